This is an optimization exercise on Yosys and OpenROAD, whose aim is small area, a short achievable clock period and few clock cycles, not a production implementation. Where RTL was checked, it was by simulation tests only, not by an equivalence proof against the original. The runs stand in the order in which they began. Some may have run side by side, so a run need not build on the results above it, and the first need not be the original design. The series may have gaps, and a smaller design here may also do less where the tests do not look. For runs 1, 3, 4, 15, 16, 21 and 26, only the layout was checked, not whether the RTL still works. The clock cells of runs 19 to 31 come from the design's own scripts or RTL, not from TritonCTS. The clock input has no modelled driver; a real chip could not lean on it and would need a root buffer or a full tree. Power figures rest on the tool's default switching activity, not on a simulated workload.

`design/flow/design.v`:
```
module sbi_monitor (
    input  wire         clk,
    input  wire         rst,
    input  wire         svc_start,
    output wire         svc_ready,
    output wire         svc_done,
    output wire         svc_pending,
    output wire         svc_err,
    output wire         mem_req,
    output wire         mem_we,
    output wire         mem_batch,
    output wire [3:0]   mem_word,
    output wire [31:0]  mem_wdata,
    input  wire         mem_ack,
    input  wire         mem_ok,
    input  wire [255:0] mem_rdata,
    output wire         fatal,
    output wire         rst_req_valid,
    output wire [31:0]  rst_req_type,
    output wire [31:0]  rst_req_reason,
    output wire         ev_valid,
    output wire [1:0]   ev_kind,
    output wire [4:0]   ev_len,
    output wire [127:0] ev_line
);
    localparam [31:0] EID_CONSOLE = 32'h0000_0001;
    localparam [31:0] EID_BASE    = 32'h0000_0010;
    localparam [31:0] EID_SRST    = 32'h5352_5354;
    localparam [31:0] SBI_SUCCESS       = 32'h0000_0000;
    localparam [31:0] SBI_NOT_SUPPORTED = 32'hFFFF_FFFE;
    localparam [31:0] SPEC_VERSION = 32'h0100_0000;
    localparam [31:0] IMPL_ID      = 32'h4744_4D00;
    localparam [31:0] IMPL_VERSION = 32'h0000_0007;
    localparam [31:0] MVENDORID    = 32'h0000_0000;
    localparam [31:0] MARCHID      = 32'h0000_0000;
    localparam [31:0] MIMPID       = 32'h0000_0001;
    localparam [2:0]  RETRY_MAX   = 3'd4;
    localparam [4:0]  LINEBUF_CAP = 5'd16;
    localparam [7:0]  NEWLINE     = 8'h0A;
    localparam [1:0]  EFF_NONE  = 2'd0,
                      EFF_PUTC  = 2'd1,
                      EFF_RESET = 2'd2;
    localparam [1:0]  EV_LOGLINE = 2'd0,
                      EV_RESET   = 2'd1,
                      EV_FATAL   = 2'd2;
    localparam [3:0]  S_IDLE  = 4'd0,
                      S_POLL  = 4'd1,
                      S_READ  = 4'd2,
                      S_DISP  = 4'd3,
                      S_WERR  = 4'd4,
                      S_WVAL  = 4'd5,
                      S_CLEAR = 4'd6,
                      S_APPLY = 4'd7,
                      S_FAIL  = 4'd8,
                      S_DONE  = 4'd9;
    reg [3:0]   state;
    reg [2:0]   retry_cnt;
    reg         fatal_q;
    reg         pending_q;
    reg         err_q;
    reg [31:0]  snap [0:7];
    reg [31:0]  ret_err;
    reg [31:0]  ret_val;
    reg [1:0]   eff;
    reg [7:0]   linebuf [0:15];
    reg [4:0]   line_len;
    reg         rreq_valid;
    reg [31:0]  rreq_type;
    reg [31:0]  rreq_reason;
    reg         ev_valid_q;
    reg [1:0]   ev_kind_q;
    reg [4:0]   ev_len_q;
    reg [127:0] ev_line_q;
    wire [31:0] s_eid = snap[0];
    wire [31:0] s_fid = snap[1];
    wire [31:0] s_a0  = snap[2];
    reg [31:0]  d_err;
    reg [31:0]  d_val;
    reg [1:0]   d_eff;
    always @(*) begin
        d_err = SBI_NOT_SUPPORTED;
        d_val = 32'd0;
        d_eff = EFF_NONE;
        if (s_eid == EID_CONSOLE && s_fid == 32'd0) begin
            d_err = SBI_SUCCESS;
            d_val = {24'd0, s_a0[7:0]};
            d_eff = EFF_PUTC;
        end else if (s_eid == EID_SRST && s_fid == 32'd0) begin
            d_err = SBI_SUCCESS;
            d_val = 32'd0;
            d_eff = EFF_RESET;
        end else if (s_eid == EID_BASE) begin
            case (s_fid)
                32'd0: begin d_err = SBI_SUCCESS; d_val = SPEC_VERSION; end
                32'd1: begin d_err = SBI_SUCCESS; d_val = IMPL_ID;      end
                32'd2: begin d_err = SBI_SUCCESS; d_val = IMPL_VERSION; end
                32'd3: begin
                    d_err = SBI_SUCCESS;
                    d_val = (s_a0 == EID_BASE || s_a0 == EID_CONSOLE || s_a0 == EID_SRST)
                            ? 32'd1 : 32'd0;
                end
                32'd4: begin d_err = SBI_SUCCESS; d_val = MVENDORID;    end
                32'd5: begin d_err = SBI_SUCCESS; d_val = MARCHID;      end
                32'd6: begin d_err = SBI_SUCCESS; d_val = MIMPID;       end
                default: ;
            endcase
        end
    end
    assign svc_ready   = (state == S_IDLE) && !fatal_q;
    assign svc_done    = (state == S_DONE);
    assign svc_pending = pending_q;
    assign svc_err     = err_q;
    assign mem_req   = (state == S_POLL) || (state == S_READ) || (state == S_WERR)
                       || (state == S_WVAL) || (state == S_CLEAR);
    assign mem_we    = (state == S_WERR) || (state == S_WVAL) || (state == S_CLEAR);
    assign mem_batch = (state == S_READ);
    assign mem_word  = (state == S_READ) ? 4'd1 :
                       (state == S_WERR) ? 4'd9 :
                       (state == S_WVAL) ? 4'd10 : 4'd0;
    assign mem_wdata = (state == S_WERR) ? ret_err :
                       (state == S_WVAL) ? ret_val : 32'd0;
    assign fatal          = fatal_q;
    assign rst_req_valid  = rreq_valid;
    assign rst_req_type   = rreq_type;
    assign rst_req_reason = rreq_reason;
    assign ev_valid = ev_valid_q;
    assign ev_kind  = ev_kind_q;
    assign ev_len   = ev_len_q;
    assign ev_line  = ev_line_q;
    wire [127:0] line_flat = {linebuf[15], linebuf[14], linebuf[13], linebuf[12],
                              linebuf[11], linebuf[10], linebuf[9],  linebuf[8],
                              linebuf[7],  linebuf[6],  linebuf[5],  linebuf[4],
                              linebuf[3],  linebuf[2],  linebuf[1],  linebuf[0]};
    wire xfer = mem_req && mem_ack;
    integer k;
    always @(posedge clk) begin
        if (rst) begin
            state      <= S_IDLE;
            retry_cnt  <= 3'd0;
            fatal_q    <= 1'b0;
            pending_q  <= 1'b0;
            err_q      <= 1'b0;
            line_len   <= 5'd0;
            rreq_valid <= 1'b0;
            ev_valid_q <= 1'b0;
        end else begin
            ev_valid_q <= 1'b0;
            case (state)
                S_IDLE: begin
                    if (svc_start && !fatal_q) begin
                        pending_q <= 1'b0;
                        err_q     <= 1'b0;
                        state     <= S_POLL;
                    end
                end
                S_POLL: begin
                    if (xfer) begin
                        if (!mem_ok)
                            state <= S_FAIL;
                        else if (mem_rdata[31:0] != 32'd0) begin
                            pending_q <= 1'b1;
                            state     <= S_READ;
                        end else begin
                            retry_cnt <= 3'd0;
                            state     <= S_DONE;
                        end
                    end
                end
                S_READ: begin
                    if (xfer) begin
                        if (!mem_ok)
                            state <= S_FAIL;
                        else begin
                            for (k = 0; k < 8; k = k + 1)
                                snap[k] <= mem_rdata[k*32 +: 32];
                            state <= S_DISP;
                        end
                    end
                end
                S_DISP: begin
                    ret_err <= d_err;
                    ret_val <= d_val;
                    eff     <= d_eff;
                    state   <= S_WERR;
                end
                S_WERR: begin
                    if (xfer)
                        state <= mem_ok ? S_WVAL : S_FAIL;
                end
                S_WVAL: begin
                    if (xfer)
                        state <= mem_ok ? S_CLEAR : S_FAIL;
                end
                S_CLEAR: begin
                    if (xfer)
                        state <= mem_ok ? S_APPLY : S_FAIL;
                end
                S_APPLY: begin
                    retry_cnt <= 3'd0;
                    if (eff == EFF_PUTC) begin
                        if (snap[2][7:0] == NEWLINE) begin
                            ev_valid_q <= 1'b1;
                            ev_kind_q  <= EV_LOGLINE;
                            ev_len_q   <= line_len;
                            ev_line_q  <= line_flat;
                            line_len   <= 5'd0;
                        end else if (line_len == LINEBUF_CAP) begin
                            ev_valid_q <= 1'b1;
                            ev_kind_q  <= EV_LOGLINE;
                            ev_len_q   <= line_len;
                            ev_line_q  <= line_flat;
                            linebuf[0] <= snap[2][7:0];
                            line_len   <= 5'd1;
                        end else begin
                            linebuf[line_len[3:0]] <= snap[2][7:0];
                            line_len <= line_len + 5'd1;
                        end
                    end else if (eff == EFF_RESET) begin
                        rreq_valid  <= 1'b1;
                        rreq_type   <= snap[2];
                        rreq_reason <= snap[3];
                        ev_valid_q  <= 1'b1;
                        ev_kind_q   <= EV_RESET;
                        ev_len_q    <= 5'd0;
                        ev_line_q   <= {64'd0, snap[3], snap[2]};
                    end
                    state <= S_DONE;
                end
                S_FAIL: begin
                    err_q     <= 1'b1;
                    retry_cnt <= retry_cnt + 3'd1;
                    if (retry_cnt + 3'd1 == RETRY_MAX) begin
                        fatal_q    <= 1'b1;
                        ev_valid_q <= 1'b1;
                        ev_kind_q  <= EV_FATAL;
                        ev_len_q   <= 5'd0;
                        ev_line_q  <= 128'd0;
                    end
                    state <= S_DONE;
                end
                S_DONE: begin
                    state <= S_IDLE;
                end
                default: state <= S_IDLE;
            endcase
        end
    end
endmodule
```
`design/flow/run.sh`:
```
#!/bin/bash
# synth_recipe.tcl (not shown) runs the flow's synth.tcl, then flattens the netlist and writes it again
# the make line also repeats each setting of config.mk as NAME=value (left out here)
make -C /OpenROAD-flow-scripts/flow DESIGN_CONFIG=/design/flow/config.mk WORK_HOME=/design/flow/orfs CLKGATE_MAP_FILE= SYNTH_SCRIPT=/design/flow/synth_recipe.tcl finish
```
`design/flow/config.mk`:
```
export PLATFORM = sky130hd
export DESIGN_NAME = sbi_monitor
export DESIGN_NICKNAME = sbi_monitor
export VERILOG_FILES = /design/flow/design.v
export SDC_FILE = /design/flow/constraint.sdc
export NUM_CORES = 4
export LEC_CHECK = 0
export CAP_MARGIN = 20
export CORE_MARGIN = 2
export CORE_UTILIZATION = 40
export SLEW_MARGIN = 20
```
`design/flow/constraint.sdc`:
```
create_clock -name core_clock -period 10.0 [get_ports {clk}]
set_input_delay 2.0000 -clock core_clock [delete_from_list [all_inputs] [get_ports {clk}]]
set_output_delay 2.0000 -clock core_clock [all_outputs]
set_load 0.01 [all_outputs]
```
==> results.toml, run 1 <==
[run_status]
status = "no timing/DRC/antenna violations"

[floorplanning]
io_pins = 506
die_area_um2 = 45750
rows = 76
die_y_um = 213.9
start_util = 0.4073
core_um2 = 43270
die_width_um = 213.9

[drt]
wl_per_cell_um = 21.50
wl_met1_um = 17440
firstDrtPassIters = 4
via_count = 9948
dr_wl_met3_um = 3330
wirelength_um = 43080
wl_met2_um = 21090
postRouteAntennaNets = 0
drcViolationCount = 0
vias_per_cell = 4.964
dr.max_layer_used = "met4"
first_iter_violations = 697

[sta]
hold-worst-slack_ns = 0.4456
finalSetupViolCount = 0
finalCriticalPeriod_ns = 5.110
grt_setup_unrepaired = "no"
tns_ns = 0
skew_ns = 0.01966
tightest_slew_ns = 1.048
slew_headroom = 0.2987
max_freq_mhz = 195.7
period_share = 0.5110
hold_viol = 0
drv_slew = 0

[final_layout]
fin_nets = 1653
regArea_um2 = 14390
syn_to_final_growth_pct = 32.67
multi_input_area_um2 = 2892
mostFrequentLayoutCells = "edfxtp_1, clkdlybuf4s50_1, nor2_1"
nFillCells = 3498
drive_gt1_frac = 0.07546
utilization = 0.5403
final_common_cell = "edfxtp_1"

[setup_path]
slowest_stage = "nor2_1"
rrSetupSlack_ns = 5.94
cp-start-kind = "flip-flop"
path_cells = "nand2b_1 -> nor2_1 -> nand2_1 -> nand2_1 -> clkdlybuf4s50_1"
path_class = "reg2out"
reg2reg_from = "state[2]$_SDFFE_PP0P_"
crit_required_ns = 8.00
crit_path_frequent_cell = "nand2_1"
worstPathArrival_ns = 3.11
critical_path.startpoint = "state[2]$_SDFFE_PP0P_"
crit_family = "simple AND/OR/NAND/NOR gates"
cp-end-kind = "output port"
critPathCapture = "mem_wdata[14]"
crit_fanout = 12
max_stage_delay_ns = 0.66
crit_cells = 5
crit_buf_inv = 1
ff2ff_path_depth = 6
timing.rr.end = "ev_line_q[49]$_SDFFCE_PP0P_"

[yosys]
ys_ff_latch = 485
synthesis.nets = 1274
synth-edff-count = 468
synthXorXnorAreaFrac = 0.002485
synth_mux_area_frac = 0.03635
synth-compound-area-share = 0.01690
syn_area_per_cell_um2 = 17.50
synth_cells = 1007
synthSimpleGateAreaFrac = 0.1008
ys.flop_type = "edfxtp_1"
yosysSeqAreaShare = 0.8168
synth_cell_type_count = 64
synth_comb_area_leader = "simple AND/OR/NAND/NOR gates"
yosys_warnings = 2
synth_area_um2 = 17620
synthAdderAreaFrac = 0.004260
async_flop_share = 0

[clock_tree]
root_buffer = "clkbuf_16"
cts_buffers = 49
cts.sinks = 485
post-cts-setup-buffer-count = 0
cts_hold_buf = 0
htree_levels = 2
post_cts_resized = 0
cts_tree = "done"
clk_pin_slew_ns = 0.06
clock_latency_ns = 0.57
cts_buffer_depth = 3

[grt]
grt_pass1_wl_um = 61690
antenna_found_initial = 2
grt_max_degree = 101
grt_use_total = 0.1850
grt-ovfl-total = 0
grt_pass1_vias = 10031

[worst_hold_path]
hold_path.class = "reg2reg"
hold_path_startpoint = "snap[3][26]$_DFFE_PP_"

[pwr]
pwr_density_cell_nw_per_um2 = 178.9
p_total_w = 0.004183
leakage_nw = 7.984
peakVddDrop_v = 0.0001117

[placement]
place_congestion = 0.8458
dp_hpwl_um = 27490
io_buffers = 376

[run]
cap_violations = 0
where the power goes:
part | leakage, nW | internal [W] | switching (W)
registers | 4.37 | 0.00226 | 0.0000229
clock network | 0.679 | 0.000914 | 0.000722
logic | 2.94 | 0.000131 | 0.000134
total | 7.98 | 0.00330 | 0.000879
worst min path at each step:
stage / endpoint / cells after the start
after floorplan: rreq_reason[0]$_DFFE_PP_ / 0
after global placement: rreq_reason[5]$_DFFE_PP_ / 0
after detailed placement: rreq_reason[26]$_DFFE_PP_ / 0
after CTS: rreq_reason[26]$_DFFE_PP_ / 0
after global routing: rreq_reason[27]$_DFFE_PP_ / 0
final: rreq_reason[26]$_DFFE_PP_ / 0
layout make-up:
class                   instances  area share
multi-input cells             442      0.1237
diodes                          1   0.0001070
flip-flops and latches        485      0.6157
inverters                      17    0.002729
clock inverters                17    0.004067
well taps                     585     0.03131
repair buffers                391      0.1663
clock buffers                  66     0.05609
synth_stat cells (all sizes together) (3+ instances only):
master    n  share of area
nor3     17         0.0060
or4       3         0.0017
clkbuf   33         0.0070
nand2b    5         0.0018
and3     72          0.026
mux2i    64          0.036
nand3     9         0.0026
xor2      4         0.0020
nor2b     6         0.0021
buf      30          0.012
and2      4         0.0014
inv      17         0.0036
a21oi    16         0.0045
edfxtp  468           0.80
nor2    115          0.026
nand2    34         0.0074
nand4b    3         0.0015
ha        6         0.0043
nand4    13         0.0055
nand3b    5         0.0028
o21ai     5         0.0014
nor4     27          0.012
dfxtp    17          0.019
metal layers:
metal,vias up,track usage
met3,67,0.05023
met5,-,0
li1,4587,-
met4,0,0.06537
met1,4907,0.2343
met2,387,0.3072
metrics by stage:
| step | cell area (um2) | std cells | worst slack (ns) |
|---|---|---|---|
| finish | 23380 | 2004 | 4.890 |
| global route | 23380 | 2004 | 4.655 |
| CTS | 23340 | 2002 | 4.859 |
| detailed placement | 21930 | 1919 | 4.503 |
| global placement | 21930 | 1919 | 4.581 |
| floorplan | 17620 | 1007 | 0.2180 |
worst register-to-register path, stage by stage, from the launching register on:
cell and delay [ns]:
dfxtp_1 0.43, nand2b_1 0.22, or3_4 0.61, o21ai_0 0.35, o211ai_1 0.25, a21oi_4 0.84
buf_4 0.91
flip-flops by register name (all words and copies together), names as in the netlist, 2 cells and up:
name and count:
retry_cnt 3, state 4, snap 128, eff 2
ev_line_q 128, ret_val 10, ev_len_q 5, line_len 5
rreq_type 32, rreq_reason 32, ev_kind_q 2, linebuf 128
cells by family (layout without fill, tap and decap cells):
group | after synthesis | count (layout)
adder cells (fa/ha/maj) | 6 | 6
multiplexers | 64 | 64
XOR/XNOR | 5 | 5
AO/OA/AOI/OAI | 45 | 45
buffers and inverters | 80 | 491
flip-flops | 485 | 485
other | 1 | 2
AND/OR/NAND/NOR | 321 | 321
==> run 2: changes to the inputs <==
==> design/flow/design.v (replaced) <==
module sbi_monitor (
    input  wire         clk,
    input  wire         rst,
    input  wire         svc_start,
    output wire         svc_ready,
    output wire         svc_done,
    output wire         svc_pending,
    output wire         svc_err,
    output wire         mem_req,
    output wire         mem_we,
    output wire         mem_batch,
    output wire [3:0]   mem_word,
    output wire [31:0]  mem_wdata,
    input  wire         mem_ack,
    input  wire         mem_ok,
    input  wire [255:0] mem_rdata,
    output wire         fatal,
    output wire         rst_req_valid,
    output wire [31:0]  rst_req_type,
    output wire [31:0]  rst_req_reason,
    output wire         ev_valid,
    output wire [1:0]   ev_kind,
    output wire [4:0]   ev_len,
    output wire [127:0] ev_line
);
    localparam [31:0] EID_CONSOLE = 32'h0000_0001;
    localparam [31:0] EID_BASE    = 32'h0000_0010;
    localparam [31:0] EID_SRST    = 32'h5352_5354;
    localparam [7:0]  NEWLINE     = 8'h0A;
    reg s_poll, s_read, s_werr, s_wval, s_clr, s_done;
    reg req_q, we_q, rdy_q;
    reg [1:0] retry;
    reg fatal_q, pend_q, err_q;
    reg c_uns;         
    reg c_putc;        
    reg c_nl;          
    reg c_rst;         
    reg c_v24;         
    reg c_f1;          
    reg c_f2;          
    reg c_lsb;         
    reg [31:0] a0_q, a1_q;
    reg [127:0] lb;
    reg [4:0]   len;
    reg         w_pend;    
    reg         nl_pend;   
    reg         rv_q;
    reg [31:0]  rt_q, rr_q;
    reg         ev_v;
    reg [1:0]   ev_k;
    wire [31:0] r_eid = mem_rdata[31:0];
    wire [31:0] r_fid = mem_rdata[63:32];
    wire [31:0] r_a0  = mem_rdata[95:64];
    wire fid_hi0  = (r_fid[31:3] == 29'd0);
    wire fid0     = fid_hi0 && (r_fid[2:0] == 3'd0);
    wire is_con   = (r_eid == EID_CONSOLE);
    wire is_base  = (r_eid == EID_BASE);
    wire is_srst  = (r_eid == EID_SRST);
    wire d_putc   = is_con && fid0;
    wire d_rst    = is_srst && fid0;
    wire d_base   = is_base && fid_hi0 && (r_fid[2:0] != 3'd7);
    wire probe    = (r_a0 == EID_BASE) || (r_a0 == EID_CONSOLE) || (r_a0 == EID_SRST);
    wire bf1      = is_base && fid_hi0 && (r_fid[2:0] == 3'd1);
    wire bf0      = is_base && fid0;
    wire bf2      = is_base && fid_hi0 && (r_fid[2:0] == 3'd2);
    wire bf3      = is_base && fid_hi0 && (r_fid[2:0] == 3'd3);
    wire bf6      = is_base && fid_hi0 && (r_fid[2:0] == 3'd6);
    assign svc_ready   = rdy_q;
    assign svc_done    = s_done;
    assign svc_pending = pend_q;
    assign svc_err     = err_q;
    assign mem_req   = req_q;
    assign mem_we    = we_q;
    assign mem_batch = s_read;
    assign mem_word  = {s_werr | s_wval, 1'b0, s_wval, s_read | s_werr};
    wire [31:0] val = {1'b0, c_f1, 3'b000, c_f1, c_f1, c_v24,        
                       1'b0, c_f1, 3'b000, c_f1, 2'b00,               
                       1'b0, c_f1, 2'b00, c_f1, c_f1, 1'b0, c_f1,     
                       {5{c_putc}} & a0_q[7:3],
                       ({2{c_putc}} & a0_q[2:1]) | {2{c_f2}},
                       (c_putc & a0_q[0]) | c_lsb};
    wire uns_w = s_werr & c_uns;
    assign mem_wdata = ({32{s_wval}} & val) | {{31{uns_w}}, 1'b0};
    assign fatal          = fatal_q;
    assign rst_req_valid  = rv_q;
    assign rst_req_type   = rt_q;
    assign rst_req_reason = rr_q;
    assign ev_valid = ev_v;
    assign ev_kind  = ev_k;
    assign ev_len   = len;
    assign ev_line  = {lb[127:64], ev_k[0] ? {rr_q, rt_q} : lb[63:0]};
    wire start = svc_start && rdy_q;
    wire fail  = mem_ack && !mem_ok && (s_poll | s_read | s_werr | s_wval | s_clr);
    wire last_fail = fail && (retry == 2'd3);
    wire poll_zero = (mem_rdata[31:0] == 32'd0);
    wire commit = s_clr && mem_ack && mem_ok;
    wire fin = fail || commit || (s_poll && mem_ack && mem_ok && poll_zero);
    always @(posedge clk) begin
        if (rst) begin
            s_poll  <= 1'b0;
            s_read  <= 1'b0;
            s_werr  <= 1'b0;
            s_wval  <= 1'b0;
            s_clr   <= 1'b0;
            s_done  <= 1'b0;
            req_q   <= 1'b0;
            we_q    <= 1'b0;
            rdy_q   <= 1'b1;
            retry   <= 2'd0;
            fatal_q <= 1'b0;
            rv_q    <= 1'b0;
            ev_v    <= 1'b0;
            w_pend  <= 1'b0;
            nl_pend <= 1'b0;
        end else begin
            ev_v    <= 1'b0;
            w_pend  <= 1'b0;
            nl_pend <= 1'b0;
            if (start) begin
                s_poll <= 1'b1;
                s_done <= 1'b0;
                req_q  <= 1'b1;
                rdy_q  <= 1'b0;
                pend_q <= 1'b0;
                err_q  <= 1'b0;
            end else if (s_done) begin
                s_done <= 1'b0;
            end
            if (s_poll && mem_ack && mem_ok && !poll_zero) begin
                s_poll <= 1'b0;
                s_read <= 1'b1;
                pend_q <= 1'b1;
            end
            if (s_read && mem_ack && mem_ok) begin
                s_read <= 1'b0;
                s_werr <= 1'b1;
                we_q   <= 1'b1;
            end
            if (s_werr && mem_ack && mem_ok) begin
                s_werr <= 1'b0;
                s_wval <= 1'b1;
            end
            if (s_wval && mem_ack && mem_ok) begin
                s_wval <= 1'b0;
                s_clr  <= 1'b1;
            end
            if (fin) begin
                s_poll <= 1'b0;
                s_read <= 1'b0;
                s_werr <= 1'b0;
                s_wval <= 1'b0;
                s_clr  <= 1'b0;
                s_done <= 1'b1;
                req_q  <= 1'b0;
                we_q   <= 1'b0;
                rdy_q  <= !last_fail;
            end
            if (fail) begin
                err_q <= 1'b1;
                retry <= retry + 2'd1;
                if (last_fail) begin
                    fatal_q <= 1'b1;
                    ev_v    <= 1'b1;
                    ev_k    <= 2'd2;
                end
            end else if (fin) begin
                retry <= 2'd0;
            end
            if (commit) begin
                if (c_putc) begin
                    w_pend  <= !c_nl;
                    nl_pend <= c_nl;
                    if (c_nl || len[4]) begin
                        ev_v <= 1'b1;
                        ev_k <= 2'd0;
                    end
                end
                if (c_rst) begin
                    rv_q <= 1'b1;
                    rt_q <= a0_q;
                    rr_q <= a1_q;
                    ev_v <= 1'b1;
                    ev_k <= 2'd1;
                end
            end
            if (nl_pend)
                len <= 5'd0;
            else if (w_pend)
                len <= len[4] ? 5'd1 : len + 5'd1;
        end
        if (rst)
            len <= 5'd0;
        if (w_pend)
            lb[len[3:0]*8 +: 8] <= a0_q[7:0];
        if (s_read) begin
            a0_q   <= r_a0;
            a1_q   <= mem_rdata[127:96];
            c_uns  <= !(d_putc || d_rst || d_base);
            c_putc <= d_putc;
            c_nl   <= (r_a0[7:0] == NEWLINE);
            c_rst  <= d_rst;
            c_v24  <= bf0 || bf1;
            c_f1   <= bf1;
            c_f2   <= bf2;
            c_lsb  <= bf2 || bf6 || (bf3 && probe);
        end
    end
endmodule
==> run 2 against run 1 <==
Still clean. Core utilization rose by 0.91 points. Via count shrank 17%. Count of clock-buffer cells in the layout shrank 33. Design area is 26% lower. Routed wire length down 19%. Sequential power fell by 42%.
==> results.toml, run 2 <==
[worst_hold_path]
hold-path-endpoint = "rr_q[27]$_DFFE_PP_"
hold_path_startpoint = "a1_q[27]$_DFFE_PP_"
hold_depth = 0
hold_path.class = "reg2reg"

[yosys]
synth_top_area_frac = 0.6321
ys.flop_type = "edfxtp_1"
synth_commonest_cells = "edfxtp_1, buf_4, mux2_2"
yosysSeqAreaShare = 0.6652
syn_area_per_cell_um2 = 14.86
synthesis.nets = 1122
async_flop_share = 0
synth_top_area_cell = "edfxtp_1"
yosysMostFrequentCell = "edfxtp_1"
yosys_warnings = 1
synth_area_um2 = 12730
synth-edff-count = 268
synth_area_leaders = "edfxtp_1, mux2_2, buf_4"
ys_ff_latch = 289
synth_cells = 857
synth_cell_type_count = 67

[run_status]
status = "no timing/DRC/antenna violations"

[setup_path]
crit_required_ns = 8.00
ff2ff_path_depth = 9
cp-end-kind = "output port"
worstPathArrival_ns = 2.67
cp-start-kind = "flip-flop"
rrSetupSlack_ns = 7.16
reg2reg_from = "len[0]$_SDFFE_PP0P_"
path_class = "reg2out"
timing.rr.end = "lb[62]$_DFFE_PP_"
crit_fanout = 64

[sta]
tns_ns = 0
finalCriticalPeriod_ns = 4.669
tightest_slew_ns = 1.068
slew_headroom = 0.2883
finalSetupViolCount = 0
hold_viol = 0
period_share = 0.4669
skew_ns = 0.02245
drv_slew = 0
max_freq_mhz = 214.2
grt_setup_unrepaired = "no"

[run]
cap_violations = 0

[drt]
first_iter_violations = 501
via_count = 8282
postRouteAntennaNets = 0
drcViolationCount = 0
firstDrtPassIters = 5
wirelength_um = 35060
wl_per_cell_um = 22.21
vias_per_cell = 5.245

[grt]
antenna_found_initial = 1
grt-ovfl-total = 0
grt_use_total = 0.2058
grt_pass1_wl_um = 51580
grt_pass1_vias = 8321
grt_max_degree = 76

[placement]
place_congestion = 0.8402
io_buffers = 376
dp_hpwl_um = 25060

[final_layout]
syn_to_final_growth_pct = 35.84
nFillCells = 2596
fin_nets = 1418
largest_reg_flops = 128
drive_gt1_frac = 0.1504
final_common_cell = "clkdlybuf4s50_1"
antenna_cells = 0
utilization = 0.5495
mostFrequentLayoutCells = "clkdlybuf4s50_1, edfxtp_1, mux2_2"

[clock_tree]
clock_latency_ns = 0.57
cts_buffers = 30
cts_hold_buf = 0
htree_levels = 1
post_cts_resized = 0
clk_pin_slew_ns = 0.06
post-cts-setup-buffer-count = 0
root_buffer = "clkbuf_16"
cts_buffer_depth = 3
cts_tree = "done"
cts.sinks = 289

[floorplanning]
start_util = 0.4045
io_pins = 506
rows = 65
die_width_um = 182.4
core_um2 = 31470
die_y_um = 182.4
die_area_um2 = 33270

[pwr]
peakVddDrop_v = 0.0001614
power.switching_w = 0.0005209
clkPwrFrac = 0.452
pwr_density_cell_nw_per_um2 = 152.1
comb_power_share = 0.045
internal_power_w = 0.002109
pwr-share-seq = 0.503
leakage_nw = 5.944
swShare = 0.1980
run 2: cell types whose count changed after synthesis, moves of 62 or more:
| cell | delta |
|---|---|
| nor2_1 | -70 |
| mux2_2 | +78 |
| mux2i_1 | -62 |
| and3_1 | -63 |
| edfxtp_1 | -200 |
| buf_4 | +69 |
run 2: worst max-delay path by stage:
stage,start,end,slack (ns),cells past startpoint
6_report,ev_k[0]$_DFFE_PN_,ev_line[56],5.33,3
5_1_grt,ev_k[0]$_DFFE_PN_,ev_line[56],5.25,3
4_1_cts,ev_k[0]$_DFFE_PN_,ev_line[30],5.30,3
3_5_place_dp,rst,rr_q[11]$_DFFE_PP_,5.61,3
3_3_place_gp,rst,rr_q[5]$_DFFE_PP_,5.65,3
2_1_floorplan,s_read$_SDFFE_PP0P_,mem_word[0],5.63,1
run 2: worst max-delay path, cell delays in order, from the launching register on:
cell and delay (ns):
edfxtp_1 0.38, buf_4 0.68, mux2_2 0.41, clkdlybuf4s50_1 0.53
run 2: layout make-up:
| cell class | count | area [um2] | area share |
|---|---|---|---|
| clock buffer | 33 | 782.0 | 0.04522 |
| clock inverter | 23 | 276.5 | 0.01599 |
| inverter | 10 | 37.54 | 0.002170 |
| multi-input combinational | 441 | 3418 | 0.1977 |
| sequential | 289 | 8476 | 0.4901 |
| tap | 402 | 503.0 | 0.02908 |
| timing repair buffer | 381 | 3801 | 0.2198 |
run 2: stage by stage:
stage | hold WS (ns) | cells | worst slack, ns | instance area, um2 | total power (W)
2_1_floorplan | 0.3979 | 857 | 5.634 | 12730 | 0.001382
3_3_place_gp | 0.4006 | 1523 | 5.645 | 16240 | 0.001467
3_5_place_dp | 0.4045 | 1523 | 5.611 | 16240 | 0.001468
4_1_cts | 0.4073 | 1579 | 5.301 | 17290 | 0.002660
5_1_grt | 0.4118 | 1579 | 5.248 | 17290 | 0.002712
6_report | 0.4035 | 1579 | 5.331 | 17290 | 0.002630
run 2: kinds of logic after synthesis:
logic type / synth area share
AOI/OAI and AO/OA: 0.08954
xor gates and xnor gates: 0.003342
adders and majority gates: 0.003931
buffers and inverters: 0.06673
DFF: 0.6652
muxes: 0.08059
other: 0.0002946
and+or+nand+nor: 0.09042
run 2: power by group through the flow:
stage	logic [W]	registers [W]	clock network (W)
after floorplan	0.0000333	0.00135	0
after global placement	0.000118	0.00135	0
after detailed placement	0.000120	0.00135	0
after CTS	0.000120	0.00132	0.00122
after global routing	0.000127	0.00132	0.00126
final	0.000119	0.00132	0.00119
run 2: metal layers:
metal  global-route usage  up-vias  wire (um)
met2               0.3583      351      17670
met1               0.2581     4048      14050
li1                     -     3831          -
met4              0.06516        0        991
met3              0.04151       52       2349
met5                    0        -          0
Testbench counts for the RTL of run 2, summed over its fixed seeds: cycles 6,880.
==> run 3: changes to the inputs <==
==> design/flow/design.v (replaced) <==
module sbi_monitor (
    input  wire         clk,
    input  wire         rst,
    input  wire         svc_start,
    output wire         svc_ready,
    output wire         svc_done,
    output wire         svc_pending,
    output wire         svc_err,
    output wire         mem_req,
    output wire         mem_we,
    output wire         mem_batch,
    output wire [3:0]   mem_word,
    output wire [31:0]  mem_wdata,
    input  wire         mem_ack,
    input  wire         mem_ok,
    input  wire [255:0] mem_rdata,
    output wire         fatal,
    output wire         rst_req_valid,
    output wire [31:0]  rst_req_type,
    output wire [31:0]  rst_req_reason,
    output wire         ev_valid,
    output wire [1:0]   ev_kind,
    output wire [4:0]   ev_len,
    output wire [127:0] ev_line
);
    localparam [31:0] EID_CONSOLE = 32'h0000_0001;
    localparam [31:0] EID_BASE    = 32'h0000_0010;
    localparam [31:0] EID_SRST    = 32'h5352_5354;
    localparam [7:0]  NEWLINE     = 8'h0A;
    reg s_poll, s_read, s_werr, s_wval, s_clr, s_done;
    reg req_q, we_q, w0_q, w3_q, rdy_q;
    reg [1:0] retry;
    reg fatal_q, pend_q, err_q;
    reg c_putc;        
    reg c_nl;          
    reg c_rst;         
    reg c_f1;          
    reg c_v24;         
    reg c_f2;          
    reg c_lsb;         
    reg [7:0]  c_chr;  
    reg [63:0] stg;    
    reg wd_e;          
    reg wd_f1;         
    reg wd_24;         
    reg [7:0] wd_lo;   
    reg [127:0] lb;
    reg [4:0]   len;
    reg         w_pend;    
    reg         nl_pend;   
    reg         r_pend;    
    reg         rv_q;
    reg [31:0]  rt_q, rr_q;
    reg         ev_v;
    reg [1:0]   ev_k;
    wire [31:0] r_eid = mem_rdata[31:0];
    wire [31:0] r_fid = mem_rdata[63:32];
    wire [31:0] r_a0  = mem_rdata[95:64];
    wire fid_hi0  = (r_fid[31:3] == 29'd0);
    wire fid0     = fid_hi0 && (r_fid[2:0] == 3'd0);
    wire is_base  = (r_eid == EID_BASE);
    wire d_putc   = (r_eid == EID_CONSOLE) && fid0;
    wire d_rst    = (r_eid == EID_SRST) && fid0;
    wire d_base   = is_base && fid_hi0 && (r_fid[2:0] != 3'd7);
    wire d_uns    = !(d_putc || d_rst || d_base);
    wire probe    = (r_a0 == EID_BASE) || (r_a0 == EID_CONSOLE) || (r_a0 == EID_SRST);
    wire bf0      = is_base && fid0;
    wire bf1      = is_base && fid_hi0 && (r_fid[2:0] == 3'd1);
    wire bf2      = is_base && fid_hi0 && (r_fid[2:0] == 3'd2);
    wire bf3      = is_base && fid_hi0 && (r_fid[2:0] == 3'd3);
    wire bf6      = is_base && fid_hi0 && (r_fid[2:0] == 3'd6);
    wire [7:0] val_lo = ({8{c_putc}} & c_chr) | {5'd0, c_f2, c_f2, c_lsb};
    assign svc_ready   = rdy_q;
    assign svc_done    = s_done;
    assign svc_pending = pend_q;
    assign svc_err     = err_q;
    assign mem_req   = req_q;
    assign mem_we    = we_q;
    assign mem_batch = s_read;
    assign mem_word  = {w3_q, 1'b0, s_wval, w0_q};
    assign mem_wdata = {wd_e,  wd_f1, wd_e,  wd_e,  wd_e,  wd_f1, wd_f1, wd_24,
                        wd_e,  wd_f1, wd_e,  wd_e,  wd_e,  wd_f1, wd_e,  wd_e,
                        wd_e,  wd_f1, wd_e,  wd_e,  wd_f1, wd_f1, wd_e,  wd_f1,
                        wd_lo};
    assign fatal          = fatal_q;
    assign rst_req_valid  = rv_q;
    assign rst_req_type   = rt_q;
    assign rst_req_reason = rr_q;
    assign ev_valid = ev_v;
    assign ev_kind  = ev_k;
    assign ev_len   = len;
    assign ev_line  = {lb[127:64], stg};
    wire start     = svc_start && rdy_q;
    wire poll_nz   = (mem_rdata[31:0] != 32'd0);
    wire fail      = mem_ack && !mem_ok && req_q;
    wire last_fail = fail && (retry == 2'd3);
    wire commit    = s_clr && mem_ack && mem_ok;
    wire fin       = fail || commit || (s_poll && mem_ack && mem_ok && !poll_nz);
    wire adv_read  = s_poll && mem_ack && mem_ok && poll_nz;
    wire adv_werr  = s_read && mem_ack && mem_ok;
    wire adv_wval  = s_werr && mem_ack && mem_ok;
    wire adv_clr   = s_wval && mem_ack && mem_ok;
    integer k;
    always @(posedge clk) begin
        if (rst) begin
            s_poll  <= 1'b0;
            s_read  <= 1'b0;
            s_werr  <= 1'b0;
            s_wval  <= 1'b0;
            s_clr   <= 1'b0;
            s_done  <= 1'b0;
            req_q   <= 1'b0;
            we_q    <= 1'b0;
            w0_q    <= 1'b0;
            w3_q    <= 1'b0;
            rdy_q   <= 1'b1;
            retry   <= 2'd0;
            fatal_q <= 1'b0;
            rv_q    <= 1'b0;
            ev_v    <= 1'b0;
            w_pend  <= 1'b0;
            nl_pend <= 1'b0;
            r_pend  <= 1'b0;
            len     <= 5'd0;
        end else begin
            s_poll <= start || (s_poll && !mem_ack);
            s_read <= adv_read || (s_read && !mem_ack);
            s_werr <= adv_werr || (s_werr && !mem_ack);
            s_wval <= adv_wval || (s_wval && !mem_ack);
            s_clr  <= adv_clr || (s_clr && !mem_ack);
            s_done <= fin;
            req_q  <= start || (req_q && !fin);
            we_q   <= adv_werr || (we_q && !fin);
            w0_q   <= adv_read || adv_werr || ((s_read || s_werr) && !mem_ack);
            w3_q   <= adv_werr || adv_wval || ((s_werr || s_wval) && !mem_ack);
            if (start) begin
                rdy_q  <= 1'b0;
                pend_q <= 1'b0;
                err_q  <= 1'b0;
            end
            if (fin)
                rdy_q <= !last_fail;
            if (s_poll && mem_ack)
                pend_q <= mem_ok && poll_nz;
            if (fail) begin
                err_q <= 1'b1;
                retry <= retry + 2'd1;
            end else if (fin) begin
                retry <= 2'd0;
            end
            if (last_fail)
                fatal_q <= 1'b1;
            ev_v    <= last_fail || (commit && ((c_putc && (c_nl || len[4])) || c_rst));
            w_pend  <= commit && c_putc && !c_nl;
            nl_pend <= commit && c_putc && c_nl;
            r_pend  <= commit && c_rst;
            if (last_fail)
                ev_k <= 2'd2;
            else if (commit)
                ev_k <= {1'b0, c_rst};
            if (nl_pend)
                len <= 5'd0;
            else if (w_pend)
                len <= len[4] ? 5'd1 : len + 5'd1;
            if (r_pend)
                rv_q <= 1'b1;
        end
        if (s_read) begin
            wd_e  <= d_uns;
            wd_f1 <= d_uns;
            wd_24 <= d_uns;
            wd_lo <= {{7{d_uns}}, 1'b0};
        end else if (s_werr) begin
            if (mem_ack) begin
                wd_e  <= 1'b0;
                wd_f1 <= c_f1;
                wd_24 <= c_v24;
                wd_lo <= val_lo;
            end
        end else if (!s_wval || mem_ack) begin
            wd_e  <= 1'b0;
            wd_f1 <= 1'b0;
            wd_24 <= 1'b0;
            wd_lo <= 8'd0;
        end
        if (s_read) begin
            stg    <= mem_rdata[127:64];
            c_chr  <= r_a0[7:0];
            c_putc <= d_putc;
            c_nl   <= (r_a0[7:0] == NEWLINE);
            c_rst  <= d_rst;
            c_f1   <= bf1;
            c_v24  <= bf0 || bf1;
            c_f2   <= bf2;
            c_lsb  <= bf2 || bf6 || (bf3 && probe);
        end else if (s_clr && c_putc) begin
            stg <= lb[63:0];
        end
        for (k = 0; k < 16; k = k + 1)
            if (w_pend && len[3:0] == k)
                lb[8*k +: 8] <= c_chr;
        if (r_pend) begin
            rt_q <= stg[31:0];
            rr_q <= stg[63:32];
        end
    end
endmodule
==> design/flow/flow/run.sh (new file) <==
#!/bin/bash
# Standard layout, with the smallest buffer on every port.
set -euo pipefail
bash standard.sh "BUFFER_PORTS_ARGS=-buffer_cell sky130_fd_sc_hd__buf_1" finish > standard.log 2>&1
==> design/flow/standard.sh (new file) <==
#!/bin/bash
# synth_recipe.tcl (not shown) runs the flow's synth.tcl, then flattens the netlist and writes it again
# the make line also repeats each setting of config.mk as NAME=value (left out here)
make -C /OpenROAD-flow-scripts/flow DESIGN_CONFIG=/design/flow/config.mk WORK_HOME=/design/flow/orfs CLKGATE_MAP_FILE= SYNTH_SCRIPT=/design/flow/synth_recipe.tcl "${@:-finish}"
removed: design/flow/run.sh
==> run 3 against run 2 <==
Area after synthesis shrank 7.2%. Sequential power is 8% higher. Global-route usage fell by 3.3 points. Via count decreased by 17%. Combinational power decreased by 45%. Core utilization is 6.8 points lower. Flip-flop and latch count rose by 21. Clock power is 9% lower. Critical path type is now in2reg. Largest cell class unchanged.
==> results.toml, run 3 <==
[run_status]
status = "no timing/DRC/antenna violations"

[sta]
finalCriticalPeriod_ns = 3.638
hold-worst-slack_ns = 0.4474
tightest_slew_ns = 1.049
finalSetupViolCount = 0
max_freq_mhz = 274.9
drv_slew = 0
period_share = 0.3638
slew_headroom = 0.3004
hold_viol = 0
tns_ns = 0
grt_setup_unrepaired = "no"
skew_ns = 0.01402

[floorplanning]
die_width_um = 175.9
io_pins = 506
start_util = 0.4085
rows = 62
die_y_um = 175.9
core_um2 = 28940
die_area_um2 = 30940

[yosys]
synth_area_um2 = 11820
ys.flop_type = "edfxtp_1"
synth_area_leaders = "edfxtp_1, buf_4, mux2_2"
yosysSeqAreaShare = 0.7665
syn_area_per_cell_um2 = 17.08
synth_top_area_frac = 0.7241
synthesis.nets = 958
synth_top_area_cell = "edfxtp_1"
synth_cells = 692
yosysMostFrequentCell = "edfxtp_1"
synth_commonest_cells = "edfxtp_1, buf_4, mux2_2"
ys_ff_latch = 310
synth_cell_type_count = 47
yosys_warnings = 1
async_flop_share = 0
synth-edff-count = 285

[pwr]
power.switching_w = 0.0005135
leakage_nw = 4.392
p_total_w = 0.002563
swShare = 0.2003
peakVddDrop_v = 0.0001241
internal_power_w = 0.002050
clkPwrFrac = 0.420
pwr_density_cell_nw_per_um2 = 184.0
pwr-share-seq = 0.554
comb_power_share = 0.026

[final_layout]
stdcell_count = 1402
fin_area_um2 = 13930
syn_to_final_growth_pct = 17.90
fin_nets = 1263
reg_top3 = "lb x128, stg x64"
mostFrequentLayoutCells = "buf_1, edfxtp_1, mux2_2"
drive_gt1_frac = 0.1120
largest_reg_flops = 128
final_common_cell = "buf_1"
antenna_cells = 0

[grt]
grt-ovfl-total = 0
antenna_found_initial = 0
grt_pass1_vias = 6553
grt_pass1_wl_um = 39790
grt_max_degree = 66
grt_use_total = 0.1731

[setup_path]
cp-end-kind = "flip-flop"
worstPathArrival_ns = 4.02
crit_required_ns = 10.38
cp-start-kind = "primary input"
crit_fanout = 2
path_class = "in2reg"

[clock_tree]
cts_buffers = 31
cts.sinks = 310
post_cts_resized = 0
htree_levels = 1
post-cts-setup-buffer-count = 0
cts_hold_buf = 0
clock_latency_ns = 0.55
root_buffer = "clkbuf_16"
cts_tree = "done"
cts_buffer_depth = 3
clk_pin_slew_ns = 0.06

[drt]
firstDrtPassIters = 5
wirelength_um = 27990
drcViolationCount = 0
wl_per_cell_um = 19.96
vias_per_cell = 4.877
first_iter_violations = 445
postRouteAntennaNets = 0
via_count = 6837

[worst_hold_path]
hold_path.class = "reg2reg"

[run]
cap_violations = 0

[placement]
place_congestion = 0.8013
dp_cells = 1348
placed_cell_area_um2 = 13000
io_buffers = 376
dp_hpwl_um = 19310
run 3: changes by cell type after synthesis, sizes merged, moves of 9 or more:
cell     previous run  this run
a22o               49         1
buf               101        92
edfxtp            268       285
mux2               87        65
nand2              60        25
nor2               40        14
o2bb2ai            49         1
run 3: cell type report:
cell class | instances | area (um2)
tap | 384 | 480.5
inverter | 12 | 45.04
sequential | 310 | 9066
clock buffer | 36 | 794.5
timing repair buffer | 379 | 1434
fill | 2578 | 15000
clock inverter | 18 | 138.9
multi-input combinational | 263 | 1976
run 3: routing by layer:
layer	track usage	wire, um	vias to the layer above
met5	0	0	-
met1	0.2226	11680	3317
met4	0.04511	622	0
li1	-	-	3153
met3	0.04481	2352	42
met2	0.2927	13340	325
run 3: metrics by stage:
stage	util	setup WS, ns
final	0.4816	6.362
after global placement	0.4493	5.923
after floorplan	-	6.311
after CTS	0.4816	6.411
after detailed placement	0.4493	5.870
after global routing	0.4816	6.318
run 3: power by group through the flow:
stage / combinational (W) / sequential (W) / clock [W]
final: 0.0000659 / 0.00142 / 0.00108
after CTS: 0.0000666 / 0.00142 / 0.00110
after global placement: 0.0000653 / 0.00145 / 0
after floorplan: 0.0000300 / 0.00145 / 0
after detailed placement: 0.0000662 / 0.00145 / 0
after global routing: 0.0000730 / 0.00142 / 0.00115
run 3: cell families after synthesis:
kind of cell | after synthesis | synth area share
compound gates | 47 | 0.02509
other cells | 1 | 0.0003173
mux | 68 | 0.06447
simple gates | 141 | 0.07061
xor+xnor | 1 | 0.0007412
fa+ha+maj | 5 | 0.005293
buf+inv | 119 | 0.06701
flops | 310 | 0.7665
run 3: path summary, 6_finish.rpt:
path                                         from  cells after the start  slack (ns)                  to
worst max-delay path                mem_rdata[95]                      6        6.36     c_lsb$_DFFE_PP_
worst min-delay path            stg[15]$_DFFE_PP_                      0        0.45  rt_q[15]$_DFFE_PP_
worst max register to register  s_read$_SDFF_PP0_                      2        7.70    stg[6]$_DFFE_PP_
worst min register to register  stg[15]$_DFFE_PP_                      0        0.45  rt_q[15]$_DFFE_PP_
run 3: worst max-delay path, stage by stage:
cell and delay (ns):
buf_1 0.11, nor4_1 0.64, nand4_1 0.31, nor4_1 0.37, o21ai_0 0.33, a21oi_1 0.26
==> run 4: changes to the inputs <==
==> design/flow/run.sh (new file) <==
#!/bin/bash
# synth_recipe.tcl (not shown) runs the flow's synth.tcl, then flattens the netlist and writes it again
# the make line also repeats each setting of config.mk as NAME=value (left out here)
make -C /OpenROAD-flow-scripts/flow DESIGN_CONFIG=/design/flow/config.mk WORK_HOME=/design/flow/orfs CLKGATE_MAP_FILE= SYNTH_SCRIPT=/design/flow/synth_recipe.tcl finish
removed: design/flow/flow/run.sh
removed: design/flow/standard.sh
==> run 4 against run 3 <==
Sequential power hardly changed. Critical path depth did not move. Synthesized cell count is the same. Final cell count is 0.29% higher. Critical path type unchanged. Worst hold slack got worse by 0.00075 ns. Register-to-register slack better by 0.04 ns. Critical endpoint unchanged. Flip-flop and latch count did not move. Area after synthesis unchanged. Clock power increased by 13%. Total power grew 7.2%. Highest routed layer is now met5.
==> results.toml, run 4 <==
[floorplanning]
io_pins = 506
core_um2 = 28940
die_area_um2 = 30940
die_width_um = 175.9
die_y_um = 175.9
start_util = 0.4085
rows = 62

[setup_path]
critical_path.startpoint = "mem_rdata[95]"
crit_fanout = 2
reg2reg_from = "s_read$_SDFF_PP0_"
cp-end-kind = "flip-flop"
crit_required_ns = 10.33
worstPathArrival_ns = 4.29
cp-start-kind = "primary input"
path_class = "in2reg"
ff2ff_path_depth = 5
rrSetupSlack_ns = 7.74

[drt]
firstDrtPassIters = 6
postRouteAntennaNets = 0
vias_per_cell = 4.825
wirelength_um = 29480
wl_per_cell_um = 20.96
first_iter_violations = 377
drcViolationCount = 0
via_count = 6784

[final_layout]
final_common_cell = "clkdlybuf4s50_1"
antenna_cells = 0
syn_to_final_growth_pct = 39.00
reg_top3 = "lb x128, stg x64"
largest_reg_flops = 128
fin_nets = 1265
drive_gt1_frac = 0.1135
mostFrequentLayoutCells = "clkdlybuf4s50_1, edfxtp_1, mux2_2"
fin_area_um2 = 16430
regArea_um2 = 9066
multi_input_area_um2 = 1976
nFillCells = 2330

[yosys]
syn_area_per_cell_um2 = 17.08
synth-edff-count = 285
synthesis.nets = 958
async_flop_share = 0
synth_top_area_frac = 0.7241
synth_cells = 692
synth_area_leaders = "edfxtp_1, buf_4, mux2_2"
yosysSeqAreaShare = 0.7665
synth_area_um2 = 11820
ys.flop_type = "edfxtp_1"
synth_commonest_cells = "edfxtp_1, buf_4, mux2_2"
yosysMostFrequentCell = "edfxtp_1"
synth_cell_type_count = 47
yosys_warnings = 1
synth_top_area_cell = "edfxtp_1"
ys_ff_latch = 310

[pwr]
leakage_nw = 5.458
peakVddDrop_v = 0.00008533
pwr_density_cell_nw_per_um2 = 167.3

[sta]
finalCriticalPeriod_ns = 3.960
setup_ws_ns = 6.040
grt_setup_unrepaired = "no"
drv_slew = 0
tightest_slew_ns = 1.067
tns_ns = 0
hold_viol = 0
finalSetupViolCount = 0
period_share = 0.3960
slew_headroom = 0.2889
max_freq_mhz = 252.5
skew_ns = 0.01933

[clock_tree]
cts_buffers = 34
cts_hold_buf = 0
cts.sinks = 310
htree_levels = 2
clk_pin_slew_ns = 0.05
root_buffer = "clkbuf_16"
post-cts-setup-buffer-count = 0
cts_buffer_depth = 3
clock_latency_ns = 0.50
post_cts_resized = 0
cts_tree = "done"

[placement]
dp_hpwl_um = 20480
io_buffers = 376
place_ws_ns = 5.587
place_congestion = 0.8404
placed_cell_area_um2 = 15350

[grt]
grt_pass1_wl_um = 42840
grt_max_degree = 66
grt_pass1_vias = 6757
grt-ovfl-total = 0
grt_use_total = 0.1878
antenna_found_initial = 1

[run]
cap_violations = 0

[worst_hold_path]
hold_path_startpoint = "stg[8]$_DFFE_PP_"
hold_depth = 0
hold_path.class = "reg2reg"

[run_status]
status = "no timing/DRC/antenna violations"
==> run 4: cell counts after synthesis <==
No cell type changed its count.
==> run 4: cell families (layout without fill, tap and decap cells) <==
kind of cell / Yosys count / in the layout / synth area share
AND/OR/NAND/NOR: 141 / 141 / 0.07061
buffers and inverters: 119 / 449 / 0.06701
multiplexers: 68 / 68 / 0.06447
other: 1 / 1 / 0.0003173
adder cells (fa/ha/maj): 5 / 5 / 0.005293
flip-flops: 310 / 310 / 0.7665
XOR/XNOR: 1 / 1 / 0.0007412
AO/OA/AOI/OAI: 47 / 47 / 0.02509
==> run 4: final cells by class <==
type | instances | share of cell area
clock buffer | 45 | 0.05560
clock inverter | 14 | 0.01028
inverter | 12 | 0.002742
multi-input combinational | 263 | 0.1203
sequential | 310 | 0.5519
tap | 384 | 0.02925
timing repair buffer | 378 | 0.2300
==> run 4: path summary, 6_finish.rpt <==
check | to
max | c_lsb$_DFFE_PP_
min | rt_q[8]$_DFFE_PP_
max reg2reg | wd_lo[3]$_DFFE_PP_
min reg2reg | rt_q[8]$_DFFE_PP_
==> run 4: per-layer routing <==
layer	part of all wire	wire length, um	track usage	vias to the layer above
met5	0.00044	13	0	-
met4	0.013	369	0.03960	2
met3	0.087	2570	0.05801	28
met2	0.48	14270	0.3150	294
met1	0.42	12260	0.2416	3307
li1	-	-	-	3153
==> run 4: worst max-delay path, cell delays in order <==
cell and delay, ns:
clkdlybuf4s50_1 0.45, nor4_1 0.64, nand4_1 0.31, nor4_1 0.35
o21ai_0 0.31, a21oi_1 0.23
==> run 4: power breakdown <==
group	leakage [nW]	internal, W	switching, W
Sequential	2.79	0.00141	0.0000112
Combinational	2.14	0.0000712	0.0000394
Clock	0.522	0.000744	0.000472
==> run 4: through the flow <==
| step | total power, W | hold WS (ns) | utilization | instances |
|---|---|---|---|---|
| 5_1_grt | 0.002835 | 0.4640 | 0.5678 | 1406 |
| 4_1_cts | 0.002777 | 0.4482 | 0.5678 | 1406 |
| 6_report | 0.002748 | 0.4467 | 0.5678 | 1406 |
| 3_3_place_gp | 0.001558 | 0.4318 | 0.5304 | 1347 |
| 3_5_place_dp | 0.001560 | 0.4334 | 0.5304 | 1347 |
| 2_1_floorplan | 0.001476 | 0.4278 | - | 692 |
==> run 5: changes to the inputs <==
--- a/design/flow/design.v
+++ b/design/flow/design.v
@@ -38,5 +38,6 @@
     reg c_v24;         
     reg c_f2;          
-    reg c_lsb;         
+    reg c_f3;          
+    reg c_f6;          
     reg [7:0]  c_chr;  
     reg [63:0] stg;    
@@ -64,5 +65,4 @@
     wire d_base   = is_base && fid_hi0 && (r_fid[2:0] != 3'd7);
     wire d_uns    = !(d_putc || d_rst || d_base);
-    wire probe    = (r_a0 == EID_BASE) || (r_a0 == EID_CONSOLE) || (r_a0 == EID_SRST);
     wire bf0      = is_base && fid0;
     wire bf1      = is_base && fid_hi0 && (r_fid[2:0] == 3'd1);
@@ -70,5 +70,8 @@
     wire bf3      = is_base && fid_hi0 && (r_fid[2:0] == 3'd3);
     wire bf6      = is_base && fid_hi0 && (r_fid[2:0] == 3'd6);
-    wire [7:0] val_lo = ({8{c_putc}} & c_chr) | {5'd0, c_f2, c_f2, c_lsb};
+    wire probe = (stg[31:0] == EID_BASE) || (stg[31:0] == EID_CONSOLE) ||
+                 (stg[31:0] == EID_SRST);
+    wire [7:0] val_lo = ({8{c_putc}} & c_chr) |
+                        {5'd0, c_f2, c_f2, c_f2 | c_f6 | (c_f3 & probe)};
     assign svc_ready   = rdy_q;
     assign svc_done    = s_done;
@@ -193,5 +196,6 @@
             c_v24  <= bf0 || bf1;
             c_f2   <= bf2;
-            c_lsb  <= bf2 || bf6 || (bf3 && probe);
+            c_f3   <= bf3;
+            c_f6   <= bf6;
         end else if (s_clr && c_putc) begin
             stg <= lb[63:0];
==> design/flow/flow/run.sh (new file) <==
#!/bin/bash
# Standard layout, with the smallest buffer on every port, and timing repair
# aiming at 7 ns of setup slack.
set -euo pipefail
bash standard.sh "BUFFER_PORTS_ARGS=-buffer_cell sky130_fd_sc_hd__buf_1" SETUP_SLACK_MARGIN=7 finish > standard.log 2>&1
==> design/flow/standard.sh (new file) <==
#!/bin/bash
# synth_recipe.tcl (not shown) runs the flow's synth.tcl, then flattens the netlist and writes it again
# the make line also repeats each setting of config.mk as NAME=value (left out here)
make -C /OpenROAD-flow-scripts/flow DESIGN_CONFIG=/design/flow/config.mk WORK_HOME=/design/flow/orfs CLKGATE_MAP_FILE= SYNTH_SCRIPT=/design/flow/synth_recipe.tcl "${@:-finish}"
removed: design/flow/run.sh
==> run 5 against run 4 <==
Worst setup slack improved by 0.78 ns. Fmax increased by 25%. Synthesized cell count shrank 0.14%. Non-clock buffer count grew 73. Final cell count rose by 5.1%. Worst hold slack got worse by 0.0036 ns. Flip-flop and latch count grew 1. Total power fell by 1.3%. Area after synthesis is 0.18% higher. Still clean on timing, DRC and antenna.
==> results.toml, run 5 <==
[yosys]
ys.flop_type = "edfxtp_1"
yosysSeqAreaShare = 0.7676
synth_commonest_cells = "edfxtp_1, buf_4, mux2_2"
synth_area_um2 = 11840
ys_ff_latch = 311
synth_top_area_frac = 0.7254
yosysMostFrequentCell = "edfxtp_1"
synth-edff-count = 286
synth_area_leaders = "edfxtp_1, mux2_2, buf_4"
syn_area_per_cell_um2 = 17.13
async_flop_share = 0
synth_cell_type_count = 51
yosys_warnings = 1
synth_top_area_cell = "edfxtp_1"
synth_cells = 691
synthesis.nets = 957

[setup_path]
crit_fanout = 4
crit_path_frequent_cell = "buf_6"
crit_required_ns = 8.00
path_cells = "buf_6 -> buf_6"
path_class = "reg2out"
worstPathArrival_ns = 1.18
slowest_stage = "edfxtp_1"
cp-end-kind = "output port"
max_stage_delay_ns = 0.42
cp-start-kind = "flip-flop"
crit_family = "flip-flops"
crit_buf_inv = 2

[clock_tree]
root_buffer = "clkbuf_16"
cts_hold_buf = 0
cts_buffers = 34
clock_latency_ns = 0.50
clk_pin_slew_ns = 0.06
cts_buffer_depth = 3
htree_levels = 2
cts_tree = "done"
cts.sinks = 311

[drt]
firstDrtPassIters = 6
vias_per_cell = 4.817
drcViolationCount = 0
wl_per_cell_um = 20.31
first_iter_violations = 586
via_count = 7120
wirelength_um = 30010
postRouteAntennaNets = 0

[sta]
tns_ns = 0
finalSetupViolCount = 0
slew_headroom = 0.2928
drv_slew = 0
hold_viol = 0
finalCriticalPeriod_ns = 3.180
period_share = 0.3180
grt_setup_unrepaired = "yes"
max_freq_mhz = 314.5
tightest_slew_ns = 1.061
skew_ns = 0.01842

[pwr]
pwr_density_cell_nw_per_um2 = 176.0
leakage_nw = 5.639
peakVddDrop_v = 0.0001423

[run]
cap_violations = 0

[grt]
grt_pass1_vias = 6947
grt_use_total = 0.1854
grt_pass1_wl_um = 42770
grt-ovfl-total = 0
antenna_found_initial = 1
grt_max_degree = 66

[final_layout]
drive_gt1_frac = 0.4126
syn_to_final_growth_pct = 30.18
reg_top3 = "lb x128, stg x64"
stdcell_count = 1478
mostFrequentLayoutCells = "edfxtp_1, buf_1, clkbuf_2"
fin_nets = 1337
final_common_cell = "edfxtp_1"
largest_reg_flops = 128

[placement]
dp_hpwl_um = 19620
io_buffers = 376
dp_cells = 1343
place_congestion = 0.8173

[floorplanning]
die_width_um = 176.0
die_area_um2 = 30990
io_pins = 506
rows = 62
start_util = 0.4092
core_um2 = 28940
die_y_um = 176.0

[run_status]
status = "no timing/DRC/antenna violations"

[worst_hold_path]
hold_path.class = "reg2reg"
run 5: cell count changes after synthesis, sizes merged, moves of 2 or more:
cell | previous run | this run
o22ai | 3 | 0
and3 | 6 | 13
a21oi | 21 | 16
clkbuf | 15 | 13
o31ai | 1 | 7
and4 | 4 | 1
o21ai | 12 | 3
buf | 92 | 96
nor4 | 19 | 22
or4 | 8 | 3
and2 | 14 | 9
run 5: cells by family after synthesis:
| group | count (synthesis) | synth area share |
|---|---|---|
| flops | 311 | 0.7676 |
| compound gates | 42 | 0.02441 |
| buf+inv | 122 | 0.06858 |
| simple gates | 141 | 0.06869 |
| fa+ha+maj | 5 | 0.005284 |
| xor+xnor | 1 | 0.0007399 |
| other cells | 1 | 0.0003167 |
| mux | 68 | 0.06436 |
run 5: what timing repair did:
action,4_1_cts,5_1_grt
endpoints found under the hold margin,0,0
gates resized for setup,105,198
endpoints found under the setup margin,237,265
pin swaps,14,13
gates cloned,2,0
setup buffers,58,16
run 5: through the flow:
stage               hold WS [ns]  utilization  setup WS, ns  power (W)  instance area [um2]
floorplan                 0.4278            -         6.699   0.001482                11960
global placement          0.4326       0.4524         6.319   0.001517                13090
detailed placement        0.4364       0.4524         6.266   0.001519                13090
CTS                       0.4462       0.5162         6.798   0.002735                14940
global route              0.4511       0.5326         6.756   0.002800                15410
finish                    0.4431       0.5327         6.820   0.002713                15410
run 5: power by group:
part           internal (W)  switching, W
sequential          0.00141    0.00000914
clock              0.000731      0.000474
combinational     0.0000394     0.0000455
total               0.00218      0.000529
run 5: per-layer routing:
layer | GRT usage | share of wire | vias up
li1 | - | - | 3311
met1 | 0.2493 | 0.42 | 3466
met2 | 0.3124 | 0.50 | 306
met3 | 0.03919 | 0.067 | 37
met4 | 0.03857 | 0.015 | 0
met5 | 0 | 0 | -
run 5: worst paths after layout:
| check | slack (ns) | depth (start not counted) | endpoint | start |
|---|---|---|---|---|
| setup reg to reg | 7.69 | 6 | wd_lo[4]$_DFFE_PP_ | s_read$_SDFF_PP0_ |
| setup / recovery | 6.82 | 2 | mem_wdata[11] | wd_f1$_DFFE_PP_ |
| hold / removal | 0.44 | 0 | rr_q[22]$_DFFE_PP_ | stg[54]$_DFFE_PP_ |
| hold reg to reg | 0.44 | 0 | rr_q[22]$_DFFE_PP_ | stg[54]$_DFFE_PP_ |
run 5: layout make-up:
type	count	area [um2]
tap	384	480.5
antenna	1	2.502
sequential	311	9125
clock inverter	13	137.6
fill	2424	13520
inverter	13	48.80
multi-input combinational	260	2281
clock buffer	45	933.4
timing repair buffer	451	2405
run 5: worst register-to-register path, cell delays in order (launching register included):
cell and delay [ns]:
dfxtp_4 0.36, buf_4 0.29, buf_4 0.67, nor2b_1 0.25, and2_1 0.27, nand2_1 0.11
o31ai_2 0.09
Testbench counts for the RTL of run 5, summed over its fixed seeds: cycles 6,880.
==> run 6: changes to the inputs <==
==> design/flow/flow/run.sh (replaced) <==
#!/bin/bash
# Standard layout, with the smallest buffer on every port.
set -euo pipefail
bash standard.sh "BUFFER_PORTS_ARGS=-buffer_cell sky130_fd_sc_hd__buf_1" finish > standard.log 2>&1
--- a/design/flow/config.mk
+++ b/design/flow/config.mk
@@ -6,4 +6,5 @@
 export NUM_CORES = 4
 export LEC_CHECK = 0
+export ABC_CLOCK_PERIOD_IN_PS = 2000
 export CAP_MARGIN = 20
 export CORE_MARGIN = 2
==> run 6 against run 5 <==
Still clean on timing, DRC and antenna. Core utilization shrank 5.0 points. Routed wire length shrank 6.3%. Total power shrank 3.8%. Clock skew shrank 0.0028 ns.
==> results.toml, run 6 <==
[run_status]
status = "no timing/DRC/antenna violations"

[yosys]
synth_top_area_frac = 0.7254
synth_top_area_cell = "edfxtp_1"
syn_area_per_cell_um2 = 17.13
synthesis.nets = 957
yosysMostFrequentCell = "edfxtp_1"
ys_ff_latch = 311
synth_cells = 691
yosysSeqAreaShare = 0.7676
async_flop_share = 0
synth_area_leaders = "edfxtp_1, mux2_2, buf_4"
ys.flop_type = "edfxtp_1"
synth_area_um2 = 11840
synth-edff-count = 286
synth_cell_type_count = 51
yosys_warnings = 1
synth_commonest_cells = "edfxtp_1, buf_4, mux2_2"

[drt]
firstDrtPassIters = 4
vias_per_cell = 4.846
wl_per_cell_um = 20.08
via_count = 6784
first_iter_violations = 389
drcViolationCount = 0
wirelength_um = 28110
postRouteAntennaNets = 0

[placement]
io_buffers = 376
dp_hpwl_um = 19420
place_congestion = 0.7784
place_ws_ns = 6.092

[grt]
grt_use_total = 0.1755
grt_pass1_wl_um = 40940
grt_max_degree = 66
antenna_found_initial = 0
grt-ovfl-total = 0
grt_pass1_vias = 6672

[final_layout]
mostFrequentLayoutCells = "buf_1, edfxtp_1, mux2_2"
largest_reg_flops = 128
drive_gt1_frac = 0.1211
syn_to_final_growth_pct = 17.98
antenna_cells = 0
utilization = 0.4827
final_common_cell = "buf_1"
reg_top3 = "lb x128, stg x64"
fin_nets = 1258

[worst_hold_path]
hold_path.class = "reg2reg"

[sta]
hold_viol = 0
setup_ws_ns = 6.543
drv_slew = 0
finalSetupViolCount = 0
max_freq_mhz = 289.3
grt_setup_unrepaired = "no"
tns_ns = 0
period_share = 0.3457
finalCriticalPeriod_ns = 3.457
skew_ns = 0.01558
tightest_slew_ns = 0.9890
slew_headroom = 0.3406

[setup_path]
reg2reg_from = "s_read$_SDFF_PP0_"
cp-end-kind = "output port"
crit_family = "flip-flops"
path_class = "reg2out"
max_stage_delay_ns = 0.70
cp-start-kind = "flip-flop"
worstPathArrival_ns = 1.46
critical_path.startpoint = "s_read$_SDFF_PP0_"
slowest_stage = "dfxtp_4"
path_cells = "buf_1"
crit_fanout = 36
timing.rr.end = "wd_lo[5]$_DFFE_PP_"
crit_buf_inv = 1
critPathCapture = "mem_batch"
crit_cells = 1
crit_required_ns = 8.00
ff2ff_path_depth = 5
rrSetupSlack_ns = 7.66

[clock_tree]
clk_pin_slew_ns = 0.06
root_buffer = "clkbuf_16"
cts_hold_buf = 0
cts_buffer_depth = 3
post-cts-setup-buffer-count = 0
cts_tree = "done"
cts.sinks = 311
htree_levels = 1
cts_buffers = 31
clock_latency_ns = 0.55
post_cts_resized = 0

[floorplanning]
die_area_um2 = 30990
rows = 62
start_util = 0.4092
io_pins = 506
core_um2 = 28940
die_width_um = 176.0
die_y_um = 176.0

[pwr]
peakVddDrop_v = 0.0001093
p_total_w = 0.002609
pwr_density_cell_nw_per_um2 = 186.8
leakage_nw = 4.443

[run]
cap_violations = 0
[run 6: cell counts after synthesis]
No cell type changed its count.
[run 6: per-stage QoR]
step | instances | area [um2] | hold slack, ns
after detailed placement | 1343 | 12990 | 0.4363
after global placement | 1343 | 12990 | 0.4347
after global routing | 1400 | 13970 | 0.4708
after CTS | 1400 | 13970 | 0.4502
after floorplan | 691 | 11840 | 0.4278
final | 1400 | 13970 | 0.4488
[run 6: layout make-up]
cell class,count,area (um2)
multi-input combinational,258,1947
tap,384,480.5
inverter,13,48.80
clock buffer,37,798.3
timing repair buffer,377,1419
fill,2557,14970
clock inverter,20,178.9
sequential,311,9096
[run 6: worst min path at each step]
stage | start | end | cells past startpoint
floorplan | c_nl$_DFFE_PP_ | w_pend$_SDFF_PP0_ | 1
global placement | stg[55]$_DFFE_PP_ | rr_q[23]$_DFFE_PP_ | 0
detailed placement | stg[47]$_DFFE_PP_ | rr_q[15]$_DFFE_PP_ | 0
CTS | stg[47]$_DFFE_PP_ | rr_q[15]$_DFFE_PP_ | 0
global route | stg[47]$_DFFE_PP_ | rr_q[15]$_DFFE_PP_ | 0
finish | stg[47]$_DFFE_PP_ | rr_q[15]$_DFFE_PP_ | 0
[run 6: cell families (layout without fill, tap and decap cells)]
group / count (synthesis) / after routing / synth area share
AO/OA/AOI/OAI: 42 / 42 / 0.02441
XOR/XNOR: 1 / 1 / 0.0007399
adder cells (fa/ha/maj): 5 / 5 / 0.005284
buffers and inverters: 122 / 447 / 0.06858
flip-flops: 311 / 311 / 0.7676
multiplexers: 68 / 68 / 0.06436
other: 1 / 1 / 0.0003167
AND/OR/NAND/NOR: 141 / 141 / 0.06869
[run 6: report_power, final]
group / internal (W) / leakage, nW / switching [W]
combinational: 0.0000260 / 1.16 / 0.0000341
sequential: 0.00141 / 2.80 / 0.0000124
clock: 0.000645 / 0.483 / 0.000477
total: 0.00208 / 4.44 / 0.000524
[run 6: routing by layer]
layer	vias up	global-route usage	part of all wire
met5	-	0	0
met4	0	0.04098	0.017
met3	36	0.02950	0.062
met2	289	0.2984	0.49
met1	3317	0.2371	0.43
li1	3142	-	-
==> run 7: changes to the inputs <==
==> design/flow/flow/run.sh (replaced) <==
#!/bin/bash
# Standard layout, with the smallest buffer on every port, port buffers kept
# as they are, and timing repair aiming at 7 ns of setup slack.
set -euo pipefail
F=$(pwd)/flow
bash standard.sh "BUFFER_PORTS_ARGS=-buffer_cell sky130_fd_sc_hd__buf_1" SETUP_SLACK_MARGIN=7 \
  PRE_CTS_TCL=$F/keep_ports.tcl PRE_GLOBAL_ROUTE_TCL=$F/keep_ports.tcl finish > standard.log 2>&1
==> design/flow/flow/keep_ports.tcl (new file) <==
# Keep the port buffers as placed: timing repair may not resize or move them.
foreach inst [get_cells -quiet {input* output*}] {
  set_dont_touch $inst
}
puts "dont_touch on [llength [get_cells -quiet {input* output*}]] port buffers"
==> run 7 against run 6 <==
Synthesized cell count stayed put. The flow now stops in clock tree synthesis (4_1_cts). Area after synthesis unchanged.
==> results.toml, run 7 <==
[run_status]
lastStage = "clock tree synthesis (4_1_cts)"
error_line = "[ERROR RSZ-3006] Failed to insert buffer before loads for net net282"
status = "stopped before the end"

[floorplanning]
die_width_um = 176.0
die_y_um = 176.0
io_pins = 506
start_util = 0.4092
rows = 62

[yosys]
synth_cells = 691
synth_cell_type_count = 51
synth_top_area_cell = "edfxtp_1"
yosysSeqAreaShare = 0.7676
ys.flop_type = "edfxtp_1"
synth_area_leaders = "edfxtp_1, mux2_2, buf_4"
synth-edff-count = 286
syn_area_per_cell_um2 = 17.13
synth_commonest_cells = "edfxtp_1, buf_4, mux2_2"
async_flop_share = 0
ys_ff_latch = 311
synth_area_um2 = 11840
yosys_warnings = 1
synth_top_area_frac = 0.7254
yosysMostFrequentCell = "edfxtp_1"
synthesis.nets = 957

[placement]
io_buffers = 376
placed_cell_area_um2 = 13090
dp_hpwl_um = 19620
place_congestion = 0.8173
dp_cells = 1343

[clock_tree]
cts_buffers = 34
cts.sinks = 311
run 7: cell counts after synthesis:
Identical to the previous run, type by type.
run 7: worst max path at each step:
stage / startpoint / endpoint / slack [ns] / cells after the start
floorplan: mem_rdata[17] / wd_lo[1]$_DFFE_PP_ / 6.70 / 6
detailed placement: mem_rdata[36] / wd_f1$_DFFE_PP_ / 6.27 / 6
global placement: mem_rdata[2] / wd_lo[2]$_DFFE_PP_ / 6.32 / 6
run 7: cell families after synthesis:
kind of cell	after synthesis	synth area share
flops	311	0.7676
simple gates	141	0.06869
buf+inv	122	0.06858
mux	68	0.06436
compound gates	42	0.02441
fa+ha+maj	5	0.005284
other cells	1	0.0003167
xor+xnor	1	0.0007399
run 7: per-stage QoR:
stage	setup WS, ns	total power, W
2_1_floorplan	6.699	0.001482
3_3_place_gp	6.319	0.001517
3_5_place_dp	6.266	0.001519
run 7: power groups by stage:
stage	Combinational [W]	Clock (W)	Sequential (W)
3_5_place_dp	0.0000642	0	0.00145
3_3_place_gp	0.0000632	0	0.00145
2_1_floorplan	0.0000308	0	0.00145
==> run 8: changes to the inputs <==
==> design/flow/flow/run.sh (replaced) <==
#!/bin/bash
# Standard layout, with the smallest buffer on every port.
set -euo pipefail
bash standard.sh "BUFFER_PORTS_ARGS=-buffer_cell sky130_fd_sc_hd__buf_1" finish > standard.log 2>&1
--- a/design/flow/config.mk
+++ b/design/flow/config.mk
@@ -10,3 +10,4 @@
 export CORE_MARGIN = 2
 export CORE_UTILIZATION = 40
+export CTS_BUF_LIST = sky130_fd_sc_hd__clkbuf_4 sky130_fd_sc_hd__clkbuf_8
 export SLEW_MARGIN = 20
removed: design/flow/flow/keep_ports.tcl
==> run 8 against run 7 <==
Now clean on timing, DRC and antenna. Area after synthesis unchanged. Synthesized cell count unchanged.
==> results.toml, run 8 <==
[yosys]
yosysSeqAreaShare = 0.7676
synthesis.nets = 957
synth_area_um2 = 11840
synth_commonest_cells = "edfxtp_1, buf_4, mux2_2"
synth_cells = 691
synth_top_area_cell = "edfxtp_1"
synth-edff-count = 286
async_flop_share = 0
synth_cell_type_count = 51
yosys_warnings = 1
synth_top_area_frac = 0.7254
yosysMostFrequentCell = "edfxtp_1"
ys_ff_latch = 311
ys.flop_type = "edfxtp_1"
syn_area_per_cell_um2 = 17.13
synth_area_leaders = "edfxtp_1, mux2_2, buf_4"

[run_status]
status = "no timing/DRC/antenna violations"

[grt]
grt_use_total = 0.1795
grt_pass1_vias = 6876
grt-ovfl-total = 0
grt_max_degree = 66
antenna_found_initial = 0
grt_pass1_wl_um = 41580

[setup_path]
max_stage_delay_ns = 0.69
cp-start-kind = "flip-flop"
path_class = "reg2out"
reg2reg_from = "s_read$_SDFF_PP0_"
timing.rr.end = "wd_lo[6]$_DFFE_PP_"
path_cells = "buf_1"
ff2ff_path_depth = 5
crit_family = "flip-flops"
rrSetupSlack_ns = 7.66
cp-end-kind = "output port"
crit_buf_inv = 1
slowest_stage = "dfxtp_4"
crit_required_ns = 8.00
worstPathArrival_ns = 1.46
crit_fanout = 36

[final_layout]
final_common_cell = "buf_1"
fin_nets = 1277
fin_area_um2 = 13980
syn_to_final_growth_pct = 18.10
reg_top3 = "lb x128, stg x64"
utilization = 0.4833
largest_reg_flops = 128
drive_gt1_frac = 0.1465
mostFrequentLayoutCells = "buf_1, edfxtp_1, mux2_2"

[sta]
tns_ns = 0
max_freq_mhz = 289.3
hold_viol = 0
hold-worst-slack_ns = 0.4473
finalSetupViolCount = 0
tightest_slew_ns = 0.9833
finalCriticalPeriod_ns = 3.457
drv_slew = 0
slew_headroom = 0.3444
skew_ns = 0.02973
grt_setup_unrepaired = "no"
setup_ws_ns = 6.543
period_share = 0.3457

[placement]
dp_hpwl_um = 19420
place_ws_ns = 6.092
io_buffers = 376
placed_cell_area_um2 = 12990
place_congestion = 0.7784

[clock_tree]
post-cts-setup-buffer-count = 0
root_buffer = "clkbuf_8"
cts_tree = "done"
htree_levels = 2
clock_latency_ns = 0.57
cts_hold_buf = 0
clk_pin_slew_ns = 0.06
post_cts_resized = 0
cts_buffer_depth = 3
cts.sinks = 311
cts_buffers = 50

[drt]
vias_per_cell = 4.831
wl_met1_um = 12120
wirelength_um = 28470
firstDrtPassIters = 4
postRouteAntennaNets = 0
dr_wl_met3_um = 2018
dr.max_layer_used = "met4"
drcViolationCount = 0
first_iter_violations = 364
wl_per_cell_um = 19.83
wl_met2_um = 13860
via_count = 6938

[floorplanning]
start_util = 0.4092
die_y_um = 176.0
die_area_um2 = 30990
rows = 62
die_width_um = 176.0
core_um2 = 28940
io_pins = 506

[pwr]
peakVddDrop_v = 0.00007330
pwr_density_cell_nw_per_um2 = 183.4
leakage_nw = 4.478

[run]
cap_violations = 0

[worst_hold_path]
hold-path-endpoint = "rr_q[27]$_DFFE_PP_"
hold_path.class = "reg2reg"
hold_path_startpoint = "stg[59]$_DFFE_PP_"
hold_depth = 0
==> run 8: cell counts after synthesis <==
No cell type changed its count.
==> run 8: layer usage <==
metal / up-vias / GRT usage
li1: 3191 / -
met1: 3399 / 0.2379
met2: 307 / 0.2992
met3: 41 / 0.03941
met4: 0 / 0.05062
met5: - / 0
==> run 8: metrics by stage <==
| stage | total power, W | cells |
|---|---|---|
| floorplan | 0.001481 | 691 |
| global placement | 0.001514 | 1343 |
| detailed placement | 0.001515 | 1343 |
| CTS | 0.002594 | 1435 |
| global route | 0.002658 | 1435 |
| finish | 0.002565 | 1436 |
==> run 8: kinds of logic (layout without fill, tap and decap cells) <==
kind of cell               count (synthesis)  count (layout)  synth area share
and+or+nand+nor                          141             141           0.06869
adders and majority gates                  5               5          0.005284
AOI/OAI and AO/OA                         42              42           0.02441
xor gates and xnor gates                   1               1         0.0007399
buffers and inverters                    122             482           0.06858
DFF                                      311             311            0.7676
other                                      1               2         0.0003167
muxes                                     68              68           0.06436
==> run 8: where the power goes <==
| part | total, W | switching, W | internal (W) |
|---|---|---|---|
| clock network | 0.00108 | 0.000490 | 0.000588 |
| registers | 0.00143 | 0.0000125 | 0.00141 |
| logic | 0.0000602 | 0.0000343 | 0.0000260 |
==> run 8: cell type report <==
class                           count  area, um2
Fill cell                        2561      14950
Sequential cell                   311       9096
Multi-Input combinational cell    258       1947
Timing Repair Buffer              377       1419
Clock buffer                       67      822.0
Tap cell                          384      480.5
Clock inverter                     25      167.7
Inverter                           13      48.80
Antenna cell                        1      2.502
==> run 8: how the worst max path moves through the flow <==
stage | from | to | slack, ns | cells after the start
after global placement | mem_rdata[23] | c_f3$_DFFE_PP_ | 6.11 | 6
after CTS | s_read$_SDFF_PP0_ | mem_batch | 6.48 | 1
after global routing | s_read$_SDFF_PP0_ | mem_batch | 6.44 | 1
after detailed placement | mem_rdata[23] | c_f3$_DFFE_PP_ | 6.09 | 6
after floorplan | mem_rdata[33] | wd_lo[1]$_DFFE_PP_ | 6.58 | 6
final | s_read$_SDFF_PP0_ | mem_batch | 6.54 | 1
==> run 9: changes to the inputs <==
==> design/flow/flow/run.sh (replaced) <==
#!/bin/bash
# Standard layout, with the smallest buffer on every port, and timing repair
# aiming at 6.8 ns of setup slack.
set -euo pipefail
bash standard.sh "BUFFER_PORTS_ARGS=-buffer_cell sky130_fd_sc_hd__buf_1" SETUP_SLACK_MARGIN=6.8 finish > standard.log 2>&1
--- a/design/flow/config.mk
+++ b/design/flow/config.mk
@@ -10,4 +10,3 @@
 export CORE_MARGIN = 2
 export CORE_UTILIZATION = 40
-export CTS_BUF_LIST = sky130_fd_sc_hd__clkbuf_4 sky130_fd_sc_hd__clkbuf_8
 export SLEW_MARGIN = 20
==> run 9 against run 8 <==
Routed wire length increased by 2.4%. Still clean on timing, DRC and antenna. Global-route usage increased by 0.20 points. Highest routed layer unchanged. Register-to-register slack improved by 0.08 ns. Critical path type unchanged.
==> results.toml, run 9 <==
[setup_path]
crit_required_ns = 8.00
worstPathArrival_ns = 1.19
cp-start-kind = "flip-flop"
ff2ff_path_depth = 6
path_class = "reg2out"
crit_fanout = 14
cp-end-kind = "output port"

[yosys]
synthAdderAreaFrac = 0.005284
synthSimpleGateAreaFrac = 0.06869
synth_area_leaders = "edfxtp_1, mux2_2, buf_4"
synth_area_um2 = 11840
synth_cells = 691
synth_top_area_frac = 0.7254
synthXorXnorAreaFrac = 0.0007397
synthesis.nets = 957
synth_commonest_cells = "edfxtp_1, buf_4, mux2_2"
synth_top_area_cell = "edfxtp_1"
synth_cell_type_count = 51
synth_mux_area_frac = 0.06436
yosysSeqAreaShare = 0.7676
synth_comb_area_leader = "simple AND/OR/NAND/NOR gates"
yosysMostFrequentCell = "edfxtp_1"
ys.flop_type = "edfxtp_1"
synth-compound-area-share = 0.02441
ys_ff_latch = 311
async_flop_share = 0
yosys_warnings = 1
syn_area_per_cell_um2 = 17.13
synth-edff-count = 286

[drt]
first_iter_violations = 525
via_count = 6898
wl_per_cell_um = 20.62
firstDrtPassIters = 5
wirelength_um = 29150
drcViolationCount = 0
postRouteAntennaNets = 0
vias_per_cell = 4.878

[pwr]
leakage_nw = 4.572
pwr_density_cell_nw_per_um2 = 186.0
peakVddDrop_v = 0.00009256
p_total_w = 0.002651

[final_layout]
reg_top3 = "lb x128, stg x64"
drive_gt1_frac = 0.1563
largest_reg_flops = 128
mostFrequentLayoutCells = "buf_1, edfxtp_1, mux2_2"
antenna_cells = 0
stdcell_count = 1414
fin_nets = 1273
final_common_cell = "buf_1"
syn_to_final_growth_pct = 20.42

[run_status]
status = "no timing/DRC/antenna violations"

[clock_tree]
cts_hold_buf = 0
cts_buffers = 34
cts_buffer_depth = 3
cts_tree = "done"
htree_levels = 2
root_buffer = "clkbuf_16"
cts.sinks = 311
clk_pin_slew_ns = 0.06
clock_latency_ns = 0.50

[placement]
io_buffers = 376
dp_cells = 1344
place_congestion = 0.8147
dp_hpwl_um = 19890

[floorplanning]
rows = 62
start_util = 0.4092
die_y_um = 176.0
core_um2 = 28940
die_width_um = 176.0
io_pins = 506
die_area_um2 = 30990

[sta]
tns_ns = 0
period_share = 0.3194
finalSetupViolCount = 0
slew_headroom = 0.3411
tightest_slew_ns = 0.9884
hold-worst-slack_ns = 0.4447
grt_setup_unrepaired = "yes"
drv_slew = 0
finalCriticalPeriod_ns = 3.194
max_freq_mhz = 313.1
hold_viol = 0
skew_ns = 0.01445

[grt]
grt_pass1_wl_um = 41660
grt_pass1_vias = 6578
grt-ovfl-total = 0
grt_use_total = 0.1815
antenna_found_initial = 0
grt_max_degree = 66

[run]
cap_violations = 0

[worst_hold_path]
hold_depth = 0
hold_path.class = "reg2reg"
run 9: cell counts after synthesis:
No cell type changed its count.
run 9: logic make-up after synthesis:
kind of cell               after synthesis
xor gates and xnor gates                 1
AOI/OAI and AO/OA                       42
muxes                                   68
other                                    1
adders and majority gates                5
buffers and inverters                  122
DFF                                    311
and+or+nand+nor                        141
run 9: where the power goes:
part	total, W	switching (W)	internal (W)
clock	0.00116	0.000497	0.000661
sequential	0.00142	0.0000106	0.00141
combinational	0.0000684	0.0000401	0.0000283
total	0.00265	0.000548	0.00210
run 9: metal layers:
metal  wire length (um)  GRT usage
met1              12260     0.2423
met2              14460     0.3049
met3               1931    0.03747
met4                505    0.04580
met5                  0          0
run 9: repair_timing:
| action | CTS | global route |
|---|---|---|
| pin swaps | 0 | 1 |
| setup buffers | 4 | 7 |
| gates resized for setup | 5 | 19 |
| endpoints found under the setup margin | 29 | 44 |
run 9: through the flow:
stage                     worst slack, ns    util  instance area (um2)
after detailed placement            6.206  0.4514                13060
after global placement              6.296  0.4514                13060
after global routing                6.759  0.4927                14260
after floorplan                     6.699       -                11910
final                               6.806  0.4927                14260
after CTS                           6.779  0.4895                14160
run 9: final cells by class:
cell class | count | area (um2)
timing repair buffer | 389 | 1549
fill | 2525 | 14680
clock buffer | 38 | 875.8
multi-input combinational | 258 | 2046
clock inverter | 21 | 153.9
sequential | 311 | 9104
tap | 384 | 480.5
inverter | 13 | 48.80
run 9: worst max-delay path: stages, from the launching register on:
cell	delay (ns)
edfxtp_1	0.41
buf_12	0.16
clkbuf_2	0.12
run 9: path summary, 6_finish.rpt:
path	startpoint	endpoint	slack [ns]
max reg2reg	s_read$_SDFF_PP0_	wd_lo[7]$_DFFE_PP_	7.74
min	stg[33]$_DFFE_PP_	rr_q[1]$_DFFE_PP_	0.44
min reg2reg	stg[33]$_DFFE_PP_	rr_q[1]$_DFFE_PP_	0.44
max	wd_e$_SDFFCE_PN0P_	mem_wdata[19]	6.81
==> run 10: changes to the inputs <==
--- a/design/flow/design.v
+++ b/design/flow/design.v
@@ -169,22 +169,12 @@
                 rv_q <= 1'b1;
         end
-        if (s_read) begin
-            wd_e  <= d_uns;
-            wd_f1 <= d_uns;
-            wd_24 <= d_uns;
-            wd_lo <= {{7{d_uns}}, 1'b0};
-        end else if (s_werr) begin
-            if (mem_ack) begin
-                wd_e  <= 1'b0;
-                wd_f1 <= c_f1;
-                wd_24 <= c_v24;
-                wd_lo <= val_lo;
-            end
-        end else if (!s_wval || mem_ack) begin
-            wd_e  <= 1'b0;
-            wd_f1 <= 1'b0;
-            wd_24 <= 1'b0;
-            wd_lo <= 8'd0;
-        end
+        wd_e  <= (s_read & d_uns) | (s_werr & !mem_ack & wd_e);
+        wd_f1 <= (s_read & d_uns) | (s_werr & (mem_ack ? c_f1 : wd_f1)) |
+                 (s_wval & !mem_ack & wd_f1);
+        wd_24 <= (s_read & d_uns) | (s_werr & (mem_ack ? c_v24 : wd_24)) |
+                 (s_wval & !mem_ack & wd_24);
+        wd_lo <= ({8{s_read & d_uns}} & 8'hFE) |
+                 ({8{s_werr}} & (mem_ack ? val_lo : wd_lo)) |
+                 ({8{s_wval & !mem_ack}} & wd_lo);
         if (s_read) begin
             stg    <= mem_rdata[127:64];
--- a/design/flow/config.mk
+++ b/design/flow/config.mk
@@ -10,3 +10,5 @@
 export CORE_MARGIN = 2
 export CORE_UTILIZATION = 40
+export CTS_CLUSTER_DIAMETER = 80
+export CTS_CLUSTER_SIZE = 30
 export SLEW_MARGIN = 20
==> run 10 against run 9 <==
Still clean on timing, DRC and antenna. Area after synthesis hardly changed. Register-to-register slack better by 0.14 ns. Via count is 2.4% lower. Worst setup slack worse by 0.11 ns. First-iteration DRC count is 14% lower. Sequential power hardly changed. Critical path depth is 4 higher. Largest power group unchanged. Highest routed layer unchanged.
==> results.toml, run 10 <==
[sta]
hold_viol = 0
slew_headroom = 0.3020
finalCriticalPeriod_ns = 3.302
finalSetupViolCount = 0
tightest_slew_ns = 1.047
max_freq_mhz = 302.8
drv_slew = 0
tns_ns = 0
period_share = 0.3302
grt_setup_unrepaired = "yes"
skew_ns = 0.01439

[pwr]
comb_power_share = 0.031
power.switching_w = 0.0004344
peakVddDrop_v = 0.00008975
swShare = 0.1991
pwr_density_cell_nw_per_um2 = 158.8
clkPwrFrac = 0.319
p_total_w = 0.002182
internal_power_w = 0.001747
pwr-share-seq = 0.649
leakage_nw = 4.234

[clock_tree]
htree_levels = 1
cts_buffers = 14
clk_pin_slew_ns = 0.11
cts_buffer_depth = 3
cts_hold_buf = 0
clock_latency_ns = 0.51
cts.sinks = 311
root_buffer = "clkbuf_16"
cts_tree = "done"

[setup_path]
critical_path.startpoint = "mem_rdata[5]"
crit_path_frequent_cell = "or4_4"
path_cells = "buf_1 -> or4_4 -> or4_4 -> o41ai_4 -> a21oi_2 -> or2_1"
timing.rr.end = "wd_lo[0]$_DFF_P_"
crit_fanout = 3
worstPathArrival_ns = 3.69
crit_required_ns = 10.39
cp-start-kind = "primary input"
rrSetupSlack_ns = 7.88
critPathCapture = "w0_q$_SDFF_PP0_"
max_stage_delay_ns = 0.55
path_class = "in2reg"
slowest_stage = "or4_4"
cp-end-kind = "flip-flop"
ff2ff_path_depth = 4
reg2reg_from = "stg[3]$_DFFE_PP_"

[drt]
wirelength_um = 28140
via_count = 6733
postRouteAntennaNets = 0
firstDrtPassIters = 7
first_iter_violations = 452
vias_per_cell = 4.802
wl_per_cell_um = 20.07
drcViolationCount = 0

[yosys]
ys_ff_latch = 311
yosysMostFrequentCell = "edfxtp_1"
yosysSeqAreaShare = 0.7584
synthesis.nets = 973
synth_area_um2 = 11850
synth_cells = 707
synth_area_leaders = "edfxtp_1, mux2_2, dfxtp_1"
yosys_warnings = 1
synth_commonest_cells = "edfxtp_1, buf_4, mux2_2"
async_flop_share = 0
synth_top_area_frac = 0.6993
synth_cell_type_count = 48
synth-edff-count = 276
synth_top_area_cell = "edfxtp_1"
syn_area_per_cell_um2 = 16.76
ys.flop_type = "edfxtp_1"

[final_layout]
antenna_cells = 0
largest_reg_flops = 128
final_common_cell = "buf_1"
mostFrequentLayoutCells = "buf_1, edfxtp_1, mux2_2"
utilization = 0.4671
drive_gt1_frac = 0.1364
reg_top3 = "lb x128, stg x64"
fin_area_um2 = 13730
fin_nets = 1273
stdcell_count = 1402
syn_to_final_growth_pct = 15.89

[floorplanning]
core_um2 = 29400
rows = 63
io_pins = 506
die_area_um2 = 31020
start_util = 0.4031
die_y_um = 176.1
die_width_um = 176.1

[grt]
grt_max_degree = 66
grt-ovfl-total = 0
antenna_found_initial = 0
grt_use_total = 0.1739
grt_pass1_wl_um = 40370
grt_pass1_vias = 6509

[placement]
placed_cell_area_um2 = 13140
dp_hpwl_um = 19390
io_buffers = 376
place_congestion = 0.7722
dp_cells = 1367

[run_status]
status = "no timing/DRC/antenna violations"

[worst_hold_path]
hold_path.class = "reg2reg"

[run]
cap_violations = 0
-- run 10: cell count changes after synthesis, sizes merged, moves of 4 or more --
cell | before | now
nand3 | 9 | 19
o31ai | 7 | 0
a22oi | 1 | 9
o22ai | 0 | 4
nand2 | 25 | 9
edfxtp | 286 | 276
o21ai | 3 | 19
dfxtp | 25 | 35
-- run 10: final cells by class --
class                   instances  area [um2]
well taps                     390       488.0
inverters                      14       52.55
fillers                      2658       15670
repair buffers                395        1580
flip-flops and latches        311        9007
multi-input cells             271        2163
clock inverters                 3       46.29
clock buffers                  18       396.6
-- run 10: stage by stage --
stage / worst slack [ns] / hold WS (ns)
3_5_place_dp: 5.976 / 0.4343
6_report: 6.698 / 0.4590
5_1_grt: 6.663 / 0.4696
3_3_place_gp: 5.980 / 0.4323
2_1_floorplan: 6.371 / 0.4172
4_1_cts: 6.722 / 0.4606
-- run 10: worst min-delay path by stage --
stage                            from  cells after the start                 end  slack, ns
floorplan              c_nl$_DFFE_PP_                      1   w_pend$_SDFF_PP0_       0.42
global placement    stg[59]$_DFFE_PP_                      0  rr_q[27]$_DFFE_PP_       0.43
detailed placement  stg[36]$_DFFE_PP_                      0   rr_q[4]$_DFFE_PP_       0.43
CTS                 stg[36]$_DFFE_PP_                      0   rr_q[4]$_DFFE_PP_       0.46
global route        stg[36]$_DFFE_PP_                      0   rr_q[4]$_DFFE_PP_       0.47
finish              stg[59]$_DFFE_PP_                      0  rr_q[27]$_DFFE_PP_       0.46
-- run 10: per-layer routing --
layer | wire (um) | vias to the layer above | track usage
met5 | 0 | - | 0
met1 | 12070 | 3255 | 0.2306
met4 | 556 | 0 | 0.04787
met2 | 13610 | 274 | 0.2935
met3 | 1893 | 33 | 0.03359
li1 | - | 3171 | -
-- run 10: what timing repair did --
action	4_1_cts	5_1_grt
pin swaps	5	0
gates resized for setup	8	4
setup buffers	8	5
setup endpoints to repair	45	40
-- run 10: power groups by stage --
stage                     Clock, W  Combinational (W)  Sequential [W]
after floorplan                  0          0.0000301         0.00145
after global placement           0          0.0000644         0.00145
after detailed placement         0          0.0000656         0.00145
after CTS                 0.000721          0.0000683         0.00142
after global routing      0.000759          0.0000759         0.00142
final                     0.000697          0.0000682         0.00142
-- run 10: kinds of logic after synthesis --
kind of cell,after synthesis,synth area share
compound gates,57,0.03252
xor+xnor,1,0.0007392
fa+ha+maj,5,0.005279
buf+inv,125,0.06873
flops,311,0.7584
mux,69,0.06524
other cells,1,0.0003164
simple gates,138,0.06873
-- run 10: worst max-delay path, delay by kind of cell --
family / cells / cell delay [ns]
compound gates: 2 / 0.36
buf+inv: 1 / 0.07
simple gates: 3 / 1.26
Testbench counts for the RTL of run 10, summed over its fixed seeds: cycles 6,880.
==> run 11: changes to the inputs <==
==> design/flow/flow/run.sh (replaced) <==
#!/bin/bash
# Standard layout, with the smallest buffer on every port, and timing repair
# aiming at 6.95 ns of setup slack.
set -euo pipefail
bash standard.sh "BUFFER_PORTS_ARGS=-buffer_cell sky130_fd_sc_hd__buf_1" SETUP_SLACK_MARGIN=6.95 finish > standard.log 2>&1
==> run 11 against run 10 <==
Count of clock-buffer cells in the layout fell by 3. Final cell count is 4.3% higher. Non-clock buffer count grew 59. Die area unchanged. Global-route usage up 0.36 points. Sequential power hardly changed. Clock power rose by 3%. Register-to-register slack got worse by 0.11 ns.
==> results.toml, run 11 <==
[setup_path]
worstPathArrival_ns = 3.69
path_cells = "buf_1 -> or4_4 -> or4_4 -> o41ai_4 -> a21oi_2 -> or2_1"
crit_fanout = 3
max_stage_delay_ns = 0.54
crit_required_ns = 10.38
cp-end-kind = "flip-flop"
crit_path_frequent_cell = "or4_4"
cp-start-kind = "primary input"
slowest_stage = "or4_4"
path_class = "in2reg"

[pwr]
pwr_density_cell_nw_per_um2 = 151.0
peakVddDrop_v = 0.00008862
leakage_nw = 5.204

[grt]
grt_pass1_vias = 6716
grt-ovfl-total = 0
grt_max_degree = 73
grt_use_total = 0.1775
grt_pass1_wl_um = 41240
antenna_found_initial = 1

[floorplanning]
die_width_um = 176.1
start_util = 0.4031
core_um2 = 29400
die_y_um = 176.1
rows = 63
die_area_um2 = 31020
io_pins = 506

[clock_tree]
cts_tree = "done"
cts_buffers = 15
htree_levels = 1
cts_buffer_depth = 3
root_buffer = "clkbuf_16"
clk_pin_slew_ns = 0.11
cts_hold_buf = 0
clock_latency_ns = 0.50
cts.sinks = 311

[yosys]
ys_ff_latch = 311
synth_area_leaders = "edfxtp_1, mux2_2, dfxtp_1"
synth_comb_area_leader = "simple AND/OR/NAND/NOR gates"
synth_cell_type_count = 48
yosysSeqAreaShare = 0.7584
synthXorXnorAreaFrac = 0.0007390
yosysMostFrequentCell = "edfxtp_1"
syn_area_per_cell_um2 = 16.76
yosys_warnings = 1
synth_area_um2 = 11850
ys.flop_type = "edfxtp_1"
synthSimpleGateAreaFrac = 0.06873
async_flop_share = 0
synth_cells = 707
synth_top_area_cell = "edfxtp_1"
synth-compound-area-share = 0.03252
synth_mux_area_frac = 0.06524
synthAdderAreaFrac = 0.005279
synth-edff-count = 276
synth_top_area_frac = 0.6993
synthesis.nets = 973
synth_commonest_cells = "edfxtp_1, buf_4, mux2_2"

[final_layout]
final_common_cell = "edfxtp_1"
regArea_um2 = 9035
drive_gt1_frac = 0.3881
antenna_cells = 0
mostFrequentLayoutCells = "edfxtp_1, buf_1, clkbuf_2"
syn_to_final_growth_pct = 23.47
stdcell_count = 1462
multi_input_area_um2 = 2208
reg_top3 = "lb x128, stg x64"
fin_nets = 1333
nFillCells = 2568
largest_reg_flops = 128

[sta]
grt_setup_unrepaired = "yes"
tightest_slew_ns = 0.9938
slew_headroom = 0.3375
max_freq_mhz = 302.2
period_share = 0.3309
skew_ns = 0.01286
tns_ns = 0
drv_slew = 0
hold_viol = 0
finalCriticalPeriod_ns = 3.309
finalSetupViolCount = 0

[drt]
postRouteAntennaNets = 0
first_iter_violations = 465
wirelength_um = 29370
via_count = 7064
drcViolationCount = 0
wl_per_cell_um = 20.09
vias_per_cell = 4.832
firstDrtPassIters = 5

[run]
cap_violations = 0

[placement]
dp_hpwl_um = 19530
place_congestion = 0.7804
io_buffers = 376
dp_cells = 1369

[worst_hold_path]
hold_path.class = "reg2reg"

[run_status]
status = "no timing/DRC/antenna violations"
run 11: cell counts after synthesis:
No cell type changed its count.
run 11: final timing paths:
kind,cells after the start,startpoint,end,slack (ns)
setup / recovery,6,mem_rdata[5],w0_q$_SDFF_PP0_,6.69
hold reg to reg,0,stg[59]$_DFFE_PP_,rr_q[27]$_DFFE_PP_,0.45
setup reg to reg,5,stg[3]$_DFFE_PP_,wd_lo[0]$_DFF_P_,7.77
hold / removal,0,stg[59]$_DFFE_PP_,rr_q[27]$_DFFE_PP_,0.45
run 11: area by class of cell:
class	count	share of cell area
clock inverters	7	0.005729
multi-input cells	271	0.1509
inverters	14	0.003591
clock buffers	15	0.02565
well taps	390	0.03335
repair buffers	454	0.1633
flip-flops and latches	311	0.6174
run 11: logic make-up (layout without fill, tap and decap cells):
kind of cell,count (synthesis),in the layout
AOI/OAI and AO/OA,57,57
and+or+nand+nor,138,138
adders and majority gates,5,5
buffers and inverters,125,490
muxes,69,69
DFF,311,311
other,1,1
xor gates and xnor gates,1,1
run 11: timing repair:
item | in CTS | in global routing
endpoints found under the setup margin | 159 | 236
resized for setup | 62 | 215
pin swaps | 6 | 4
setup buffers | 46 | 25
run 11: metal layers:
metal | global-route usage | vias up | share of wire
met4 | 0.02927 | 0 | 0.0096
met1 | 0.2306 | 3455 | 0.42
met3 | 0.03316 | 21 | 0.070
met5 | 0 | - | 0
li1 | - | 3307 | -
met2 | 0.3152 | 281 | 0.50
run 11: per-stage QoR:
step           worst slack [ns]  hold slack (ns)  instance area [um2]  total power, W  utilization
3_5_place_dp              5.948           0.4325                13160        0.001514       0.4475
6_report                  6.691           0.4463                14630        0.002210       0.4977
2_1_floorplan             6.371           0.4172                11970        0.001475            -
4_1_cts                   6.713           0.4537                14080        0.002222       0.4787
5_1_grt                   6.655           0.4552                14630        0.002281       0.4977
3_3_place_gp              5.948           0.4320                13160        0.001513       0.4475
run 11: report_power, final:
part | leakage (nW) | switching, W | internal (W)
combinational | 2.21 | 0.0000449 | 0.0000371
sequential | 2.77 | 0.00000777 | 0.00140
clock | 0.223 | 0.000404 | 0.000312
total | 5.20 | 0.000456 | 0.00175
run 11: worst max-delay path: cells and delay by family:
family,cells,cell delay [ns]
AND/OR/NAND/NOR,3,1.26
AO/OA/AOI/OAI,2,0.36
buffers and inverters,1,0.07
==> run 12: changes to the inputs <==
==> design/flow/flow/run.sh (replaced) <==
#!/bin/bash
# Standard layout, with the smallest buffer on every port, and timing repair
# aiming at 6.8 ns of setup slack.
set -euo pipefail
bash standard.sh "BUFFER_PORTS_ARGS=-buffer_cell sky130_fd_sc_hd__buf_1" SETUP_SLACK_MARGIN=6.8 finish > standard.log 2>&1
--- a/design/flow/config.mk
+++ b/design/flow/config.mk
@@ -6,5 +6,5 @@
 export NUM_CORES = 4
 export LEC_CHECK = 0
-export ABC_CLOCK_PERIOD_IN_PS = 2000
+export ABC_CLOCK_PERIOD_IN_PS = 1200
 export CAP_MARGIN = 20
 export CORE_MARGIN = 2
==> run 12 against run 11 <==
Non-clock buffer count fell by 59. First-iteration DRC count fell by 2.8%. Clock power fell by 3%. Worst setup slack improved by 0.0067 ns. Largest power group unchanged. Routed wire length fell by 4.2%. Largest cell class unchanged. Fmax rose by 0.20%. Still clean on timing, DRC and antenna. Synthesized cell count did not move.
==> results.toml, run 12 <==
[run_status]
status = "no timing/DRC/antenna violations"

[yosys]
yosysMostFrequentCell = "edfxtp_1"
ys_ff_latch = 311
synthesis.nets = 973
synth-edff-count = 276
synth_cell_type_count = 48
yosys_warnings = 1
synthXorXnorAreaFrac = 0.0007390
synth_cells = 707
synth_commonest_cells = "edfxtp_1, buf_4, mux2_2"
synth_top_area_frac = 0.6993
syn_area_per_cell_um2 = 16.76
synth_area_leaders = "edfxtp_1, mux2_2, dfxtp_1"
async_flop_share = 0
synth_mux_area_frac = 0.06524
synth_comb_area_leader = "simple AND/OR/NAND/NOR gates"
yosysSeqAreaShare = 0.7584
synth-compound-area-share = 0.03252
synthSimpleGateAreaFrac = 0.06873
synthAdderAreaFrac = 0.005279
ys.flop_type = "edfxtp_1"
synth_top_area_cell = "edfxtp_1"
synth_area_um2 = 11850

[sta]
slew_headroom = 0.3020
drv_slew = 0
hold_viol = 0
finalCriticalPeriod_ns = 3.302
hold-worst-slack_ns = 0.4590
period_share = 0.3302
tightest_slew_ns = 1.047
max_freq_mhz = 302.8
tns_ns = 0
finalSetupViolCount = 0
grt_setup_unrepaired = "yes"
skew_ns = 0.01439

[grt]
use_met3 = 0.03359
grt-ovfl-total = 0
gr-usage-met2 = 0.2935
use_met1 = 0.2306
grt_pass1_vias = 6509
grt_use_total = 0.1739
grt_pass1_wl_um = 40370
top_usage_layer = "met2"
antenna_found_initial = 0
grt_max_degree = 66

[placement]
place_congestion = 0.7722
dp_cells = 1367
placed_cell_area_um2 = 13140
io_buffers = 376
dp_hpwl_um = 19390

[pwr]
pwr_density_cell_nw_per_um2 = 158.8
peakVddDrop_v = 0.00008975
leakage_nw = 4.234

[final_layout]
fin_area_um2 = 13730
antenna_cells = 0
drive_gt1_frac = 0.1364
fin_nets = 1273
syn_to_final_growth_pct = 15.89
reg_top3 = "lb x128, stg x64"
final_common_cell = "buf_1"
mostFrequentLayoutCells = "buf_1, edfxtp_1, mux2_2"
stdcell_count = 1402
largest_reg_flops = 128

[floorplanning]
core_um2 = 29400
die_area_um2 = 31020
rows = 63
die_width_um = 176.1
die_y_um = 176.1
io_pins = 506
start_util = 0.4031

[drt]
via_count = 6733
postRouteAntennaNets = 0
drcViolationCount = 0
firstDrtPassIters = 7
vias_per_cell = 4.802
first_iter_violations = 452
wirelength_um = 28140
wl_per_cell_um = 20.07

[clock_tree]
cts_buffer_depth = 3
root_buffer = "clkbuf_16"
cts.sinks = 311
cts_tree = "done"
clk_pin_slew_ns = 0.11
htree_levels = 1
cts_buffers = 14
clock_latency_ns = 0.51

[setup_path]
crit_fanout = 3
worstPathArrival_ns = 3.69
path_cells = "buf_1 -> or4_4 -> or4_4 -> o41ai_4 -> a21oi_2 -> or2_1"
cp-end-kind = "flip-flop"
slowest_stage = "or4_4"
timing.rr.end = "wd_lo[0]$_DFF_P_"
cp-start-kind = "primary input"
crit_buf_inv = 1
crit_required_ns = 10.39
path_class = "in2reg"
rrSetupSlack_ns = 7.88
max_stage_delay_ns = 0.55
ff2ff_path_depth = 4
reg2reg_from = "stg[3]$_DFFE_PP_"
crit_family = "simple AND/OR/NAND/NOR gates"
crit_path_frequent_cell = "or4_4"

[worst_hold_path]
hold_depth = 0
hold_path_startpoint = "stg[59]$_DFFE_PP_"
hold_path.class = "reg2reg"
hold-path-endpoint = "rr_q[27]$_DFFE_PP_"

[run]
cap_violations = 0
-- run 12: cell counts after synthesis --
No cell type changed its count.
-- run 12: what timing repair did --
action / 4_1_cts / 5_1_grt
pin swaps: 5 / 0
setup buffers: 8 / 5
hold buffers: 0 / 0
gates resized for setup: 8 / 4
setup endpoints to repair: 45 / 40
-- run 12: final cells by class --
type | instances | area, um2
Multi-Input combinational cell | 271 | 2163
Clock buffer | 18 | 396.6
Tap cell | 390 | 488.0
Inverter | 14 | 52.55
Fill cell | 2658 | 15670
Sequential cell | 311 | 9007
Clock inverter | 3 | 46.29
Timing Repair Buffer | 395 | 1580
-- run 12: worst max path at each step --
| stage | start | end | cells after the start | slack (ns) |
|---|---|---|---|---|
| after detailed placement | mem_rdata[55] | wd_e$_DFF_P_ | 6 | 5.98 |
| after global routing | mem_rdata[5] | w0_q$_SDFF_PP0_ | 6 | 6.66 |
| after global placement | mem_rdata[55] | wd_e$_DFF_P_ | 6 | 5.98 |
| after CTS | mem_rdata[5] | w0_q$_SDFF_PP0_ | 6 | 6.72 |
| final | mem_rdata[5] | w0_q$_SDFF_PP0_ | 6 | 6.70 |
| after floorplan | mem_rdata[5] | w0_q$_SDFF_PP0_ | 5 | 6.37 |
-- run 12: power by group --
part / internal (W) / switching, W / leakage (nW)
combinational: 0.0000291 / 0.0000391 / 1.26
clock: 0.000312 / 0.000384 / 0.213
sequential: 0.00141 / 0.0000109 / 2.76
total: 0.00175 / 0.000434 / 4.23
-- run 12: logic make-up (layout without fill, tap and decap cells) --
logic type               after synthesis  after routing
AO/OA/AOI/OAI                         57             57
XOR/XNOR                               1              1
adder cells (fa/ha/maj)                5              5
buffers and inverters                125            430
flip-flops                           311            311
multiplexers                          69             69
other                                  1              1
AND/OR/NAND/NOR                      138            138
-- run 12: worst reg2reg max path, delay by kind of cell, from the launching register on --
family / cells / cell delay (ns)
simple gates: 2 / 1.05
compound gates: 2 / 0.56
flops: 1 / 0.44
-- run 12: stage by stage --
stage	total power (W)	setup WS (ns)	util
final	0.002182	6.698	0.4671
after global routing	0.002254	6.663	0.4671
after CTS	0.002207	6.722	0.4651
after detailed placement	0.001514	5.976	0.4467
after global placement	0.001512	5.980	0.4467
after floorplan	0.001475	6.371	-
-- run 12: per-layer routing --
layer	routed length, um	up-vias	part of all wire
li1	-	3171	-
met1	12070	3255	0.43
met2	13610	274	0.48
met3	1893	33	0.067
met4	556	0	0.020
met5	0	-	0
==> run 13: changes to the inputs <==
--- a/design/flow/config.mk
+++ b/design/flow/config.mk
@@ -6,5 +6,5 @@
 export NUM_CORES = 4
 export LEC_CHECK = 0
-export ABC_CLOCK_PERIOD_IN_PS = 1200
+export ABC_CLOCK_PERIOD_IN_PS = 800
 export CAP_MARGIN = 20
 export CORE_MARGIN = 2
==> run 13 against run 12 <==
Still clean. Clock skew stayed put. Worst hold slack stayed put. Flip-flop and latch count stayed put. Critical path depth stayed put. Die area stayed put. Core utilization stayed put. Count of clock-buffer cells in the layout stayed put. Global-route usage stayed put. First-iteration DRC count stayed put. Area after synthesis stayed put. Largest power group unchanged.
==> results.toml, run 13 <==
[final_layout]
largest_reg_flops = 128
antenna_cells = 0
fin_nets = 1273
reg_top3 = "lb x128, stg x64"
final_common_cell = "buf_1"
syn_to_final_growth_pct = 15.89
nFillCells = 2658
mostFrequentLayoutCells = "buf_1, edfxtp_1, mux2_2"
drive_gt1_frac = 0.1364

[floorplanning]
die_y_um = 176.1
io_pins = 506
core_um2 = 29400
die_area_um2 = 31020
start_util = 0.4031
rows = 63
die_width_um = 176.1

[clock_tree]
cts_buffer_depth = 3
cts_hold_buf = 0
cts.sinks = 311
root_buffer = "clkbuf_16"
clock_latency_ns = 0.51
clk_pin_slew_ns = 0.11
htree_levels = 1
cts_buffers = 14
cts_tree = "done"

[yosys]
synth_cells = 707
syn_area_per_cell_um2 = 16.76
synth_cell_type_count = 48
synth_area_leaders = "edfxtp_1, mux2_2, dfxtp_1"
yosysSeqAreaShare = 0.7584
yosys_warnings = 1
yosysMostFrequentCell = "edfxtp_1"
synth_area_um2 = 11850
async_flop_share = 0
ys_ff_latch = 311
synth-edff-count = 276
ys.flop_type = "edfxtp_1"
synth_top_area_frac = 0.6993
synthesis.nets = 973
synth_top_area_cell = "edfxtp_1"
synth_commonest_cells = "edfxtp_1, buf_4, mux2_2"

[drt]
wl_met2_um = 13610
via_count = 6733
wl_met1_um = 12070
wl_per_cell_um = 20.07
postRouteAntennaNets = 0
first_iter_violations = 452
drcViolationCount = 0
dr_wl_met3_um = 1893
wirelength_um = 28140
vias_per_cell = 4.802
firstDrtPassIters = 7
dr.max_layer_used = "met4"

[sta]
drv_slew = 0
hold_viol = 0
tightest_slew_ns = 1.047
tns_ns = 0
setup_ws_ns = 6.698
max_freq_mhz = 302.8
finalCriticalPeriod_ns = 3.302
skew_ns = 0.01439
period_share = 0.3302
slew_headroom = 0.3020
hold-worst-slack_ns = 0.4590
finalSetupViolCount = 0
grt_setup_unrepaired = "yes"

[setup_path]
cp-start-kind = "primary input"
path_class = "in2reg"
cp-end-kind = "flip-flop"
critical_path.startpoint = "mem_rdata[5]"
worstPathArrival_ns = 3.69
crit_fanout = 3
reg2reg_from = "stg[3]$_DFFE_PP_"
crit_required_ns = 10.39

[grt]
grt_max_degree = 66
grt_pass1_vias = 6509
grt-ovfl-total = 0
antenna_found_initial = 0
grt_use_total = 0.1739
grt_pass1_wl_um = 40370

[pwr]
leakage_nw = 4.234
peakVddDrop_v = 0.00008975
p_total_w = 0.002182
pwr_density_cell_nw_per_um2 = 158.8

[worst_hold_path]
hold_path_startpoint = "stg[59]$_DFFE_PP_"
hold_path.class = "reg2reg"

[placement]
io_buffers = 376
place_ws_ns = 5.976
dp_hpwl_um = 19390
place_congestion = 0.7722

[run_status]
status = "no timing/DRC/antenna violations"

[run]
cap_violations = 0
## run 13: cell counts after synthesis
Identical to the previous run, type by type.
## run 13: critical path: stages
cell and delay (ns):
buf_1 0.07, or4_4 0.55, or4_4 0.47, o41ai_4 0.27, a21oi_2 0.09, or2_1 0.24
## run 13: repair_timing
item                                    in CTS  in global routing
resized for setup                            8                  4
pin swaps                                    5                  0
endpoints found under the setup margin      45                 40
setup buffers                                8                  5
## run 13: path summary, 6_finish.rpt
| check | to | slack [ns] | depth (start not counted) |
|---|---|---|---|
| max | w0_q$_SDFF_PP0_ | 6.70 | 6 |
| min reg2reg | rr_q[27]$_DFFE_PP_ | 0.46 | 0 |
| min | rr_q[27]$_DFFE_PP_ | 0.46 | 0 |
| max reg2reg | wd_lo[0]$_DFF_P_ | 7.88 | 4 |
## run 13: where the power goes
part           switching (W)  total (W)  internal (W)
registers          0.0000109    0.00142       0.00141
clock network       0.000384   0.000697      0.000312
logic              0.0000391  0.0000682     0.0000291
## run 13: cell families (layout without fill, tap and decap cells)
family / count (synthesis) / count (layout) / synth area share
XOR/XNOR: 1 / 1 / 0.0007392
buffers and inverters: 125 / 430 / 0.06873
flip-flops: 311 / 311 / 0.7584
AND/OR/NAND/NOR: 138 / 138 / 0.06873
other: 1 / 1 / 0.0003164
adder cells (fa/ha/maj): 5 / 5 / 0.005279
AO/OA/AOI/OAI: 57 / 57 / 0.03252
multiplexers: 69 / 69 / 0.06524
## run 13: layout make-up
| type | count | area [um2] | share of cell area |
|---|---|---|---|
| Timing Repair Buffer | 395 | 1580 | 0.1151 |
| Tap cell | 390 | 488.0 | 0.03553 |
| Clock buffer | 18 | 396.6 | 0.02888 |
| Clock inverter | 3 | 46.29 | 0.003371 |
| Multi-Input combinational cell | 271 | 2163 | 0.1575 |
| Sequential cell | 311 | 9007 | 0.6558 |
| Inverter | 14 | 52.55 | 0.003826 |
## run 13: metrics by stage
stage,utilization,cell area [um2],std cells
CTS,0.4651,13680,1396
global route,0.4671,13730,1402
global placement,0.4467,13140,1367
finish,0.4671,13730,1402
floorplan,-,11970,707
detailed placement,0.4467,13140,1367
## run 13: layer usage
layer | track usage | up-vias
li1 | - | 3171
met1 | 0.2306 | 3255
met2 | 0.2935 | 274
met3 | 0.03359 | 33
met4 | 0.04787 | 0
met5 | 0 | -
==> run 14: changes to the inputs <==
--- a/design/flow/design.v
+++ b/design/flow/design.v
@@ -169,12 +169,22 @@
                 rv_q <= 1'b1;
         end
-        wd_e  <= (s_read & d_uns) | (s_werr & !mem_ack & wd_e);
-        wd_f1 <= (s_read & d_uns) | (s_werr & (mem_ack ? c_f1 : wd_f1)) |
-                 (s_wval & !mem_ack & wd_f1);
-        wd_24 <= (s_read & d_uns) | (s_werr & (mem_ack ? c_v24 : wd_24)) |
-                 (s_wval & !mem_ack & wd_24);
-        wd_lo <= ({8{s_read & d_uns}} & 8'hFE) |
-                 ({8{s_werr}} & (mem_ack ? val_lo : wd_lo)) |
-                 ({8{s_wval & !mem_ack}} & wd_lo);
+        if (s_read) begin
+            wd_e  <= d_uns;
+            wd_f1 <= d_uns;
+            wd_24 <= d_uns;
+            wd_lo <= {{7{d_uns}}, 1'b0};
+        end else if (s_werr) begin
+            if (mem_ack) begin
+                wd_e  <= 1'b0;
+                wd_f1 <= c_f1;
+                wd_24 <= c_v24;
+                wd_lo <= val_lo;
+            end
+        end else if (!s_wval || mem_ack) begin
+            wd_e  <= 1'b0;
+            wd_f1 <= 1'b0;
+            wd_24 <= 1'b0;
+            wd_lo <= 8'd0;
+        end
         if (s_read) begin
             stg    <= mem_rdata[127:64];
--- a/design/flow/config.mk
+++ b/design/flow/config.mk
@@ -6,5 +6,5 @@
 export NUM_CORES = 4
 export LEC_CHECK = 0
-export ABC_CLOCK_PERIOD_IN_PS = 800
+export ABC_CLOCK_PERIOD_IN_PS = 2000
 export CAP_MARGIN = 20
 export CORE_MARGIN = 2
==> run 14 against run 13 <==
Register-to-register slack worse by 0.13 ns. Core utilization is 0.84 points higher. Largest cell class unchanged. Worst hold slack worse by 0.0034 ns. Routed wire length is 2.0% higher. Clock skew hardly changed. Non-clock buffer count is 2 higher. Combinational power is 1% higher. Still clean on timing, DRC and antenna. Via count hardly changed. Critical endpoint is now mem_wdata[19]. Worst setup slack better by 0.10 ns. Die area hardly changed.
==> results.toml, run 14 <==
[yosys]
yosysSeqAreaShare = 0.7676
synth_cell_type_count = 51
synth_area_um2 = 11840
yosys_warnings = 1
synthAdderAreaFrac = 0.005284
synth_commonest_cells = "edfxtp_1, buf_4, mux2_2"
synth_cells = 691
ys_ff_latch = 311
synth_top_area_frac = 0.7254
synth_comb_area_leader = "simple AND/OR/NAND/NOR gates"
async_flop_share = 0
synth-compound-area-share = 0.02441
synth-edff-count = 286
synthesis.nets = 957
synth_mux_area_frac = 0.06436
synthSimpleGateAreaFrac = 0.06869
synthXorXnorAreaFrac = 0.0007397
synth_top_area_cell = "edfxtp_1"
yosysMostFrequentCell = "edfxtp_1"
syn_area_per_cell_um2 = 17.13
synth_area_leaders = "edfxtp_1, mux2_2, buf_4"
ys.flop_type = "edfxtp_1"

[clock_tree]
cts_buffer_depth = 3
cts_tree = "done"
htree_levels = 1
clk_pin_slew_ns = 0.10
cts.sinks = 311
root_buffer = "clkbuf_16"
cts_buffers = 15
cts_hold_buf = 0
clock_latency_ns = 0.50

[sta]
skew_ns = 0.01479
tightest_slew_ns = 0.9992
grt_setup_unrepaired = "yes"
finalCriticalPeriod_ns = 3.200
hold_viol = 0
finalSetupViolCount = 0
slew_headroom = 0.3339
drv_slew = 0
max_freq_mhz = 312.5
tns_ns = 0
period_share = 0.3200

[final_layout]
final_common_cell = "buf_1"
mostFrequentLayoutCells = "buf_1, edfxtp_1, mux2_2"
fin_nets = 1262
largest_reg_flops = 128
syn_to_final_growth_pct = 16.21
reg_top3 = "lb x128, stg x64"
antenna_cells = 0
stdcell_count = 1385
drive_gt1_frac = 0.1439

[placement]
dp_cells = 1344
place_congestion = 0.8147
dp_hpwl_um = 19890
io_buffers = 376

[grt]
grt_pass1_wl_um = 40610
grt_pass1_vias = 6343
grt_use_total = 0.1768
grt_max_degree = 66
grt-ovfl-total = 0
antenna_found_initial = 0

[pwr]
leakage_nw = 4.339
pwr-share-seq = 0.645
clkPwrFrac = 0.324
power.switching_w = 0.0004532
swShare = 0.2054
comb_power_share = 0.031
peakVddDrop_v = 0.00008304
p_total_w = 0.002207
pwr_density_cell_nw_per_um2 = 160.4
internal_power_w = 0.001754

[drt]
vias_per_cell = 4.858
wirelength_um = 28700
postRouteAntennaNets = 0
first_iter_violations = 573
wl_per_cell_um = 20.72
drcViolationCount = 0
firstDrtPassIters = 4
via_count = 6728

[setup_path]
cp-start-kind = "flip-flop"
rrSetupSlack_ns = 7.75
path_class = "reg2out"
worstPathArrival_ns = 1.20
cp-end-kind = "output port"
crit_required_ns = 8.00
crit_fanout = 14

[run]
cap_violations = 0

[run_status]
status = "no timing/DRC/antenna violations"

[floorplanning]
io_pins = 506
die_width_um = 176.0
die_area_um2 = 30990
core_um2 = 28940
start_util = 0.4092
die_y_um = 176.0
rows = 62

[worst_hold_path]
hold_path.class = "reg2reg"
-- run 14: worst max-delay path: stages (launching register included) --
cell	delay, ns
edfxtp_1	0.42
buf_12	0.16
clkbuf_2	0.12
-- run 14: cell type report --
cell class	count	area, um2
Tap cell	384	480.5
Multi-Input combinational cell	258	2046
Timing Repair Buffer	397	1617
Fill cell	2560	15180
Clock inverter	6	85.08
Sequential cell	311	9104
Clock buffer	16	379.1
Inverter	13	48.80
-- run 14: logic make-up (layout without fill, tap and decap cells) --
family	Yosys count	count (layout)
fa+ha+maj	5	5
compound gates	42	42
mux	68	68
xor+xnor	1	1
other cells	1	1
flops	311	311
buf+inv	122	432
simple gates	141	141
-- run 14: timing repair --
action                     4_1_cts  5_1_grt
hold endpoints to repair         0        0
pin swaps                        0        1
gates cloned                     0        0
resized for setup                5       22
setup endpoints to repair       27       50
setup buffers                    4       15
-- run 14: final timing paths --
| check | depth (start not counted) | endpoint | from |
|---|---|---|---|
| worst max-delay path | 2 | mem_wdata[19] | wd_e$_SDFFCE_PN0P_ |
| worst min-delay path | 0 | rr_q[1]$_DFFE_PP_ | stg[33]$_DFFE_PP_ |
| worst max register to register | 6 | wd_lo[7]$_DFFE_PP_ | s_read$_SDFF_PP0_ |
| worst min register to register | 0 | rr_q[1]$_DFFE_PP_ | stg[33]$_DFFE_PP_ |
-- run 14: stage by stage --
stage            util  hold WS, ns  setup slack, ns  area [um2]
6_report       0.4755       0.4556            6.800       13760
5_1_grt        0.4755       0.4790            6.745       13760
4_1_cts        0.4699       0.4580            6.764       13600
3_5_place_dp   0.4514       0.4324            6.206       13060
3_3_place_gp   0.4514       0.4314            6.296       13060
2_1_floorplan       -       0.4278            6.699       11910
-- run 14: power by group through the flow --
stage	Combinational [W]	Sequential, W	Clock, W
6_report	0.0000691	0.00142	0.000715
5_1_grt	0.0000763	0.00142	0.000779
4_1_cts	0.0000680	0.00142	0.000736
3_5_place_dp	0.0000643	0.00145	0
3_3_place_gp	0.0000635	0.00145	0
2_1_floorplan	0.0000298	0.00145	0
-- run 14: routing by layer --
metal,vias up,track usage,part of all wire
li1,3128,-,-
met3,23,0.03402,0.069
met5,-,0,0
met2,284,0.3010,0.50
met4,0,0.03409,0.014
met1,3293,0.2384,0.42
Testbench counts for the RTL of run 14, summed over its fixed seeds: cycles 6,880.
==> run 15: changes to the inputs <==
--- a/design/flow/design.v
+++ b/design/flow/design.v
@@ -54,5 +54,4 @@
     reg [31:0]  rt_q, rr_q;
     reg         ev_v;
-    reg [1:0]   ev_k;
     wire [31:0] r_eid = mem_rdata[31:0];
     wire [31:0] r_fid = mem_rdata[63:32];
@@ -91,5 +90,5 @@
     assign rst_req_reason = rr_q;
     assign ev_valid = ev_v;
-    assign ev_kind  = ev_k;
+    assign ev_kind  = {fatal_q, r_pend};
     assign ev_len   = len;
     assign ev_line  = {lb[127:64], stg};
@@ -158,8 +157,4 @@
             nl_pend <= commit && c_putc && c_nl;
             r_pend  <= commit && c_rst;
-            if (last_fail)
-                ev_k <= 2'd2;
-            else if (commit)
-                ev_k <= {1'b0, c_rst};
             if (nl_pend)
                 len <= 5'd0;
==> run 15 against run 14 <==
Routed wire length up 1.1%. Die area shrank 0.18%. Final cell count up 0.29%. Area after synthesis is 0.19% lower. Core utilization is 0.68 points higher. Critical path depth is 5 higher. Synthesized cell count decreased by 0.72%. Total power increased by 4.0%. Worst setup slack lost 0.043 ns. Via count up 0.58%. First-iteration DRC count down 13%. Worst hold slack better by 0.0058 ns. Critical path type is now in2reg. Critical endpoint is now wd_lo[3]$_DFFE_PP_. Largest power group unchanged.
==> results.toml, run 15 <==
[pwr]
leakage_nw = 4.390
p_total_w = 0.002294
pwr_density_cell_nw_per_um2 = 164.4
peakVddDrop_v = 0.00009749

[grt]
grt_max_degree = 65
grt_pass1_vias = 6519
grt-ovfl-total = 0
grt_use_total = 0.1803
grt_pass1_wl_um = 41270
antenna_found_initial = 1

[yosys]
synth_commonest_cells = "edfxtp_1, buf_4, mux2_2"
yosysSeqAreaShare = 0.7640
synth_top_area_frac = 0.7217
ys_ff_latch = 309
synth_cell_type_count = 51
yosys_warnings = 1
synth-edff-count = 284
async_flop_share = 0
synth_area_leaders = "edfxtp_1, mux2_2, buf_4"
synth_top_area_cell = "edfxtp_1"
synthesis.nets = 952
ys.flop_type = "edfxtp_1"
syn_area_per_cell_um2 = 17.23
synth_area_um2 = 11820
synth_cells = 686
yosysMostFrequentCell = "edfxtp_1"

[placement]
place_congestion = 0.8121
io_buffers = 376
dp_hpwl_um = 19150
placed_cell_area_um2 = 13000
place_ws_ns = 5.998

[clock_tree]
cts.sinks = 309
htree_levels = 1
cts_buffers = 16
root_buffer = "clkbuf_16"
clock_latency_ns = 0.51
cts_buffer_depth = 3
cts_hold_buf = 0
clk_pin_slew_ns = 0.10
cts_tree = "done"

[floorplanning]
rows = 62
die_width_um = 175.9
die_y_um = 175.9
core_um2 = 28940
start_util = 0.4084
die_area_um2 = 30940
io_pins = 506

[final_layout]
drive_gt1_frac = 0.1524
largest_reg_flops = 128
final_common_cell = "buf_1"
syn_to_final_growth_pct = 18.10
fin_area_um2 = 13960
fin_nets = 1263
nFillCells = 2515
mostFrequentLayoutCells = "buf_1, edfxtp_1, mux2_2"
reg_top3 = "lb x128, stg x64"

[sta]
skew_ns = 0.02050
hold-worst-slack_ns = 0.4614
slew_headroom = 0.2980
tightest_slew_ns = 1.053
finalCriticalPeriod_ns = 3.243
hold_viol = 0
finalSetupViolCount = 0
max_freq_mhz = 308.4
setup_ws_ns = 6.757
period_share = 0.3243
grt_setup_unrepaired = "yes"
drv_slew = 0
tns_ns = 0

[setup_path]
crit_required_ns = 10.26
cp-start-kind = "primary input"
cp-end-kind = "flip-flop"
crit_fanout = 10
worstPathArrival_ns = 3.51
rrSetupSlack_ns = 7.90
path_class = "in2reg"

[drt]
drcViolationCount = 0
wirelength_um = 29020
via_count = 6767
wl_per_cell_um = 20.89
firstDrtPassIters = 4
postRouteAntennaNets = 0
vias_per_cell = 4.872
first_iter_violations = 500

[run]
cap_violations = 0

[worst_hold_path]
hold_path.class = "reg2reg"

[run_status]
status = "no timing/DRC/antenna violations"
[run 15: cell types whose count changed after synthesis, sizes merged, moves of 3 or more]
cell    change
inv         -3
clkbuf      -4
o21ai       +8
or3         +3
o211ai      +3
nor4        -6
and2        +4
o31ai       -6
nand2       -3
nand2b      -4
o22ai       +3
[run 15: per-layer routing]
metal,track usage,routed length [um]
met5,0,0
met2,0.3081,14250
met1,0.2424,12450
met3,0.03268,1885
met4,0.03719,442
[run 15: through the flow]
| step | util | std cells |
|---|---|---|
| finish | 0.4824 | 1389 |
| global route | 0.4824 | 1389 |
| CTS | 0.4791 | 1383 |
| detailed placement | 0.4493 | 1340 |
| global placement | 0.4493 | 1340 |
| floorplan | - | 686 |
[run 15: final timing paths]
kind                           from            endpoint  cells after the start
setup / recovery      mem_rdata[27]  wd_lo[3]$_DFFE_PP_                      7
hold / removal    stg[45]$_DFFE_PP_  rr_q[13]$_DFFE_PP_                      0
setup reg to reg  s_read$_SDFF_PP0_  wd_lo[3]$_DFFE_PP_                      6
hold reg to reg   stg[45]$_DFFE_PP_  rr_q[13]$_DFFE_PP_                      0
[run 15: logic make-up (layout without fill, tap and decap cells)]
family | count (synthesis) | count (layout) | synth area share
flops | 309 | 309 | 0.7640
simple gates | 140 | 140 | 0.07231
buf+inv | 117 | 435 | 0.06702
mux | 68 | 68 | 0.06448
compound gates | 45 | 45 | 0.02584
fa+ha+maj | 5 | 5 | 0.005294
other cells | 1 | 2 | 0.0003173
xor+xnor | 1 | 1 | 0.0007413
[run 15: repair_timing]
item,in CTS,in global routing
setup buffers,18,5
gates resized for setup,19,22
pin swaps,5,5
setup endpoints to repair,45,46
hold endpoints to repair,0,0
[run 15: area by class of cell]
class	count	area, um2	share of cell area
sequential	309	9045	0.6481
multi-input combinational	260	2052	0.1470
timing repair buffer	400	1765	0.1265
tap	384	480.5	0.03442
clock buffer	17	425.4	0.03048
clock inverter	8	148.9	0.01067
inverter	10	37.54	0.002689
antenna	1	2.502	0.0001793
[run 15: power by group]
| part | switching [W] | leakage (nW) | internal [W] |
|---|---|---|---|
| Clock | 0.000430 | 0.276 | 0.000381 |
| Combinational | 0.0000389 | 1.33 | 0.0000307 |
| Sequential | 0.0000108 | 2.78 | 0.00140 |
| Total | 0.000480 | 4.39 | 0.00181 |
[run 15: critical path: stages]
cell and delay (ns):
buf_1 0.08, or3_4 0.40, nor4_2 0.27, nand4_1 0.22, o32ai_4 0.30, buf_12 0.16, o21ai_0 0.07
==> run 16: changes to the inputs <==
--- a/design/flow/design.v
+++ b/design/flow/design.v
@@ -164,22 +164,12 @@
                 rv_q <= 1'b1;
         end
-        if (s_read) begin
-            wd_e  <= d_uns;
-            wd_f1 <= d_uns;
-            wd_24 <= d_uns;
-            wd_lo <= {{7{d_uns}}, 1'b0};
-        end else if (s_werr) begin
-            if (mem_ack) begin
-                wd_e  <= 1'b0;
-                wd_f1 <= c_f1;
-                wd_24 <= c_v24;
-                wd_lo <= val_lo;
-            end
-        end else if (!s_wval || mem_ack) begin
-            wd_e  <= 1'b0;
-            wd_f1 <= 1'b0;
-            wd_24 <= 1'b0;
-            wd_lo <= 8'd0;
-        end
+        wd_e  <= (s_read & d_uns) | (s_werr & !mem_ack & wd_e);
+        wd_f1 <= (s_read & d_uns) | (s_werr & (mem_ack ? c_f1 : wd_f1)) |
+                 (s_wval & !mem_ack & wd_f1);
+        wd_24 <= (s_read & d_uns) | (s_werr & (mem_ack ? c_v24 : wd_24)) |
+                 (s_wval & !mem_ack & wd_24);
+        wd_lo <= ({8{s_read & d_uns}} & 8'hFE) |
+                 ({8{s_werr}} & (mem_ack ? val_lo : wd_lo)) |
+                 ({8{s_wval & !mem_ack}} & wd_lo);
         if (s_read) begin
             stg    <= mem_rdata[127:64];
==> run 16 against run 15 <==
Area after synthesis down 0.37%. Via count grew 2.0%. Die area down 0.36%. Clock skew grew 0.0083 ns. Flip-flop and latch count did not move. Core utilization decreased by 0.87 points. Non-clock buffer count decreased by 3. Synthesized cell count rose by 1.9%. Routed wire length grew 1.8%. Critical path depth is 1 lower. Fmax fell by 6.0%. Critical path type unchanged. Largest cell class unchanged. Highest routed layer unchanged.
==> results.toml, run 16 <==
[run_status]
status = "no timing/DRC/antenna violations"

[yosys]
syn_area_per_cell_um2 = 16.84
ys_ff_latch = 309
yosys_warnings = 1
ys.flop_type = "edfxtp_1"
synth_area_um2 = 11770
synth_area_leaders = "edfxtp_1, mux2_2, buf_4"
synthesis.nets = 965
synth-edff-count = 274
synth_cell_type_count = 52
synth_top_area_frac = 0.6988
async_flop_share = 0
synth_commonest_cells = "edfxtp_1, buf_4, mux2_2"
synth_cells = 699
yosysSeqAreaShare = 0.7583
yosysMostFrequentCell = "edfxtp_1"
synth_top_area_cell = "edfxtp_1"

[final_layout]
largest_reg_flops = 128
reg_top3 = "lb x128, stg x64"
final_common_cell = "buf_1"
multi_input_area_um2 = 2172
mostFrequentLayoutCells = "buf_1, edfxtp_1, mux2_2"
stdcell_count = 1389
drive_gt1_frac = 0.1413
regArea_um2 = 8945
utilization = 0.4737
fin_nets = 1266
antenna_cells = 0
syn_to_final_growth_pct = 16.10
fin_area_um2 = 13670
nFillCells = 2591

[setup_path]
timing.rr.end = "stg[37]$_DFFE_PP_"
worstPathArrival_ns = 3.88
path_class = "in2reg"
cp-start-kind = "primary input"
reg2reg_from = "s_read$_SDFF_PP0_"
rrSetupSlack_ns = 7.84
ff2ff_path_depth = 3
crit_required_ns = 10.43
crit_fanout = 5
cp-end-kind = "flip-flop"

[sta]
max_freq_mhz = 289.9
finalCriticalPeriod_ns = 3.450
period_share = 0.3450
tns_ns = 0
skew_ns = 0.02879
finalSetupViolCount = 0
slew_headroom = 0.3066
tightest_slew_ns = 1.040
hold_viol = 0
hold-worst-slack_ns = 0.4600
grt_setup_unrepaired = "yes"
drv_slew = 0

[floorplanning]
die_width_um = 175.6
io_pins = 506
core_um2 = 28860
rows = 62
die_y_um = 175.6
die_area_um2 = 30820
start_util = 0.4080

[drt]
wl_per_cell_um = 21.27
postRouteAntennaNets = 0
wirelength_um = 29540
via_count = 6900
firstDrtPassIters = 7
first_iter_violations = 520
vias_per_cell = 4.968
drcViolationCount = 0

[worst_hold_path]
hold_path_startpoint = "stg[53]$_DFFE_PP_"
hold_depth = 0
hold_path.class = "reg2reg"
hold-path-endpoint = "rr_q[21]$_DFFE_PP_"

[clock_tree]
clock_latency_ns = 0.51
cts_hold_buf = 0
root_buffer = "clkbuf_16"
htree_levels = 1
clk_pin_slew_ns = 0.10
cts.sinks = 309
cts_buffer_depth = 3
cts_tree = "done"
cts_buffers = 15

[grt]
grt-ovfl-total = 0
grt_use_total = 0.1834
antenna_found_initial = 1
grt_pass1_wl_um = 41880
grt_pass1_vias = 6680
grt_max_degree = 72

[placement]
io_buffers = 376
placed_cell_area_um2 = 12970
place_congestion = 0.8265
dp_cells = 1352
dp_hpwl_um = 20100

[pwr]
clkPwrFrac = 0.324
comb_power_share = 0.031
leakage_nw = 4.164
pwr-share-seq = 0.644
swShare = 0.2054
internal_power_w = 0.001735
pwr_density_cell_nw_per_um2 = 159.7
peakVddDrop_v = 0.0001062
power.switching_w = 0.0004485

[run]
cap_violations = 0
[run 16: cell count changes in the layout (fill, tap and decap cells not counted), sizes merged, moves of 6 or more]
cell    delta
edfxtp    -10
dfxtp     +10
a22oi      +9
nand3      +6
nand2     -11
inv        -6
[run 16: layer usage]
| metal | vias to the layer above | wire, um | GRT usage |
|---|---|---|---|
| met5 | - | 0 | 0 |
| met1 | 3427 | 12510 | 0.2446 |
| li1 | 3170 | - | - |
| met3 | 22 | 2002 | 0.03398 |
| met2 | 281 | 14530 | 0.3169 |
| met4 | 0 | 500 | 0.03444 |
[run 16: cells by family after synthesis]
logic type                 share of synthesized area
AOI/OAI and AO/OA                            0.03539
xor gates and xnor gates                   0.0007440
adders and majority gates                   0.005313
buffers and inverters                        0.06823
DFF                                           0.7583
muxes                                        0.06567
other                                      0.0003185
and+or+nand+nor                              0.06600
[run 16: repair_timing]
| item | in CTS | in global routing |
|---|---|---|
| setup endpoints to repair | 47 | 31 |
| gates resized for setup | 16 | 10 |
| setup buffers | 12 | 3 |
| pin swaps | 12 | 5 |
[run 16: worst max-delay path, stage by stage]
cell     delay (ns)
buf_1          0.07
or4_4          0.52
or4_4          0.43
or4_4          0.46
o21ai_4        0.20
nor3b_2        0.20
[run 16: metrics by stage]
step,total power (W),setup WS [ns]
2_1_floorplan,0.001466,6.213
3_3_place_gp,0.001501,5.912
3_5_place_dp,0.001503,5.860
4_1_cts,0.002205,6.561
5_1_grt,0.002247,6.510
6_report,0.002183,6.550
[run 16: worst max path at each step]
stage,startpoint,to,slack [ns],cells after the start
CTS,mem_rdata[5],w0_q$_SDFF_PP0_,6.56,7
floorplan,mem_rdata[5],req_q$_SDFF_PP0_,6.21,5
finish,mem_rdata[5],s_done$_SDFF_PP0_,6.55,6
global placement,mem_rdata[55],wd_24$_DFF_P_,5.91,6
detailed placement,mem_rdata[55],wd_lo[7]$_DFF_P_,5.86,6
global route,mem_rdata[5],s_done$_SDFF_PP0_,6.51,6
[run 16: cell type report]
class	instances	share of cell area
tap	384	0.03515
inverter	6	0.001648
sequential	309	0.6544
timing repair buffer	397	0.1163
clock inverter	7	0.006133
clock buffer	15	0.02746
multi-input combinational	271	0.1589
[run 16: power by group through the flow]
stage | sequential (W) | combinational, W | clock (W)
finish | 0.00141 | 0.0000685 | 0.000708
detailed placement | 0.00144 | 0.0000655 | 0
global route | 0.00141 | 0.0000756 | 0.000763
floorplan | 0.00144 | 0.0000305 | 0
CTS | 0.00141 | 0.0000684 | 0.000729
global placement | 0.00144 | 0.0000643 | 0
==> run 17: changes to the inputs <==
--- a/design/flow/design.v
+++ b/design/flow/design.v
@@ -54,4 +54,5 @@
     reg [31:0]  rt_q, rr_q;
     reg         ev_v;
+    reg [1:0]   ev_k;
     wire [31:0] r_eid = mem_rdata[31:0];
     wire [31:0] r_fid = mem_rdata[63:32];
@@ -90,5 +91,5 @@
     assign rst_req_reason = rr_q;
     assign ev_valid = ev_v;
-    assign ev_kind  = {fatal_q, r_pend};
+    assign ev_kind  = ev_k;
     assign ev_len   = len;
     assign ev_line  = {lb[127:64], stg};
@@ -157,4 +158,8 @@
             nl_pend <= commit && c_putc && c_nl;
             r_pend  <= commit && c_rst;
+            if (last_fail)
+                ev_k <= 2'd2;
+            else if (commit)
+                ev_k <= {1'b0, c_rst};
             if (nl_pend)
                 len <= 5'd0;
@@ -164,12 +169,22 @@
                 rv_q <= 1'b1;
         end
-        wd_e  <= (s_read & d_uns) | (s_werr & !mem_ack & wd_e);
-        wd_f1 <= (s_read & d_uns) | (s_werr & (mem_ack ? c_f1 : wd_f1)) |
-                 (s_wval & !mem_ack & wd_f1);
-        wd_24 <= (s_read & d_uns) | (s_werr & (mem_ack ? c_v24 : wd_24)) |
-                 (s_wval & !mem_ack & wd_24);
-        wd_lo <= ({8{s_read & d_uns}} & 8'hFE) |
-                 ({8{s_werr}} & (mem_ack ? val_lo : wd_lo)) |
-                 ({8{s_wval & !mem_ack}} & wd_lo);
+        if (s_read) begin
+            wd_e  <= d_uns;
+            wd_f1 <= d_uns;
+            wd_24 <= d_uns;
+            wd_lo <= {{7{d_uns}}, 1'b0};
+        end else if (s_werr) begin
+            if (mem_ack) begin
+                wd_e  <= 1'b0;
+                wd_f1 <= c_f1;
+                wd_24 <= c_v24;
+                wd_lo <= val_lo;
+            end
+        end else if (!s_wval || mem_ack) begin
+            wd_e  <= 1'b0;
+            wd_f1 <= 1'b0;
+            wd_24 <= 1'b0;
+            wd_lo <= 8'd0;
+        end
         if (s_read) begin
             stg    <= mem_rdata[127:64];
==> design/flow/flow/run.sh (replaced) <==
#!/bin/bash
# Standard layout with three changes: the smallest buffer on every port,
# timing repair aiming at 6.8 ns of setup slack, and the OR cells (slow in
# this library) added to the platform's don't-use list, so synthesis builds
# the wide comparisons from NAND/NOR gates.
set -euo pipefail
DONT_USE="sky130_fd_sc_hd__probe_p_8 sky130_fd_sc_hd__probec_p_8 sky130_fd_sc_hd__lpflow_bleeder_1 sky130_fd_sc_hd__lpflow_clkbufkapwr_1 sky130_fd_sc_hd__lpflow_clkbufkapwr_16 sky130_fd_sc_hd__lpflow_clkbufkapwr_2 sky130_fd_sc_hd__lpflow_clkbufkapwr_4 sky130_fd_sc_hd__lpflow_clkbufkapwr_8 sky130_fd_sc_hd__lpflow_clkinvkapwr_1 sky130_fd_sc_hd__lpflow_clkinvkapwr_16 sky130_fd_sc_hd__lpflow_clkinvkapwr_2 sky130_fd_sc_hd__lpflow_clkinvkapwr_4 sky130_fd_sc_hd__lpflow_clkinvkapwr_8 sky130_fd_sc_hd__lpflow_decapkapwr_12 sky130_fd_sc_hd__lpflow_decapkapwr_3 sky130_fd_sc_hd__lpflow_decapkapwr_4 sky130_fd_sc_hd__lpflow_decapkapwr_6 sky130_fd_sc_hd__lpflow_decapkapwr_8 sky130_fd_sc_hd__lpflow_inputiso0n_1 sky130_fd_sc_hd__lpflow_inputiso0p_1 sky130_fd_sc_hd__lpflow_inputiso1n_1 sky130_fd_sc_hd__lpflow_inputiso1p_1 sky130_fd_sc_hd__lpflow_inputisolatch_1 sky130_fd_sc_hd__lpflow_isobufsrc_1 sky130_fd_sc_hd__lpflow_isobufsrc_16 sky130_fd_sc_hd__lpflow_isobufsrc_2 sky130_fd_sc_hd__lpflow_isobufsrc_4 sky130_fd_sc_hd__lpflow_isobufsrc_8 sky130_fd_sc_hd__lpflow_isobufsrckapwr_16 sky130_fd_sc_hd__lpflow_lsbuf_lh_hl_isowell_tap_1 sky130_fd_sc_hd__lpflow_lsbuf_lh_hl_isowell_tap_2 sky130_fd_sc_hd__lpflow_lsbuf_lh_hl_isowell_tap_4 sky130_fd_sc_hd__lpflow_lsbuf_lh_isowell_4 sky130_fd_sc_hd__lpflow_lsbuf_lh_isowell_tap_1 sky130_fd_sc_hd__lpflow_lsbuf_lh_isowell_tap_2 sky130_fd_sc_hd__lpflow_lsbuf_lh_isowell_tap_4 sky130_fd_sc_hd__or2_0 sky130_fd_sc_hd__or2_1 sky130_fd_sc_hd__or2_2 sky130_fd_sc_hd__or2_4 sky130_fd_sc_hd__or2b_1 sky130_fd_sc_hd__or2b_2 sky130_fd_sc_hd__or2b_4 sky130_fd_sc_hd__or3_1 sky130_fd_sc_hd__or3_2 sky130_fd_sc_hd__or3_4 sky130_fd_sc_hd__or3b_1 sky130_fd_sc_hd__or3b_2 sky130_fd_sc_hd__or3b_4 sky130_fd_sc_hd__or4_1 sky130_fd_sc_hd__or4_2 sky130_fd_sc_hd__or4_4 sky130_fd_sc_hd__or4b_1 sky130_fd_sc_hd__or4b_2 sky130_fd_sc_hd__or4b_4 sky130_fd_sc_hd__or4bb_1 sky130_fd_sc_hd__or4bb_2 sky130_fd_sc_hd__or4bb_4 "
bash standard.sh "BUFFER_PORTS_ARGS=-buffer_cell sky130_fd_sc_hd__buf_1" SETUP_SLACK_MARGIN=6.8 \
  "DONT_USE_CELLS=$DONT_USE" finish > standard.log 2>&1
==> run 17 against run 16 <==
Still clean on timing, DRC and antenna. Worst setup slack gained 0.20 ns. First-iteration DRC count shrank 15%. Clock power shrank 2%. Synthesized cell count shrank 1.3%. Flip-flop and latch count grew 2. Area after synthesis grew 0.56%. Sequential share of layout area is essentially flat. Count of clock-buffer cells in the layout grew 3. Worst hold slack gained 0.0066 ns. Via count shrank 1.8%. Critical path depth grew 1. Sequential power is essentially flat. Critical path type unchanged.
==> results.toml, run 17 <==
[floorplanning]
io_pins = 506
start_util = 0.4092
die_width_um = 176.0
core_um2 = 28940
die_area_um2 = 30990
rows = 62
die_y_um = 176.0

[sta]
tightest_slew_ns = 1.000
finalCriticalPeriod_ns = 3.249
setup_ws_ns = 6.751
skew_ns = 0.02065
tns_ns = 0
max_freq_mhz = 307.8
drv_slew = 0
grt_setup_unrepaired = "yes"
finalSetupViolCount = 0
hold_viol = 0
slew_headroom = 0.3331
period_share = 0.3249

[clock_tree]
cts_buffer_depth = 3
cts_buffers = 15
htree_levels = 1
clock_latency_ns = 0.50
cts.sinks = 311
clk_pin_slew_ns = 0.11
root_buffer = "clkbuf_16"
cts_tree = "done"
cts_hold_buf = 0

[setup_path]
slowest_stage = "a2111oi_4"
crit_fanout = 5
cp-start-kind = "primary input"
path_cells = "buf_1 -> nor3_1 -> nand4_4 -> o21bai_4 -> a2111oi_4 -> buf_6 -> o32ai_2"
cp-end-kind = "flip-flop"
crit_buf_inv = 2
max_stage_delay_ns = 0.46
worstPathArrival_ns = 3.48
crit_required_ns = 10.23
crit_family = "compound AO/OA/AOI/OAI gates"
critical_path.startpoint = "mem_rdata[25]"
reg2reg_from = "s_read$_SDFF_PP0_"
path_class = "in2reg"

[yosys]
synth_area_leaders = "edfxtp_1, mux2_2, buf_4"
synth_cell_type_count = 45
synth_area_um2 = 11840
synth_cells = 690
yosysSeqAreaShare = 0.7676
synth_commonest_cells = "edfxtp_1, buf_4, mux2_2"
synth_top_area_cell = "edfxtp_1"
yosysMostFrequentCell = "edfxtp_1"
synth-edff-count = 286
ys.flop_type = "edfxtp_1"
syn_area_per_cell_um2 = 17.16
yosys_warnings = 1
synth_top_area_frac = 0.7254
synthesis.nets = 956
async_flop_share = 0
ys_ff_latch = 311

[drt]
wirelength_um = 28400
first_iter_violations = 441
wl_per_cell_um = 20.48
via_count = 6778
vias_per_cell = 4.887
firstDrtPassIters = 4
drcViolationCount = 0
postRouteAntennaNets = 0

[placement]
place_congestion = 0.7750
place_ws_ns = 5.990
io_buffers = 376
dp_hpwl_um = 19610

[grt]
grt_pass1_wl_um = 40290
antenna_found_initial = 1
grt_max_degree = 66
grt_pass1_vias = 6529
grt-ovfl-total = 0
grt_use_total = 0.1737

[final_layout]
nFillCells = 2568
regArea_um2 = 9104
final_common_cell = "buf_1"
fin_nets = 1260
multi_input_area_um2 = 2161
reg_top3 = "lb x128, stg x64"
drive_gt1_frac = 0.1497
syn_to_final_growth_pct = 17.49
largest_reg_flops = 128
mostFrequentLayoutCells = "buf_1, edfxtp_1, mux2_2"

[pwr]
p_total_w = 0.002186
peakVddDrop_v = 0.00009259
pwr_density_cell_nw_per_um2 = 157.1
leakage_nw = 4.359

[worst_hold_path]
hold_path_startpoint = "stg[55]$_DFFE_PP_"
hold_path.class = "reg2reg"

[run]
cap_violations = 0

[run_status]
status = "no timing/DRC/antenna violations"
run 17: changes by cell type after synthesis, moves of 7 or more:
cell	before	now
o31ai_1	0	7
edfxtp_1	274	286
a22oi_1	9	1
nand2_1	11	21
o21ai_0	10	3
dfxtp_1	35	25
and3_1	6	13
run 17: area by class of cell:
| cell class | count | share of cell area |
|---|---|---|
| flip-flops and latches | 311 | 0.6544 |
| multi-input cells | 259 | 0.1553 |
| repair buffers | 395 | 0.1200 |
| well taps | 384 | 0.03454 |
| clock buffers | 18 | 0.02779 |
| clock inverters | 7 | 0.004497 |
| inverters | 12 | 0.003238 |
| diodes | 1 | 0.0001799 |
run 17: kinds of logic (layout without fill, tap and decap cells):
group	count (synthesis)	after routing	synth area share
AO/OA/AOI/OAI	44	44	0.02779
XOR/XNOR	1	1	0.0007399
adder cells (fa/ha/maj)	5	5	0.005284
buffers and inverters	120	432	0.06721
flip-flops	311	311	0.7676
multiplexers	68	68	0.06436
other	1	2	0.0003167
AND/OR/NAND/NOR	140	140	0.06668
run 17: final timing paths:
check | slack, ns | cells past startpoint | to
worst max-delay path | 6.75 | 7 | wd_lo[1]$_DFFE_PP_
worst min-delay path | 0.47 | 0 | rr_q[23]$_DFFE_PP_
worst max register to register | 7.67 | 6 | wd_lo[4]$_DFFE_PP_
worst min register to register | 0.47 | 0 | rr_q[23]$_DFFE_PP_
run 17: what timing repair did:
item / CTS / global route
gates resized for setup: 23 / 34
gates cloned: 1 / 0
endpoints found under the setup margin: 37 / 49
pin swaps: 6 / 5
setup buffers: 8 / 9
run 17: per-stage QoR:
stage / hold slack, ns / utilization / std cells / cell area [um2]
5_1_grt: 0.4780 / 0.4807 / 1386 / 13910
2_1_floorplan: 0.4278 / - / 690 / 11930
3_5_place_dp: 0.4379 / 0.4525 / 1343 / 13090
6_report: 0.4666 / 0.4808 / 1387 / 13910
4_1_cts: 0.4661 / 0.4745 / 1377 / 13730
3_3_place_gp: 0.4328 / 0.4525 / 1343 / 13090
run 17: power by group:
group	switching, W	total (W)	internal (W)
Clock	0.000400	0.000691	0.000291
Combinational	0.0000403	0.0000716	0.0000313
Sequential	0.0000106	0.00142	0.00141
run 17: routing by layer:
metal,global-route usage,vias up,share of wire
li1,-,3124,-
met1,0.2258,3346,0.42
met2,0.3008,279,0.50
met3,0.03553,29,0.067
met4,0.03960,0,0.014
met5,0,-,0
Testbench counts for the RTL of run 17, summed over its fixed seeds: cycles 6,880.
==> run 18: changes to the inputs <==
--- a/design/flow/design.v
+++ b/design/flow/design.v
@@ -169,22 +169,12 @@
                 rv_q <= 1'b1;
         end
-        if (s_read) begin
-            wd_e  <= d_uns;
-            wd_f1 <= d_uns;
-            wd_24 <= d_uns;
-            wd_lo <= {{7{d_uns}}, 1'b0};
-        end else if (s_werr) begin
-            if (mem_ack) begin
-                wd_e  <= 1'b0;
-                wd_f1 <= c_f1;
-                wd_24 <= c_v24;
-                wd_lo <= val_lo;
-            end
-        end else if (!s_wval || mem_ack) begin
-            wd_e  <= 1'b0;
-            wd_f1 <= 1'b0;
-            wd_24 <= 1'b0;
-            wd_lo <= 8'd0;
-        end
+        wd_e  <= (s_read & d_uns) | (s_werr & !mem_ack & wd_e);
+        wd_f1 <= (s_read & d_uns) | (s_werr & (mem_ack ? c_f1 : wd_f1)) |
+                 (s_wval & !mem_ack & wd_f1);
+        wd_24 <= (s_read & d_uns) | (s_werr & (mem_ack ? c_v24 : wd_24)) |
+                 (s_wval & !mem_ack & wd_24);
+        wd_lo <= ({8{s_read & d_uns}} & 8'hFE) |
+                 ({8{s_werr}} & (mem_ack ? val_lo : wd_lo)) |
+                 ({8{s_wval & !mem_ack}} & wd_lo);
         if (s_read) begin
             stg    <= mem_rdata[127:64];
==> run 18 against run 17 <==
Combinational power is 7.8% lower. First-iteration DRC count increased by 6.3%. Critical path type is now reg2out. Synthesized cell count rose by 2.6%. Critical endpoint is now ev_line[24]. Still clean on timing, DRC and antenna. Fmax rose by 3.5%. Die area is the same.
==> results.toml, run 18 <==
[yosys]
ys_ff_latch = 311
async_flop_share = 0
yosys_warnings = 1
synth_area_leaders = "edfxtp_1, mux2_2, dfxtp_1"
synthesis.nets = 974
synth_commonest_cells = "edfxtp_1, buf_4, mux2_2"
synth_top_area_cell = "edfxtp_1"
synth_cells = 708
yosysSeqAreaShare = 0.7592
synth-edff-count = 276
synth_cell_type_count = 45
ys.flop_type = "edfxtp_1"
synth_top_area_frac = 0.7000
synth_area_um2 = 11840
syn_area_per_cell_um2 = 16.72
yosysMostFrequentCell = "edfxtp_1"

[setup_path]
cp-start-kind = "flip-flop"
reg2reg_from = "s_read$_SDFF_PP0_"
path_class = "reg2out"
rrSetupSlack_ns = 7.91
path_cells = "buf_1"
crit_required_ns = 8.00
crit_fanout = 4
crit_buf_inv = 1
worstPathArrival_ns = 1.14
ff2ff_path_depth = 3
cp-end-kind = "output port"
slowest_stage = "edfxtp_1"
max_stage_delay_ns = 0.48
timing.rr.end = "stg[27]$_DFFE_PP_"
crit_family = "flip-flops"

[drt]
vias_per_cell = 4.837
wl_per_cell_um = 19.99
wirelength_um = 27940
first_iter_violations = 469
drcViolationCount = 0
firstDrtPassIters = 4
via_count = 6762
postRouteAntennaNets = 0

[sta]
period_share = 0.3138
skew_ns = 0.02033
grt_setup_unrepaired = "no"
slew_headroom = 0.3377
hold_viol = 0
drv_slew = 0
max_freq_mhz = 318.7
finalCriticalPeriod_ns = 3.138
tns_ns = 0
hold-worst-slack_ns = 0.4499
tightest_slew_ns = 0.9934
finalSetupViolCount = 0

[clock_tree]
clock_latency_ns = 0.50
htree_levels = 1
cts_buffers = 15
root_buffer = "clkbuf_16"
cts_tree = "done"
clk_pin_slew_ns = 0.11
cts.sinks = 311
cts_buffer_depth = 3

[worst_hold_path]
hold_path_startpoint = "stg[43]$_DFFE_PP_"
hold-path-endpoint = "rr_q[11]$_DFFE_PP_"
hold_depth = 0
hold_path.class = "reg2reg"

[final_layout]
syn_to_final_growth_pct = 14.98
stdcell_count = 1398
nFillCells = 2620
reg_top3 = "lb x128, stg x64"
antenna_cells = 0
drive_gt1_frac = 0.1223
final_common_cell = "buf_1"
fin_nets = 1275
largest_reg_flops = 128
mostFrequentLayoutCells = "buf_1, edfxtp_1, mux2_2"

[floorplanning]
die_y_um = 176.0
die_area_um2 = 30990
rows = 62
core_um2 = 28940
start_util = 0.4092
die_width_um = 176.0
io_pins = 506

[pwr]
p_total_w = 0.002171
clkPwrFrac = 0.317
pwr_density_cell_nw_per_um2 = 159.5
swShare = 0.2070
comb_power_share = 0.030
internal_power_w = 0.001722
peakVddDrop_v = 0.0001024
leakage_nw = 4.224
pwr-share-seq = 0.652
power.switching_w = 0.0004495

[run_status]
status = "no timing/DRC/antenna violations"

[run]
cap_violations = 0

[grt]
grt_pass1_wl_um = 39400
grt-ovfl-total = 0
grt_use_total = 0.1706
antenna_found_initial = 0
grt_max_degree = 66
grt_pass1_vias = 6404

[placement]
dp_hpwl_um = 19320
io_buffers = 376
place_congestion = 0.7845
dp_cells = 1365
==> run 18: kinds of logic (layout without fill, tap and decap cells) <==
kind of cell | after synthesis | in the layout | synth area share
mux | 69 | 69 | 0.06531
buf+inv | 124 | 430 | 0.06879
xor+xnor | 1 | 1 | 0.0007399
compound gates | 58 | 58 | 0.03244
fa+ha+maj | 5 | 5 | 0.005284
simple gates | 139 | 139 | 0.06795
other cells | 1 | 1 | 0.0003167
flops | 311 | 311 | 0.7592
==> run 18: per-layer routing <==
layer | share of wire | global-route usage
met1 | 0.43 | 0.2287
met2 | 0.49 | 0.2920
met3 | 0.065 | 0.03079
met4 | 0.015 | 0.03581
met5 | 0 | 0
==> run 18: final cells by class <==
type,instances,area (um2),area share
tap,384,480.5,0.03529
sequential,311,9006,0.6615
clock inverter,6,60.06,0.004411
multi-input combinational,273,2058,0.1512
timing repair buffer,393,1574,0.1156
inverter,15,56.30,0.004136
clock buffer,16,379.1,0.02785
==> run 18: what timing repair did <==
action                                  in CTS  in global routing
hold buffers                                 0                  0
gates cloned                                 0                  0
pin swaps                                    0                  3
setup buffers                                2                  9
resized for setup                            5                  3
endpoints found under the setup margin      28                 22
==> run 18: worst max path at each step <==
stage,from,slack [ns],end,cells past startpoint
global route,wd_e$_DFF_P_,6.80,mem_wdata[17],1
global placement,mem_rdata[26],6.41,wd_lo[6]$_DFF_P_,6
finish,stg[24]$_DFFE_PP_,6.86,ev_line[24],1
CTS,s_read$_SDFF_PP0_,6.75,mem_batch,1
detailed placement,mem_rdata[26],6.36,wd_lo[5]$_DFF_P_,6
floorplan,mem_rdata[50],6.77,wd_e$_DFF_P_,5
==> run 18: stage by stage <==
| stage | utilization | setup slack [ns] | instance area (um2) |
|---|---|---|---|
| final | 0.4705 | 6.862 | 13610 |
| after global routing | 0.4705 | 6.803 | 13610 |
| after CTS | 0.4671 | 6.748 | 13520 |
| after detailed placement | 0.4509 | 6.364 | 13050 |
| after global placement | 0.4509 | 6.413 | 13050 |
| after floorplan | - | 6.772 | 11860 |
==> run 18: power by group through the flow <==
| stage | Clock, W | Sequential [W] | Combinational (W) |
|---|---|---|---|
| floorplan | 0 | 0.00145 | 0.0000290 |
| global placement | 0 | 0.00145 | 0.0000633 |
| detailed placement | 0 | 0.00145 | 0.0000638 |
| CTS | 0.000710 | 0.00142 | 0.0000652 |
| global route | 0.000750 | 0.00142 | 0.0000729 |
| finish | 0.000689 | 0.00142 | 0.0000660 |
Testbench counts for the RTL of run 18, summed over its fixed seeds: cycles 6,880.
==> run 19: changes to the inputs <==
==> design/flow/flow/run.sh (replaced) <==
#!/bin/bash
# Standard layout with four changes: the smallest buffer on every port,
# timing repair aiming at 6.8 ns of setup slack, the OR cells (slow in this
# library) added to the platform's don't-use list, so synthesis builds the
# wide comparisons from NAND/NOR gates, and a two-level clock tree built by
# flow/clock_tree.tcl in place of TritonCTS's three levels.
set -euo pipefail
DONT_USE="sky130_fd_sc_hd__probe_p_8 sky130_fd_sc_hd__probec_p_8 sky130_fd_sc_hd__lpflow_bleeder_1 sky130_fd_sc_hd__lpflow_clkbufkapwr_1 sky130_fd_sc_hd__lpflow_clkbufkapwr_16 sky130_fd_sc_hd__lpflow_clkbufkapwr_2 sky130_fd_sc_hd__lpflow_clkbufkapwr_4 sky130_fd_sc_hd__lpflow_clkbufkapwr_8 sky130_fd_sc_hd__lpflow_clkinvkapwr_1 sky130_fd_sc_hd__lpflow_clkinvkapwr_16 sky130_fd_sc_hd__lpflow_clkinvkapwr_2 sky130_fd_sc_hd__lpflow_clkinvkapwr_4 sky130_fd_sc_hd__lpflow_clkinvkapwr_8 sky130_fd_sc_hd__lpflow_decapkapwr_12 sky130_fd_sc_hd__lpflow_decapkapwr_3 sky130_fd_sc_hd__lpflow_decapkapwr_4 sky130_fd_sc_hd__lpflow_decapkapwr_6 sky130_fd_sc_hd__lpflow_decapkapwr_8 sky130_fd_sc_hd__lpflow_inputiso0n_1 sky130_fd_sc_hd__lpflow_inputiso0p_1 sky130_fd_sc_hd__lpflow_inputiso1n_1 sky130_fd_sc_hd__lpflow_inputiso1p_1 sky130_fd_sc_hd__lpflow_inputisolatch_1 sky130_fd_sc_hd__lpflow_isobufsrc_1 sky130_fd_sc_hd__lpflow_isobufsrc_16 sky130_fd_sc_hd__lpflow_isobufsrc_2 sky130_fd_sc_hd__lpflow_isobufsrc_4 sky130_fd_sc_hd__lpflow_isobufsrc_8 sky130_fd_sc_hd__lpflow_isobufsrckapwr_16 sky130_fd_sc_hd__lpflow_lsbuf_lh_hl_isowell_tap_1 sky130_fd_sc_hd__lpflow_lsbuf_lh_hl_isowell_tap_2 sky130_fd_sc_hd__lpflow_lsbuf_lh_hl_isowell_tap_4 sky130_fd_sc_hd__lpflow_lsbuf_lh_isowell_4 sky130_fd_sc_hd__lpflow_lsbuf_lh_isowell_tap_1 sky130_fd_sc_hd__lpflow_lsbuf_lh_isowell_tap_2 sky130_fd_sc_hd__lpflow_lsbuf_lh_isowell_tap_4 sky130_fd_sc_hd__or2_0 sky130_fd_sc_hd__or2_1 sky130_fd_sc_hd__or2_2 sky130_fd_sc_hd__or2_4 sky130_fd_sc_hd__or2b_1 sky130_fd_sc_hd__or2b_2 sky130_fd_sc_hd__or2b_4 sky130_fd_sc_hd__or3_1 sky130_fd_sc_hd__or3_2 sky130_fd_sc_hd__or3_4 sky130_fd_sc_hd__or3b_1 sky130_fd_sc_hd__or3b_2 sky130_fd_sc_hd__or3b_4 sky130_fd_sc_hd__or4_1 sky130_fd_sc_hd__or4_2 sky130_fd_sc_hd__or4_4 sky130_fd_sc_hd__or4b_1 sky130_fd_sc_hd__or4b_2 sky130_fd_sc_hd__or4b_4 sky130_fd_sc_hd__or4bb_1 sky130_fd_sc_hd__or4bb_2 sky130_fd_sc_hd__or4bb_4 "
bash standard.sh "BUFFER_PORTS_ARGS=-buffer_cell sky130_fd_sc_hd__buf_1" SETUP_SLACK_MARGIN=6.8 \
  "DONT_USE_CELLS=$DONT_USE" PRE_CTS_TCL=$(pwd)/flow/clock_tree.tcl finish > standard.log 2>&1
==> design/flow/flow/clock_tree.tcl (new file) <==
# Clock tree built by hand: the clock port drives NCOL column buffers, each
# column buffer drives NROW leaf buffers, each leaf buffer a group of
# flip-flops close together.  Groups come from splitting the flip-flops into
# NCOL columns of equal count by x, then each column into NROW rows by y.
proc build_clock_tree {ncol nrow colcell leafcell} {
  set db [ord::get_db]
  set block [ord::get_db_block]
  set clk [$block findNet clk]
  set mcol [$db findMaster $colcell]
  set mleaf [$db findMaster $leafcell]
  set sinks {}
  foreach it [$clk getITerms] {
    set inst [$it getInst]
    set bb [$inst getBBox]
    set x [expr {([$bb xMin] + [$bb xMax]) / 2}]
    set y [expr {([$bb yMin] + [$bb yMax]) / 2}]
    lappend sinks [list $x $y $it]
  }
  set n [llength $sinks]
  puts "clock sinks: $n"
  set byx [lsort -integer -index 0 $sinks]
  for {set c 0} {$c < $ncol} {incr c} {
    set lo [expr {($c * $n) / $ncol}]
    set hi [expr {(($c + 1) * $n) / $ncol - 1}]
    set col [lsort -integer -index 1 [lrange $byx $lo $hi]]
    set m [llength $col]
    set cnet [odb::dbNet_create $block "clknet_col_$c"]
    $cnet setSigType CLOCK
    set lxs {}; set lys {}
    for {set r 0} {$r < $nrow} {incr r} {
      set lo2 [expr {($r * $m) / $nrow}]
      set hi2 [expr {(($r + 1) * $m) / $nrow - 1}]
      set grp [lrange $col $lo2 $hi2]
      set sx 0; set sy 0
      foreach s $grp { incr sx [lindex $s 0]; incr sy [lindex $s 1] }
      set gx [expr {$sx / [llength $grp]}]
      set gy [expr {$sy / [llength $grp]}]
      set leaf [odb::dbInst_create $block $mleaf "clkbuf_leaf_${c}_${r}"]
      $leaf setLocation $gx $gy
      $leaf setPlacementStatus PLACED
      set lnet [odb::dbNet_create $block "clknet_leaf_${c}_${r}"]
      $lnet setSigType CLOCK
      [$leaf findITerm A] connect $cnet
      [$leaf findITerm X] connect $lnet
      foreach s $grp {
        set it [lindex $s 2]
        $it disconnect
        $it connect $lnet
      }
      lappend lxs $gx; lappend lys $gy
    }
    set sx 0; set sy 0
    foreach x $lxs { incr sx $x }
    foreach y $lys { incr sy $y }
    set cb [odb::dbInst_create $block $mcol "clkbuf_col_$c"]
    $cb setLocation [expr {$sx / $nrow}] [expr {$sy / $nrow}]
    $cb setPlacementStatus PLACED
    [$cb findITerm A] connect $clk
    [$cb findITerm X] connect $cnet
  }
  $clk setSigType CLOCK
}

# Used as ORFS's PRE_CTS hook: build the tree, then stand in for
# clock_tree_synthesis, which cts.tcl calls next, so the rest of the CTS step
# (placement legalisation, timing repair) runs on this tree.
build_clock_tree 4 3 sky130_fd_sc_hd__clkbuf_16 sky130_fd_sc_hd__clkbuf_16
rename clock_tree_synthesis orfs_clock_tree_synthesis
proc clock_tree_synthesis {args} {
  puts "clock tree built by flow/clock_tree.tcl; clock_tree_synthesis $args skipped"
  set_propagated_clock [all_clocks]
}
==> run 19 against run 18 <==
Critical path depth increased by 6. First-iteration DRC count decreased by 14%. Sequential power about the same. Sequential share of layout area increased by 0.30 points. Design area decreased by 0.56%. Die area unchanged. Synthesized cell count unchanged. Worst hold slack improved by 0.0045 ns. Still clean on timing, DRC and antenna. Largest power group unchanged. Critical path type is now in2reg. Register-to-register slack about the same. Combinational power decreased by 1%. Clock skew decreased by 0.0011 ns. Clock power decreased by 4.4%.
==> results.toml, run 19 <==
[run_status]
status = "no timing/DRC/antenna violations"

[setup_path]
crit_fanout = 6
path_class = "in2reg"
cp-start-kind = "primary input"
crit_required_ns = 10.20
rrSetupSlack_ns = 7.91
cp-end-kind = "flip-flop"
worstPathArrival_ns = 3.33

[placement]
place_congestion = 0.7845
dp_hpwl_um = 19320
placed_cell_area_um2 = 13050
io_buffers = 376

[final_layout]
antenna_cells = 0
reg_top3 = "lb x128, stg x64"
drive_gt1_frac = 0.1138
final_common_cell = "buf_1"
mostFrequentLayoutCells = "buf_1, edfxtp_1, mux2_2"
largest_reg_flops = 128
fin_area_um2 = 13540
syn_to_final_growth_pct = 14.34
fin_nets = 1270

[floorplanning]
io_pins = 506
die_area_um2 = 30990
core_um2 = 28940
die_y_um = 176.0
rows = 62
start_util = 0.4092
die_width_um = 176.0

[yosys]
ys_ff_latch = 311
yosysSeqAreaShare = 0.7592
synth-edff-count = 276
synthesis.nets = 974
synth_cells = 708
yosysMostFrequentCell = "edfxtp_1"
synth_top_area_frac = 0.7000
async_flop_share = 0
syn_area_per_cell_um2 = 16.72
synth_commonest_cells = "edfxtp_1, buf_4, mux2_2"
synth_cell_type_count = 45
synth_area_leaders = "edfxtp_1, mux2_2, dfxtp_1"
synth_area_um2 = 11840
yosys_warnings = 1
synth_top_area_cell = "edfxtp_1"
ys.flop_type = "edfxtp_1"

[sta]
finalSetupViolCount = 0
slew_headroom = 0.3348
period_share = 0.3129
grt_setup_unrepaired = "no"
hold_viol = 0
skew_ns = 0.01928
tightest_slew_ns = 0.9977
finalCriticalPeriod_ns = 3.129
tns_ns = 0
drv_slew = 0
max_freq_mhz = 319.5

[drt]
first_iter_violations = 404
vias_per_cell = 4.890
firstDrtPassIters = 6
postRouteAntennaNets = 0
wl_per_cell_um = 20.26
via_count = 6778
drcViolationCount = 0
wirelength_um = 28080

[grt]
antenna_found_initial = 0
grt-ovfl-total = 0
grt_pass1_vias = 6468
grt_use_total = 0.1676
grt_pass1_wl_um = 39320
grt_max_degree = 66

[pwr]
leakage_nw = 4.164
peakVddDrop_v = 0.0001006
pwr_density_cell_nw_per_um2 = 158.1

[clock_tree]
cts_hold_buf = 0
clk_pin_slew_ns = 0.10
clock_latency_ns = 0.32

[worst_hold_path]
hold_path.class = "reg2reg"

[run]
cap_violations = 0
## run 19: cell count changes in the layout (fill, tap and decap cells not counted), sizes merged
cell      previous run  this run
clkinvlp             1         0
inv                 18        15
buf                391       386
clkbuf              18        17
clkinv               2         0
## run 19: kinds of logic (layout without fill, tap and decap cells)
group / after synthesis / in the layout / synth area share
and+or+nand+nor: 139 / 139 / 0.06795
AOI/OAI and AO/OA: 58 / 58 / 0.03244
xor gates and xnor gates: 1 / 1 / 0.0007399
adders and majority gates: 5 / 5 / 0.005284
other: 1 / 1 / 0.0003167
buffers and inverters: 124 / 418 / 0.06879
muxes: 69 / 69 / 0.06531
DFF: 311 / 311 / 0.7592
## run 19: power breakdown
part | switching, W | leakage (nW) | internal, W
clock network | 0.000368 | 0.197 | 0.000290
registers | 0.0000109 | 2.76 | 0.00141
logic | 0.0000376 | 1.21 | 0.0000275
## run 19: metrics by stage
| stage | std cells | hold WS [ns] | total power [W] | utilization | setup WS (ns) |
|---|---|---|---|---|---|
| 2_1_floorplan | 708 | 0.4172 | 0.001474 | - | 6.772 |
| 6_report | 1386 | 0.4545 | 0.002140 | 0.4679 | 6.871 |
| 5_1_grt | 1386 | 0.4756 | 0.002202 | 0.4679 | 6.795 |
| 3_3_place_gp | 1365 | 0.4295 | 0.001509 | 0.4509 | 6.413 |
| 3_5_place_dp | 1365 | 0.4318 | 0.001510 | 0.4509 | 6.364 |
| 4_1_cts | 1384 | 0.4570 | 0.002158 | 0.4660 | 6.811 |
## run 19: layout make-up
cell class              instances  area, um2
plain buffers                  16      400.4
fillers                      2612      15400
inverters                      15      56.30
multi-input cells             273       2097
flip-flops and latches        311       8996
well taps                     384      480.5
repair buffers                387       1508
## run 19: worst max-delay path, cell delays in order
cell and delay, ns:
buf_1 0.10, nor4_2 0.28, and4_2 0.32, nand3_4 0.14
o31ai_4 0.25, buf_4 0.17, o21ai_0 0.07
## run 19: repair_timing
action	CTS	global route
setup endpoints to repair	14	19
setup buffers	3	2
resized for setup	1	8
pin swaps	2	3
## run 19: path summary, 6_finish.rpt
kind / to / from / cells after the start
worst max register to register: stg[21]$_DFFE_PP_ / s_read$_SDFF_PP0_ / 2
worst min-delay path: rr_q[13]$_DFFE_PP_ / stg[45]$_DFFE_PP_ / 0
worst min register to register: rr_q[13]$_DFFE_PP_ / stg[45]$_DFFE_PP_ / 0
worst max-delay path: wd_lo[3]$_DFF_P_ / mem_rdata[8] / 7
## run 19: routing by layer
layer | vias up | GRT usage | wire length, um
met5 | - | 0 | 0
met2 | 280 | 0.2926 | 13750
li1 | 3164 | - | -
met4 | 0 | 0.03065 | 584
met1 | 3313 | 0.2271 | 12070
met3 | 21 | 0.02196 | 1674
==> run 20: changes to the inputs <==
==> design/flow/flow/run.sh (replaced) <==
#!/bin/bash
# Standard layout with four changes: the smallest buffer on every port,
# timing repair aiming at 7 ns of setup slack, the OR cells (slow in this
# library) added to the platform's don't-use list, so synthesis builds the
# wide comparisons from NAND/NOR gates, and a two-level clock tree built by
# flow/clock_tree.tcl in place of TritonCTS's three levels.
set -euo pipefail
DONT_USE="sky130_fd_sc_hd__probe_p_8 sky130_fd_sc_hd__probec_p_8 sky130_fd_sc_hd__lpflow_bleeder_1 sky130_fd_sc_hd__lpflow_clkbufkapwr_1 sky130_fd_sc_hd__lpflow_clkbufkapwr_16 sky130_fd_sc_hd__lpflow_clkbufkapwr_2 sky130_fd_sc_hd__lpflow_clkbufkapwr_4 sky130_fd_sc_hd__lpflow_clkbufkapwr_8 sky130_fd_sc_hd__lpflow_clkinvkapwr_1 sky130_fd_sc_hd__lpflow_clkinvkapwr_16 sky130_fd_sc_hd__lpflow_clkinvkapwr_2 sky130_fd_sc_hd__lpflow_clkinvkapwr_4 sky130_fd_sc_hd__lpflow_clkinvkapwr_8 sky130_fd_sc_hd__lpflow_decapkapwr_12 sky130_fd_sc_hd__lpflow_decapkapwr_3 sky130_fd_sc_hd__lpflow_decapkapwr_4 sky130_fd_sc_hd__lpflow_decapkapwr_6 sky130_fd_sc_hd__lpflow_decapkapwr_8 sky130_fd_sc_hd__lpflow_inputiso0n_1 sky130_fd_sc_hd__lpflow_inputiso0p_1 sky130_fd_sc_hd__lpflow_inputiso1n_1 sky130_fd_sc_hd__lpflow_inputiso1p_1 sky130_fd_sc_hd__lpflow_inputisolatch_1 sky130_fd_sc_hd__lpflow_isobufsrc_1 sky130_fd_sc_hd__lpflow_isobufsrc_16 sky130_fd_sc_hd__lpflow_isobufsrc_2 sky130_fd_sc_hd__lpflow_isobufsrc_4 sky130_fd_sc_hd__lpflow_isobufsrc_8 sky130_fd_sc_hd__lpflow_isobufsrckapwr_16 sky130_fd_sc_hd__lpflow_lsbuf_lh_hl_isowell_tap_1 sky130_fd_sc_hd__lpflow_lsbuf_lh_hl_isowell_tap_2 sky130_fd_sc_hd__lpflow_lsbuf_lh_hl_isowell_tap_4 sky130_fd_sc_hd__lpflow_lsbuf_lh_isowell_4 sky130_fd_sc_hd__lpflow_lsbuf_lh_isowell_tap_1 sky130_fd_sc_hd__lpflow_lsbuf_lh_isowell_tap_2 sky130_fd_sc_hd__lpflow_lsbuf_lh_isowell_tap_4 sky130_fd_sc_hd__or2_0 sky130_fd_sc_hd__or2_1 sky130_fd_sc_hd__or2_2 sky130_fd_sc_hd__or2_4 sky130_fd_sc_hd__or2b_1 sky130_fd_sc_hd__or2b_2 sky130_fd_sc_hd__or2b_4 sky130_fd_sc_hd__or3_1 sky130_fd_sc_hd__or3_2 sky130_fd_sc_hd__or3_4 sky130_fd_sc_hd__or3b_1 sky130_fd_sc_hd__or3b_2 sky130_fd_sc_hd__or3b_4 sky130_fd_sc_hd__or4_1 sky130_fd_sc_hd__or4_2 sky130_fd_sc_hd__or4_4 sky130_fd_sc_hd__or4b_1 sky130_fd_sc_hd__or4b_2 sky130_fd_sc_hd__or4b_4 sky130_fd_sc_hd__or4bb_1 sky130_fd_sc_hd__or4bb_2 sky130_fd_sc_hd__or4bb_4 "
bash standard.sh "BUFFER_PORTS_ARGS=-buffer_cell sky130_fd_sc_hd__buf_1" SETUP_SLACK_MARGIN=7.0 \
  "DONT_USE_CELLS=$DONT_USE" PRE_CTS_TCL=$(pwd)/flow/clock_tree.tcl finish > standard.log 2>&1
==> run 20 against run 19 <==
Still clean on timing, DRC and antenna. Design area grew 1.5%. Worst setup slack got worse by 0.0046 ns. Final cell count grew 0.65%. Die area unchanged. Clock skew down 0.0016 ns. First-iteration DRC count rose by 12%. Register-to-register slack worse by 0.49 ns. Sequential share of layout area decreased by 0.94 points. Fmax is 0.15% lower. Clock power about the same. Largest cell class unchanged. Largest power group unchanged.
==> results.toml, run 20 <==
[setup_path]
worstPathArrival_ns = 3.32
cp-end-kind = "flip-flop"
crit_fanout = 5
critical_path.startpoint = "mem_rdata[51]"
ff2ff_path_depth = 3
rrSetupSlack_ns = 7.42
critPathCapture = "c_f3$_DFFE_PP_"
timing.rr.end = "stg[39]$_DFFE_PP_"
path_class = "in2reg"
reg2reg_from = "s_read$_SDFF_PP0_"
crit_required_ns = 10.19
cp-start-kind = "primary input"

[yosys]
yosysMostFrequentCell = "edfxtp_1"
synth-edff-count = 276
yosysSeqAreaShare = 0.7592
synth_top_area_frac = 0.7000
yosys_warnings = 1
ys_ff_latch = 311
synth_area_leaders = "edfxtp_1, mux2_2, dfxtp_1"
synth_cell_type_count = 45
syn_area_per_cell_um2 = 16.72
synth_commonest_cells = "edfxtp_1, buf_4, mux2_2"
synthesis.nets = 974
async_flop_share = 0
synth_cells = 708
synth_top_area_cell = "edfxtp_1"
ys.flop_type = "edfxtp_1"
synth_area_um2 = 11840

[grt]
antenna_found_initial = 0
grt_max_degree = 65
grt_use_total = 0.1747
grt-ovfl-total = 0
grt_pass1_wl_um = 41000
grt_pass1_vias = 6631

[final_layout]
syn_to_final_growth_pct = 16.10
reg_top3 = "lb x128, stg x64"
antenna_cells = 0
drive_gt1_frac = 0.1464
mostFrequentLayoutCells = "buf_1, edfxtp_1, mux2_2"
fin_nets = 1279
final_common_cell = "buf_1"
utilization = 0.4751
largest_reg_flops = 128

[drt]
firstDrtPassIters = 4
drcViolationCount = 0
via_count = 6838
vias_per_cell = 4.902
first_iter_violations = 451
wirelength_um = 28860
postRouteAntennaNets = 0
wl_per_cell_um = 20.69

[sta]
slew_headroom = 0.3624
grt_setup_unrepaired = "yes"
period_share = 0.3134
tns_ns = 0
finalCriticalPeriod_ns = 3.134
tightest_slew_ns = 0.9564
finalSetupViolCount = 0
drv_slew = 0
max_freq_mhz = 319.1
skew_ns = 0.01768
hold_viol = 0

[placement]
io_buffers = 376
dp_hpwl_um = 19780
place_congestion = 0.7544

[pwr]
pwr-share-seq = 0.660
swShare = 0.1949
leakage_nw = 4.284
p_total_w = 0.002144
comb_power_share = 0.033
pwr_density_cell_nw_per_um2 = 156.0
peakVddDrop_v = 0.00009267
internal_power_w = 0.001726
power.switching_w = 0.0004180
clkPwrFrac = 0.307

[floorplanning]
die_area_um2 = 30990
rows = 62
start_util = 0.4092
die_width_um = 176.0
die_y_um = 176.0
core_um2 = 28940
io_pins = 506

[run]
cap_violations = 0

[clock_tree]
cts_hold_buf = 0
clk_pin_slew_ns = 0.10
clock_latency_ns = 0.32

[worst_hold_path]
hold_path.class = "reg2reg"
hold_depth = 0

[run_status]
status = "no timing/DRC/antenna violations"
-- run 20: final cells by class --
class                   count  area [um2]
plain buffers              16       400.4
fillers                  2564       15190
inverters                  15       56.30
multi-input cells         273        2175
flip-flops and latches    311        9006
well taps                 384       480.5
repair buffers            396        1629
-- run 20: timing repair --
action / 4_1_cts / 5_1_grt
resized for setup: 15 / 31
setup endpoints to repair: 56 / 35
cloned: 1 / 0
setup buffers: 11 / 3
pin swaps: 6 / 12
-- run 20: worst min-delay path by stage --
stage	slack (ns)	endpoint	from
floorplan	0.42	w_pend$_SDFF_PP0_	c_nl$_DFFE_PP_
global placement	0.43	rr_q[11]$_DFFE_PP_	stg[43]$_DFFE_PP_
detailed placement	0.43	rr_q[27]$_DFFE_PP_	stg[59]$_DFFE_PP_
CTS	0.46	rr_q[27]$_DFFE_PP_	stg[59]$_DFFE_PP_
global route	0.47	rr_q[27]$_DFFE_PP_	stg[59]$_DFFE_PP_
finish	0.46	rr_q[27]$_DFFE_PP_	stg[59]$_DFFE_PP_
-- run 20: per-layer routing --
| layer | track usage | vias to the layer above | part of all wire |
|---|---|---|---|
| li1 | - | 3175 | - |
| met1 | 0.2397 | 3342 | 0.42 |
| met2 | 0.3044 | 301 | 0.49 |
| met3 | 0.02003 | 20 | 0.064 |
| met4 | 0.03065 | 0 | 0.020 |
| met5 | 0 | - | 0 |
-- run 20: cell families after synthesis --
family,share of synthesized area
multiplexers,0.06531
XOR/XNOR,0.0007399
flip-flops,0.7592
AND/OR/NAND/NOR,0.06795
adder cells (fa/ha/maj),0.005284
other,0.0003167
buffers and inverters,0.06879
AO/OA/AOI/OAI,0.03244
-- run 20: metrics by stage --
step / cell area [um2] / setup WS [ns] / hold WS (ns) / cells
finish: 13750 / 6.866 / 0.4587 / 1395
global route: 13750 / 6.792 / 0.4731 / 1395
CTS: 13600 / 6.849 / 0.4565 / 1392
detailed placement: 13050 / 6.292 / 0.4325 / 1364
global placement: 13050 / 6.276 / 0.4317 / 1364
floorplan: 11860 / 6.772 / 0.4172 / 708
-- run 20: critical path, cell delays in order --
cell	delay, ns
buf_6	0.09
nor4_4	0.30
and4_4	0.29
nand3_4	0.13
buf_6	0.15
nor3_4	0.15
and3_4	0.20
-- run 20: power by group through the flow --
stage	registers, W	logic [W]	clock network [W]
floorplan	0.00145	0.0000291	0
global placement	0.00145	0.0000624	0
detailed placement	0.00145	0.0000634	0
CTS	0.00142	0.0000684	0.000679
global route	0.00142	0.0000783	0.000707
finish	0.00142	0.0000705	0.000658
==> run 21: changes to the inputs <==
--- a/design/flow/design.v
+++ b/design/flow/design.v
@@ -30,4 +30,5 @@
     reg s_poll, s_read, s_werr, s_wval, s_clr, s_done;
     reg req_q, we_q, w0_q, w3_q, rdy_q;
+    reg b_q;           
     reg [1:0] retry;
     reg fatal_q, pend_q, err_q;
@@ -80,5 +81,5 @@
     assign mem_req   = req_q;
     assign mem_we    = we_q;
-    assign mem_batch = s_read;
+    assign mem_batch = b_q;
     assign mem_word  = {w3_q, 1'b0, s_wval, w0_q};
     assign mem_wdata = {wd_e,  wd_f1, wd_e,  wd_e,  wd_e,  wd_f1, wd_f1, wd_24,
@@ -169,4 +170,5 @@
                 rv_q <= 1'b1;
         end
+        b_q <= adv_read || (s_read && !mem_ack);
         wd_e  <= (s_read & d_uns) | (s_werr & !mem_ack & wd_e);
         wd_f1 <= (s_read & d_uns) | (s_werr & (mem_ack ? c_f1 : wd_f1)) |
==> run 21 against run 20 <==
Critical endpoint unchanged. Final cell count is 0.43% higher. Design area is 0.34% higher. Via count is 0.53% higher. Fmax is 1.0% lower. Sequential share of layout area is 0.075 points lower. Global-route usage hardly changed. Register-to-register slack better by 0.18 ns. Core utilization is 0.60 points lower. Clock skew is 0.0088 ns higher.
==> results.toml, run 21 <==
[run_status]
status = "no timing/DRC/antenna violations"

[grt]
grt_pass1_vias = 6468
grt_use_total = 0.1745
grt_max_degree = 75
grt_pass1_wl_um = 40900
grt-ovfl-total = 0
antenna_found_initial = 1

[yosys]
synthSimpleGateAreaFrac = 0.06594
synth_area_um2 = 11860
ys_ff_latch = 312
yosysMostFrequentCell = "edfxtp_1"
async_flop_share = 0
synthesis.nets = 976
synth_cell_type_count = 47
yosys_warnings = 1
syn_area_per_cell_um2 = 16.70
synthAdderAreaFrac = 0.005275
synthXorXnorAreaFrac = 0.0007386
synth-edff-count = 276
synth_top_area_frac = 0.6989
synth_comb_area_leader = "buffers and inverters"
yosysSeqAreaShare = 0.7597
synth_top_area_cell = "edfxtp_1"
synth_commonest_cells = "edfxtp_1, buf_4, mux2_2"
synth_area_leaders = "edfxtp_1, mux2_2, dfxtp_1"
synth_mux_area_frac = 0.06520
synth_cells = 710
ys.flop_type = "edfxtp_1"
synth-compound-area-share = 0.03408

[setup_path]
slowest_stage = "nor4_4"
cp-start-kind = "primary input"
crit_required_ns = 10.19
crit_family = "simple AND/OR/NAND/NOR gates"
path_cells = "buf_6 -> nor4_4 -> and3b_2 -> buf_4 -> nand3_1 -> nor3_2 -> and3_4"
ff2ff_path_depth = 5
cp-end-kind = "flip-flop"
path_class = "in2reg"
worstPathArrival_ns = 3.36
crit_cells = 7
crit_fanout = 3
crit_buf_inv = 2
max_stage_delay_ns = 0.27

[pwr]
comb_power_share = 0.032
peakVddDrop_v = 0.00009144
pwr-share-seq = 0.659
internal_power_w = 0.001731
swShare = 0.1972
clkPwrFrac = 0.309
pwr_density_cell_nw_per_um2 = 156.3
power.switching_w = 0.0004252
leakage_nw = 4.266

[final_layout]
antenna_cells = 0
fin_nets = 1279
largest_reg_flops = 128
final_common_cell = "buf_1"
reg_top3 = "lb x128, stg x64"
drive_gt1_frac = 0.1484
syn_to_final_growth_pct = 16.31
mostFrequentLayoutCells = "buf_1, edfxtp_1, mux2_2"
utilization = 0.4691
stdcell_count = 1401

[placement]
io_buffers = 376
place_congestion = 0.7837
dp_cells = 1371
dp_hpwl_um = 19580

[worst_hold_path]
hold_path.class = "reg2reg"
hold_depth = 0

[sta]
hold_viol = 0
finalCriticalPeriod_ns = 3.166
max_freq_mhz = 315.9
hold-worst-slack_ns = 0.4538
tightest_slew_ns = 1.082
drv_slew = 0
grt_setup_unrepaired = "yes"
slew_headroom = 0.2789
tns_ns = 0
skew_ns = 0.02647
period_share = 0.3166
finalSetupViolCount = 0

[drt]
wl_per_cell_um = 20.68
vias_per_cell = 4.906
via_count = 6874
drcViolationCount = 0
postRouteAntennaNets = 0
firstDrtPassIters = 6
wirelength_um = 28970
first_iter_violations = 375

[floorplanning]
die_width_um = 176.2
rows = 63
io_pins = 506
core_um2 = 29400
start_util = 0.4033
die_area_um2 = 31040
die_y_um = 176.2

[clock_tree]
cts_hold_buf = 0
clock_latency_ns = 0.33
clk_pin_slew_ns = 0.10

[run]
cap_violations = 0
[run 21: cell count changes in the layout (fill, tap and decap cells not counted), moves of 3 or more]
cell,before,now
a21oi_1,14,17
nand2b_1,6,2
inv_1,15,12
nand3_1,16,13
[run 21: final cells by class]
cell class / instances / area, um2
Multi-Input combinational cell: 274 / 2186
Fill cell: 2642 / 15610
Inverter: 14 / 52.55
Tap cell: 390 / 488.0
Buffer: 16 / 400.4
Sequential cell: 312 / 9026
Timing Repair Buffer: 395 / 1640
[run 21: cell families after synthesis]
group,Yosys count
XOR/XNOR,1
other,1
buffers and inverters,124
multiplexers,69
AO/OA/AOI/OAI,62
flip-flops,312
AND/OR/NAND/NOR,136
adder cells (fa/ha/maj),5
[run 21: power groups by stage]
stage / registers, W / clock network (W) / logic [W]
6_report: 0.00142 / 0.000665 / 0.0000698
5_1_grt: 0.00142 / 0.000717 / 0.0000770
4_1_cts: 0.00142 / 0.000682 / 0.0000663
3_5_place_dp: 0.00145 / 0 / 0.0000644
3_3_place_gp: 0.00145 / 0 / 0.0000634
2_1_floorplan: 0.00145 / 0 / 0.0000301
[run 21: metrics by stage]
| step | power [W] | area, um2 | setup WS, ns |
|---|---|---|---|
| detailed placement | 0.001515 | 13100 | 6.252 |
| CTS | 0.002169 | 13590 | 6.841 |
| global placement | 0.001514 | 13100 | 6.230 |
| floorplan | 0.001479 | 11920 | 6.769 |
| global route | 0.002217 | 13790 | 6.755 |
| finish | 0.002156 | 13790 | 6.834 |
[run 21: worst paths after layout]
path / slack (ns) / to / startpoint
hold reg to reg: 0.45 / rr_q[6]$_DFFE_PP_ / stg[38]$_DFFE_PP_
setup / recovery: 6.83 / c_f3$_DFFE_PP_ / mem_rdata[5]
hold / removal: 0.45 / rr_q[6]$_DFFE_PP_ / stg[38]$_DFFE_PP_
setup reg to reg: 7.60 / wd_lo[0]$_DFF_P_ / stg[3]$_DFFE_PP_
[run 21: timing repair]
action | 4_1_cts | 5_1_grt
setup endpoints to repair | 52 | 34
gates cloned | 0 | 1
pin swaps | 7 | 15
gates resized for setup | 16 | 27
setup buffers | 5 | 8
[run 21: metal layers]
metal  up-vias  global-route usage  wire length [um]
met5         -                   0                13
met4         2             0.03478               636
met3        24             0.02326              1839
met2       279              0.3075             14350
met1      3389              0.2323             12140
li1       3180                   -                 -
==> run 22: changes to the inputs <==
--- a/design/flow/design.v
+++ b/design/flow/design.v
@@ -30,5 +30,4 @@
     reg s_poll, s_read, s_werr, s_wval, s_clr, s_done;
     reg req_q, we_q, w0_q, w3_q, rdy_q;
-    reg b_q;           
     reg [1:0] retry;
     reg fatal_q, pend_q, err_q;
@@ -81,5 +80,5 @@
     assign mem_req   = req_q;
     assign mem_we    = we_q;
-    assign mem_batch = b_q;
+    assign mem_batch = s_read;
     assign mem_word  = {w3_q, 1'b0, s_wval, w0_q};
     assign mem_wdata = {wd_e,  wd_f1, wd_e,  wd_e,  wd_e,  wd_f1, wd_f1, wd_24,
@@ -170,5 +169,4 @@
                 rv_q <= 1'b1;
         end
-        b_q <= adv_read || (s_read && !mem_ack);
         wd_e  <= (s_read & d_uns) | (s_werr & !mem_ack & wd_e);
         wd_f1 <= (s_read & d_uns) | (s_werr & (mem_ack ? c_f1 : wd_f1)) |
==> design/flow/flow/run.sh (replaced) <==
#!/bin/bash
# Standard layout with four changes: the smallest buffer on every port,
# timing repair aiming at 6.8 ns of setup slack, the OR cells and the
# 4-input gates (slow in this library) added to the platform's don't-use list, so
# synthesis builds the wide comparisons from NAND/NOR gates, and a two-level clock tree built by
# flow/clock_tree.tcl in place of TritonCTS's three levels.
set -euo pipefail
DONT_USE="sky130_fd_sc_hd__probe_p_8 sky130_fd_sc_hd__probec_p_8 sky130_fd_sc_hd__lpflow_bleeder_1 sky130_fd_sc_hd__lpflow_clkbufkapwr_1 sky130_fd_sc_hd__lpflow_clkbufkapwr_16 sky130_fd_sc_hd__lpflow_clkbufkapwr_2 sky130_fd_sc_hd__lpflow_clkbufkapwr_4 sky130_fd_sc_hd__lpflow_clkbufkapwr_8 sky130_fd_sc_hd__lpflow_clkinvkapwr_1 sky130_fd_sc_hd__lpflow_clkinvkapwr_16 sky130_fd_sc_hd__lpflow_clkinvkapwr_2 sky130_fd_sc_hd__lpflow_clkinvkapwr_4 sky130_fd_sc_hd__lpflow_clkinvkapwr_8 sky130_fd_sc_hd__lpflow_decapkapwr_12 sky130_fd_sc_hd__lpflow_decapkapwr_3 sky130_fd_sc_hd__lpflow_decapkapwr_4 sky130_fd_sc_hd__lpflow_decapkapwr_6 sky130_fd_sc_hd__lpflow_decapkapwr_8 sky130_fd_sc_hd__lpflow_inputiso0n_1 sky130_fd_sc_hd__lpflow_inputiso0p_1 sky130_fd_sc_hd__lpflow_inputiso1n_1 sky130_fd_sc_hd__lpflow_inputiso1p_1 sky130_fd_sc_hd__lpflow_inputisolatch_1 sky130_fd_sc_hd__lpflow_isobufsrc_1 sky130_fd_sc_hd__lpflow_isobufsrc_16 sky130_fd_sc_hd__lpflow_isobufsrc_2 sky130_fd_sc_hd__lpflow_isobufsrc_4 sky130_fd_sc_hd__lpflow_isobufsrc_8 sky130_fd_sc_hd__lpflow_isobufsrckapwr_16 sky130_fd_sc_hd__lpflow_lsbuf_lh_hl_isowell_tap_1 sky130_fd_sc_hd__lpflow_lsbuf_lh_hl_isowell_tap_2 sky130_fd_sc_hd__lpflow_lsbuf_lh_hl_isowell_tap_4 sky130_fd_sc_hd__lpflow_lsbuf_lh_isowell_4 sky130_fd_sc_hd__lpflow_lsbuf_lh_isowell_tap_1 sky130_fd_sc_hd__lpflow_lsbuf_lh_isowell_tap_2 sky130_fd_sc_hd__lpflow_lsbuf_lh_isowell_tap_4 sky130_fd_sc_hd__or2_0 sky130_fd_sc_hd__or2_1 sky130_fd_sc_hd__or2_2 sky130_fd_sc_hd__or2_4 sky130_fd_sc_hd__or2b_1 sky130_fd_sc_hd__or2b_2 sky130_fd_sc_hd__or2b_4 sky130_fd_sc_hd__or3_1 sky130_fd_sc_hd__or3_2 sky130_fd_sc_hd__or3_4 sky130_fd_sc_hd__or3b_1 sky130_fd_sc_hd__or3b_2 sky130_fd_sc_hd__or3b_4 sky130_fd_sc_hd__or4_1 sky130_fd_sc_hd__or4_2 sky130_fd_sc_hd__or4_4 sky130_fd_sc_hd__or4b_1 sky130_fd_sc_hd__or4b_2 sky130_fd_sc_hd__or4b_4 sky130_fd_sc_hd__or4bb_1 sky130_fd_sc_hd__or4bb_2 sky130_fd_sc_hd__or4bb_4 sky130_fd_sc_hd__a2111o_1 sky130_fd_sc_hd__a2111o_2 sky130_fd_sc_hd__a2111o_4 sky130_fd_sc_hd__a2111oi_0 sky130_fd_sc_hd__a2111oi_1 sky130_fd_sc_hd__a2111oi_2 sky130_fd_sc_hd__a2111oi_4 sky130_fd_sc_hd__a41o_1 sky130_fd_sc_hd__a41o_2 sky130_fd_sc_hd__a41o_4 sky130_fd_sc_hd__a41oi_1 sky130_fd_sc_hd__a41oi_2 sky130_fd_sc_hd__a41oi_4 sky130_fd_sc_hd__and4_1 sky130_fd_sc_hd__and4_2 sky130_fd_sc_hd__and4_4 sky130_fd_sc_hd__and4b_1 sky130_fd_sc_hd__and4b_2 sky130_fd_sc_hd__and4b_4 sky130_fd_sc_hd__and4bb_1 sky130_fd_sc_hd__and4bb_2 sky130_fd_sc_hd__and4bb_4 sky130_fd_sc_hd__nand4_1 sky130_fd_sc_hd__nand4_2 sky130_fd_sc_hd__nand4_4 sky130_fd_sc_hd__nand4b_1 sky130_fd_sc_hd__nand4b_2 sky130_fd_sc_hd__nand4b_4 sky130_fd_sc_hd__nand4bb_1 sky130_fd_sc_hd__nand4bb_2 sky130_fd_sc_hd__nand4bb_4 sky130_fd_sc_hd__nor4_1 sky130_fd_sc_hd__nor4_2 sky130_fd_sc_hd__nor4_4 sky130_fd_sc_hd__nor4b_1 sky130_fd_sc_hd__nor4b_2 sky130_fd_sc_hd__nor4b_4 sky130_fd_sc_hd__nor4bb_1 sky130_fd_sc_hd__nor4bb_2 sky130_fd_sc_hd__nor4bb_4 sky130_fd_sc_hd__o2111a_1 sky130_fd_sc_hd__o2111a_2 sky130_fd_sc_hd__o2111a_4 sky130_fd_sc_hd__o2111ai_1 sky130_fd_sc_hd__o2111ai_2 sky130_fd_sc_hd__o2111ai_4 sky130_fd_sc_hd__o41a_1 sky130_fd_sc_hd__o41a_2 sky130_fd_sc_hd__o41a_4 sky130_fd_sc_hd__o41ai_1 sky130_fd_sc_hd__o41ai_2 sky130_fd_sc_hd__o41ai_4"
bash standard.sh "BUFFER_PORTS_ARGS=-buffer_cell sky130_fd_sc_hd__buf_1" SETUP_SLACK_MARGIN=6.8 \
  "DONT_USE_CELLS=$DONT_USE" PRE_CTS_TCL=$(pwd)/flow/clock_tree.tcl finish > standard.log 2>&1
==> run 22 against run 21 <==
Still clean on timing, DRC and antenna. Design area shrank 1.5%. Global-route usage decreased by 0.33 points. Sequential power hardly changed. Combinational power down 8.0%. Clock skew down 0.0052 ns. Flip-flop and latch count down 1. Total power down 0.58%. Clock power down 0.6%. Routed wire length decreased by 1.6%. First-iteration DRC count is 16% higher. Synthesized cell count increased by 6.2%. Fmax rose by 1.1%. Critical path type is now reg2out.
==> results.toml, run 22 <==
[run_status]
status = "no timing/DRC/antenna violations"

[worst_hold_path]
hold_path.class = "reg2reg"
hold_depth = 0

[final_layout]
drive_gt1_frac = 0.09885
multi_input_area_um2 = 2178
fin_nets = 1310
reg_top3 = "lb x128, stg x64"
utilization = 0.4610
syn_to_final_growth_pct = 13.88
largest_reg_flops = 128
regArea_um2 = 8996
nFillCells = 2701
mostFrequentLayoutCells = "buf_1, edfxtp_1, mux2_2"
final_common_cell = "buf_1"
antenna_cells = 0

[yosys]
synthesis.nets = 1020
synth_area_um2 = 11940
synth_area_leaders = "edfxtp_1, mux2_2, dfxtp_1"
synthAdderAreaFrac = 0.005242
synth_top_area_cell = "edfxtp_1"
yosysMostFrequentCell = "edfxtp_1"
synth-compound-area-share = 0.03491
yosys_warnings = 1
ys.flop_type = "edfxtp_1"
synth_cell_type_count = 44
synthXorXnorAreaFrac = 0.0007338
synth-edff-count = 276
synth_commonest_cells = "edfxtp_1, buf_4, mux2_2"
yosysSeqAreaShare = 0.7531
ys_ff_latch = 311
syn_area_per_cell_um2 = 15.83
synthSimpleGateAreaFrac = 0.07433
synth_comb_area_leader = "simple AND/OR/NAND/NOR gates"
synth_mux_area_frac = 0.06311
synth_cells = 754
async_flop_share = 0
synth_top_area_frac = 0.6944

[setup_path]
cp-end-kind = "output port"
rrSetupSlack_ns = 8.06
slowest_stage = "dfxtp_4"
ff2ff_path_depth = 2
cp-start-kind = "flip-flop"
crit_cells = 1
crit_fanout = 18
reg2reg_from = "s_read$_SDFF_PP0_"
worstPathArrival_ns = 1.13
max_stage_delay_ns = 0.61
path_class = "reg2out"
timing.rr.end = "stg[46]$_DFFE_PP_"
path_cells = "buf_1"
crit_required_ns = 8.00
crit_family = "flip-flops"
critical_path.startpoint = "s_read$_SDFF_PP0_"
crit_buf_inv = 1
critPathCapture = "mem_batch"

[sta]
tns_ns = 0
finalCriticalPeriod_ns = 3.131
skew_ns = 0.02128
drv_slew = 0
slew_headroom = 0.2585
max_freq_mhz = 319.4
grt_setup_unrepaired = "yes"
tightest_slew_ns = 1.112
period_share = 0.3131
hold_viol = 0
finalSetupViolCount = 0

[pwr]
pwr_density_cell_nw_per_um2 = 157.7
leakage_nw = 4.189
peakVddDrop_v = 0.00008514

[grt]
grt_use_total = 0.1712
grt_pass1_vias = 6511
grt_max_degree = 66
antenna_found_initial = 0
grt_pass1_wl_um = 40240
grt-ovfl-total = 0

[floorplanning]
core_um2 = 29480
io_pins = 506
start_util = 0.4048
die_y_um = 176.7
rows = 63
die_area_um2 = 31240
die_width_um = 176.7

[clock_tree]
cts_hold_buf = 0
clock_latency_ns = 0.33
clk_pin_slew_ns = 0.10

[placement]
place_congestion = 0.7901
dp_hpwl_um = 19720
io_buffers = 376

[drt]
via_count = 6903
wirelength_um = 28500
postRouteAntennaNets = 0
first_iter_violations = 435
drcViolationCount = 0
vias_per_cell = 4.821
wl_per_cell_um = 19.91
firstDrtPassIters = 4

[run]
cap_violations = 0
run 22: worst min-delay path by stage:
stage | from | endpoint
3_3_place_gp | stg[57]$_DFFE_PP_ | rr_q[25]$_DFFE_PP_
5_1_grt | stg[62]$_DFFE_PP_ | rr_q[30]$_DFFE_PP_
6_report | stg[57]$_DFFE_PP_ | rr_q[25]$_DFFE_PP_
3_5_place_dp | stg[57]$_DFFE_PP_ | rr_q[25]$_DFFE_PP_
4_1_cts | stg[57]$_DFFE_PP_ | rr_q[25]$_DFFE_PP_
2_1_floorplan | c_nl$_DFFE_PP_ | w_pend$_SDFF_PP0_
run 22: routing by layer:
layer | wire [um] | part of all wire | global-route usage | vias up
met5 | 0 | 0 | 0 | -
met4 | 807 | 0.028 | 0.04270 | 0
met3 | 1958 | 0.069 | 0.02706 | 30
met2 | 14050 | 0.49 | 0.3008 | 300
met1 | 11690 | 0.41 | 0.2218 | 3331
li1 | - | - | - | 3242
run 22: logic make-up (layout without fill, tap and decap cells):
logic type,Yosys count,after routing
fa+ha+maj,5,5
buf+inv,123,411
simple gates,180,180
xor+xnor,1,1
compound gates,66,66
mux,67,67
other cells,1,1
flops,311,311
run 22: layout make-up:
class	count	share of cell area
Sequential cell	311	0.6619
Multi-Input combinational cell	320	0.1603
Timing Repair Buffer	382	0.1089
Tap cell	390	0.03590
Buffer	16	0.02946
Inverter	13	0.003590
run 22: stage by stage:
stage | total power [W] | cells | hold slack (ns) | cell area (um2) | worst slack, ns
after global placement | 0.001510 | 1412 | 0.4289 | 13100 | 6.362
after CTS | 0.002161 | 1430 | 0.4554 | 13550 | 6.803
after detailed placement | 0.001511 | 1412 | 0.4310 | 13100 | 6.376
after floorplan | 0.001477 | 754 | 0.4243 | 11940 | 6.811
after global routing | 0.002210 | 1432 | 0.4716 | 13590 | 6.772
final | 0.002143 | 1432 | 0.4562 | 13590 | 6.869
run 22: where the power goes:
group | leakage [nW] | internal [W] | switching (W)
combinational | 1.23 | 0.0000280 | 0.0000362
clock | 0.197 | 0.000290 | 0.000371
sequential | 2.76 | 0.00141 | 0.0000123
run 22: timing repair:
action | CTS | global route
endpoints found under the setup margin | 15 | 18
endpoints found under the hold margin | 0 | 0
resized for setup | 3 | 6
setup buffers | 2 | 2
pin swaps | 2 | 2
Testbench counts for the RTL of run 22, summed over its fixed seeds: cycles 6,880.
==> run 23: changes to the inputs <==
==> design/flow/flow/run.sh (replaced) <==
#!/bin/bash
# Standard layout with four changes: the smallest buffer on every port,
# timing repair aiming at 6.9 ns of setup slack, the OR cells and the
# 4-input gates (slow in this library) added to the platform's don't-use list, so
# synthesis builds the wide comparisons from NAND/NOR gates, and a two-level clock tree built by
# flow/clock_tree.tcl in place of TritonCTS's three levels.
set -euo pipefail
DONT_USE="sky130_fd_sc_hd__probe_p_8 sky130_fd_sc_hd__probec_p_8 sky130_fd_sc_hd__lpflow_bleeder_1 sky130_fd_sc_hd__lpflow_clkbufkapwr_1 sky130_fd_sc_hd__lpflow_clkbufkapwr_16 sky130_fd_sc_hd__lpflow_clkbufkapwr_2 sky130_fd_sc_hd__lpflow_clkbufkapwr_4 sky130_fd_sc_hd__lpflow_clkbufkapwr_8 sky130_fd_sc_hd__lpflow_clkinvkapwr_1 sky130_fd_sc_hd__lpflow_clkinvkapwr_16 sky130_fd_sc_hd__lpflow_clkinvkapwr_2 sky130_fd_sc_hd__lpflow_clkinvkapwr_4 sky130_fd_sc_hd__lpflow_clkinvkapwr_8 sky130_fd_sc_hd__lpflow_decapkapwr_12 sky130_fd_sc_hd__lpflow_decapkapwr_3 sky130_fd_sc_hd__lpflow_decapkapwr_4 sky130_fd_sc_hd__lpflow_decapkapwr_6 sky130_fd_sc_hd__lpflow_decapkapwr_8 sky130_fd_sc_hd__lpflow_inputiso0n_1 sky130_fd_sc_hd__lpflow_inputiso0p_1 sky130_fd_sc_hd__lpflow_inputiso1n_1 sky130_fd_sc_hd__lpflow_inputiso1p_1 sky130_fd_sc_hd__lpflow_inputisolatch_1 sky130_fd_sc_hd__lpflow_isobufsrc_1 sky130_fd_sc_hd__lpflow_isobufsrc_16 sky130_fd_sc_hd__lpflow_isobufsrc_2 sky130_fd_sc_hd__lpflow_isobufsrc_4 sky130_fd_sc_hd__lpflow_isobufsrc_8 sky130_fd_sc_hd__lpflow_isobufsrckapwr_16 sky130_fd_sc_hd__lpflow_lsbuf_lh_hl_isowell_tap_1 sky130_fd_sc_hd__lpflow_lsbuf_lh_hl_isowell_tap_2 sky130_fd_sc_hd__lpflow_lsbuf_lh_hl_isowell_tap_4 sky130_fd_sc_hd__lpflow_lsbuf_lh_isowell_4 sky130_fd_sc_hd__lpflow_lsbuf_lh_isowell_tap_1 sky130_fd_sc_hd__lpflow_lsbuf_lh_isowell_tap_2 sky130_fd_sc_hd__lpflow_lsbuf_lh_isowell_tap_4 sky130_fd_sc_hd__or2_0 sky130_fd_sc_hd__or2_1 sky130_fd_sc_hd__or2_2 sky130_fd_sc_hd__or2_4 sky130_fd_sc_hd__or2b_1 sky130_fd_sc_hd__or2b_2 sky130_fd_sc_hd__or2b_4 sky130_fd_sc_hd__or3_1 sky130_fd_sc_hd__or3_2 sky130_fd_sc_hd__or3_4 sky130_fd_sc_hd__or3b_1 sky130_fd_sc_hd__or3b_2 sky130_fd_sc_hd__or3b_4 sky130_fd_sc_hd__or4_1 sky130_fd_sc_hd__or4_2 sky130_fd_sc_hd__or4_4 sky130_fd_sc_hd__or4b_1 sky130_fd_sc_hd__or4b_2 sky130_fd_sc_hd__or4b_4 sky130_fd_sc_hd__or4bb_1 sky130_fd_sc_hd__or4bb_2 sky130_fd_sc_hd__or4bb_4 sky130_fd_sc_hd__a2111o_1 sky130_fd_sc_hd__a2111o_2 sky130_fd_sc_hd__a2111o_4 sky130_fd_sc_hd__a2111oi_0 sky130_fd_sc_hd__a2111oi_1 sky130_fd_sc_hd__a2111oi_2 sky130_fd_sc_hd__a2111oi_4 sky130_fd_sc_hd__a41o_1 sky130_fd_sc_hd__a41o_2 sky130_fd_sc_hd__a41o_4 sky130_fd_sc_hd__a41oi_1 sky130_fd_sc_hd__a41oi_2 sky130_fd_sc_hd__a41oi_4 sky130_fd_sc_hd__and4_1 sky130_fd_sc_hd__and4_2 sky130_fd_sc_hd__and4_4 sky130_fd_sc_hd__and4b_1 sky130_fd_sc_hd__and4b_2 sky130_fd_sc_hd__and4b_4 sky130_fd_sc_hd__and4bb_1 sky130_fd_sc_hd__and4bb_2 sky130_fd_sc_hd__and4bb_4 sky130_fd_sc_hd__nand4_1 sky130_fd_sc_hd__nand4_2 sky130_fd_sc_hd__nand4_4 sky130_fd_sc_hd__nand4b_1 sky130_fd_sc_hd__nand4b_2 sky130_fd_sc_hd__nand4b_4 sky130_fd_sc_hd__nand4bb_1 sky130_fd_sc_hd__nand4bb_2 sky130_fd_sc_hd__nand4bb_4 sky130_fd_sc_hd__nor4_1 sky130_fd_sc_hd__nor4_2 sky130_fd_sc_hd__nor4_4 sky130_fd_sc_hd__nor4b_1 sky130_fd_sc_hd__nor4b_2 sky130_fd_sc_hd__nor4b_4 sky130_fd_sc_hd__nor4bb_1 sky130_fd_sc_hd__nor4bb_2 sky130_fd_sc_hd__nor4bb_4 sky130_fd_sc_hd__o2111a_1 sky130_fd_sc_hd__o2111a_2 sky130_fd_sc_hd__o2111a_4 sky130_fd_sc_hd__o2111ai_1 sky130_fd_sc_hd__o2111ai_2 sky130_fd_sc_hd__o2111ai_4 sky130_fd_sc_hd__o41a_1 sky130_fd_sc_hd__o41a_2 sky130_fd_sc_hd__o41a_4 sky130_fd_sc_hd__o41ai_1 sky130_fd_sc_hd__o41ai_2 sky130_fd_sc_hd__o41ai_4"
bash standard.sh "BUFFER_PORTS_ARGS=-buffer_cell sky130_fd_sc_hd__buf_1" SETUP_SLACK_MARGIN=6.9 \
  "DONT_USE_CELLS=$DONT_USE" PRE_CTS_TCL=$(pwd)/flow/clock_tree.tcl finish > standard.log 2>&1
==> run 23 against run 22 <==
Sequential power about the same. Die area unchanged. Largest cell class unchanged. Critical path type is now in2reg. Worst setup slack better by 0.075 ns. Core utilization increased by 0.22 points. Fmax rose by 2.5%. Critical path depth rose by 7. Highest routed layer is now met5. Clock skew down 0.0051 ns. Synthesized cell count stayed put. Design area increased by 0.48%. Area after synthesis unchanged.
==> results.toml, run 23 <==
[setup_path]
max_stage_delay_ns = 0.26
path_cells = "buf_1 -> nor3_2 -> nand3_2 -> nor3_4 -> nand3_2 -> o32ai_4 -> buf_12 -> o21ai_0"
crit_family = "simple AND/OR/NAND/NOR gates"
crit_buf_inv = 2
path_class = "in2reg"
crit_required_ns = 10.20
worstPathArrival_ns = 3.26
crit_fanout = 10
cp-start-kind = "primary input"
crit_path_frequent_cell = "nand3_2"
cp-end-kind = "flip-flop"
slowest_stage = "o32ai_4"

[final_layout]
largest_reg_flops = 128
drive_gt1_frac = 0.1142
syn_to_final_growth_pct = 14.42
multi_input_area_um2 = 2248
reg_top3 = "lb x128, stg x64"
nFillCells = 2668
regArea_um2 = 8997
antenna_cells = 0
mostFrequentLayoutCells = "buf_1, edfxtp_1, mux2_2"
stdcell_count = 1432
fin_area_um2 = 13660
final_common_cell = "buf_1"
fin_nets = 1310

[yosys]
synth_cell_type_count = 44
synth_area_leaders = "edfxtp_1, mux2_2, dfxtp_1"
synth_top_area_cell = "edfxtp_1"
ys_ff_latch = 311
syn_area_per_cell_um2 = 15.83
synth_top_area_frac = 0.6944
ys.flop_type = "edfxtp_1"
async_flop_share = 0
yosys_warnings = 1
synth_area_um2 = 11940
synthesis.nets = 1020
yosysSeqAreaShare = 0.7531
synth_commonest_cells = "edfxtp_1, buf_4, mux2_2"
synth-edff-count = 276
yosysMostFrequentCell = "edfxtp_1"
synth_cells = 754

[pwr]
leakage_nw = 4.207
internal_power_w = 0.001724
clkPwrFrac = 0.308
peakVddDrop_v = 0.0001047
swShare = 0.1956
pwr-share-seq = 0.661
comb_power_share = 0.031
power.switching_w = 0.0004193
pwr_density_cell_nw_per_um2 = 157.0

[grt]
grt_use_total = 0.1689
gr-usage-met2 = 0.3016
grt-ovfl-total = 0
top_usage_layer = "met2"
use_met3 = 0.03243
grt_pass1_vias = 6485
use_met1 = 0.2140
grt_pass1_wl_um = 39740
antenna_found_initial = 1
grt_max_degree = 69

[worst_hold_path]
hold_path.class = "reg2reg"

[floorplanning]
rows = 63
die_area_um2 = 31240
start_util = 0.4048
io_pins = 506
core_um2 = 29480
die_width_um = 176.7
die_y_um = 176.7

[drt]
wirelength_um = 28210
firstDrtPassIters = 5
vias_per_cell = 4.803
via_count = 6878
postRouteAntennaNets = 0
wl_per_cell_um = 19.70
drcViolationCount = 0
first_iter_violations = 425

[run_status]
status = "no timing/DRC/antenna violations"

[sta]
grt_setup_unrepaired = "yes"
skew_ns = 0.01616
hold-worst-slack_ns = 0.4530
finalSetupViolCount = 0
drv_slew = 0
tightest_slew_ns = 0.9447
hold_viol = 0
max_freq_mhz = 327.3
period_share = 0.3056
slew_headroom = 0.3702
finalCriticalPeriod_ns = 3.056
tns_ns = 0

[placement]
placed_cell_area_um2 = 13140
dp_cells = 1413
place_congestion = 0.8008
dp_hpwl_um = 19740
io_buffers = 376

[clock_tree]
cts_hold_buf = 0
clk_pin_slew_ns = 0.10
clock_latency_ns = 0.32

[run]
cap_violations = 0
==> run 23: cell counts after synthesis <==
No cell type changed its count.
==> run 23: layout make-up <==
type	count	share of cell area
inverter	13	0.003573
timing repair buffer	382	0.1079
tap	390	0.03573
buffer	16	0.02932
sequential	311	0.6588
multi-input combinational	320	0.1646
==> run 23: worst paths after layout <==
check / from / to / slack, ns / depth (start not counted)
hold reg to reg: stg[62]$_DFFE_PP_ / rr_q[30]$_DFFE_PP_ / 0.45 / 0
setup / recovery: mem_rdata[62] / wd_lo[3]$_DFF_P_ / 6.94 / 8
setup reg to reg: s_read$_SDFF_PP0_ / w3_q$_SDFF_PP0_ / 7.75 / 4
hold / removal: stg[62]$_DFFE_PP_ / rr_q[30]$_DFFE_PP_ / 0.45 / 0
==> run 23: kinds of logic after synthesis <==
family / share of synthesized area
buffers and inverters: 0.06825
adders and majority gates: 0.005242
AOI/OAI and AO/OA: 0.03491
and+or+nand+nor: 0.07433
other: 0.0003142
xor gates and xnor gates: 0.0007340
muxes: 0.06311
DFF: 0.7531
==> run 23: stage by stage <==
step           setup WS (ns)  total power (W)    util
6_report               6.944         0.002144  0.4632
2_1_floorplan          6.839         0.001477       -
4_1_cts                6.877         0.002162  0.4618
3_3_place_gp           6.381         0.001511  0.4456
3_5_place_dp           6.380         0.001512  0.4456
5_1_grt                6.823         0.002206  0.4632
==> run 23: power by group through the flow <==
| stage | clock network [W] | logic (W) | registers (W) |
|---|---|---|---|
| floorplan | 0 | 0.0000319 | 0.00145 |
| global placement | 0 | 0.0000644 | 0.00145 |
| detailed placement | 0 | 0.0000652 | 0.00145 |
| CTS | 0.000678 | 0.0000674 | 0.00142 |
| global route | 0.000712 | 0.0000750 | 0.00142 |
| finish | 0.000660 | 0.0000674 | 0.00142 |
==> run 23: what timing repair did <==
item,in CTS,in global routing
resized for setup,11,10
setup buffers,3,0
pin swaps,3,8
setup endpoints to repair,24,31
==> run 23: per-layer routing <==
layer,wire [um],part of all wire,vias up
met4,655,0.023,2
met3,2220,0.079,30
met5,15,0.00053,-
met2,14020,0.50,299
li1,-,-,3241
met1,11300,0.40,3306
==> run 24: changes to the inputs <==
--- a/design/flow/config.mk
+++ b/design/flow/config.mk
@@ -9,5 +9,5 @@
 export CAP_MARGIN = 20
 export CORE_MARGIN = 2
-export CORE_UTILIZATION = 40
+export CORE_UTILIZATION = 55
 export CTS_CLUSTER_DIAMETER = 80
 export CTS_CLUSTER_SIZE = 30
==> run 24 against run 23 <==
Still clean on timing, DRC and antenna. Sequential share of layout area is 0.81 points higher. Via count up 0.83%. Sequential power about the same. Combinational power shrank 1%. Global-route usage increased by 6.8 points. Critical path depth stayed put. Design area shrank 1.2%. Final cell count fell by 7.9%. Flip-flop and latch count stayed put. Area after synthesis stayed put. Critical endpoint is now wd_f1$_DFF_P_. Largest power group unchanged.
==> results.toml, run 24 <==
[drt]
firstDrtPassIters = 4
wirelength_um = 29030
via_count = 6935
postRouteAntennaNets = 0
wl_per_cell_um = 22.01
vias_per_cell = 5.258
first_iter_violations = 430
drcViolationCount = 0

[final_layout]
fin_nets = 1309
reg_top3 = "lb x128, stg x64"
final_common_cell = "buf_1"
largest_reg_flops = 128
syn_to_final_growth_pct = 13.07
mostFrequentLayoutCells = "buf_1, edfxtp_1, mux2_2"
drive_gt1_frac = 0.1105
utilization = 0.6380

[grt]
grt_use_total = 0.2371
grt_pass1_wl_um = 39210
grt-ovfl-total = 0
grt_max_degree = 75
grt_pass1_vias = 6417
antenna_found_initial = 3

[setup_path]
slowest_stage = "o32ai_4"
worstPathArrival_ns = 3.33
crit_family = "simple AND/OR/NAND/NOR gates"
cp-end-kind = "flip-flop"
max_stage_delay_ns = 0.31
path_cells = "buf_1 -> nor3_2 -> nand3_1 -> nor3_4 -> nand3_2 -> o32ai_4 -> buf_12 -> o21ai_0"
path_class = "in2reg"
crit_required_ns = 10.19
cp-start-kind = "primary input"
crit_fanout = 10
crit_buf_inv = 2

[yosys]
syn_area_per_cell_um2 = 15.83
yosysMostFrequentCell = "edfxtp_1"
synth_top_area_frac = 0.6944
yosysSeqAreaShare = 0.7531
synth_commonest_cells = "edfxtp_1, buf_4, mux2_2"
yosys_warnings = 1
synth-edff-count = 276
ys_ff_latch = 311
synth_cells = 754
synth_area_um2 = 11940
ys.flop_type = "edfxtp_1"
synth_top_area_cell = "edfxtp_1"
synth_area_leaders = "edfxtp_1, mux2_2, dfxtp_1"
async_flop_share = 0
synthesis.nets = 1020
synth_cell_type_count = 44

[sta]
tightest_slew_ns = 1.107
hold-worst-slack_ns = 0.4553
finalCriticalPeriod_ns = 3.131
drv_slew = 0
slew_headroom = 0.2618
max_freq_mhz = 319.4
setup_ws_ns = 6.869
tns_ns = 0
skew_ns = 0.01335
finalSetupViolCount = 0
hold_viol = 0
grt_setup_unrepaired = "yes"
period_share = 0.3131

[run]
cap_violations = 0

[placement]
dp_hpwl_um = 21060
place_congestion = 0.8228
io_buffers = 376
place_ws_ns = 6.405

[run_status]
status = "no timing/DRC/antenna violations"

[pwr]
pwr-share-seq = 0.665
swShare = 0.1905
peakVddDrop_v = 0.0001202
comb_power_share = 0.031
power.switching_w = 0.0004058
internal_power_w = 0.001724
leakage_nw = 4.192
clkPwrFrac = 0.303
pwr_density_cell_nw_per_um2 = 157.8

[floorplanning]
die_y_um = 151.3
start_util = 0.5642
die_area_um2 = 22890
io_pins = 506
rows = 53
die_width_um = 151.3
core_um2 = 21150

[clock_tree]
clk_pin_slew_ns = 0.10
clock_latency_ns = 0.31

[worst_hold_path]
hold_path.class = "reg2reg"
==> run 24: metal layers <==
metal / vias up / routed length [um] / GRT usage
li1: 3247 / - / -
met2: 284 / 14890 / 0.4210
met1: 3371 / 10540 / 0.2913
met3: 31 / 2724 / 0.05783
met5: - / 11 / 0
met4: 2 / 867 / 0.06168
==> run 24: stage by stage <==
step / std cells / cell area, um2 / power [W]
after floorplan: 754 / 11970 / 0.001477
after global placement: 1297 / 12990 / 0.001511
after detailed placement: 1297 / 12990 / 0.001512
after CTS: 1314 / 13440 / 0.002140
after global routing: 1316 / 13490 / 0.002188
final: 1319 / 13500 / 0.002130
==> run 24: cells by family after synthesis <==
logic type                 synth area share
adders and majority gates          0.005242
AOI/OAI and AO/OA                   0.03491
muxes                               0.06311
buffers and inverters               0.06825
xor gates and xnor gates          0.0007340
and+or+nand+nor                     0.07433
DFF                                  0.7531
other                             0.0003142
==> run 24: worst paths after layout <==
| kind | startpoint | end | slack, ns | depth (start not counted) |
|---|---|---|---|---|
| max | mem_rdata[59] | wd_f1$_DFF_P_ | 6.87 | 8 |
| min | stg[52]$_DFFE_PP_ | rr_q[20]$_DFFE_PP_ | 0.46 | 0 |
| max reg2reg | s_read$_SDFF_PP0_ | stg[41]$_DFFE_PP_ | 8.00 | 2 |
| min reg2reg | stg[52]$_DFFE_PP_ | rr_q[20]$_DFFE_PP_ | 0.46 | 0 |
==> run 24: power groups by stage <==
| stage | sequential [W] | clock (W) | combinational [W] |
|---|---|---|---|
| final | 0.00142 | 0.000646 | 0.0000666 |
| after global routing | 0.00142 | 0.000695 | 0.0000744 |
| after CTS | 0.00142 | 0.000657 | 0.0000658 |
| after detailed placement | 0.00145 | 0 | 0.0000649 |
| after global placement | 0.00145 | 0 | 0.0000642 |
| after floorplan | 0.00145 | 0 | 0.0000319 |
==> run 24: what timing repair did <==
item / CTS / global route
setup endpoints to repair: 18 / 43
endpoints found under the hold margin: 0 / 0
hold buffers: 0 / 0
setup buffers: 1 / 2
resized for setup: 7 / 12
pin swaps: 3 / 1
==> run 24: cell type report <==
type	instances	area, um2
fillers	1617	7659
diodes	3	7.507
well taps	275	344.1
flip-flops and latches	311	9000
inverters	13	48.80
plain buffers	16	400.4
repair buffers	381	1474
multi-input cells	320	2221
==> run 25: changes to the inputs <==
==> design/flow/config.mk (replaced) <==
export PLATFORM = sky130hd
export DESIGN_NAME = sbi_monitor
export DESIGN_NICKNAME = sbi_monitor
export VERILOG_FILES = /design/flow/design.v
export SDC_FILE = /design/flow/constraint.sdc
export NUM_CORES = 4
export LEC_CHECK = 0
export ABC_AREA = 1
export CAP_MARGIN = 20
export CORE_MARGIN = 2
export CORE_UTILIZATION = 40
export SLEW_MARGIN = 20
==> run 25 against run 24 <==
Critical endpoint is now mem_batch. Design area grew 1.6%. Routed wire length is essentially flat. Core utilization shrank 18 points. Worst hold slack lost 0.011 ns. Largest power group unchanged. Clock skew grew 0.011 ns. Die area grew 38%. First-iteration DRC count grew 3.7%.
==> results.toml, run 25 <==
[sta]
skew_ns = 0.02388
period_share = 0.3011
slew_headroom = 0.3153
setup_ws_ns = 6.989
finalSetupViolCount = 0
hold_viol = 0
drv_slew = 0
hold-worst-slack_ns = 0.4445
tns_ns = 0
finalCriticalPeriod_ns = 3.011
max_freq_mhz = 332.1
grt_setup_unrepaired = "no"
tightest_slew_ns = 1.027

[final_layout]
reg_top3 = "lb x128, stg x64"
drive_gt1_frac = 0.04230
stdcell_count = 1643
largest_reg_flops = 128
fin_area_um2 = 13710
fin_nets = 1521
final_common_cell = "buf_1"
syn_to_final_growth_pct = 13.18
mostFrequentLayoutCells = "buf_1, edfxtp_1, nand2_1"
nFillCells = 2778
antenna_cells = 0

[yosys]
synthesis.nets = 1232
yosysMostFrequentCell = "edfxtp_1"
synth_area_leaders = "edfxtp_1, nand2_1, dfxtp_1"
ys.flop_type = "edfxtp_1"
synth_commonest_cells = "edfxtp_1, nand2_1, nor2_1"
yosys_warnings = 1
synth_cell_type_count = 35
syn_area_per_cell_um2 = 12.54
synth_cells = 966
ys_ff_latch = 311
async_flop_share = 0
synth_top_area_frac = 0.6840
synth_top_area_cell = "edfxtp_1"
synth-edff-count = 276
synth_area_um2 = 12120
yosysSeqAreaShare = 0.7418

[pwr]
leakage_nw = 4.679
peakVddDrop_v = 0.00009122
pwr_density_cell_nw_per_um2 = 155.8

[drt]
wirelength_um = 29010
postRouteAntennaNets = 0
first_iter_violations = 446
firstDrtPassIters = 4
drcViolationCount = 0
vias_per_cell = 4.647
via_count = 7635
wl_per_cell_um = 17.66

[clock_tree]
cts_hold_buf = 0
clk_pin_slew_ns = 0.10
clock_latency_ns = 0.33

[floorplanning]
die_area_um2 = 31700
die_y_um = 178.0
rows = 63
die_width_um = 178.0
start_util = 0.4077
io_pins = 506
core_um2 = 29720

[placement]
place_congestion = 0.8237
dp_cells = 1626
dp_hpwl_um = 20290
io_buffers = 376
place_ws_ns = 6.746
placed_cell_area_um2 = 13300

[setup_path]
crit_buf_inv = 1
ff2ff_path_depth = 3
max_stage_delay_ns = 0.51
path_class = "reg2out"
crit_cells = 1
cp-start-kind = "flip-flop"
crit_fanout = 13
slowest_stage = "dfxtp_4"
crit_required_ns = 8.00
crit_family = "flip-flops"
cp-end-kind = "output port"
worstPathArrival_ns = 1.01
path_cells = "buf_1"

[run]
cap_violations = 0

[worst_hold_path]
hold_path.class = "reg2reg"
hold_depth = 0

[grt]
grt_use_total = 0.1721
antenna_found_initial = 0
grt_pass1_vias = 7110
grt_max_degree = 68
grt-ovfl-total = 0
grt_pass1_wl_um = 41290

[run_status]
status = "no timing/DRC/antenna violations"
-- run 25: cell types whose count changed in the layout (fill, tap and decap cells not counted), moves of 5 or more --
cell,change
nor2_2,+8
and3_1,-8
mux2_2,-66
nand2_1,+248
and2_1,-14
a22oi_1,-9
a31oi_1,-5
nor2_1,+51
a32o_1,+5
o21ai_0,-7
nor3_1,-8
nand2b_1,+8
inv_1,+34
-- run 25: path summary, 6_finish.rpt --
check	to	slack (ns)	startpoint
setup / recovery	mem_batch	6.99	s_read$_SDFF_PP0_
hold / removal	rr_q[5]$_DFFE_PP_	0.44	stg[37]$_DFFE_PP_
setup reg to reg	stg[39]$_DFFE_PP_	7.99	c_putc$_DFFE_PP_
hold reg to reg	rr_q[5]$_DFFE_PP_	0.44	stg[37]$_DFFE_PP_
-- run 25: per-layer routing --
layer	wire (um)	share of wire	vias up	track usage
li1	-	-	3700	-
met5	0	0	-	0
met3	1959	0.068	26	0.02195
met1	12210	0.42	3602	0.2290
met4	607	0.021	0	0.03552
met2	14230	0.49	307	0.3028
-- run 25: final cells by class --
cell class / instances / area [um2] / share of cell area
inverters: 50 / 187.7 / 0.01369
plain buffers: 16 / 400.4 / 0.02920
multi-input cells: 495 / 2187 / 0.1595
repair buffers: 381 / 1453 / 0.1059
flip-flops and latches: 311 / 8997 / 0.6561
well taps: 390 / 488.0 / 0.03558
-- run 25: cells by family (layout without fill, tap and decap cells) --
group | Yosys count | in the layout | share of synthesized area
buf+inv | 160 | 447 | 0.07858
fa+ha+maj | 5 | 5 | 0.005163
xor+xnor | 1 | 1 | 0.0007230
flops | 311 | 311 | 0.7418
compound gates | 40 | 40 | 0.02065
simple gates | 448 | 448 | 0.1527
other cells | 1 | 1 | 0.0003095
-- run 25: where the power goes --
| group | switching [W] | leakage (nW) | internal (W) | total (W) |
|---|---|---|---|---|
| combinational | 0.0000411 | 1.69 | 0.0000231 | 0.0000642 |
| clock | 0.000369 | 0.197 | 0.000290 | 0.000659 |
| sequential | 0.00000914 | 2.79 | 0.00140 | 0.00141 |
-- run 25: repair_timing --
action | CTS | global route
endpoints found under the setup margin | 1 | 14
setup buffers | 1 | 0
gates resized for setup | 0 | 1
hold endpoints to repair | 0 | 0
-- run 25: metrics by stage --
| step | utilization | power [W] |
|---|---|---|
| 3_3_place_gp | 0.4476 | 0.001507 |
| 4_1_cts | 0.4614 | 0.002157 |
| 2_1_floorplan | - | 0.001471 |
| 6_report | 0.4615 | 0.002137 |
| 5_1_grt | 0.4615 | 0.002194 |
| 3_5_place_dp | 0.4476 | 0.001508 |
==> run 26: changes to the inputs <==
--- a/design/flow/design.v
+++ b/design/flow/design.v
@@ -30,4 +30,5 @@
     reg s_poll, s_read, s_werr, s_wval, s_clr, s_done;
     reg req_q, we_q, w0_q, w3_q, rdy_q;
+    reg b_q;           
     reg [1:0] retry;
     reg fatal_q, pend_q, err_q;
@@ -54,5 +55,5 @@
     reg [31:0]  rt_q, rr_q;
     reg         ev_v;
-    reg [1:0]   ev_k;
+    reg         ev_k0;     
     wire [31:0] r_eid = mem_rdata[31:0];
     wire [31:0] r_fid = mem_rdata[63:32];
@@ -80,5 +81,5 @@
     assign mem_req   = req_q;
     assign mem_we    = we_q;
-    assign mem_batch = s_read;
+    assign mem_batch = b_q;
     assign mem_word  = {w3_q, 1'b0, s_wval, w0_q};
     assign mem_wdata = {wd_e,  wd_f1, wd_e,  wd_e,  wd_e,  wd_f1, wd_f1, wd_24,
@@ -91,5 +92,5 @@
     assign rst_req_reason = rr_q;
     assign ev_valid = ev_v;
-    assign ev_kind  = ev_k;
+    assign ev_kind  = {fatal_q, ev_k0};
     assign ev_len   = len;
     assign ev_line  = {lb[127:64], stg};
@@ -158,8 +159,4 @@
             nl_pend <= commit && c_putc && c_nl;
             r_pend  <= commit && c_rst;
-            if (last_fail)
-                ev_k <= 2'd2;
-            else if (commit)
-                ev_k <= {1'b0, c_rst};
             if (nl_pend)
                 len <= 5'd0;
@@ -169,4 +166,6 @@
                 rv_q <= 1'b1;
         end
+        b_q   <= adv_read || (s_read && !mem_ack);
+        ev_k0 <= commit && c_rst;
         wd_e  <= (s_read & d_uns) | (s_werr & !mem_ack & wd_e);
         wd_f1 <= (s_read & d_uns) | (s_werr & (mem_ack ? c_f1 : wd_f1)) |
==> run 26 against run 25 <==
Still clean. Die area fell by 0.11%. Worst hold slack gained 0.0043 ns. Global-route usage shrank 0.33 points. Synthesized cell count is the same. Design area decreased by 0.38%. Flip-flop and latch count is the same. Critical path depth stayed put. Via count is 0.42% lower. Routed wire length is 1.8% lower. Area after synthesis decreased by 0.11%. Final cell count shrank 0.24%. Highest routed layer unchanged.
==> results.toml, run 26 <==
[yosys]
yosysSeqAreaShare = 0.7410
synth_top_area_frac = 0.6798
yosys_warnings = 1
synth_top_area_cell = "edfxtp_1"
synth_cells = 966
ys_ff_latch = 311
async_flop_share = 0
synthesis.nets = 1232
syn_area_per_cell_um2 = 12.53
synth_area_leaders = "edfxtp_1, nand2_1, dfxtp_1"
synth_area_um2 = 12100
yosysMostFrequentCell = "edfxtp_1"
synth-edff-count = 274
ys.flop_type = "edfxtp_1"
synth_commonest_cells = "edfxtp_1, nand2_1, nor2_1"
synth_cell_type_count = 36

[sta]
drv_slew = 0
grt_setup_unrepaired = "no"
slew_headroom = 0.3147
tns_ns = 0
finalCriticalPeriod_ns = 3.014
max_freq_mhz = 331.8
skew_ns = 0.01632
period_share = 0.3014
hold_viol = 0
tightest_slew_ns = 1.028
finalSetupViolCount = 0

[final_layout]
mostFrequentLayoutCells = "buf_1, edfxtp_1, nand2_1"
multi_input_area_um2 = 2175
nFillCells = 2785
reg_top3 = "lb x128, stg x64"
largest_reg_flops = 128
fin_nets = 1516
drive_gt1_frac = 0.03446
regArea_um2 = 8977
syn_to_final_growth_pct = 12.87
final_common_cell = "buf_1"
fin_area_um2 = 13660

[grt]
grt_pass1_vias = 7010
top_usage_layer = "met2"
gr-usage-met2 = 0.2949
antenna_found_initial = 0
use_met1 = 0.2247
grt-ovfl-total = 0
grt_pass1_wl_um = 40450
grt_max_degree = 82
use_met3 = 0.02356
grt_use_total = 0.1688

[placement]
io_buffers = 376
placed_cell_area_um2 = 13260
dp_hpwl_um = 19840
place_congestion = 0.8238

[pwr]
peakVddDrop_v = 0.00007848
power.switching_w = 0.0004140
internal_power_w = 0.001716
swShare = 0.1943
pwr-share-seq = 0.664
comb_power_share = 0.029
pwr_density_cell_nw_per_um2 = 156.0
leakage_nw = 4.694
clkPwrFrac = 0.307

[drt]
wirelength_um = 28470
via_count = 7603
firstDrtPassIters = 4
drcViolationCount = 0
postRouteAntennaNets = 0
first_iter_violations = 483
wl_per_cell_um = 17.37
vias_per_cell = 4.639

[clock_tree]
post-cts-setup-buffer-count = 0
post_cts_resized = 0
clock_latency_ns = 0.32
cts_hold_buf = 0
clk_pin_slew_ns = 0.10

[floorplanning]
io_pins = 506
die_y_um = 177.9
rows = 63
start_util = 0.4073
core_um2 = 29720
die_width_um = 177.9
die_area_um2 = 31660

[setup_path]
cp-start-kind = "flip-flop"
cp-end-kind = "output port"
crit_family = "flip-flops"
worstPathArrival_ns = 1.01
path_cells = "buf_1"
path_class = "reg2out"
crit_buf_inv = 1
slowest_stage = "edfxtp_1"
crit_required_ns = 8.00
max_stage_delay_ns = 0.52
crit_fanout = 4

[run_status]
status = "no timing/DRC/antenna violations"

[worst_hold_path]
hold_path.class = "reg2reg"

[run]
cap_violations = 0
run 26: power groups by stage:
stage	Sequential [W]	Clock (W)	Combinational, W
floorplan	0.00144	0	0.0000288
global placement	0.00144	0	0.0000619
detailed placement	0.00144	0	0.0000622
CTS	0.00141	0.000678	0.0000625
global route	0.00142	0.000711	0.0000702
finish	0.00141	0.000654	0.0000617
run 26: per-layer routing:
metal | vias to the layer above | wire [um]
li1 | 3687 | -
met2 | 321 | 13760
met1 | 3572 | 11860
met5 | - | 0
met3 | 23 | 2222
met4 | 0 | 635
run 26: path summary, 6_finish.rpt:
| path | from | to | depth (start not counted) | slack, ns |
|---|---|---|---|---|
| max | stg[28]$_DFFE_PP_ | ev_line[28] | 1 | 6.99 |
| min | stg[38]$_DFFE_PP_ | rr_q[6]$_DFFE_PP_ | 0 | 0.45 |
| max reg2reg | s_read$_SDFF_PP0_ | stg[38]$_DFFE_PP_ | 3 | 7.68 |
| min reg2reg | stg[38]$_DFFE_PP_ | rr_q[6]$_DFFE_PP_ | 0 | 0.45 |
run 26: final cells by class:
type,instances,area share
Inverter,51,0.01401
Buffer,16,0.02931
Antenna cell,1,0.0001832
Timing Repair Buffer,378,0.1044
Sequential cell,311,0.6572
Multi-Input combinational cell,492,0.1592
Tap cell,390,0.03572
run 26: metrics by stage:
step	total power [W]	std cells	util	hold WS [ns]	setup WS [ns]
after global placement	0.001506	1622	0.4461	0.4309	6.703
after global routing	0.002197	1638	0.4596	0.4641	6.907
after CTS	0.002156	1638	0.4596	0.4568	6.914
final	0.002130	1639	0.4597	0.4488	6.986
after detailed placement	0.001507	1622	0.4461	0.4318	6.712
after floorplan	0.001470	966	-	0.4262	7.088
run 26: cell families (layout without fill, tap and decap cells):
| family | count (synthesis) | count (layout) | share of synthesized area |
|---|---|---|---|
| adders and majority gates | 5 | 5 | 0.005169 |
| other | 1 | 2 | 0.0003098 |
| DFF | 311 | 311 | 0.7410 |
| AOI/OAI and AO/OA | 41 | 41 | 0.02140 |
| and+or+nand+nor | 445 | 445 | 0.1519 |
| buffers and inverters | 163 | 445 | 0.08022 |
==> run 27: changes to the inputs <==
--- a/design/flow/design.v
+++ b/design/flow/design.v
@@ -39,5 +39,5 @@
     reg c_v24;         
     reg c_f2;          
-    reg c_f3;          
+    reg c_p3;          
     reg c_f6;          
     reg [7:0]  c_chr;  
@@ -71,8 +71,7 @@
     wire bf3      = is_base && fid_hi0 && (r_fid[2:0] == 3'd3);
     wire bf6      = is_base && fid_hi0 && (r_fid[2:0] == 3'd6);
-    wire probe = (stg[31:0] == EID_BASE) || (stg[31:0] == EID_CONSOLE) ||
-                 (stg[31:0] == EID_SRST);
+    wire probe    = (r_a0 == EID_BASE) || (r_a0 == EID_CONSOLE) || (r_a0 == EID_SRST);
     wire [7:0] val_lo = ({8{c_putc}} & c_chr) |
-                        {5'd0, c_f2, c_f2, c_f2 | c_f6 | (c_f3 & probe)};
+                        {5'd0, c_f2, c_f2, c_f2 | c_f6 | c_p3};
     assign svc_ready   = rdy_q;
     assign svc_done    = s_done;
@@ -185,5 +184,5 @@
             c_v24  <= bf0 || bf1;
             c_f2   <= bf2;
-            c_f3   <= bf3;
+            c_p3   <= bf3 && probe;
             c_f6   <= bf6;
         end else if (s_clr && c_putc) begin
==> run 27 against run 26 <==
Combinational power rose by 11%. Via count fell by 1.5%. Total power rose by 0.32%. Final cell count fell by 1.8%. Largest power group unchanged. Routed wire length rose by 3.3%. Critical path type unchanged. Core utilization fell by 0.13 points. Clock power barely moved. Highest routed layer unchanged.
==> results.toml, run 27 <==
[drt]
first_iter_violations = 436
drcViolationCount = 0
firstDrtPassIters = 5
postRouteAntennaNets = 0
wirelength_um = 29420
vias_per_cell = 4.654
wl_per_cell_um = 18.28
via_count = 7489

[yosys]
synth-edff-count = 274
yosysMostFrequentCell = "edfxtp_1"
synth_commonest_cells = "edfxtp_1, nand2_1, buf_4"
synth_area_um2 = 11970
synth_area_leaders = "edfxtp_1, nand2_1, dfxtp_1"
synth_cells = 935
synth_top_area_cell = "edfxtp_1"
synthesis.nets = 1201
async_flop_share = 0
ys.flop_type = "edfxtp_1"
yosysSeqAreaShare = 0.7492
yosys_warnings = 1
synth_top_area_frac = 0.6874
ys_ff_latch = 311
synth_cell_type_count = 29
syn_area_per_cell_um2 = 12.80

[final_layout]
fin_nets = 1487
drive_gt1_frac = 0.03692
antenna_cells = 0
largest_reg_flops = 128
syn_to_final_growth_pct = 13.19
final_common_cell = "buf_1"
reg_top3 = "lb x128, stg x64"
utilization = 0.4584
mostFrequentLayoutCells = "buf_1, edfxtp_1, nand2_1"

[sta]
max_freq_mhz = 333.7
slew_headroom = 0.2727
tightest_slew_ns = 1.087
hold_viol = 0
drv_slew = 0
finalSetupViolCount = 0
finalCriticalPeriod_ns = 2.997
grt_setup_unrepaired = "no"
tns_ns = 0
period_share = 0.2997
skew_ns = 0.02701

[pwr]
pwr_density_cell_nw_per_um2 = 157.7
leakage_nw = 4.620
peakVddDrop_v = 0.00008132

[grt]
grt_pass1_vias = 7055
antenna_found_initial = 0
grt_pass1_wl_um = 41620
grt_use_total = 0.1770
grt_max_degree = 88
grt-ovfl-total = 0

[setup_path]
crit_buf_inv = 1
slowest_stage = "dfxtp_1"
crit_fanout = 7
path_cells = "buf_1"
rrSetupSlack_ns = 7.94
ff2ff_path_depth = 3
reg2reg_from = "len[0]$_SDFFE_PP0P_"
worstPathArrival_ns = 1.00
crit_family = "flip-flops"
cp-end-kind = "output port"
crit_required_ns = 8.00
timing.rr.end = "lb[56]$_DFFE_PP_"
cp-start-kind = "flip-flop"
path_class = "reg2out"
max_stage_delay_ns = 0.47

[floorplanning]
die_y_um = 177.0
core_um2 = 29560
io_pins = 506
rows = 63
start_util = 0.4050
die_width_um = 177.0
die_area_um2 = 31330

[worst_hold_path]
hold-path-endpoint = "rt_q[15]$_DFFE_PP_"
hold_path.class = "reg2reg"
hold_depth = 0
hold_path_startpoint = "stg[15]$_DFFE_PP_"

[clock_tree]
post_cts_resized = 1
post-cts-setup-buffer-count = 0
clk_pin_slew_ns = 0.10
clock_latency_ns = 0.33
cts_hold_buf = 0

[run]
cap_violations = 0

[placement]
place_congestion = 0.7952
io_buffers = 376
dp_hpwl_um = 20830

[run_status]
status = "no timing/DRC/antenna violations"
-- run 27: changes by cell type after synthesis, sizes merged, moves of 5 or more --
cell / previous run / this run
a22o: 2 / 7
a32o: 5 / 0
inv: 50 / 67
nand2: 278 / 223
nor2: 116 / 102
o21ai: 12 / 40
-- run 27: layout make-up --
type | count | area (um2)
inverters | 67 | 251.5
repair buffers | 379 | 1434
fillers | 2737 | 16010
well taps | 390 | 488.0
plain buffers | 16 | 400.4
flip-flops and latches | 311 | 8975
multi-input cells | 446 | 2001
-- run 27: stage by stage --
step	area (um2)	power, W	std cells	hold slack (ns)	setup WS [ns]
after CTS	13530	0.002157	1609	0.4555	6.952
after detailed placement	13130	0.001510	1593	0.4327	6.617
after global routing	13550	0.002201	1609	0.4707	6.903
after floorplan	11970	0.001471	935	0.4262	7.074
after global placement	13130	0.001509	1593	0.4338	6.614
final	13550	0.002137	1609	0.4575	7.003
-- run 27: where the power goes --
group	switching [W]	internal, W	total (W)
Combinational	0.0000447	0.0000238	0.0000685
Clock	0.000367	0.000290	0.000657
Sequential	0.00000778	0.00140	0.00141
-- run 27: logic make-up after synthesis --
group	after synthesis	synth area share
buffers and inverters	178	0.08603
other	1	0.0003133
xor gates and xnor gates	1	0.0007318
AOI/OAI and AO/OA	66	0.03104
adders and majority gates	5	0.005226
and+or+nand+nor	373	0.1274
DFF	311	0.7492
-- run 27: worst max-delay path by stage --
stage | from | endpoint | slack (ns) | depth (start not counted)
3_3_place_gp | mem_rdata[71] | c_p3$_DFFE_PP_ | 6.61 | 8
4_1_cts | mem_rdata[71] | c_p3$_DFFE_PP_ | 6.95 | 8
3_5_place_dp | mem_rdata[71] | c_p3$_DFFE_PP_ | 6.62 | 8
5_1_grt | mem_rdata[71] | c_p3$_DFFE_PP_ | 6.90 | 8
2_1_floorplan | mem_rdata[19] | c_f1$_DFFE_PP_ | 7.07 | 9
6_report | len[0]$_SDFFE_PP0P_ | ev_len[0] | 7.00 | 1
-- run 27: per-layer routing --
metal / GRT usage / part of all wire / vias up
met5: 0 / 0 / -
met4: 0.04304 / 0.027 / 0
met3: 0.02878 / 0.078 / 34
met2: 0.3110 / 0.49 / 346
met1: 0.2287 / 0.40 / 3507
li1: - / - / 3602
Testbench counts for the RTL of run 27, summed over its fixed seeds: cycles 6,880.
==> run 28: changes to the inputs <==
==> design/flow/flow/run.sh (replaced) <==
#!/bin/bash
# Standard layout with three changes: the smallest buffer on every port,
# timing repair aiming at 6.9 ns of setup slack, and a two-level clock tree
# built by flow/clock_tree.tcl in place of TritonCTS's three levels.
set -euo pipefail
bash standard.sh "BUFFER_PORTS_ARGS=-buffer_cell sky130_fd_sc_hd__buf_1" SETUP_SLACK_MARGIN=6.9 \
  PRE_CTS_TCL=$(pwd)/flow/clock_tree.tcl finish > standard.log 2>&1
==> run 28 against run 27 <==
Sequential power is essentially flat. Synthesized cell count shrank 1.9%. Fmax shrank 0.21%. Core utilization shrank 0.051 points. Clock power is essentially flat. Critical endpoint is now mem_wdata[17]. Largest power group unchanged.
==> results.toml, run 28 <==
[floorplanning]
core_um2 = 29480
die_width_um = 176.5
die_area_um2 = 31160
die_y_um = 176.5
start_util = 0.4039
io_pins = 506
rows = 63

[final_layout]
largest_reg_flops = 128
final_common_cell = "buf_1"
syn_to_final_growth_pct = 13.35
mostFrequentLayoutCells = "buf_1, edfxtp_1, nand2_1"
drive_gt1_frac = 0.03571
nFillCells = 2773
fin_nets = 1472
antenna_cells = 0
reg_top3 = "lb x128, stg x64"

[yosys]
ys_ff_latch = 311
synth_top_area_frac = 0.6910
synth_area_um2 = 11910
synth-edff-count = 274
yosys_warnings = 1
synth_cells = 917
ys.flop_type = "edfxtp_1"
synth_top_area_cell = "edfxtp_1"
async_flop_share = 0
synth_commonest_cells = "edfxtp_1, nand2_1, buf_4"
synth_area_leaders = "edfxtp_1, nand2_1, dfxtp_1"
synthesis.nets = 1183
yosysSeqAreaShare = 0.7532
yosysMostFrequentCell = "edfxtp_1"
synth_cell_type_count = 34
syn_area_per_cell_um2 = 12.99

[grt]
grt_use_total = 0.1772
grt_pass1_wl_um = 42080
grt-ovfl-total = 0
antenna_found_initial = 0
grt_max_degree = 92
grt_pass1_vias = 7229

[clock_tree]
clk_pin_slew_ns = 0.10
clock_latency_ns = 0.32
cts_hold_buf = 0
post-cts-setup-buffer-count = 0

[sta]
max_freq_mhz = 332.9
grt_setup_unrepaired = "no"
tightest_slew_ns = 0.9952
slew_headroom = 0.3365
hold_viol = 0
finalSetupViolCount = 0
period_share = 0.3003
finalCriticalPeriod_ns = 3.003
tns_ns = 0
skew_ns = 0.01794
drv_slew = 0

[placement]
place_congestion = 0.7695
dp_hpwl_um = 20480
io_buffers = 376

[setup_path]
crit_buf_inv = 1
cp-start-kind = "flip-flop"
worstPathArrival_ns = 1.00
path_cells = "buf_1"
max_stage_delay_ns = 0.49
slowest_stage = "dfxtp_2"
crit_fanout = 15
path_class = "reg2out"
crit_family = "flip-flops"
crit_required_ns = 8.00
cp-end-kind = "output port"

[drt]
via_count = 7553
first_iter_violations = 563
drcViolationCount = 0
firstDrtPassIters = 5
vias_per_cell = 4.738
postRouteAntennaNets = 0
wirelength_um = 29000
wl_per_cell_um = 18.19

[pwr]
p_total_w = 0.002139
leakage_nw = 4.608
power.switching_w = 0.0004183
pwr-share-seq = 0.662
swShare = 0.1956
pwr_density_cell_nw_per_um2 = 158.5
peakVddDrop_v = 0.00009900
clkPwrFrac = 0.306
comb_power_share = 0.033
internal_power_w = 0.001720

[run]
cap_violations = 0

[worst_hold_path]
hold_path.class = "reg2reg"

[run_status]
status = "no timing/DRC/antenna violations"
run 28: cell families after synthesis:
kind of cell             count (synthesis)  synth area share
AND/OR/NAND/NOR                        347            0.1194
flip-flops                             311            0.7532
buffers and inverters                  180           0.08669
AO/OA/AOI/OAI                           72           0.03447
adder cells (fa/ha/maj)                  5          0.005254
XOR/XNOR                                 1         0.0007357
other                                    1         0.0003149
run 28: metal layers:
| layer | vias up | GRT usage | routed length (um) |
|---|---|---|---|
| met1 | 3576 | 0.2421 | 12200 |
| met5 | - | 0 | 0 |
| met2 | 359 | 0.3040 | 13840 |
| li1 | 3581 | - | - |
| met4 | 0 | 0.03960 | 733 |
| met3 | 37 | 0.02175 | 2220 |
run 28: layout make-up:
| class | instances | area [um2] | share of cell area |
|---|---|---|---|
| Sequential cell | 311 | 8975 | 0.6649 |
| Multi-Input combinational cell | 426 | 1923 | 0.1425 |
| Timing Repair Buffer | 381 | 1449 | 0.1073 |
| Inverter | 70 | 262.8 | 0.01947 |
| Tap cell | 390 | 488.0 | 0.03615 |
| Buffer | 16 | 400.4 | 0.02966 |
run 28: path summary, 6_finish.rpt:
path,startpoint,end,slack (ns),depth (start not counted)
worst max-delay path,wd_e$_DFF_P_,mem_wdata[17],7.00,1
worst min-delay path,stg[22]$_DFFE_PP_,rt_q[22]$_DFFE_PP_,0.46,0
worst max register to register,s_read$_SDFF_PP0_,w3_q$_SDFF_PP0_,7.77,7
worst min register to register,stg[22]$_DFFE_PP_,rt_q[22]$_DFFE_PP_,0.46,0
run 28: stage by stage:
| step | worst slack [ns] | cell area [um2] | utilization | hold WS, ns | instances |
|---|---|---|---|---|---|
| detailed placement | 6.618 | 13090 | 0.4440 | 0.4363 | 1578 |
| CTS | 6.912 | 13490 | 0.4576 | 0.4596 | 1594 |
| finish | 6.997 | 13500 | 0.4579 | 0.4579 | 1594 |
| global placement | 6.653 | 13090 | 0.4440 | 0.4314 | 1578 |
| global route | 6.915 | 13500 | 0.4579 | 0.4670 | 1594 |
| floorplan | 7.025 | 11910 | - | 0.4101 | 917 |
run 28: power groups by stage:
stage	Combinational (W)	Clock, W	Sequential (W)
2_1_floorplan	0.0000308	0	0.00144
3_3_place_gp	0.0000692	0	0.00144
3_5_place_dp	0.0000703	0	0.00145
4_1_cts	0.0000707	0.000677	0.00142
5_1_grt	0.0000794	0.000713	0.00142
6_report	0.0000697	0.000654	0.00142
run 28: what timing repair did:
action	4_1_cts	5_1_grt
resized for setup	2	3
endpoints found under the setup margin	17	3
hold endpoints to repair	0	0
==> run 29: changes to the inputs <==
==> design/flow/flow/run.sh (replaced) <==
#!/bin/bash
# Standard layout with three changes: the smallest buffer on every port,
# timing repair aiming at 7.1 ns of setup slack, and a two-level clock tree
# built by flow/clock_tree.tcl in place of TritonCTS's three levels.
set -euo pipefail
bash standard.sh "BUFFER_PORTS_ARGS=-buffer_cell sky130_fd_sc_hd__buf_1" SETUP_SLACK_MARGIN=7.1 \
  PRE_CTS_TCL=$(pwd)/flow/clock_tree.tcl finish > standard.log 2>&1
==> run 29 against run 28 <==
Still clean. Global-route usage grew 0.13 points. Flip-flop and latch count did not move. Clock power is 0.6% higher.
==> results.toml, run 29 <==
[yosys]
ys.flop_type = "edfxtp_1"
yosysSeqAreaShare = 0.7532
synth_top_area_cell = "edfxtp_1"
synth_top_area_frac = 0.6910
async_flop_share = 0
synth_commonest_cells = "edfxtp_1, nand2_1, buf_4"
yosys_warnings = 1
syn_area_per_cell_um2 = 12.99
ys_ff_latch = 311
synth_cell_type_count = 34
synth_cells = 917
yosysMostFrequentCell = "edfxtp_1"
synth_area_leaders = "edfxtp_1, nand2_1, dfxtp_1"
synthesis.nets = 1183
synth-edff-count = 274
synth_area_um2 = 11910

[placement]
io_buffers = 376
dp_cells = 1577
place_congestion = 0.7721
dp_hpwl_um = 20750

[final_layout]
reg_top3 = "lb x128, stg x64"
final_common_cell = "buf_1"
drive_gt1_frac = 0.1260
utilization = 0.4741
stdcell_count = 1621
syn_to_final_growth_pct = 17.37
fin_nets = 1498
largest_reg_flops = 128
mostFrequentLayoutCells = "buf_1, edfxtp_1, nand2_1"

[pwr]
leakage_nw = 5.001
pwr_density_cell_nw_per_um2 = 153.8
p_total_w = 0.002149
peakVddDrop_v = 0.0001134

[floorplanning]
rows = 63
start_util = 0.4039
die_area_um2 = 31160
die_y_um = 176.5
core_um2 = 29480
die_width_um = 176.5
io_pins = 506

[drt]
vias_per_cell = 4.717
wl_per_cell_um = 18.42
drcViolationCount = 0
postRouteAntennaNets = 0
first_iter_violations = 527
firstDrtPassIters = 5
wirelength_um = 29860
via_count = 7646

[grt]
grt_max_degree = 92
grt_pass1_vias = 7264
grt_pass1_wl_um = 42510
grt-ovfl-total = 0
grt_use_total = 0.1785
antenna_found_initial = 1

[sta]
finalCriticalPeriod_ns = 2.960
period_share = 0.2960
max_freq_mhz = 337.8
skew_ns = 0.01462
drv_slew = 0
tns_ns = 0
hold_viol = 0
grt_setup_unrepaired = "yes"
tightest_slew_ns = 0.9891
finalSetupViolCount = 0
slew_headroom = 0.3406

[setup_path]
crit_fanout = 3
cp-start-kind = "flip-flop"
path_class = "reg2out"
worstPathArrival_ns = 0.96
crit_required_ns = 8.00
rrSetupSlack_ns = 8.18
ff2ff_path_depth = 6
cp-end-kind = "output port"

[clock_tree]
clk_pin_slew_ns = 0.10
clock_latency_ns = 0.32

[run]
cap_violations = 0

[run_status]
status = "no timing/DRC/antenna violations"

[worst_hold_path]
hold_depth = 0
hold_path.class = "reg2reg"
## run 29: per-layer routing
| metal | global-route usage | wire length [um] | up-vias |
|---|---|---|---|
| li1 | - | - | 3634 |
| met1 | 0.2453 | 12780 | 3648 |
| met2 | 0.3063 | 14370 | 336 |
| met3 | 0.02649 | 2204 | 28 |
| met4 | 0.02927 | 503 | 0 |
| met5 | 0 | 0 | - |
## run 29: final timing paths
path / startpoint / endpoint
max: wd_e$_DFF_P_ / mem_wdata[17]
min: stg[50]$_DFFE_PP_ / rr_q[18]$_DFFE_PP_
max reg2reg: s_read$_SDFF_PP0_ / w3_q$_SDFF_PP0_
min reg2reg: stg[50]$_DFFE_PP_ / rr_q[18]$_DFFE_PP_
## run 29: stage by stage
stage	hold WS [ns]	setup slack (ns)	area (um2)
6_report	0.4575	7.040	13980
3_3_place_gp	0.4306	6.661	13080
2_1_floorplan	0.4101	7.050	11910
4_1_cts	0.4550	7.010	13720
5_1_grt	0.4686	7.004	13970
3_5_place_dp	0.4318	6.598	13080
## run 29: cells by family after synthesis
logic type,share of synthesized area
xor+xnor,0.0007357
fa+ha+maj,0.005254
simple gates,0.1194
flops,0.7532
other cells,0.0003149
compound gates,0.03447
buf+inv,0.08669
## run 29: final cells by class
type                       count  area (um2)
sequential                   311        8995
fill                        2731       15500
timing repair buffer         407        1844
tap                          390       488.0
antenna                        1       2.502
multi-input combinational    426        1983
inverter                      70       262.8
buffer                        16       400.4
## run 29: timing repair
item                       4_1_cts  5_1_grt
gates resized for setup         54       80
hold buffers                     0        0
setup buffers                   14       13
setup endpoints to repair       73      101
pin swaps                        0        4
## run 29: power by group
group | leakage, nW | switching [W] | total [W] | internal (W)
clock network | 0.197 | 0.000368 | 0.000658 | 0.000290
logic | 2.04 | 0.0000488 | 0.0000779 | 0.0000291
registers | 2.76 | 0.00000855 | 0.00141 | 0.00141
total | 5.00 | 0.000425 | 0.00215 | 0.00172
## run 29: critical path, cell delays in order (launching register included)
cell and delay, ns:
dfxtp_4 0.37, buf_4 0.14, buf_2 0.13
==> run 30: changes to the inputs <==
==> design/flow/flow/run.sh (replaced) <==
#!/bin/bash
# Standard layout with three changes: the smallest buffer on every port,
# timing repair aiming at 7 ns of setup slack, and a two-level clock tree
# built by flow/clock_tree.tcl in place of TritonCTS's three levels.
set -euo pipefail
bash standard.sh "BUFFER_PORTS_ARGS=-buffer_cell sky130_fd_sc_hd__buf_1" SETUP_SLACK_MARGIN=7.0 \
  PRE_CTS_TCL=$(pwd)/flow/clock_tree.tcl finish > standard.log 2>&1
==> run 30 against run 29 <==
Still clean on timing, DRC and antenna. Via count down 1.1%. Flip-flop and latch count unchanged. First-iteration DRC count up 15%. Design area down 2.9%. Clock skew up 0.0027 ns. Sequential share of layout area up 1.8 points. Worst hold slack better by 0.00081 ns. Combinational power down 9.1%. Clock power down 0.6%. Register-to-register slack worse by 0.39 ns. Final cell count down 1.6%. Critical endpoint is now ev_line[4].
==> results.toml, run 30 <==
[setup_path]
crit_cells = 1
path_cells = "buf_1"
reg2reg_from = "s_read$_SDFF_PP0_"
cp-start-kind = "flip-flop"
crit_required_ns = 8.00
timing.rr.end = "w3_q$_SDFF_PP0_"
crit_fanout = 2
max_stage_delay_ns = 0.49
rrSetupSlack_ns = 7.79
crit_family = "flip-flops"
path_class = "reg2out"
slowest_stage = "edfxtp_1"
ff2ff_path_depth = 7
crit_buf_inv = 1
worstPathArrival_ns = 0.97
cp-end-kind = "output port"

[worst_hold_path]
hold_path_startpoint = "stg[8]$_DFFE_PP_"
hold_path.class = "reg2reg"
hold-path-endpoint = "rt_q[8]$_DFFE_PP_"
hold_depth = 0

[floorplanning]
core_um2 = 29480
die_width_um = 176.5
die_area_um2 = 31160
start_util = 0.4039
rows = 63
io_pins = 506
die_y_um = 176.5

[yosys]
synth_comb_area_leader = "simple AND/OR/NAND/NOR gates"
yosysMostFrequentCell = "edfxtp_1"
syn_area_per_cell_um2 = 12.99
synth-edff-count = 274
synth_cell_type_count = 34
yosysSeqAreaShare = 0.7532
synth_area_leaders = "edfxtp_1, nand2_1, dfxtp_1"
synthesis.nets = 1183
yosys_warnings = 1
synth-compound-area-share = 0.03446
synth_cells = 917
ys.flop_type = "edfxtp_1"
ys_ff_latch = 311
synthXorXnorAreaFrac = 0.0007355
synthSimpleGateAreaFrac = 0.1194
synth_area_um2 = 11910
synth_top_area_frac = 0.6910
async_flop_share = 0
synth_top_area_cell = "edfxtp_1"
synth_commonest_cells = "edfxtp_1, nand2_1, buf_4"
synth_mux_area_frac = 0
synthAdderAreaFrac = 0.005254

[sta]
finalSetupViolCount = 0
skew_ns = 0.01736
finalCriticalPeriod_ns = 2.968
max_freq_mhz = 336.9
tns_ns = 0
tightest_slew_ns = 1.009
drv_slew = 0
setup_ws_ns = 7.032
slew_headroom = 0.3270
period_share = 0.2968
hold_viol = 0
hold-worst-slack_ns = 0.4583
grt_setup_unrepaired = "yes"

[grt]
gr-usage-met2 = 0.3039
grt_use_total = 0.1773
use_met1 = 0.2424
top_usage_layer = "met2"
use_met3 = 0.02175
antenna_found_initial = 0
grt_pass1_wl_um = 42080
grt-ovfl-total = 0
grt_max_degree = 92
grt_pass1_vias = 7238

[final_layout]
antenna_cells = 0
final_common_cell = "buf_1"
fin_nets = 1473
reg_top3 = "lb x128, stg x64"
mostFrequentLayoutCells = "buf_1, edfxtp_1, nand2_1"
nFillCells = 2767
syn_to_final_growth_pct = 13.95
multi_input_area_um2 = 1967
largest_reg_flops = 128
stdcell_count = 1595
regArea_um2 = 8981
drive_gt1_frac = 0.05145

[run_status]
status = "no timing/DRC/antenna violations"

[clock_tree]
clk_pin_slew_ns = 0.10
clock_latency_ns = 0.32
cts_hold_buf = 0

[run]
cap_violations = 0

[drt]
drcViolationCount = 0
vias_per_cell = 4.742
postRouteAntennaNets = 0
via_count = 7564
firstDrtPassIters = 6
wirelength_um = 29040
wl_per_cell_um = 18.21
first_iter_violations = 606

[pwr]
peakVddDrop_v = 0.00009872
leakage_nw = 4.641
pwr_density_cell_nw_per_um2 = 157.7

[placement]
dp_hpwl_um = 20480
place_congestion = 0.7695
io_buffers = 376
place_ws_ns = 6.618
dp_cells = 1578
run 30: cell counts after synthesis:
No cell type changed its count.
run 30: worst max path at each step:
stage                        startpoint               end  slack, ns
finish                 stg[4]$_DFFE_PP_        ev_line[4]       7.03
global route               mem_rdata[8]    c_p3$_DFFE_PP_       6.97
CTS                 len[2]$_SDFFE_PP0P_         ev_len[2]       7.01
detailed placement                  rst   w0_q$_SDFF_PP0_       6.62
global placement                    rst   w0_q$_SDFF_PP0_       6.65
floorplan                 mem_rdata[37]  wd_lo[1]$_DFF_P_       7.03
run 30: logic make-up (layout without fill, tap and decap cells):
group	count (synthesis)	after routing
fa+ha+maj	5	5
simple gates	347	347
buf+inv	180	468
flops	311	311
compound gates	72	72
other cells	1	1
xor+xnor	1	1
run 30: where the power goes:
| part | internal (W) | switching (W) |
|---|---|---|
| Combinational | 0.0000246 | 0.0000462 |
| Sequential | 0.00141 | 0.00000886 |
| Clock | 0.000290 | 0.000364 |
| Total | 0.00172 | 0.000419 |
run 30: metal layers:
| metal | wire length (um) | vias up |
|---|---|---|
| met4 | 741 | 0 |
| met3 | 2075 | 37 |
| met2 | 13880 | 352 |
| met5 | 0 | - |
| li1 | - | 3578 |
| met1 | 12350 | 3597 |
run 30: per-stage QoR:
| stage | cell area, um2 | power [W] | util |
|---|---|---|---|
| finish | 13570 | 0.002140 | 0.4603 |
| global route | 13570 | 0.002210 | 0.4603 |
| CTS | 13510 | 0.002163 | 0.4581 |
| detailed placement | 13090 | 0.001515 | 0.4440 |
| global placement | 13090 | 0.001514 | 0.4440 |
| floorplan | 11910 | 0.001475 | - |
run 30: timing repair:
item                                    in CTS  in global routing
endpoints found under the setup margin      28                 23
hold endpoints to repair                     0                  0
resized for setup                            8                 19
gates cloned                                 0                  0
pin swaps                                    0                  2
setup buffers                                0                  1
run 30: cell type report:
type	instances	share of cell area
Inverter	70	0.01936
Tap cell	390	0.03596
Sequential cell	311	0.6619
Timing Repair Buffer	382	0.1083
Buffer	16	0.02951
Multi-Input combinational cell	426	0.1450
==> run 31: changes to the inputs <==
--- a/design/flow/config.mk
+++ b/design/flow/config.mk
@@ -10,3 +10,4 @@
 export CORE_MARGIN = 2
 export CORE_UTILIZATION = 40
+export PLACE_DENSITY = 0.75
 export SLEW_MARGIN = 20
==> run 31 against run 30 <==
Still clean on timing, DRC and antenna. Total power down 0.21%. Design area decreased by 0.27%. Clock skew about the same. Critical path depth did not move. Worst hold slack got worse by 0.0030 ns.
==> results.toml, run 31 <==
[setup_path]
crit_fanout = 6
crit_family = "flip-flops"
path_cells = "clkbuf_2"
slowest_stage = "dfxtp_1"
crit_required_ns = 8.00
crit_buf_inv = 1
worstPathArrival_ns = 0.95
cp-end-kind = "output port"
max_stage_delay_ns = 0.45
path_class = "reg2out"
cp-start-kind = "flip-flop"

[sta]
finalCriticalPeriod_ns = 2.948
grt_setup_unrepaired = "yes"
slew_headroom = 0.3599
hold-worst-slack_ns = 0.4553
finalSetupViolCount = 0
skew_ns = 0.01701
drv_slew = 0
hold_viol = 0
period_share = 0.2948
tns_ns = 0
tightest_slew_ns = 0.9601
max_freq_mhz = 339.3

[clock_tree]
clk_pin_slew_ns = 0.09
post-cts-setup-buffer-count = 0
clock_latency_ns = 0.31

[drt]
via_count = 7614
wl_per_cell_um = 18.17
postRouteAntennaNets = 0
drcViolationCount = 0
wirelength_um = 28990
vias_per_cell = 4.774
firstDrtPassIters = 5
first_iter_violations = 580

[pwr]
p_total_w = 0.002135
pwr_density_cell_nw_per_um2 = 157.8
peakVddDrop_v = 0.0001288
leakage_nw = 4.624

[floorplanning]
io_pins = 506
start_util = 0.4039
rows = 63
core_um2 = 29480
die_width_um = 176.5
die_area_um2 = 31160
die_y_um = 176.5

[final_layout]
drive_gt1_frac = 0.04236
fin_nets = 1472
final_common_cell = "buf_1"
largest_reg_flops = 128
mostFrequentLayoutCells = "buf_1, edfxtp_1, nand2_1"
reg_top3 = "lb x128, stg x64"
syn_to_final_growth_pct = 13.65

[placement]
place_congestion = 0.8592
dp_hpwl_um = 20730
io_buffers = 376

[grt]
grt_pass1_vias = 7444
grt_use_total = 0.1732
grt_pass1_wl_um = 41120
antenna_found_initial = 0
grt-ovfl-total = 0
grt_max_degree = 93

[run_status]
status = "no timing/DRC/antenna violations"

[yosys]
yosysMostFrequentCell = "edfxtp_1"
yosysSeqAreaShare = 0.7532
synth_top_area_frac = 0.6910
synth_commonest_cells = "edfxtp_1, nand2_1, buf_4"
yosys_warnings = 1
synth_cell_type_count = 34
ys.flop_type = "edfxtp_1"
synth_area_leaders = "edfxtp_1, nand2_1, dfxtp_1"
async_flop_share = 0
ys_ff_latch = 311
synth-edff-count = 274
synth_cells = 917
synth_area_um2 = 11910
synth_top_area_cell = "edfxtp_1"
syn_area_per_cell_um2 = 12.99
synthesis.nets = 1183

[run]
cap_violations = 0

[worst_hold_path]
hold_path.class = "reg2reg"
run 31: cell counts after synthesis:
No cell type changed its count.
run 31: what timing repair did:
action,4_1_cts,5_1_grt
hold endpoints to repair,0,0
hold buffers,0,0
endpoints found under the setup margin,30,38
pin swaps,0,0
gates resized for setup,6,11
run 31: logic make-up (layout without fill, tap and decap cells):
family	count (synthesis)	count (layout)	share of synthesized area
buf+inv	180	467	0.08669
flops	311	311	0.7532
compound gates	72	72	0.03447
fa+ha+maj	5	5	0.005254
xor+xnor	1	1	0.0007357
other cells	1	2	0.0003149
simple gates	347	347	0.1194
run 31: power breakdown:
part | leakage (nW) | total [W] | switching [W] | internal, W
combinational | 1.67 | 0.0000727 | 0.0000482 | 0.0000245
clock | 0.197 | 0.000648 | 0.000358 | 0.000290
sequential | 2.76 | 0.00141 | 0.00000845 | 0.00141
total | 4.62 | 0.00214 | 0.000415 | 0.00172
run 31: cell type report:
cell class                      count  area, um2
Timing Repair Buffer              381       1460
Buffer                             16      400.4
Fill cell                        2660      15950
Inverter                           70      262.8
Sequential cell                   311       8979
Tap cell                          390      488.0
Antenna cell                        1      2.502
Multi-Input combinational cell    426       1941
run 31: worst paths after layout:
| kind | depth (start not counted) | start | end | slack [ns] |
|---|---|---|---|---|
| setup / recovery | 1 | len[1]$_SDFFE_PP0P_ | ev_len[1] | 7.05 |
| setup reg to reg | 4 | s_read$_SDFF_PP0_ | stg[59]$_DFFE_PP_ | 8.00 |
| hold / removal | 0 | stg[9]$_DFFE_PP_ | rt_q[9]$_DFFE_PP_ | 0.46 |
| hold reg to reg | 0 | stg[9]$_DFFE_PP_ | rt_q[9]$_DFFE_PP_ | 0.46 |
run 31: metrics by stage:
step	std cells	worst slack [ns]	utilization	cell area (um2)
finish	1595	7.052	0.4590	13530
global route	1594	6.956	0.4590	13530
CTS	1594	7.011	0.4580	13500
detailed placement	1578	6.549	0.4440	13090
global placement	1578	6.560	0.4440	13090
floorplan	917	7.025	-	11910
run 31: per-layer routing:
metal  vias up  global-route usage  routed length (um)
li1       3582                   -                   -
met1      3647              0.2143               11660
met2       341              0.3105               14350
met3        44             0.03144                2214
met4         0             0.04787                 767
met5         -                   0                   0

-- re-timing with driven ports --
No port has a modelled driver above. Below, the same layouts with a new extraction and two added sets of constraints.
Step 1, drivers: a clkbuf_16 drives clk and a buf_2 each remaining input, both assumed.
Step 2 times the ports against the registers' clock, not the clock port: input delays grow and output delays shrink by t, the midpoint of the rising clock arrivals with the driver on.
Slacks: ideal / step 1 / step 2; pairs: ideal / step 1.
run | t, ns | setup slack, ns | hold WS [ns]
run 1 | 0.617 | 4.890 / 4.839 / 4.532 | 0.446 / 0.446 / 0.446
run 2 | 0.605 | 5.331 / 5.281 / 5.620 | 0.404 / 0.404 / 0.404
run 3 | 0.595 | 6.362 / 6.390 / 5.796 | 0.447 / 0.447 / 0.447
run 4 | 0.538 | 6.040 / 6.061 / 5.523 | 0.447 / 0.447 / 0.447
run 5 | 0.534 | 6.820 / 6.773 / 6.317 | 0.443 / 0.443 / 0.443
run 6 | 0.591 | 6.543 / 6.497 / 6.108 | 0.449 / 0.449 / 0.449
run 8 | 0.597 | 6.543 / 6.502 / 6.063 | 0.447 / 0.447 / 0.447
run 9 | 0.544 | 6.806 / 6.759 / 6.404 | 0.445 / 0.445 / 0.445
run 10 | 0.542 | 6.698 / 6.721 / 6.178 | 0.459 / 0.459 / 0.459
run 11 | 0.536 | 6.691 / 6.715 / 6.179 | 0.446 / 0.446 / 0.446
run 12 | 0.542 | 6.698 / 6.721 / 6.178 | 0.459 / 0.459 / 0.459
run 13 | 0.542 | 6.698 / 6.721 / 6.178 | 0.459 / 0.459 / 0.459
run 14 | 0.538 | 6.800 / 6.755 / 6.416 | 0.456 / 0.456 / 0.456
run 15 | 0.553 | 6.757 / 6.726 / 6.234 | 0.461 / 0.461 / 0.461
run 16 | 0.540 | 6.550 / 6.575 / 6.034 | 0.460 / 0.460 / 0.460
run 17 | 0.536 | 6.751 / 6.729 / 6.236 | 0.467 / 0.467 / 0.467
run 18 | 0.534 | 6.862 / 6.816 / 6.463 | 0.450 / 0.450 / 0.450
run 19 | 0.396 | 6.871 / 6.802 / 6.536 | 0.454 / 0.454 / 0.454
run 20 | 0.397 | 6.866 / 6.919 / 6.522 | 0.459 / 0.459 / 0.459
run 21 | 0.400 | 6.834 / 6.882 / 6.482 | 0.454 / 0.454 / 0.454
run 22 | 0.400 | 6.869 / 6.785 / 6.569 | 0.456 / 0.456 / 0.456
run 23 | 0.398 | 6.944 / 6.884 / 6.609 | 0.453 / 0.453 / 0.453
run 24 | 0.394 | 6.869 / 6.920 / 6.531 | 0.455 / 0.455 / 0.455
run 25 | 0.395 | 6.989 / 6.909 / 6.745 | 0.444 / 0.445 / 0.445
run 26 | 0.396 | 6.986 / 6.904 / 6.726 | 0.449 / 0.449 / 0.449
run 27 | 0.395 | 7.003 / 6.921 / 6.669 | 0.457 / 0.457 / 0.457
run 28 | 0.401 | 6.997 / 6.909 / 6.676 | 0.458 / 0.458 / 0.458
run 29 | 0.393 | 7.040 / 6.955 / 6.695 | 0.457 / 0.457 / 0.457
run 30 | 0.400 | 7.032 / 6.944 / 6.746 | 0.458 / 0.458 / 0.458
run 31 | 0.406 | 7.052 / 6.955 / 6.716 | 0.455 / 0.455 / 0.455
After both steps setup and hold are still met in every run listed. The setup slack of run 3, which loses most, moves by +0.028 ns with the drivers and by -0.566 ns with both steps.
